What follows belongs to an exercise in optimizing a design on an open flow for small area, a short achievable clock period and few clock cycles; a production flow would make more cautious choices.
RTL that was checked went through simulation tests only; none was proved equivalent to the original.
Runs are listed by start time; runs that overlapped did not see each other's results, and the first one shown may already differ from the original design.
Not every run is shown, and edits may drop behaviour that the tests do not exercise.
The RTL of run 2 was laid out without a check of its function.

File: config.mk
export PLATFORM = sky130hd
export DESIGN_NAME = nrle
export DESIGN_NICKNAME = nrle
export VERILOG_FILES = /design/flow/design.v
export SDC_FILE = /design/flow/constraint.sdc
export NUM_CORES = 4
export LEC_CHECK = 0
export CAP_MARGIN = 20
export CORE_MARGIN = 2
export CORE_UTILIZATION = 40
export SLEW_MARGIN = 20
File: constraint.sdc
create_clock -name core_clock -period 10.0 [get_ports {clk}]
set_input_delay 2.0000 -clock core_clock [delete_from_list [all_inputs] [get_ports {clk}]]
set_output_delay 2.0000 -clock core_clock [all_outputs]
set_load 0.01 [all_outputs]
File: design.v
module nrle (
    input             clk,
    input             rst,
    input             reg_we,
    input      [4:0]  reg_addr,
    input      [31:0] reg_wdata,
    output reg [31:0] reg_rdata,
    output            busy,
    output            done,
    output reg        src_re,
    output reg [15:0] src_addr,
    input      [7:0]  src_rdata,
    output reg        dst_we,
    output reg [15:0] dst_addr,
    output reg [7:0]  dst_wdata
);
    localparam R_CTRL = 5'd0, R_STATUS = 5'd1, R_CELL = 5'd2, R_SRCB = 5'd3,
               R_SRCL = 5'd4, R_DSTB = 5'd5, R_OUTC = 5'd6, R_NIBC = 5'd7,
               R_ERRP = 5'd8, R_LUTI = 5'd9, R_LUTO = 5'd10;
    localparam E_ITC = 4'd1, E_PLM = 4'd2, E_DIM = 4'd4, E_ILL = 4'd5;
    localparam P_IDLE  = 4'd0,  P_CHECK = 4'd1,  P_EVAL  = 4'd2,  P_ELOAD = 4'd3,
               P_ESCAN = 4'd4,  P_EEMIT = 4'd5,  P_EFLSH = 4'd6,  P_DHEAD = 4'd7,
               P_DCNT  = 4'd8,  P_DRUN  = 4'd9,  P_DTAIL = 4'd10, P_LUT   = 4'd11;
    reg [2:0]  op;
    reg        map;
    reg        st_busy, st_done, st_err;
    reg [3:0]  err_code;
    reg [15:0] cell_count, src_base, src_len, dst_base;
    reg [15:0] out_count;
    reg [16:0] nib_count, err_pos;
    reg [3:0]  lut_in, lut_out;
    reg [3:0]  phase;
    reg        rd_wait;       
    reg [16:0] i;
    reg [4:0]  r;
    reg [3:0]  cur;
    reg [16:0] k;
    reg [3:0]  hold;
    reg        half;
    reg [15:0] wb;
    reg [16:0] p;
    reg [16:0] out;
    reg [4:0]  reps;
    assign busy = st_busy;
    assign done = st_done;
    function valid_code;
        input [3:0] c;
        valid_code = (c == 4'h0) || (c == 4'h2) || (c == 4'h4) ||
                     (c == 4'h8) || (c == 4'hC);
    endfunction
    function [3:0] code_of;
        input [3:0] d;
        case (d)
            4'd0: code_of = 4'h0;
            4'd1: code_of = 4'h2;
            4'd2: code_of = 4'h4;
            4'd3: code_of = 4'h8;
            default: code_of = 4'hC;
        endcase
    endfunction
    function [3:0] id_of;
        input [3:0] c;
        case (c)
            4'h2: id_of = 4'd1;
            4'h4: id_of = 4'd2;
            4'h8: id_of = 4'd3;
            4'hC: id_of = 4'd4;
            default: id_of = 4'd0;
        endcase
    endfunction
    function in_valid;
        input [7:0] b;
        input       m;
        in_valid = m ? (b <= 8'd4) : ((b[7:4] == 4'h0) && valid_code(b[3:0]));
    endfunction
    function [3:0] in_code;
        input [7:0] b;
        input       m;
        in_code = m ? code_of(b[3:0]) : b[3:0];
    endfunction
    function [7:0] out_byte;
        input [3:0] c;
        input       m;
        out_byte = m ? {4'h0, id_of(c)} : {4'h0, c};
    endfunction
    always @(*) begin
        case (reg_addr)
            R_CTRL:   reg_rdata = {27'd0, map, op, 1'b0};
            R_STATUS: reg_rdata = {24'd0, err_code, 1'b0, st_err, st_done, st_busy};
            R_CELL:   reg_rdata = {16'd0, cell_count};
            R_SRCB:   reg_rdata = {16'd0, src_base};
            R_SRCL:   reg_rdata = {16'd0, src_len};
            R_DSTB:   reg_rdata = {16'd0, dst_base};
            R_OUTC:   reg_rdata = {16'd0, out_count};
            R_NIBC:   reg_rdata = {15'd0, nib_count};
            R_ERRP:   reg_rdata = {15'd0, err_pos};
            R_LUTI:   reg_rdata = {28'd0, lut_in};
            R_LUTO:   reg_rdata = {28'd0, lut_out};
            default:  reg_rdata = 32'd0;
        endcase
    end
    wire [16:0] n17   = {1'b0, cell_count};
    wire [16:0] l2    = {src_len, 1'b0};           
    wire [16:0] sb17  = {1'b0, src_base};
    wire [16:0] db17  = {1'b0, dst_base};
    wire [16:0] half_n   = (n17 + 17'd1) >> 1;
    wire        enc_ovf  = (sb17 + n17 > 17'h10000) || (db17 + half_n > 17'h10000);
    wire        dec_ovf  = (sb17 + {1'b0, src_len} > 17'h10000) || (db17 + n17 > 17'h10000);
    function [3:0] pick_nib;
        input [7:0]  b;
        input        lowhalf;
        pick_nib = lowhalf ? b[3:0] : b[7:4];
    endfunction
    wire [3:0] head_nib  = pick_nib(src_rdata, p[0]);
    wire [16:0] p1       = p + 17'd1;
    wire [3:0] count_nib = pick_nib(src_rdata, p1[0]);
    wire [16:0] ir       = i + {12'd0, r};
    wire [16:0] ceil_p   = (p + 17'd1) >> 1;
    always @(*) begin
        src_re    = 1'b0;
        src_addr  = 16'd0;
        dst_we    = 1'b0;
        dst_addr  = 16'd0;
        dst_wdata = 8'd0;
        case (phase)
            P_EVAL: begin
                src_re   = (i != n17) && !rd_wait;
                src_addr = src_base + i[15:0];
            end
            P_ELOAD: begin
                src_re   = !rd_wait;
                src_addr = src_base + i[15:0];
            end
            P_ESCAN: begin
                src_re   = (ir < n17) && (r < 5'd18) && !rd_wait;
                src_addr = src_base + ir[15:0];
            end
            P_EEMIT: begin
                dst_addr = dst_base + wb;
                if (r < 5'd3) begin
                    dst_we    = half;
                    dst_wdata = {hold, cur};
                end else begin
                    dst_we    = 1'b1;
                    dst_wdata = half ? {hold, cur | 4'h1} : {cur | 4'h1, r[3:0] - 4'd3};
                end
            end
            P_EFLSH: begin
                dst_we    = half;
                dst_addr  = dst_base + wb;
                dst_wdata = {hold, 4'h0};
            end
            P_DHEAD: begin
                src_re   = (out != n17) && (p != l2) && !rd_wait;
                src_addr = src_base + p[16:1];
                dst_addr = dst_base + out[15:0];
                dst_wdata = out_byte(head_nib, map);
                dst_we   = rd_wait && valid_code(head_nib & 4'hE) && !head_nib[0];
            end
            P_DCNT: begin
                src_re   = (p1 != l2) && !rd_wait;
                src_addr = src_base + p1[16:1];
            end
            P_DRUN: begin
                dst_we    = 1'b1;
                dst_addr  = dst_base + out[15:0];
                dst_wdata = out_byte(cur, map);
            end
            default: ;
        endcase
    end
    task finish_ok;
        begin
            phase   <= P_IDLE;
            st_busy <= 1'b0;
            st_done <= 1'b1;
        end
    endtask
    task finish_err;
        input [3:0]  code;
        input [16:0] pos;
        begin
            phase     <= P_IDLE;
            st_busy   <= 1'b0;
            st_done   <= 1'b1;
            st_err    <= 1'b1;
            err_code  <= code;
            err_pos   <= pos;
            out_count <= 16'd0;
            nib_count <= 17'd0;
        end
    endtask
    always @(posedge clk) begin
        if (rst || (reg_we && reg_addr == R_CTRL && reg_wdata[15])) begin
            op         <= 3'd0;
            map        <= 1'b0;
            st_busy    <= 1'b0;
            st_done    <= 1'b0;
            st_err     <= 1'b0;
            err_code   <= 4'd0;
            cell_count <= 16'd0;
            src_base   <= 16'd0;
            src_len    <= 16'd0;
            dst_base   <= 16'd0;
            out_count  <= 16'd0;
            nib_count  <= 17'd0;
            err_pos    <= 17'd0;
            lut_in     <= 4'd0;
            lut_out    <= 4'd0;
            phase      <= P_IDLE;
            rd_wait    <= 1'b0;
        end else begin
            if (reg_we && !st_busy) begin
                case (reg_addr)
                    R_CTRL: begin
                        op  <= reg_wdata[3:1];
                        map <= reg_wdata[4];
                        if (reg_wdata[0]) begin
                            st_busy   <= 1'b1;
                            st_done   <= 1'b0;
                            st_err    <= 1'b0;
                            err_code  <= 4'd0;
                            out_count <= 16'd0;
                            nib_count <= 17'd0;
                            err_pos   <= 17'd0;
                            phase     <= P_CHECK;
                            rd_wait   <= 1'b0;
                        end
                    end
                    R_CELL: cell_count <= reg_wdata[15:0];
                    R_SRCB: src_base   <= reg_wdata[15:0];
                    R_SRCL: src_len    <= reg_wdata[15:0];
                    R_DSTB: dst_base   <= reg_wdata[15:0];
                    R_LUTI: lut_in     <= reg_wdata[3:0];
                    default: ;
                endcase
            end
            case (phase)
                P_CHECK: begin
                    case (op)
                        3'd0: if (enc_ovf) finish_err(E_DIM, 17'd0);
                              else begin i <= 17'd0; phase <= P_EVAL; end
                        3'd1: if (dec_ovf) finish_err(E_DIM, 17'd0);
                              else begin p <= 17'd0; out <= 17'd0; phase <= P_DHEAD; end
                        3'd2, 3'd3: phase <= P_LUT;
                        default: finish_err(E_ILL, 17'd0);
                    endcase
                end
                P_LUT: begin
                    if (op == 3'd2) begin
                        if (lut_in <= 4'd4) begin
                            lut_out <= code_of(lut_in);
                            finish_ok;
                        end else begin
                            lut_out <= 4'd0;
                            finish_err(E_ITC, 17'd0);
                        end
                    end else begin
                        if (valid_code(lut_in)) begin
                            lut_out <= id_of(lut_in);
                            finish_ok;
                        end else begin
                            lut_out <= 4'd0;
                            finish_err(E_ITC, 17'd0);
                        end
                    end
                end
                P_EVAL: begin
                    if (i == n17) begin
                        i     <= 17'd0;
                        k     <= 17'd0;
                        half  <= 1'b0;
                        wb    <= 16'd0;
                        phase <= (cell_count == 16'd0) ? P_EFLSH : P_ELOAD;
                    end else if (!rd_wait) begin
                        rd_wait <= 1'b1;
                    end else begin
                        rd_wait <= 1'b0;
                        if (!in_valid(src_rdata, map))
                            finish_err(E_ITC, i);
                        else
                            i <= i + 17'd1;
                    end
                end
                P_ELOAD: begin
                    if (!rd_wait) begin
                        rd_wait <= 1'b1;
                    end else begin
                        rd_wait <= 1'b0;
                        cur     <= in_code(src_rdata, map);
                        r       <= 5'd1;
                        phase   <= P_ESCAN;
                    end
                end
                P_ESCAN: begin
                    if (!rd_wait) begin
                        if ((ir < n17) && (r < 5'd18))
                            rd_wait <= 1'b1;
                        else
                            phase <= P_EEMIT;
                    end else begin
                        rd_wait <= 1'b0;
                        if (in_code(src_rdata, map) == cur)
                            r <= r + 5'd1;
                        else
                            phase <= P_EEMIT;
                    end
                end
                P_EEMIT: begin
                    if (r < 5'd3) begin
                        k <= k + 17'd1;
                        if (half) begin
                            wb   <= wb + 16'd1;
                            half <= 1'b0;
                        end else begin
                            hold <= cur;
                            half <= 1'b1;
                        end
                        i     <= i + 17'd1;
                        phase <= (i + 17'd1 < n17) ? P_ELOAD : P_EFLSH;
                    end else begin
                        k  <= k + 17'd2;
                        wb <= wb + 16'd1;
                        if (half)
                            hold <= r[3:0] - 4'd3;
                        i     <= ir;
                        phase <= (ir < n17) ? P_ELOAD : P_EFLSH;
                    end
                end
                P_EFLSH: begin
                    out_count <= half ? wb + 16'd1 : wb;
                    nib_count <= k;
                    half      <= 1'b0;
                    finish_ok;
                end
                P_DHEAD: begin
                    if (out == n17) begin
                        phase <= P_DTAIL;
                    end else if (p == l2) begin
                        finish_err(E_PLM, p);
                    end else if (!rd_wait) begin
                        rd_wait <= 1'b1;
                    end else begin
                        rd_wait <= 1'b0;
                        if (!valid_code(head_nib & 4'hE)) begin
                            finish_err(E_ITC, p);
                        end else if (!head_nib[0]) begin
                            out <= out + 17'd1;
                            p   <= p + 17'd1;
                        end else begin
                            cur   <= head_nib & 4'hE;
                            phase <= P_DCNT;
                        end
                    end
                end
                P_DCNT: begin
                    if (p1 == l2) begin
                        finish_err(E_PLM, p1);
                    end else if (!rd_wait) begin
                        rd_wait <= 1'b1;
                    end else begin
                        rd_wait <= 1'b0;
                        if (out + {13'd0, count_nib} + 17'd3 > n17) begin
                            finish_err(E_PLM, p);
                        end else begin
                            reps  <= {1'b0, count_nib} + 5'd3;
                            p     <= p + 17'd2;
                            phase <= P_DRUN;
                        end
                    end
                end
                P_DRUN: begin
                    out  <= out + 17'd1;
                    reps <= reps - 5'd1;
                    if (reps == 5'd1)
                        phase <= P_DHEAD;
                end
                P_DTAIL: begin
                    if (ceil_p < {1'b0, src_len}) begin
                        finish_err(E_PLM, p);
                    end else begin
                        out_count <= out[15:0];
                        nib_count <= p;
                        finish_ok;
                    end
                end
                default: ;
            endcase
        end
    end
endmodule
File: run.sh
#!/bin/bash
# synth_recipe.tcl (not shown) runs the flow's synth.tcl, then flattens the netlist and writes it again
# the make line also repeats each setting of config.mk as NAME=value (left out here)
make -C /OpenROAD-flow-scripts/flow DESIGN_CONFIG=/design/flow/config.mk WORK_HOME=/design/flow/orfs CLKGATE_MAP_FILE= SYNTH_SCRIPT=/design/flow/synth_recipe.tcl finish
==> reports/summary.md, run 1 <==
After the flow finishes, the layout carries non-filler instances totaling 3736. The final antenna diode count was 0; the flip-flop and latch area was 0.00586 sq mm. The initial standard-cell utilization of the core was 0.407; the setup TNS after final layout was 0 ps. After clock tree synthesis, the clock-pin slew on the worst setup and hold paths is 70 ps.

Summed over all nets, the half-perimeter wirelength after detailed placement is 74.0 mm. The proportion of netlist area held by the largest area contributor was 0.134; the number of antenna violations at the first check in global routing was 2. The instance area after placement is 0.0246 sq mm, and the post-route cell area is 0.0257 sq mm. The die is 244 microns wide. The synthesized design contains 103 enable-type register cells. Summing all multi-input logic gate instances after layout gives 0.0160 sq mm.

Post-CTS setup-driven buffer insertion count: 0. Summed over all instances, the cell type with the most area after synthesis is edfxtp_1. The final cycle utilization of the critical path is 0.865, and the final-report max-slew violation count is 0. For this design, the sink count on the clock tree is 241. STA classifies the critical path endpoint as an output port.

Commonest register cell after synthesis: dfxtp_1. Type of the tightest min-delay check: flip-flop to flip-flop. The run gives 0.254 as the portion of the post-synthesis area used by sequential elements.

After technology mapping, the gate count stands at 2970. The fmax was 116 MHz; the detailed-route DRC error count was 0. Via count of the first global-routing pass: 22300. The logs give 3680 for the count of placed standard cells including taps and 0 for the final number of hold-violating endpoints. The tools report the number of fill cells in the layout as 5679. Count of antenna-violating nets left after detailed routing: 0. The floorplan step defined a die boundary enclosing 0.0596 sq mm.

The logs give 0.242 for the worst max-slew margin expressed relative to the limit and 0 for the aggregate global routing overflow. The first-pass detailed-route iteration total came out at 9. The reported max-cap violation count was 0; the first-iteration detailed-routing DRC count was 2696.

The area growth from synthesis to layout works out to 11.5%. Sorting the synthesized cells by area gives the leading types as edfxtp_1, dfxtp_1, ha_1. 124 I/O pins were placed. The count of yosys warnings during synthesis is 1. Cell at the root of the clock tree: clkbuf_16. STA puts the critical path data arrival time at 6650 ps. TritonCTS built the clock tree. The run gives 1.02 as the global placer's final weighted congestion. Setup violations remaining at the end of the flow were counted as 0.

In this run the worst path has a maximum fanout of 37. The largest net degree at the start of global routing was 83; the number of gates given a new drive strength after cts was 0. Clock latency on the worst-skew pair, taken at its later pin, is 600 ps. The average wire per standard cell works out to 26.5 microns. The all-layer global routing usage came out at 0.320. Hold repair after CTS inserted 0 buffers.

For the number of buffers between clock root and the deepest sink, the log shows 3. After synthesis the cells add up to 0.0231 sq mm. In the layout the commonest cells are nand2_1, nor2_1, a21oi_1, ha_1, o21ai_0. For the pin with the worst max-slew slack, the measured transition is 1130 ps. The critical path in this run is classified as flip-flop to output port. A synthesized cell averages 7.76 sq um. For the finished layout, the period the worst path requires is 8650 ps.

The initialized floorplan defines 87 standard-cell rows. The run gives 30 as the TritonCTS buffer count. At the end of the flow, the number of nets in the layout was 3197. The count of state elements after synthesis came out at 241. Synthesis instantiated 86 different standard cells from the library.

Using the TritonRoute via totals, the vias-per-cell ratio works out to 6.32. The post-synthesis async set-or-reset flop share was 0; the total number of vias was 23600. Buffers placed on the I/O ports in this run total 92. The flow ran to the end and the layout has no timing, DRC or antenna violations.

For the placeable core area, the log shows 0.0567 sq mm. STA classifies the critical path startpoint as a flip-flop. The run gives 1570 ps as the post-place setup slack. The library cell used most frequently in the layout, excluding fill and tap cells, is nand2_1.

Setup repair after global routing left no endpoint under its margin. The layout cell share with drive strength beyond 1 was 0.0664. The count of H-tree levels built during CTS is 1, and the required time of the critical path is 8000 ps. Vertical die dimension: 244 microns. The first global-routing pass estimated 144 mm of wire. The logs give 99.2 mm for the total wire length and 27.5 ps for the worst setup skew after layout. Across all setup checks in the final design, the least slack found is 1350 ps.
## final cells by class
class,instances,area share
repair buffers,148,0.0529
multi-input cells,2417,0.624
clock inverters,17,0.00560
flip-flops and latches,241,0.228
clock buffers,38,0.0357
inverters,119,0.0174
well taps,756,0.0368
## state kept, by name, summed over array words and instances (netlist names), 16 cells and up
register,cells
cell_count,16
dst_base,16
err_pos,17
i,17
k,17
nib_count,17
out,17
out_count,16
p,17
src_base,16
src_len,16
wb,16
## through the flow
step	hold slack [ps]	util
floorplan	433	-
global placement	460	0.434
detailed placement	463	0.434
CTS	476	0.453
global route	491	0.453
finish	478	0.453
## critical path, stage by stage, from the launching register on
cell and delay [ps]:
dfxtp_1 770, nand2b_1 390, nor3_2 60, buf_4 270, nor2_1 730, nand2_1 430, a21oi_1 340, ha_1 300
nor2b_1 150, o21ai_0 230, a21oi_1 140, o21ai_0 160, nand2b_1 110, a21o_1 200, a41o_1 250, o41ai_1 430
o21ai_0 200, xnor2_1 160, nor2_1 160, clkdlybuf4s50_1 570
## path summary, 6_finish.rpt
kind / from / to / slack (ps) / depth (start not counted)
setup / recovery: phase[2] / src_addr[14] / 1350 / 19
hold / removal: nib_count[1] / nib_count[1] / 480 / 1
setup reg to reg: p[0] / out_count[2] / 3320 / 26
hold reg to reg: nib_count[1] / nib_count[1] / 480 / 1
## logic make-up after synthesis
| group | after synthesis | synth area share |
|---|---|---|
| multiplexers | 38 | 0.0176 |
| flip-flops | 241 | 0.254 |
| XOR/XNOR | 246 | 0.0935 |
| AND/OR/NAND/NOR | 1094 | 0.221 |
| buffers and inverters | 326 | 0.0569 |
| other | 1 | 0.000163 |
| AO/OA/AOI/OAI | 832 | 0.250 |
| adder cells (fa/ha/maj) | 192 | 0.107 |
## metal layers
metal	GRT usage	vias to the layer above	part of all wire
li1	-	10800	-
met1	0.416	11300	0.40
met2	0.505	1219	0.44
met3	0.0522	315	0.088
met4	0.182	4	0.066
met5	0	-	0.00027
## synth_stat cells (all sizes together), types with 25 or more instances
| cell | instances |
|---|---|
| a21o | 41 |
| a21oi | 231 |
| a22oi | 83 |
| and3 | 31 |
| buf | 37 |
| clkbuf | 170 |
| dfxtp | 138 |
| edfxtp | 103 |
| ha | 184 |
| inv | 119 |
| nand2 | 377 |
| nand2b | 34 |
| nand3 | 99 |
| nand4 | 47 |
| nor2 | 280 |
| nor2b | 42 |
| nor3 | 67 |
| nor4 | 25 |
| o21a | 28 |
| o21ai | 149 |
| o2bb2ai | 36 |
| xnor2 | 136 |
| xor2 | 110 |
Testbench counts, summed over its fixed seeds: cycles 456,529.
Power of run 1 is not shown: the default activity estimate is doubtful for this run.
==> inputs of run 2 (changes only) <==
==> design.v (replaced) <==
module nrle (
    input             clk,
    input             rst,
    input             reg_we,
    input      [4:0]  reg_addr,
    input      [31:0] reg_wdata,
    output reg [31:0] reg_rdata,
    output            busy,
    output            done,
    output reg        src_re,
    output reg [15:0] src_addr,
    input      [7:0]  src_rdata,
    output reg        dst_we,
    output reg [15:0] dst_addr,
    output reg [7:0]  dst_wdata
);
    localparam R_CTRL = 5'd0, R_STATUS = 5'd1, R_CELL = 5'd2, R_SRCB = 5'd3,
               R_SRCL = 5'd4, R_DSTB = 5'd5, R_OUTC = 5'd6, R_NIBC = 5'd7,
               R_ERRP = 5'd8, R_LUTI = 5'd9, R_LUTO = 5'd10;
    localparam E_ITC = 4'd1, E_PLM = 4'd2, E_DIM = 4'd4, E_ILL = 4'd5;
    localparam P_IDLE = 3'd0, P_FIN = 3'd1, P_E1 = 3'd2, P_E2 = 3'd3,
               P_EF   = 3'd4, P_EP  = 3'd5, P_DEC = 3'd6;
    reg [2:0]  op;
    reg        map;
    reg        st_busy, st_done, st_err;
    reg [3:0]  err_code;
    reg [15:0] cell_count, src_base, src_len, dst_base;
    reg [3:0]  lut_in, lut_out;
    reg [15:0] o;             
    reg [16:0] k;             
    reg [2:0]  phase;
    reg [15:0] a;             
    reg        rd_on;         
    reg        f1, f2, f2l;   
    reg        tv, tl;        
    reg [2:0]  tc;            
    reg [2:0]  cur;           
    reg [4:0]  r;             
    reg [3:0]  hold;          
    reg        half;
    reg [7:0]  b0, b1;        
    reg [1:0]  nb;            
    reg        fd;            
    reg [4:0]  reps;          
    assign busy = st_busy;
    assign done = st_done;
    function valid_code;
        input [3:0] c;
        valid_code = (c == 4'h0) || (c == 4'h2) || (c == 4'h4) ||
                     (c == 4'h8) || (c == 4'hC);
    endfunction
    function [3:0] code_of;
        input [3:0] d;
        case (d)
            4'd0: code_of = 4'h0;
            4'd1: code_of = 4'h2;
            4'd2: code_of = 4'h4;
            4'd3: code_of = 4'h8;
            default: code_of = 4'hC;
        endcase
    endfunction
    function [3:0] id_of;
        input [3:0] c;
        case (c)
            4'h2: id_of = 4'd1;
            4'h4: id_of = 4'd2;
            4'h8: id_of = 4'd3;
            4'hC: id_of = 4'd4;
            default: id_of = 4'd0;
        endcase
    endfunction
    function in_valid;
        input [7:0] b;
        input       m;
        in_valid = m ? (b <= 8'd4) : ((b[7:4] == 4'h0) && valid_code(b[3:0]));
    endfunction
    function [7:0] out_byte;
        input [3:0] c;
        input       m;
        out_byte = m ? {4'h0, id_of(c)} : {4'h0, c};
    endfunction
    wire res_ok = !st_busy && !st_err;
    always @(*) begin
        case (reg_addr)
            R_CTRL:   reg_rdata = {27'd0, map, op, 1'b0};
            R_STATUS: reg_rdata = {24'd0, err_code, 1'b0, st_err, st_done, st_busy};
            R_CELL:   reg_rdata = {16'd0, cell_count};
            R_SRCB:   reg_rdata = {16'd0, src_base};
            R_SRCL:   reg_rdata = {16'd0, src_len};
            R_DSTB:   reg_rdata = {16'd0, dst_base};
            R_OUTC:   reg_rdata = {16'd0, res_ok ? o : 16'd0};
            R_NIBC:   reg_rdata = {15'd0, res_ok ? k : 17'd0};
            R_ERRP:   reg_rdata = {15'd0, st_err ? k : 17'd0};
            R_LUTI:   reg_rdata = {28'd0, lut_in};
            R_LUTO:   reg_rdata = {28'd0, lut_out};
            default:  reg_rdata = 32'd0;
        endcase
    end
    wire [16:0] n17    = {1'b0, cell_count};
    wire [16:0] sb17   = {1'b0, src_base};
    wire [16:0] db17   = {1'b0, dst_base};
    wire [16:0] half_n = (n17 + 17'd1) >> 1;
    wire enc_ovf = (sb17 + n17 > 17'h10000) || (db17 + half_n > 17'h10000);
    wire dec_ovf = (sb17 + {1'b0, src_len} > 17'h10000) || (db17 + n17 > 17'h10000);
    wire is_dec = op[0];
    wire [15:0] lim   = is_dec ? src_len : cell_count;
    wire [15:0] a_inc = a + 16'd1;
    wire        a_last = (a_inc == lim);
    wire [15:0] o_inc = o + 16'd1;
    wire        o_last = (o_inc == cell_count);
    wire [16:0] k_inc1 = k + 17'd1;
    wire [16:0] k_inc2 = k + 17'd2;
    wire       e_two = (r >= 5'd2);
    wire       e_run = (r >= 5'd3);
    wire [3:0] e_x   = {cur, e_run};
    wire [4:0] r_m3  = r - 5'd3;
    wire [3:0] e_y   = e_run ? r_m3[3:0] : {cur, 1'b0};
    wire       e_we  = half | e_two;
    wire [7:0] e_wd  = half ? {hold, e_x} : {e_x, e_y};
    wire       t_same = (tc == cur) && (r != 5'd18);
    wire       t_emit = (r != 5'd0) && !t_same;
    wire [3:0] d_h     = k[0] ? b0[3:0] : b0[7:4];
    wire [3:0] d_n     = k[0] ? b1[7:4] : b0[3:0];
    wire       d_have0 = (nb != 2'd0);
    wire       d_have1 = k[0] ? nb[1] : d_have0;      
    wire       d_dry   = !rd_on && !fd;               
    wire       d_inrun = (reps != 5'd0);
    wire       d_hval  = valid_code({d_h[3:1], 1'b0});
    wire       d_fit   = ({1'b0, o} + {13'd0, d_n} + 17'd3) <= n17;
    wire       d_lit   = d_have0 && d_hval && !d_h[0];
    wire       d_runok = d_have0 && d_hval && d_h[0] && d_have1 && d_fit;
    wire       d_wr    = d_inrun || d_lit || d_runok;
    wire       d_shift = !d_inrun && ((d_lit && k[0]) || d_runok);
    wire [1:0] d_nbs   = nb - {1'b0, d_shift};        
    wire [1:0] d_nbn   = d_nbs + {1'b0, fd};
    wire [3:0] d_tile  = d_inrun ? {cur, 1'b0} : {d_h[3:1], 1'b0};
    wire [16:0] d_kn   = d_inrun ? k : (d_lit ? k_inc1 : k_inc2);
    wire       d_left  = rd_on || ({1'b0, d_nbs} + {1'b0, fd} > {1'b0, d_kn[0]});
    always @(*) begin
        src_re    = 1'b0;
        src_addr  = src_base + a;
        dst_we    = 1'b0;
        dst_addr  = dst_base + o;
        dst_wdata = 8'd0;
        case (phase)
            P_E1, P_E2: src_re = rd_on;
            P_DEC: begin
                src_re    = rd_on && (d_nbn != 2'd2);
                dst_we    = d_wr && (cell_count != 16'd0);
                dst_wdata = out_byte(d_tile, map);
            end
            default: ;
        endcase
        if (tv && (phase == P_E2) && t_emit) begin
            dst_we    = e_we;
            dst_wdata = e_wd;
        end
        if (phase == P_EF) begin
            dst_we    = (r != 5'd0);
            dst_wdata = half ? {hold, e_x} : {e_x, e_two ? e_y : 4'h0};
        end
        if (phase == P_EP) begin
            dst_we    = 1'b1;
            dst_wdata = {hold, 4'h0};
        end
    end
    task finish_ok;
        begin
            phase   <= P_IDLE;
            st_busy <= 1'b0;
            st_done <= 1'b1;
            rd_on   <= 1'b0;
        end
    endtask
    task finish_err;
        input [3:0]  code;
        input [16:0] pos;
        begin
            phase    <= P_IDLE;
            st_busy  <= 1'b0;
            st_done  <= 1'b1;
            st_err   <= 1'b1;
            err_code <= code;
            k        <= pos;
            rd_on    <= 1'b0;
        end
    endtask
    always @(posedge clk) begin
        f1  <= src_re && (phase == P_E1);
        f2  <= src_re && (phase == P_E2);
        f2l <= src_re && (phase == P_E2) && a_last;
        fd  <= src_re && (phase == P_DEC);
        tv  <= f2;
        tl  <= f2l;
        tc  <= map ? code_of(src_rdata[3:0]) >> 1 : src_rdata[3:1];
        if (rst || (reg_we && reg_addr == R_CTRL && reg_wdata[15])) begin
            op         <= 3'd0;
            map        <= 1'b0;
            st_busy    <= 1'b0;
            st_done    <= 1'b0;
            st_err     <= 1'b0;
            err_code   <= 4'd0;
            cell_count <= 16'd0;
            src_base   <= 16'd0;
            src_len    <= 16'd0;
            dst_base   <= 16'd0;
            o          <= 16'd0;
            k          <= 17'd0;
            lut_in     <= 4'd0;
            lut_out    <= 4'd0;
            phase      <= P_IDLE;
            rd_on      <= 1'b0;
            f1         <= 1'b0;
            f2         <= 1'b0;
            fd         <= 1'b0;
            tv         <= 1'b0;
        end else begin
            if (reg_we && !st_busy) begin
                case (reg_addr)
                    R_CTRL: begin
                        op  <= reg_wdata[3:1];
                        map <= reg_wdata[4];
                        if (reg_wdata[0]) begin
                            st_busy  <= 1'b1;
                            st_done  <= 1'b0;
                            st_err   <= 1'b0;
                            err_code <= 4'd0;
                            o        <= 16'd0;
                            k        <= 17'd0;
                            a        <= 16'd0;
                            r        <= 5'd0;
                            half     <= 1'b0;
                            nb       <= 2'd0;
                            reps     <= 5'd0;
                            rd_on    <= 1'b0;
                            phase    <= P_FIN;
                            if (reg_wdata[3:1] == 3'd0 && !enc_ovf) begin
                                phase <= P_E1;
                                rd_on <= (cell_count != 16'd0);
                            end
                            if (reg_wdata[3:1] == 3'd1 && !dec_ovf) begin
                                phase <= P_DEC;
                                rd_on <= (src_len != 16'd0);
                            end
                        end
                    end
                    R_CELL: cell_count <= reg_wdata[15:0];
                    R_SRCB: src_base   <= reg_wdata[15:0];
                    R_SRCL: src_len    <= reg_wdata[15:0];
                    R_DSTB: dst_base   <= reg_wdata[15:0];
                    R_LUTI: lut_in     <= reg_wdata[3:0];
                    default: ;
                endcase
            end
            if (src_re) begin
                a <= a_inc;
                if (a_last) begin
                    rd_on <= 1'b0;
                    if (phase == P_E1) begin
                        a     <= 16'd0;
                        rd_on <= 1'b1;
                        phase <= P_E2;
                    end
                end
            end
            case (phase)
                P_FIN: begin
                    case (op)
                        3'd0, 3'd1: finish_err(E_DIM, 17'd0);
                        3'd2: begin
                            if (lut_in <= 4'd4) begin
                                lut_out <= code_of(lut_in);
                                finish_ok;
                            end else begin
                                lut_out <= 4'd0;
                                finish_err(E_ITC, 17'd0);
                            end
                        end
                        3'd3: begin
                            if (valid_code(lut_in)) begin
                                lut_out <= id_of(lut_in);
                                finish_ok;
                            end else begin
                                lut_out <= 4'd0;
                                finish_err(E_ITC, 17'd0);
                            end
                        end
                        default: finish_err(E_ILL, 17'd0);
                    endcase
                end
                P_E1: begin
                    if (f1) begin
                        if (!in_valid(src_rdata, map)) finish_err(E_ITC, k);
                        else k <= k_inc1;
                    end
                    if (!rd_on) phase <= P_EF;       
                end
                P_E2: begin
                    if (f1) begin
                        if (!in_valid(src_rdata, map)) finish_err(E_ITC, k);
                        else k <= 17'd0;
                    end
                    if (tv) begin
                        if (r == 5'd0 || !t_same) begin
                            cur <= tc;
                            r   <= 5'd1;
                        end else begin
                            r   <= r + 5'd1;
                        end
                        if (t_emit) begin
                            k <= e_two ? k_inc2 : k_inc1;
                            if (e_we) o <= o_inc;
                            hold <= half ? e_y : e_x;
                            if (!e_two) half <= !half;
                        end
                        if (tl) phase <= P_EF;
                    end
                end
                P_EF: begin
                    if (r != 5'd0) begin
                        k <= e_two ? k_inc2 : k_inc1;
                        o <= o_inc;
                    end
                    if (half && e_two && r != 5'd0) begin
                        hold  <= e_y;
                        phase <= P_EP;
                    end else begin
                        finish_ok;
                    end
                end
                P_EP: begin
                    o <= o_inc;
                    finish_ok;
                end
                P_DEC: begin
                    if (d_shift) b0 <= b1;
                    if (fd) begin
                        if (d_nbs == 2'd0) b0 <= src_rdata;
                        else               b1 <= src_rdata;
                    end
                    nb <= d_nbn;
                    if (cell_count == 16'd0) begin
                        if (src_len != 16'd0) finish_err(E_PLM, 17'd0);
                        else finish_ok;
                    end else if (d_inrun) begin
                        reps <= reps - 5'd1;
                    end else if (!d_have0) begin
                        if (d_dry) finish_err(E_PLM, k);
                    end else if (!d_hval) begin
                        finish_err(E_ITC, k);
                    end else if (d_h[0]) begin
                        if (!d_have1) begin
                            if (d_dry) finish_err(E_PLM, k_inc1);
                        end else if (!d_fit) begin
                            finish_err(E_PLM, k);
                        end else begin
                            cur  <= d_h[3:1];
                            reps <= {1'b0, d_n} + 5'd2;
                        end
                    end
                    if (d_wr && cell_count != 16'd0) begin
                        o <= o_inc;
                        k <= d_kn;
                        if (o_last) begin
                            if (d_left) finish_err(E_PLM, d_kn);
                            else finish_ok;
                        end
                    end
                end
                default: ;
            endcase
        end
    end
endmodule
==> run 2 against run 1 <==
Still clean on timing, DRC and antenna; non-clock buffer count fell by 14; synthesized cell count fell by 14%; core utilization fell by 0.48 points; sequential share of layout area fell by 2.9 points; largest cell class unchanged.
==> reports/summary.md, run 2 <==
The flow ran to the end and the layout has no timing, DRC or antenna violations. The area growth from synthesis to layout came out at 10.6%. The initial standard-cell utilization of the core is 0.406, and the synthesized area divided by synthesized cell count is 7.41 sq um. The area used by multi-input combinational logic was 0.0137 sq mm; the count of input and output buffers was 92. The commonest register cell after synthesis was dfxtp_1. Summing every instance area after synthesis gives 0.0189 sq mm. The tools report the final-report max-slew violation count as 0. The sequential cells in the finished layout cover a total of 0.00415 sq mm. The tools report the HPWL after detailed placement as 56.2 mm.

The required time of the critical path was 8000 ps; the aggregate global routing overflow was 0. The worst setup path is launched from a flip-flop. The run gives 2443 as the first-iteration detailed-routing DRC count. The floorplan has 79 rows. The library cells used most frequently in the layout, excluding fill and tap cells, are nand2_1, a21oi_1, nor2_1, o21ai_0, ha_1. Using the TritonRoute via totals, the vias-per-cell ratio works out to 6.42. Setup repair after global routing left no endpoint under its margin. Synthesis handed over a netlist of 2549 instances. The run gives 18300 as the via count of the first global-routing pass. The delay of the slowest cell on the worst path is 560 ps. The die outline area came out at 0.0490 sq mm.

After the last flow step, the layout net total stands at 2742. The die is 221 microns tall. The floorplan step set the die width to 221 microns. The routed layout has 20400 vias.

The worst hold path belongs to the class flip-flop to flip-flop. The proportion of netlist area held by the largest area contributor came out at 0.137. The layout cell share with drive strength beyond 1 was 0.0499. The number of flip-flops in the largest register was 17; the number of flops mapped to enable cells by yosys was 52. The logs give 0.280 for the worst max-slew margin expressed relative to the limit and 0 for the number of antenna violations at the first check in global routing.

The final cycle utilization of the critical path was 0.950; the setup slack of the most critical reg-to-reg path was 2590 ps. Sorting the synthesized cells by how often they occur yields nand2_1, a21oi_1, nor2_1, o21ai_0, ha_1. The tools report the all-layer global routing usage as 0.297. Dividing the detail-routed wire length by the instance count gives 23.9 microns.

TritonCTS built the clock tree. Wires add up to 75.9 mm. Setup violations remaining at the end of the flow were counted as 0. In the post-synthesis netlist, the cell with the most instances is nand2_1.

In this run, CTS created clock tree buffers numbering 17. The cell sitting at the root of the clock tree is a clkbuf_16. The logs give 13.5 ps for the worst setup skew after layout and 505 ps for the final worst-path setup slack. The core region is 0.0466 sq mm.

Most frequent cell on the critical path: inv_1. Post-synthesis async set-or-reset flop share: 0. Based on the critical path, the design can be clocked at up to 105 MHz. The number of buffers between clock root and the deepest sink was 2. More flip-flops sit in one register than any other, and that register is k. The clock network latency to the later pin of the worst-skew pair is 480 ps. CTS built an H-tree with a depth of 4. After clock tree synthesis, the clock-pin slew on the worst setup and hold paths is 80 ps. The largest individual stage delay along the critical path comes from the cell clkdlybuf4s50_1.

For the global placer's final weighted congestion, the log shows 0.983. In the routed design, unresolved DRC markers number 0. The detail route stage leaves a number of antenna-violating nets equal to 0. Leaving out fill and tap cells, the most frequent cell in the layout is nand2_1. The number of sinks on the clock net came out at 181. Data on the critical path arrives at its endpoint at 7500 ps. The reported max-cap violation count is 0.

For the pin with the worst max-slew slack, the measured transition is 1080 ps. Synthesis inferred 181 register bits. In this run the worst path has a maximum fanout of 14.

By startpoint and endpoint, the worst setup path is classified as flip-flop to output port. The run gives 1 as the count of yosys warnings during synthesis. The element type at the critical path end was an output port. The final critical delay including setup and external delays is 9500 ps.

The largest net degree at the start of global routing came out at 74. The tools report the post-place setup slack as 731 ps. Number of I/O pins: 124.

The count of cell types in the netlist came out at 94. The biggest area contributor in the post-synthesis netlist is dfxtp_1. The final number of hold-violating endpoints is 0. Yosys attributes the largest share of cell area to dfxtp_1, ha_1, edfxtp_1. The first-pass GRT wire length is 113 mm, and the portion of the post-synthesis area used by sequential elements is 0.219. The first detailed-routing pass took 8 iterations. Summed over all failing endpoints, the final setup total negative slack is 0 ps.

After filler insertion, the fill cell instance count of the layout stands at 4675.
-- run 2: changes by cell type after synthesis, moves of 48 or more --
| cell | previous run | this run |
|---|---|---|
| clkbuf_1 | 170 | 122 |
| edfxtp_1 | 103 | 52 |
| ha_1 | 184 | 136 |
| nor2_1 | 280 | 204 |
| xnor2_1 | 136 | 82 |
| xor2_1 | 110 | 55 |
-- run 2: what timing repair did --
action | 4_1_cts | 5_1_grt
setup buffers | 0 | 0
hold buffers | 0 | 0
setup endpoints to repair | 0 | 1
hold endpoints to repair | 0 | 0
resized for setup | 0 | 6
-- run 2: logic make-up (layout without fill, tap and decap cells) --
group                    after synthesis  after routing  share of synthesized area
XOR/XNOR                             144            144                     0.0720
AO/OA/AOI/OAI                        785            785                      0.272
multiplexers                          48             48                     0.0266
flip-flops                           181            181                      0.219
other                                  1             17                   0.000199
AND/OR/NAND/NOR                      977            977                      0.254
adder cells (fa/ha/maj)              143            143                     0.0976
buffers and inverters                270            271                     0.0583
-- run 2: worst paths after layout --
| check | from | end | cells past startpoint |
|---|---|---|---|
| setup / recovery | k[0] | src_re | 30 |
| hold / removal | f2l | tl | 0 |
| setup reg to reg | k[0] | err_code[2] | 32 |
| hold reg to reg | f2l | tl | 0 |
-- run 2: worst max-delay path, delay by kind of cell, from the launching register on --
family	cells	cell delay [ps]
compound gates	5	850
xor+xnor	1	140
fa+ha+maj	7	1890
buf+inv	9	1250
flops	1	510
mux	1	440
simple gates	7	1930
-- run 2: metrics by stage --
step	hold WS [ps]	instance area (sq um)	instances	utilization
finish	340	20900	3173	0.449
global route	346	20900	3171	0.449
global placement	316	20300	3139	0.435
floorplan	310	18900	2563	-
CTS	340	20900	3171	0.448
detailed placement	321	20300	3139	0.435
-- run 2: per-layer routing --
layer  GRT usage  vias up  share of wire
met5           0        -              0
met4       0.107        0          0.031
met3      0.0507      147          0.095
met2       0.461     1055           0.44
met1       0.414     9806           0.43
li1            -     9364              -
-- run 2: area by class of cell --
class / count / share of cell area
Multi-Input combinational cell: 2112 / 0.658
Sequential cell: 181 / 0.198
Timing Repair Buffer: 134 / 0.0592
Tap cell: 607 / 0.0364
Clock buffer: 20 / 0.0210
Inverter: 105 / 0.0189
Clock inverter: 12 / 0.00791
Antenna cell: 2 / 0.000240
Power of run 2 is not shown: the default activity estimate is doubtful for this run.
==> inputs of run 3 (changes only) <==
--- a/design.v
+++ b/design.v
@@ -32,6 +32,6 @@
     reg [15:0] a;             
     reg        rd_on;         
-    reg        f1, f2, f2l;   
-    reg        tv, tl;        
+    reg        f1, f2;        
+    reg        tv;            
     reg [2:0]  tc;            
     reg [2:0]  cur;           
@@ -97,18 +97,15 @@
         endcase
     end
-    wire [16:0] n17    = {1'b0, cell_count};
-    wire [16:0] sb17   = {1'b0, src_base};
-    wire [16:0] db17   = {1'b0, dst_base};
-    wire [16:0] half_n = (n17 + 17'd1) >> 1;
-    wire enc_ovf = (sb17 + n17 > 17'h10000) || (db17 + half_n > 17'h10000);
-    wire dec_ovf = (sb17 + {1'b0, src_len} > 17'h10000) || (db17 + n17 > 17'h10000);
-    wire is_dec = op[0];
-    wire [15:0] lim   = is_dec ? src_len : cell_count;
+    wire        is_dec = st_busy ? op[0] : reg_wdata[1];
+    wire [15:0] lim    = is_dec ? src_len : cell_count;
+    wire        d_cin  = (phase == P_FIN) && !op[0] && cell_count[0];
+    wire [16:0] s_sum  = {1'b0, src_base} + {1'b0, a};
+    wire [16:0] d_sum  = {1'b0, dst_base} + {1'b0, o} + {16'd0, d_cin};
+    wire        win_ovf = (s_sum[16] && (s_sum[15:0] != 16'd0)) ||
+                          (d_sum[16] && (d_sum[15:0] != 16'd0));
     wire [15:0] a_inc = a + 16'd1;
     wire        a_last = (a_inc == lim);
     wire [15:0] o_inc = o + 16'd1;
     wire        o_last = (o_inc == cell_count);
-    wire [16:0] k_inc1 = k + 17'd1;
-    wire [16:0] k_inc2 = k + 17'd2;
     wire       e_two = (r >= 5'd2);
     wire       e_run = (r >= 5'd3);
@@ -126,20 +123,22 @@
     wire       d_dry   = !rd_on && !fd;               
     wire       d_inrun = (reps != 5'd0);
+    wire       d_rend  = (reps == 5'd1);              
     wire       d_hval  = valid_code({d_h[3:1], 1'b0});
-    wire       d_fit   = ({1'b0, o} + {13'd0, d_n} + 17'd3) <= n17;
-    wire       d_lit   = d_have0 && d_hval && !d_h[0];
-    wire       d_runok = d_have0 && d_hval && d_h[0] && d_have1 && d_fit;
-    wire       d_wr    = d_inrun || d_lit || d_runok;
-    wire       d_shift = !d_inrun && ((d_lit && k[0]) || d_runok);
+    wire       d_lit   = !d_inrun && d_have0 && d_hval && !d_h[0];
+    wire       d_runst = !d_inrun && d_have0 && d_hval && d_h[0] && d_have1;
+    wire       d_wr    = d_inrun || d_lit || d_runst;
+    wire       d_shift = !d_inrun && ((d_lit && k[0]) || d_runst);
     wire [1:0] d_nbs   = nb - {1'b0, d_shift};        
     wire [1:0] d_nbn   = d_nbs + {1'b0, fd};
     wire [3:0] d_tile  = d_inrun ? {cur, 1'b0} : {d_h[3:1], 1'b0};
-    wire [16:0] d_kn   = d_inrun ? k : (d_lit ? k_inc1 : k_inc2);
-    wire       d_left  = rd_on || ({1'b0, d_nbs} + {1'b0, fd} > {1'b0, d_kn[0]});
+    wire       d_pend  = k[0] ^ d_lit;
+    wire       d_left  = rd_on || ({1'b0, d_nbs} + {1'b0, fd} > {1'b0, d_pend});
+    wire        k_two  = (phase == P_DEC) ? d_inrun : e_two;
+    wire [16:0] k_inc  = k + {15'd0, k_two, !k_two};
     always @(*) begin
         src_re    = 1'b0;
-        src_addr  = src_base + a;
+        src_addr  = s_sum[15:0];
         dst_we    = 1'b0;
-        dst_addr  = dst_base + o;
+        dst_addr  = d_sum[15:0];
         dst_wdata = 8'd0;
         case (phase)
@@ -147,5 +146,5 @@
             P_DEC: begin
                 src_re    = rd_on && (d_nbn != 2'd2);
-                dst_we    = d_wr && (cell_count != 16'd0);
+                dst_we    = d_wr;
                 dst_wdata = out_byte(d_tile, map);
             end
@@ -189,8 +188,6 @@
         f1  <= src_re && (phase == P_E1);
         f2  <= src_re && (phase == P_E2);
-        f2l <= src_re && (phase == P_E2) && a_last;
         fd  <= src_re && (phase == P_DEC);
         tv  <= f2;
-        tl  <= f2l;
         tc  <= map ? code_of(src_rdata[3:0]) >> 1 : src_rdata[3:1];
         if (rst || (reg_we && reg_addr == R_CTRL && reg_wdata[15])) begin
@@ -226,7 +223,5 @@
                             st_err   <= 1'b0;
                             err_code <= 4'd0;
-                            o        <= 16'd0;
                             k        <= 17'd0;
-                            a        <= 16'd0;
                             r        <= 5'd0;
                             half     <= 1'b0;
@@ -235,12 +230,6 @@
                             rd_on    <= 1'b0;
                             phase    <= P_FIN;
-                            if (reg_wdata[3:1] == 3'd0 && !enc_ovf) begin
-                                phase <= P_E1;
-                                rd_on <= (cell_count != 16'd0);
-                            end
-                            if (reg_wdata[3:1] == 3'd1 && !dec_ovf) begin
-                                phase <= P_DEC;
-                                rd_on <= (src_len != 16'd0);
-                            end
+                            a        <= lim;
+                            o        <= reg_wdata[1] ? cell_count : {1'b0, cell_count[15:1]};
                         end
                     end
@@ -266,6 +255,15 @@
             case (phase)
                 P_FIN: begin
+                    a <= 16'd0;
+                    o <= 16'd0;
                     case (op)
-                        3'd0, 3'd1: finish_err(E_DIM, 17'd0);
+                        3'd0, 3'd1: begin
+                            if (win_ovf) begin
+                                finish_err(E_DIM, 17'd0);
+                            end else begin
+                                phase <= op[0] ? P_DEC : P_E1;
+                                rd_on <= (lim != 16'd0);
+                            end
+                        end
                         3'd2: begin
                             if (lut_in <= 4'd4) begin
@@ -292,5 +290,5 @@
                     if (f1) begin
                         if (!in_valid(src_rdata, map)) finish_err(E_ITC, k);
-                        else k <= k_inc1;
+                        else k <= k_inc;
                     end
                     if (!rd_on) phase <= P_EF;       
@@ -309,15 +307,15 @@
                         end
                         if (t_emit) begin
-                            k <= e_two ? k_inc2 : k_inc1;
+                            k <= k_inc;
                             if (e_we) o <= o_inc;
                             hold <= half ? e_y : e_x;
                             if (!e_two) half <= !half;
                         end
-                        if (tl) phase <= P_EF;
+                        if (!f2) phase <= P_EF;
                     end
                 end
                 P_EF: begin
                     if (r != 5'd0) begin
-                        k <= e_two ? k_inc2 : k_inc1;
+                        k <= k_inc;
                         o <= o_inc;
                     end
@@ -345,24 +343,24 @@
                     end else if (d_inrun) begin
                         reps <= reps - 5'd1;
+                        if (d_rend) k <= k_inc;
                     end else if (!d_have0) begin
                         if (d_dry) finish_err(E_PLM, k);
                     end else if (!d_hval) begin
                         finish_err(E_ITC, k);
-                    end else if (d_h[0]) begin
-                        if (!d_have1) begin
-                            if (d_dry) finish_err(E_PLM, k_inc1);
-                        end else if (!d_fit) begin
-                            finish_err(E_PLM, k);
-                        end else begin
-                            cur  <= d_h[3:1];
-                            reps <= {1'b0, d_n} + 5'd2;
-                        end
+                    end else if (!d_h[0]) begin
+                        k <= k_inc;
+                    end else if (!d_have1) begin
+                        if (d_dry) finish_err(E_PLM, k_inc);
+                    end else begin
+                        cur  <= d_h[3:1];
+                        reps <= {1'b0, d_n} + 5'd2;
                     end
-                    if (d_wr && cell_count != 16'd0) begin
+                    if (d_wr) begin
                         o <= o_inc;
-                        k <= d_kn;
                         if (o_last) begin
-                            if (d_left) finish_err(E_PLM, d_kn);
-                            else finish_ok;
+                            if (d_runst || (d_inrun && !d_rend) || d_left)
+                                finish_err(E_PLM, (d_runst || (d_inrun && !d_rend)) ? k : k_inc);
+                            else
+                                finish_ok;
                         end
                     end
==> run 3 against run 2 <==
Still clean on timing, DRC and antenna; wire length shrank 30%; count of clock-buffer cells in the layout fell by 2; register-to-register slack improved by 650 ps; sequential share of layout area increased by 5.4 points; die area fell by 22%; synthesized cell count decreased by 24%; first-iteration DRC count fell by 16%; via count shrank 26%; hold slack improved by 110 ps.
==> reports/summary.md, run 3 <==
A synthesized cell averages 7.58 sq um. Routability-driven placement finished with a final weighted congestion of 0.968. More flip-flops sit in one register than any other, and that register is k. The post-synthesis async set-or-reset flop share is 0, and the utilization after layout is 0.447. The clock passes through at most 2 buffers.

For the quantity of hold-fixing buffers added after cts, the log shows 0. Clock tree synthesis found a total of 179 sinks. Once the clock tree was built, the setup fixing pass inserted 0 buffers. The overall die width came out at 195 microns.

Ranked by total cell area, the synthesized netlist is headed by dfxtp_1, edfxtp_1, a21oi_1. The path class of the tightest hold or removal check is flip-flop to flip-flop. The run gives 0.280 as the portion of the post-synthesis area used by sequential elements.

The proportion of netlist area held by the largest area contributor came out at 0.174. The first global-routing pass estimated 80.8 mm of wire. The die covers 0.0382 sq mm. The worst max-slew margin expressed relative to the limit was 0.225.

In the layout the commonest cells are nand2_1, a21oi_1, nor2_1, dfxtp_1, clkdlybuf4s50_1. The clock arrives with 17.8 ps of skew. The synthesized design contains 52 enable-type register cells. Post-CTS repair changed the size of 0 cells.

The flow ran to the end and the layout has no timing, DRC or antenna violations. The run gives 99 as the count of cell types in the netlist. In this run the most critical hold path is launched from f2.

The tools report the count of yosys warnings during synthesis as 1. The critical path is of the flip-flop to output port type. The all-layer global routing usage was 0.271. In this run the tool buffered the top-level ports with 92 buffer cells. The synthesized netlist occupies a cell area of 0.0147 sq mm. In this run, synthesis produced a sequential element count of 179. The worst setup path is launched from a flip-flop. In the routed design, unresolved DRC markers number 0. Timing would allow up to 121 MHz.

The worst register-to-register path begins at reps[1]. Data on the critical path is required at its endpoint by 8000 ps. The H-tree was split into 4 levels. Once detail routing completed, the nets flagged for antenna violations numbered 0.

The worst register-to-register path ends at k[3]. The largest net degree at the start of global routing was 83. Setup repair after global routing left no endpoint under its margin.

The tightest hold path in the finished design has a slack of 452 ps. The reported max-cap violation count came out at 0. The first detailed-routing pass took 9 iterations. Dividing the detail-routed wire length by the instance count gives 22.0 microns. The dominant cell by count in the synthesized netlist was nand2_1. The final cycle utilization of the critical path came out at 0.824. For the final antenna diode count, the log shows 0. 124 I/O pins were placed.

The initial standard-cell utilization of the core is 0.403, and the total number of vias is 15000. The final-report max-slew violation count was 0; the setup slack of the most critical reg-to-reg path was 3240 ps. TritonCTS built the clock tree. The share of synthesized cell area in full adder, half adder and majority cells is 0.0473. The simple-gate share of the synthesized area was 0.235; the via count of the first global-routing pass was 13800. In this run the vertical extent of the chip is 195 microns. Total wire length: 52.8 mm. The compound-gate portion of the synthesized area came out at 0.270. Of all nets on the critical path, the largest fanout is 26. The cell count after synthesis came out at 1932. The library cell occupying the most area in the post-synthesis netlist was dfxtp_1. Setup violations remaining at the end of the flow were counted as 0. For hold timing, the worst endpoint is tv. Dividing the detail-routed via count by the number of cells gives 6.28. The transition time at the pin with the least slew margin works out to 1160 ps. The share of cell area taken by muxes after synthesis works out to 0.0443. After synthesis, the largest family of logic cells by area is compound AO/OA/AOI/OAI gates. The xor and xnor fraction of the mapped netlist area is 0.0628. In the final layout, the multi-input gates occupy 0.00976 sq mm. The placeable core area was 0.0363 sq mm; the data arrival time of the critical path was 6240 ps. For this run, the leading register cell type out of synthesis is dfxtp_1. The hold-critical path depth is 1. The leading cell type in the layout, fill and taps excluded was nand2_1.

For the final number of hold-violating endpoints, the log shows 0. The detailed router finished its first iteration with 2056 violations. In the final layout, flip-flops and latches occupy 0.00410 sq mm. For the worst-skew pair, the clock arrives at the later sink with an insertion delay of 470 ps.

After routing, the total negative slack on setup checks comes to 0 ps. The clock edge transition at the registers on the reported setup and hold paths was 80 ps. The final critical delay including setup and external delays was 8240 ps. In this run the clock root is driven by a clkbuf_16.

The layout cell share with drive strength beyond 1 works out to 0.0435. The count of cells along the worst register-to-register path is 21, and the number of antenna violations at the first check in global routing is 1. At the end of the flow, the number of nets in the layout was 2017. Row generation in the floorplan step produced 70 rows. For the TritonCTS buffer count, the log shows 17. By count the netlist is led by nand2_1, a21oi_1, nor2_1, dfxtp_1, clkbuf_1. Global routing finished with a remaining overflow of 0. Detailed placement ended at an HPWL of 38.4 mm. Compared with the post-synthesis result, the final layout area differs by 10.9%. The tools report the element type at the critical path end as an output port.

Fill cells in the final layout number 3634. The register with the most flip-flops in the layout has 17 of them.
run 3: through the flow:
step                      worst slack [ps]  std cells  cell area, sq um
final                                 1760       2397             16200
after global routing                  1420       2397             16200
after CTS                             1810       2397             16200
after detailed placement              2320       2365             15700
after global placement                2370       2364             15700
after floorplan                       3800       1946             14700
run 3: worst max path at each step:
| stage | startpoint | to | cells after the start |
|---|---|---|---|
| after floorplan | reps[0] | src_re | 18 |
| after global placement | reps[0] | src_re | 18 |
| after detailed placement | reps[1] | src_re | 18 |
| after CTS | reps[1] | src_re | 18 |
| after global routing | reps[1] | src_re | 18 |
| final | reps[1] | src_re | 18 |
run 3: cell type report:
type,instances,share of cell area
Timing Repair Buffer,109,0.0645
Multi-Input combinational cell,1561,0.601
Tap cell,468,0.0360
Clock inverter,14,0.00870
Inverter,48,0.0111
Sequential cell,179,0.253
Clock buffer,18,0.0264
run 3: worst max-delay path, stage by stage, from the launching register on:
cell             delay, ps
edfxtp_1               430
inv_1                  150
ha_1                   260
or4b_2                 950
nor2_1                 520
o2111a_1               260
ha_1                   130
nor2_1                  40
nor2_1                 740
ha_1                   410
inv_1                   70
ha_1                   160
inv_1                   60
ha_1                   320
nor2b_1                160
o21ai_0                140
nand3_1                220
inv_1                  200
clkdlybuf4s50_1        550
run 3: cells by family after synthesis:
group / after synthesis
and+or+nand+nor: 728
AOI/OAI and AO/OA: 604
buffers and inverters: 206
DFF: 179
xor gates and xnor gates: 97
muxes: 64
adders and majority gates: 53
other: 1
run 3: layer usage:
metal  track usage  vias to the layer above  part of all wire
met5             0                        -                 0
met4         0.122                        0             0.041
met3        0.0611                      111             0.089
met2         0.411                      674              0.43
met1         0.369                     7210              0.44
li1              -                     7051                 -
Testbench counts for the RTL of run 3, summed over its fixed seeds: cycles 190,696.
Power of run 3 is not shown: the default activity estimate is doubtful for this run.
==> inputs of run 4 (changes only) <==
--- a/config.mk
+++ b/config.mk
@@ -9,3 +9,4 @@
 export CORE_MARGIN = 2
 export CORE_UTILIZATION = 40
+export SETUP_SLACK_MARGIN = 4
 export SLEW_MARGIN = 20
==> run 4 against run 3 <==
Critical path type is now input pin to output port; global-route usage increased by 0.29 points; area after synthesis unchanged; register-to-register slack improved by 1600 ps; first-iteration DRC count decreased by 17%; sequential share of layout area decreased by 0.64 points; clock skew increased by 0.66 ps; hold slack improved by 13 ps; final cell count increased by 1.1%; via count increased by 2.4%; core utilization increased by 1.3 points; count of clock-buffer cells in the layout decreased by 1.
==> reports/summary.md, run 4 <==
The library cell used most frequently in the layout, excluding fill and tap cells, is nand2_1. For the post-synthesis cell count, the log shows 1932. Clock tree synthesis inserted a total of 17 buffers. In this run the worst hold path is classified as flip-flop to flip-flop. The run gives 0.0167 sq mm as the post-route cell area.

CTS built an H-tree with a depth of 4. Hold-critical path depth: 1. Number of vias per cell after detailed routing: 6.36.

The register with the most flip-flops in the layout has 17 of them. Leaving out fill and tap cells, the most frequent cells in the layout are nand2_1, a21oi_1, nor2_1, dfxtp_1, o21ai_0. After detailed routing, the number of remaining DRC violations is 0.

The longest clock path from root to sink contains 2 buffers. The clock reaches the later pin of the worst-skew pair after 470 ps. The all-layer global routing usage was 0.274; the placeable core area was 0.0363 sq mm. The number of nets in the finished design was 2043. The total buffers and inverters traversed by the critical path was 3.

Dividing the synthesized area by the synthesized cell count gives 7.58 sq um. After the first detailed-routing iteration, the DRC count stood at 1706. TritonCTS built the clock tree. The run gives 0 as the number of setup violations in the final report. After synthesis the cells add up to 0.0147 sq mm. Sorting the synthesized cells by area gives the leading types as dfxtp_1, edfxtp_1, a21oi_1. Final number of hold-violating endpoints: 0. The die covers 0.0382 sq mm.

The post-synthesis async set-or-reset flop share is 0, and the vertical die dimension is 195 microns. k holds more flip-flops than any other register. After synthesis the netlist holds a flip-flop and latch count of 179.

Proportion of netlist area held by the largest area contributor: 0.174. Count of yosys warnings during synthesis: 1. The initial standard-cell utilization of the core came out at 0.403.

Across the routed clock network, the largest skew measured is 18.4 ps. Across the whole layout, storage elements account for 0.00412 sq mm. For the worst setup path, the data arrival time is 3960 ps. The run finished with no timing, DRC or antenna violations. In this run the core area contains 70 standard-cell rows.

The die is 195 microns wide. The total overflow left after global routing is 0. The first global-routing pass estimated 82.2 mm of wire. Traced cell by cell, the critical path runs through clkdlybuf4s18_2 -> nand2b_4 -> nor3_4 -> nand3_1 -> a21oi_2 -> buf_6 -> nand2_1 -> nand3_2 -> clkdlybuf4s50_1.

The HPWL after detailed placement was 38.6 mm. 0 antenna diodes ended up in the layout. The area growth from synthesis to layout is 14.1%. The run gives 168 MHz as the fmax.

Dominant cell by count in the synthesized netlist: nand2_1. In this design, the largest share of critical-path delay is due to buffers and inverters. Summing all multi-input logic gate instances after layout gives 0.00995 sq mm. The logs give 6 for the first-pass detailed-route iteration total and 0.280 for the portion of the post-synthesis area used by sequential elements. The number of flops mapped to enable cells by yosys came out at 52. CTS placed an instance of clkbuf_16 at the clock tree root.

Summing all placed instances gives a cell area of 0.0157 sq mm. The count of nets left with antenna violations once routing finished came out at 0. The tools report the via count of the first global-routing pass as 14000. Ranked by instance count, the synthesized netlist is headed by nand2_1, a21oi_1, nor2_1, dfxtp_1, clkbuf_1.

The transition time at the pin with the least slew margin was 1120 ps; the setup TNS after final layout was 0 ps. The layout cell share with drive strength beyond 1 is 0.0772, and the total wire length is 53.8 mm. The logs give 0 for the number of antenna violations at the first check in global routing and 0 for the quantity of hold-fixing buffers added after cts. Setup repair after global routing could not meet its margin everywhere. Count of cells along the worst register-to-register path: 18. The run gives 0 as the final-report max-slew violation count. Commonest register cell after synthesis: dfxtp_1. For the largest net degree at the start of global routing, the log shows 78. The logs give 0.250 for the worst max-slew margin expressed relative to the limit and 3632 for the number of fill cells in the layout. After detailed routing, the average wire length per cell comes to 22.2 microns.

Final critical delay including setup and external delays: 5960 ps. In this run the worst path has a maximum fanout of 5. The delay of the slowest cell on the worst path is 540 ps. During I/O placement, the number of pins put on the boundary was 124. The count of cell types in the netlist is 99. The global placer's final weighted congestion is 0.974, and the cell count along the critical path is 9. STA classifies the critical path startpoint as an input pin. Type of the worst setup path: input pin to output port.

The synthesized design spends more area on one cell type than any other, namely dfxtp_1. After clock tree synthesis, the clock-pin slew on the worst setup and hold paths is 80 ps. The total number of vias is 15400, and the reported max-cap violation count is 0. The final cycle utilization of the critical path was 0.596. The worst setup path is captured at an output port.

Data on the critical path is required at its endpoint by 8000 ps. The number of sinks on the clock net is 179, and the count of input and output buffers is 92. The slowest stage of the critical path is the clkdlybuf4s50_1 cell.
-- run 4: cell types whose count changed in the layout (fill, tap and decap cells not counted), sizes merged, moves of 2 or more --
cell	delta
dlymetal6s2s	+10
dlygate4sd2	+4
clkbuf	+2
clkdlybuf4s15	+4
buf	+24
clkdlybuf4s50	-21
-- run 4: cells by family (layout without fill, tap and decap cells) --
logic type	after synthesis	in the layout	synth area share
other	1	15	0.000256
AOI/OAI and AO/OA	604	604	0.270
buffers and inverters	206	214	0.0599
xor gates and xnor gates	97	97	0.0628
adders and majority gates	53	53	0.0473
DFF	179	179	0.280
and+or+nand+nor	728	729	0.235
muxes	64	64	0.0443
-- run 4: worst register-to-register path, stage by stage (launching register included) --
cell,delay (ps)
edfxtp_1,490
nor3_1,420
and2_1,620
nand2_1,100
o21a_1,170
inv_1,100
ha_1,170
inv_1,60
fa_1,500
nand3b_1,300
nor3_1,650
and3_1,310
o21ai_0,90
a221oi_1,370
o41ai_1,100
a211oi_1,260
o21ai_1,130
o21bai_1,140
a21oi_1,50
-- run 4: layout make-up --
class                      count  area share
multi-input combinational   1562       0.595
timing repair buffer         134      0.0763
inverter                      48      0.0110
clock inverter                15      0.0111
clock buffer                  17      0.0254
sequential                   179       0.246
tap                          468      0.0350
-- run 4: path summary, 6_finish.rpt --
kind	slack [ps]	start	endpoint
setup / recovery	4040	reg_addr[3]	reg_rdata[10]
hold reg to reg	460	f2	tv
setup reg to reg	4810	reps[3]	k[12]
hold / removal	460	f2	tv
-- run 4: what timing repair did --
action | CTS | global route
resized for setup | 61 | 34
pin swaps | 8 | 5
setup buffers | 19 | 6
setup endpoints to repair | 51 | 21
gates cloned | 1 | 1
-- run 4: stage by stage --
stage               std cells  worst slack, ps  utilization  hold slack [ps]
floorplan                1946             4030            -              420
CTS                      2416             3970        0.456              467
global placement         2364             2620        0.431              438
detailed placement       2364             2590        0.431              448
finish                   2423             4040        0.460              465
global route             2423             3960        0.460              495
-- run 4: layer usage --
| layer | track usage | vias up | wire [microns] |
|---|---|---|---|
| li1 | - | 7108 | - |
| met1 | 0.378 | 7410 | 23200 |
| met2 | 0.429 | 762 | 23900 |
| met3 | 0.0484 | 120 | 4790 |
| met4 | 0.100 | 0 | 1900 |
| met5 | 0 | - | 0 |
Power of run 4 is not shown: the default activity estimate is doubtful for this run.
==> inputs of run 5 (changes only) <==
==> design.v (replaced) <==
module nrle (
    input             clk,
    input             rst,
    input             reg_we,
    input      [4:0]  reg_addr,
    input      [31:0] reg_wdata,
    output reg [31:0] reg_rdata,
    output            busy,
    output            done,
    output reg        src_re,
    output     [15:0] src_addr,
    input      [7:0]  src_rdata,
    output reg        dst_we,
    output     [15:0] dst_addr,
    output reg [7:0]  dst_wdata
);
    localparam R_CTRL = 5'd0, R_STATUS = 5'd1, R_CELL = 5'd2, R_SRCB = 5'd3,
               R_SRCL = 5'd4, R_DSTB = 5'd5, R_OUTC = 5'd6, R_NIBC = 5'd7,
               R_ERRP = 5'd8, R_LUTI = 5'd9, R_LUTO = 5'd10;
    localparam E_ITC = 4'd1, E_PLM = 4'd2, E_DIM = 4'd4, E_ILL = 4'd5;
    localparam P_IDLE = 3'd0, P_FIN = 3'd1, P_E1 = 3'd2, P_E2 = 3'd3,
               P_EF   = 3'd4, P_EP  = 3'd5, P_DEC = 3'd6;
    reg [2:0]  op;
    reg        map;
    reg        st_busy, st_done, st_err;
    reg [3:0]  err_code;
    reg [15:0] cell_count, src_base, src_len, dst_base;
    reg [3:0]  lut_in, lut_out;
    reg [15:0] o;             
    reg [16:0] k;             
    reg [2:0]  phase;
    reg [15:0] a;             
    reg        rd_on;         
    reg        f1, f2;        
    reg        tv;            
    reg [2:0]  tc;            
    reg [2:0]  cur;           
    reg [4:0]  cnt;           
    reg [3:0]  hold;          
    reg        half;
    reg [7:0]  b0, b1;        
    reg [1:0]  nb;            
    reg        fd;            
    assign busy = st_busy;
    assign done = st_done;
    function valid_code;
        input [3:0] c;
        valid_code = (c == 4'h0) || (c == 4'h2) || (c == 4'h4) ||
                     (c == 4'h8) || (c == 4'hC);
    endfunction
    function [3:0] code_of;
        input [3:0] d;
        case (d)
            4'd0: code_of = 4'h0;
            4'd1: code_of = 4'h2;
            4'd2: code_of = 4'h4;
            4'd3: code_of = 4'h8;
            default: code_of = 4'hC;
        endcase
    endfunction
    function [3:0] id_of;
        input [3:0] c;
        case (c)
            4'h2: id_of = 4'd1;
            4'h4: id_of = 4'd2;
            4'h8: id_of = 4'd3;
            4'hC: id_of = 4'd4;
            default: id_of = 4'd0;
        endcase
    endfunction
    function in_valid;
        input [7:0] b;
        input       m;
        in_valid = m ? (b <= 8'd4) : ((b[7:4] == 4'h0) && valid_code(b[3:0]));
    endfunction
    function [7:0] out_byte;
        input [3:0] c;
        input       m;
        out_byte = m ? {4'h0, id_of(c)} : {4'h0, c};
    endfunction
    function [16:0] rinc;
        input [16:0] x;
        input        cin;
        integer i;
        reg c;
        begin
            c = cin;
            for (i = 0; i < 17; i = i + 1) begin
                rinc[i] = x[i] ^ c;
                c = c & x[i];
            end
        end
    endfunction
    wire res_ok = !st_busy && !st_err;
    always @(*) begin
        case (reg_addr)
            R_CTRL:   reg_rdata = {27'd0, map, op, 1'b0};
            R_STATUS: reg_rdata = {24'd0, err_code, 1'b0, st_err, st_done, st_busy};
            R_CELL:   reg_rdata = {16'd0, cell_count};
            R_SRCB:   reg_rdata = {16'd0, src_base};
            R_SRCL:   reg_rdata = {16'd0, src_len};
            R_DSTB:   reg_rdata = {16'd0, dst_base};
            R_OUTC:   reg_rdata = {16'd0, res_ok ? o : 16'd0};
            R_NIBC:   reg_rdata = {15'd0, res_ok ? k : 17'd0};
            R_ERRP:   reg_rdata = {15'd0, st_err ? k : 17'd0};
            R_LUTI:   reg_rdata = {28'd0, lut_in};
            R_LUTO:   reg_rdata = {28'd0, lut_out};
            default:  reg_rdata = 32'd0;
        endcase
    end
    wire ph_fin = (phase == P_FIN);
    wire ph_e1  = (phase == P_E1);
    wire ph_e2  = (phase == P_E2);
    wire ph_ef  = (phase == P_EF);
    wire ph_ep  = (phase == P_EP);
    wire ph_dec = (phase == P_DEC);
    wire [15:0] lim    = op[0] ? src_len : cell_count;
    wire        d_odd  = !op[0] && cell_count[0];
    wire [16:0] s_sum  = {1'b0, src_base} + {1'b0, a};
    wire [16:0] d_sum  = {1'b0, dst_base} + {1'b0, o};
    wire        win_ovf = (s_sum[16] && (s_sum[15:0] != 16'd0)) ||
                          (d_sum[16] && (d_odd || (d_sum[15:0] != 16'd0)));
    assign src_addr = s_sum[15:0];
    assign dst_addr = d_sum[15:0];
    wire [16:0] a_inc17 = rinc({1'b0, a}, 1'b1);
    wire [15:0] a_inc   = a_inc17[15:0];
    wire        a_last  = (a_inc == lim);
    wire [16:0] o_inc17 = rinc({1'b0, o}, 1'b1);
    wire [15:0] o_inc   = o_inc17[15:0];
    wire        o_last  = (o_inc == cell_count);
    wire [4:0] r     = cnt;
    wire       r_nz  = (r != 5'd0);
    wire       e_two = (r >= 5'd2);
    wire       e_run = (r >= 5'd3);
    wire [3:0] e_x   = {cur, e_run};
    wire [4:0] r_m3  = r - 5'd3;
    wire [3:0] e_y   = e_run ? r_m3[3:0] : {cur, 1'b0};
    wire       e_we  = half | e_two;
    wire [7:0] e_wd  = half ? {hold, e_x} : {e_x, e_y};
    wire       t_same = (tc == cur) && (r != 5'd18);
    wire       t_emit = tv && r_nz && !t_same;
    wire       in_ok  = in_valid(src_rdata, map);
    wire [3:0] d_h     = k[0] ? b0[3:0] : b0[7:4];
    wire [3:0] d_n     = k[0] ? b1[7:4] : b0[3:0];
    wire       d_have0 = (nb != 2'd0);
    wire       d_have1 = k[0] ? nb[1] : d_have0;      
    wire       d_dry   = !rd_on && !fd;               
    wire       d_inrun = r_nz;
    wire       d_rend  = (cnt == 5'd1);               
    wire       d_hval  = valid_code({d_h[3:1], 1'b0});
    wire       d_step  = !d_inrun && d_have0 && d_hval;
    wire       d_lit   = d_step && !d_h[0];
    wire       d_runst = d_step && d_h[0] && d_have1;
    wire       d_cmiss = d_step && d_h[0] && !d_have1 && d_dry;    
    wire       d_wr    = d_inrun || d_lit || d_runst;
    wire       d_shift = (d_lit && k[0]) || d_runst;
    wire [1:0] d_nbs   = nb - {1'b0, d_shift};        
    wire [1:0] d_nbn   = d_nbs + {1'b0, fd};
    wire [3:0] d_tile  = d_inrun ? {cur, 1'b0} : {d_h[3:1], 1'b0};
    wire       d_pend  = k[0] ^ d_lit;
    wire       d_left  = rd_on || ({1'b0, d_nbs} + {1'b0, fd} > {1'b0, d_pend});
    wire        k_two  = ph_dec ? d_inrun : e_two;
    wire [16:0] k_hi   = rinc({1'b0, k[16:1]}, k_two | k[0]);
    wire [16:0] k_inc  = {k_hi[15:0], k[0] ^ !k_two};
    always @(*) begin
        src_re = rd_on && (ph_e1 || ph_e2 || (ph_dec && d_nbn != 2'd2));
        dst_we = (ph_e2 && t_emit && e_we) || (ph_ef && r_nz) || ph_ep ||
                 (ph_dec && d_wr);
        case (phase)
            P_E2:    dst_wdata = e_wd;
            P_EF:    dst_wdata = half ? {hold, e_x} : {e_x, e_two ? e_y : 4'h0};
            P_EP:    dst_wdata = {hold, 4'h0};
            default: dst_wdata = out_byte(d_tile, map);
        endcase
    end
    wire srst  = rst || (reg_we && reg_addr == R_CTRL && reg_wdata[15]);
    wire wr_ok = reg_we && !st_busy;
    wire start = wr_ok && (reg_addr == R_CTRL) && reg_wdata[0];
    wire       is_cod = (op[2:1] == 2'b00);            
    wire       lut_ok = op[0] ? valid_code(lut_in) : (lut_in <= 4'd4);
    wire [3:0] lut_res = op[0] ? id_of(lut_in) : code_of(lut_in);
    wire       n_zero = (cell_count == 16'd0);
    wire       l_nz   = (lim != 16'd0);
    reg        fin, ferr, k_en, k_clr, go;
    reg [3:0]  ecode_n;
    reg [2:0]  phase_n;
    always @(*) begin
        fin     = 1'b0;
        ferr    = 1'b0;
        ecode_n = E_PLM;
        k_en    = 1'b0;
        k_clr   = 1'b0;
        go      = 1'b0;
        phase_n = phase;
        case (phase)
            P_FIN: begin
                if (!is_cod) begin
                    fin     = 1'b1;
                    ferr    = op[2] || !lut_ok;
                    ecode_n = op[2] ? E_ILL : E_ITC;
                end else if (win_ovf) begin
                    fin     = 1'b1;
                    ferr    = 1'b1;
                    ecode_n = E_DIM;
                end else if (op[0] && n_zero) begin
                    fin     = 1'b1;
                    ferr    = l_nz;
                end else begin
                    go      = 1'b1;
                    phase_n = op[0] ? P_DEC : P_E1;
                end
            end
            P_E1: begin
                if (f1) begin
                    k_en    = in_ok;
                    fin     = !in_ok;
                    ferr    = 1'b1;
                    ecode_n = E_ITC;
                end
                if (!rd_on) phase_n = P_EF;                  
                else if (src_re && a_last) phase_n = P_E2;   
            end
            P_E2: begin
                if (f1) begin
                    k_clr   = in_ok;
                    fin     = !in_ok;
                    ferr    = 1'b1;
                    ecode_n = E_ITC;
                end
                k_en = t_emit;
                if (tv && !f2) phase_n = P_EF;
            end
            P_EF: begin
                k_en = r_nz;
                if (half && e_two && r_nz) phase_n = P_EP;
                else fin = 1'b1;
            end
            P_EP: fin = 1'b1;
            P_DEC: begin
                k_en = d_lit || (d_inrun && d_rend) || d_cmiss;
                if (!d_inrun && ((!d_have0 && d_dry) || (d_have0 && !d_hval) || d_cmiss)) begin
                    fin     = 1'b1;
                    ferr    = 1'b1;
                    ecode_n = (d_have0 && !d_hval) ? E_ITC : E_PLM;
                end
                if (d_wr && o_last) begin
                    fin  = 1'b1;
                    ferr = d_runst || (d_inrun && !d_rend) || d_left;
                end
            end
            default: ;
        endcase
    end
    always @(posedge clk) begin
        f1 <= src_re && ph_e1;
        f2 <= src_re && ph_e2;
        fd <= src_re && ph_dec;
        tv <= f2;
        tc <= map ? code_of(src_rdata[3:0]) >> 1 : src_rdata[3:1];
        if (srst) begin
            op         <= 3'd0;
            map        <= 1'b0;
            cell_count <= 16'd0;
            src_base   <= 16'd0;
            src_len    <= 16'd0;
            dst_base   <= 16'd0;
            lut_in     <= 4'd0;
        end else if (wr_ok) begin
            case (reg_addr)
                R_CTRL: begin
                    op  <= reg_wdata[3:1];
                    map <= reg_wdata[4];
                end
                R_CELL: cell_count <= reg_wdata[15:0];
                R_SRCB: src_base   <= reg_wdata[15:0];
                R_SRCL: src_len    <= reg_wdata[15:0];
                R_DSTB: dst_base   <= reg_wdata[15:0];
                R_LUTI: lut_in     <= reg_wdata[3:0];
                default: ;
            endcase
        end
        if (srst) begin
            st_busy  <= 1'b0;
            st_done  <= 1'b0;
            st_err   <= 1'b0;
            err_code <= 4'd0;
            phase    <= P_IDLE;
        end else if (start) begin
            st_busy  <= 1'b1;
            st_done  <= 1'b0;
            st_err   <= 1'b0;
            err_code <= 4'd0;
            phase    <= P_FIN;
        end else if (fin) begin
            st_busy  <= 1'b0;
            st_done  <= 1'b1;
            st_err   <= ferr;
            if (ferr) err_code <= ecode_n;
            phase    <= P_IDLE;
        end else begin
            phase    <= phase_n;
        end
        if (srst)
            lut_out <= 4'd0;
        else if (ph_fin && !is_cod && !op[2])
            lut_out <= lut_ok ? lut_res : 4'd0;
        if (srst || start || k_clr)
            k <= 17'd0;
        else if (k_en)
            k <= k_inc;
        if (srst || ph_fin)
            o <= 16'd0;
        else if (start)
            o <= reg_wdata[1] ? cell_count : {1'b0, cell_count[15:1]};
        else if (dst_we)
            o <= o_inc;
        if (start)
            a <= reg_wdata[1] ? src_len : cell_count;
        else if (ph_fin || (src_re && a_last && ph_e1))
            a <= 16'd0;
        else if (src_re)
            a <= a_inc;
        if (srst || start || fin)
            rd_on <= 1'b0;
        else if (go)
            rd_on <= l_nz;
        else if (src_re && a_last && !ph_e1)
            rd_on <= 1'b0;
        if (start)
            half <= 1'b0;
        else if (ph_e2 && t_emit && !e_two)
            half <= !half;
        if (ph_e2 && t_emit)
            hold <= half ? e_y : e_x;
        else if (ph_ef)
            hold <= e_y;
        if (start)
            cnt <= 5'd0;
        else if (ph_e2 && tv)
            cnt <= (r_nz && t_same) ? r + 5'd1 : 5'd1;
        else if (ph_dec && d_inrun)
            cnt <= cnt - 5'd1;
        else if (ph_dec && d_runst)
            cnt <= {1'b0, d_n} + 5'd2;
        if (ph_e2 && tv && !(r_nz && t_same))
            cur <= tc;
        else if (ph_dec && d_runst)
            cur <= d_h[3:1];
        if (start)
            nb <= 2'd0;
        else if (ph_dec)
            nb <= d_nbn;
        if (ph_dec) begin
            if (d_shift) b0 <= b1;
            if (fd) begin
                if (d_nbs == 2'd0) b0 <= src_rdata;
                else               b1 <= src_rdata;
            end
        end
    end
endmodule
--- a/config.mk
+++ b/config.mk
@@ -8,5 +8,5 @@
 export CAP_MARGIN = 20
 export CORE_MARGIN = 2
-export CORE_UTILIZATION = 40
-export SETUP_SLACK_MARGIN = 4
+export CORE_UTILIZATION = 60
+export SETUP_SLACK_MARGIN = 4.5
 export SLEW_MARGIN = 20
==> run 5 against run 4 <==
Non-clock buffer count rose by 9; sequential share of layout area up 2.1 points; still clean; sequential cell count is 6 lower; final cell count decreased by 23%; maximum frequency grew 7.6%; largest cell class unchanged; count of clock-buffer cells in the layout rose by 1; design area fell by 13%; critical path depth did not move.
==> reports/summary.md, run 5 <==
The leading cell type in the layout, fill and taps excluded was nand2_1. Counting the buffers created by CTS gives 17. The worst hold slack was 364 ps. At the later pin of the worst-skew pair, clock insertion delay measures 450 ps. The final cycle utilization of the critical path was 0.554. The count of cell types in the netlist is 84. Sorting the synthesized cells by how often they occur yields nand2_1, a21oi_1, dfxtp_1, nor2_1, clkbuf_1. The final number of hold-violating endpoints was 0; the global placer's final weighted congestion was 0.934. Registers take 0.00386 sq mm. For the portion of the post-synthesis area used by sequential elements, the log shows 0.312. The run gives 0 as the detailed-route DRC error count. The count of yosys warnings during synthesis was 1; the number of antenna violations at the first check in global routing was 0.

The critical path in this run is classified as input pin to output port. The tools report the critical path launch point type as an input pin. Summed over all nets, the half-perimeter wirelength after detailed placement is 28.8 mm.

Dividing the detail-routed wire length by the instance count gives 21.5 microns. The category of cells accounting for the largest share of critical-path delay is buffers and inverters. The clock tree synthesis step divided the H-tree into 4 levels. After detailed routing, the total wire length is 40.3 mm. In the post-synthesis netlist, the biggest area contributors are dfxtp_1, edfxtp_1, ha_1. 0 antenna diodes ended up in the layout.

The number of vias per cell after detailed routing is 6.51. The area of the mapped netlist is 0.0123 sq mm, and the number of sinks on the clock net is 173. Entering global routing, the biggest net connects 80 pins. Largest family of logic cells by synthesized area: compound AO/OA/AOI/OAI gates. On the worst path, the slowest cell contributes a delay of 260 ps. The worst max-slew margin expressed relative to the limit was 0.372; the vertical die dimension was 147 microns. The utilization after layout was 0.715; the synthesized area divided by synthesized cell count was 8.06 sq um. Share of cell area taken by muxes after synthesis: 0.0635. The data arrival time of the critical path is 3540 ps, and the fmax is 181 MHz. The tightest min-delay check is of the flip-flop to flip-flop type. The peak fanout along the critical path was 9. The critical path goes through buf_6 -> nor2_1 -> nand2_2 -> buf_4 -> nor3_4 -> buf_4 -> a22oi_2 -> nand4_1 -> clkdlybuf4s15_1. The count of buffers added on input and output ports is 92. In the post-synthesis netlist, the cell with the most instances is nand2_1. In this run, synthesis produced a sequential element count of 173. For the reported max-cap violation count, the log shows 0. The logs give 0.610 for the initial standard-cell utilization of the core and 52 for the number of rows in the core area. Counting the fill cells in the layout gives 1659. In the final design database the tool counted 1728 nets.

The commonest register cell after synthesis was dfxtp_1. For the pin with the worst max-slew slack, the measured transition is 942 ps. The proportion of netlist area held by the largest area contributor was 0.217; the post-synthesis async set-or-reset flop share was 0. Synthesis produced 1531 cells. Number of flops mapped to enable cells by yosys: 39. The biggest area contributor in the post-synthesis netlist is dfxtp_1. After the first detailed-routing iteration, the DRC count stood at 1511. Compound-gate portion of the synthesized area: 0.220. STA puts the critical path data required time at 8000 ps. The xor and xnor fraction of the mapped netlist area is 0.0496.

On the final layout, the worst clock skew is 9.69 ps. The tree is rooted in a clkbuf_16. In the final layout, the multi-input gates occupy 0.00821 sq mm. The library cells used most frequently in the layout, excluding fill and tap cells, are nand2_1, a21oi_1, dfxtp_1, nor2_1, ha_1. Setup repair after global routing could not meet its margin everywhere. The count of placed standard cells including taps came out at 1803. The total buffers and inverters traversed by the critical path was 4; the number of buffers between clock root and the deepest sink was 2. In this run the count of I/O pins placed on the die edge is 124. The overall die width works out to 147 microns. Share of synthesized cell area in full adder, half adder and majority cells: 0.0925.

The first detailed-routing pass took 6 iterations. The layout cell share with drive strength beyond 1 is 0.113, and the count of antenna-violating nets left after detailed routing is 0. In this run the standard cell core region covers 0.0202 sq mm.

For the final-report max-slew violation count, the log shows 0. The first global-routing pass estimated 61.4 mm of wire. The finished layout holds 1873 standard cells, fillers aside. TritonCTS built the clock tree. The setup TNS after final layout came out at 0 ps. The die outline area is 0.0217 sq mm. The simple-gate share of the synthesized area is 0.208. The area growth from synthesis to layout is 17.2%.

STA classifies the critical path endpoint as an output port. The clock edge transition at the registers on the reported setup and hold paths is 70 ps. By instance count, the cell type seen most on the critical path is buf_4. The aggregate global routing overflow is 0, and the total number of vias is 12200.

The flow ran to the end and the layout has no timing, DRC or antenna violations. Among all stages on the critical path, the largest delay is contributed by buf_4. The final critical delay including setup and external delays was 5540 ps; the via count of the first global-routing pass was 11000.

Setup violations remaining at the end of the flow were counted as 0. The register with the most flip-flops is k. The all-layer global routing usage was 0.359. The register with the most flip-flops in the layout has 17 of them.
[run 5: what timing repair did]
action                     in CTS  in global routing
resized for setup              97                 52
pin swaps                       5                 14
hold buffers                    0                  0
gates cloned                    1                  2
setup endpoints to repair      62                 36
setup buffers                  16                 19
[run 5: kinds of logic (layout without fill, tap and decap cells)]
family          after synthesis  in the layout
compound gates              416            416
xor+xnor                     69             69
fa+ha+maj                    90             90
buf+inv                     158            216
flops                       173            173
mux                          77             77
other cells                   1             15
simple gates                547            547
[run 5: cell type report]
cell class	count	share of cell area
Clock buffer	18	0.0297
Clock inverter	14	0.0112
Inverter	41	0.0114
Multi-Input combinational cell	1214	0.567
Sequential cell	173	0.267
Tap cell	270	0.0234
Timing Repair Buffer	143	0.0900
[run 5: worst register-to-register path, stage by stage, from the launching register on]
cell and delay (ps):
dfxtp_1 590, clkinvlp_4 200, nor2_1 180, nand2_2 230
clkinvlp_4 180, buf_4 120, nand2_1 40, o21ai_0 210
ha_1 240, inv_1 40, ha_1 200, ha_1 200
ha_1 180, ha_1 190, ha_1 190, ha_1 190
ha_1 180, ha_1 180, ha_1 190, ha_1 190
ha_1 180, ha_1 180, ha_1 180, ha_1 180
ha_1 170, nor2b_1 140, xnor2_1 150, nor2_1 50
[run 5: per-layer routing]
metal,GRT usage,up-vias,routed length [microns]
met5,0,-,0
met4,0.100,0,1030
met3,0.0935,102,4810
met2,0.540,703,17500
met1,0.512,5743,16900
li1,-,5652,-
[run 5: stage by stage]
stage	area [sq um]	setup WS, ps
after detailed placement	13300	3040
after global routing	14500	4360
final	14500	4460
after CTS	14200	4250
after global placement	13300	3240
after floorplan	12400	4610
[run 5: worst paths after layout]
check | from | slack, ps | cells past startpoint | to
worst max-delay path | reg_addr[4] | 4460 | 9 | reg_rdata[7]
worst min-delay path | f2 | 360 | 0 | tv
worst max register to register | phase[2] | 4750 | 27 | k[16]
worst min register to register | f2 | 360 | 0 | tv
Testbench counts for the RTL of run 5, summed over its fixed seeds: cycles 190,696.
Power of run 5 is not shown: the default activity estimate is doubtful for this run.
==> inputs of run 6 (changes only) <==
--- a/design.v
+++ b/design.v
@@ -117,6 +117,7 @@
     wire [15:0] lim    = op[0] ? src_len : cell_count;
     wire        d_odd  = !op[0] && cell_count[0];
-    wire [16:0] s_sum  = {1'b0, src_base} + {1'b0, a};
-    wire [16:0] d_sum  = {1'b0, dst_base} + {1'b0, o};
+    wire [16:0] s_sum, d_sum;
+    nrle_add16 u_sadd (.a(src_base), .b(a), .s(s_sum));
+    nrle_add16 u_dadd (.a(dst_base), .b(o), .s(d_sum));
     wire        win_ovf = (s_sum[16] && (s_sum[15:0] != 16'd0)) ||
                           (d_sum[16] && (d_odd || (d_sum[15:0] != 16'd0)));
@@ -360,2 +361,66 @@
     end
 endmodule
+module nrle_add16 (
+    input  [15:0] a,
+    input  [15:0] b,
+    output [16:0] s
+);
+    wire [15:0] g0 = a & b;
+    wire [15:0] p0 = a ^ b;
+    wire [15:0] g1, p1, g2, p2, g3, p3, g4;
+    genvar i;
+    generate
+        for (i = 0; i < 16; i = i + 1) begin : l1
+            if (i % 2 == 1) begin : n
+                assign g1[i] = g0[i] | (p0[i] & g0[i-1]);
+                assign p1[i] = p0[i] & p0[i-1];
+            end else begin : t
+                assign g1[i] = g0[i];
+                assign p1[i] = p0[i];
+            end
+        end
+        for (i = 0; i < 16; i = i + 1) begin : l2
+            if (i % 4 == 3) begin : n
+                assign g2[i] = g1[i] | (p1[i] & g1[i-2]);
+                assign p2[i] = p1[i] & p1[i-2];
+            end else begin : t
+                assign g2[i] = g1[i];
+                assign p2[i] = p1[i];
+            end
+        end
+        for (i = 0; i < 16; i = i + 1) begin : l3
+            if (i % 8 == 7) begin : n
+                assign g3[i] = g2[i] | (p2[i] & g2[i-4]);
+                assign p3[i] = p2[i] & p2[i-4];
+            end else begin : t
+                assign g3[i] = g2[i];
+                assign p3[i] = p2[i];
+            end
+        end
+        for (i = 0; i < 16; i = i + 1) begin : l4
+            if (i == 15) begin : n
+                assign g4[i] = g3[i] | (p3[i] & g3[i-8]);
+            end else begin : t
+                assign g4[i] = g3[i];
+            end
+        end
+    endgenerate
+    wire [15:0] c;
+    assign c[0]  = g4[0];
+    assign c[1]  = g4[1];
+    assign c[3]  = g4[3];
+    assign c[7]  = g4[7];
+    assign c[15] = g4[15];
+    assign c[11] = g4[11] | (p2[11] & c[7]);
+    assign c[5]  = g4[5]  | (p1[5]  & c[3]);
+    assign c[9]  = g4[9]  | (p1[9]  & c[7]);
+    assign c[13] = g4[13] | (p1[13] & c[11]);
+    assign c[2]  = g0[2]  | (p0[2]  & c[1]);
+    assign c[4]  = g0[4]  | (p0[4]  & c[3]);
+    assign c[6]  = g0[6]  | (p0[6]  & c[5]);
+    assign c[8]  = g0[8]  | (p0[8]  & c[7]);
+    assign c[10] = g0[10] | (p0[10] & c[9]);
+    assign c[12] = g0[12] | (p0[12] & c[11]);
+    assign c[14] = g0[14] | (p0[14] & c[13]);
+    assign s = {c[15], p0 ^ {c[14:0], 1'b0}};
+endmodule
--- a/config.mk
+++ b/config.mk
@@ -9,4 +9,5 @@
 export CORE_MARGIN = 2
 export CORE_UTILIZATION = 60
+export CTS_BUF_LIST = sky130_fd_sc_hd__clkbuf_8
 export SETUP_SLACK_MARGIN = 4.5
 export SLEW_MARGIN = 20
==> run 6 against run 5 <==
Critical path type is now flip-flop to output port; die area down 5.3%; maximum frequency fell by 1.1%; area after synthesis is 5.5% lower; first-iteration DRC count fell by 25%; critical endpoint is now src_re.
==> reports/summary.md, run 6 <==
The quantity of hold-fixing buffers added after cts was 0; the number of fill cells in the layout was 1537. The tools report the number of antenna violations at the first check in global routing as 0. The leading cell type in the layout, fill and taps excluded is nand2_1. The peak fanout along the critical path came out at 9. The number of setup violations in the final report was 0; the clock edge transition at the registers on the reported setup and hold paths was 90 ps.

TritonCTS built the clock tree. The number of sinks on the clock net was 173. The layout cell share with drive strength beyond 1 is 0.116.

The largest net degree at the start of global routing is 80. Counting tap cells, the placed design contains a total of 1649 instances. For the initial standard-cell utilization of the core, the log shows 0.617. Across the routed clock network, the largest skew measured is 18.2 ps. The proportion of netlist area held by the largest area contributor came out at 0.230. Pin placement for this block handled 124 I/O pins.

The total area inside the core boundary comes to 0.0189 sq mm. The run gives 0.938 as the global placer's final weighted congestion. The type of the worst setup path was flip-flop to output port. The HPWL after detailed placement is 26.4 mm. The commonest register cell after synthesis is dfxtp_1. Max-cap violations in this run came to 0. Each instance of the synthesized netlist takes up on average 8.48 sq um. The worst path in the final design needs a cycle of 5600 ps, including I/O delays and setup. Synthesis produced 1375 cells.

Category of cells accounting for the largest share of critical-path delay: simple AND/OR/NAND/NOR gates. At the pin with the least slew margin, the transition time is 1010 ps. Setup repair after global routing could not meet its margin everywhere.

During placement, the flow inserted port buffers numbering 92. The run gives 10400 as the via count of the first global-routing pass. The die is 143 microns wide.

The number of clock buffers added by TritonCTS is 17. For the post-place setup slack, the log shows 3200 ps. The logs give 0 for the final-report max-slew violation count and 36.2 mm for the total wire length. The tools report the area of the mapped netlist as 0.0117 sq mm.

The floorplan has 50 rows. The netlist uses 73 different library cells. The signal on the critical path passes through inv_2 -> ha_4 -> or4b_4 -> or3_4 -> nand2b_4 -> ha_1 -> inv_1 -> ha_2 -> inv_2 -> ha_4 -> a21oi_4 -> o211ai_1 -> buf_4 -> inv_1 -> dlygate4sd2_1. The slowest stage cell on the critical path is or4b_4.

The library cell occupying the most area in the post-synthesis netlist is dfxtp_1. Timing would allow up to 179 MHz. The utilization after layout was 0.717; the detailed-route DRC error count was 0.

The final worst-path setup slack came out at 4400 ps. The tools report the required time of the critical path as 8000 ps. The die covers 0.0206 sq mm.

The final non-filler cell total is 1714, and the number of flops mapped to enable cells by yosys is 39. The first-pass detailed-route iteration total is 7, and the count of H-tree levels built during CTS is 4. The detailed router finished its first iteration with 1139 violations.

Critical path launch point type: a flip-flop. Counting along the longest clock path gives a buffer depth of 2. The all-layer global routing usage was 0.358. The register with the most flip-flops was k.

The count of yosys warnings during synthesis was 1; the first-pass GRT wire length was 57.1 mm. The post-synthesis async set-or-reset flop share came out at 0. The delay of the slowest cell on the worst path came out at 490 ps. The register with the most flip-flops in the layout has 17 of them.

Element type at the critical path end: an output port. The count of antenna-violating nets left after detailed routing was 0; the number of vias per cell after detailed routing was 6.38. Yosys instantiated no cell more often than nand2_1. Final cycle utilization of the critical path: 0.560. The data arrival time of the critical path is 3600 ps, and the area growth from synthesis to layout is 16.2%.

The portion of the post-synthesis area used by sequential elements is 0.330. The cell at the root of the clock tree is clkbuf_8. The count of state elements after synthesis works out to 173. Counting instances in the post-synthesis netlist gives the leading cell types as nand2_1, a21oi_1, dfxtp_1, ha_1, nor2_1. The flow ran to the end and the layout has no timing, DRC or antenna violations.

The final antenna diode count was 0; the aggregate global routing overflow was 0. In this run the vertical extent of the chip is 143 microns. Sorting the synthesized cells by area gives the leading types as dfxtp_1, edfxtp_1, ha_1. The total number of vias is 10900. The clock network latency to the later pin of the worst-skew pair was 490 ps; the worst max-slew margin expressed relative to the limit was 0.327. The final number of hold-violating endpoints came out at 0.

For the final routed database, the setup TNS stands at 0 ps. The number of nets in the finished design was 1591. The library cells used most frequently in the layout, excluding fill and tap cells, are nand2_1, a21oi_1, dfxtp_1, ha_1, nor2_1. Type of the tightest min-delay check: flip-flop to flip-flop. The number of buffers and inverters on the critical path is 6. Average wire per standard cell: 21.1 microns.
[run 6: cell count changes after synthesis, moves of 11 or more]
cell and change:
fa_1 +14, a21oi_1 -16, clkbuf_1 -13, a221o_1 +11
nand2_1 -40, nor2_1 -15, o2bb2ai_1 +14
[run 6: layer usage]
layer	routed length, microns	vias to the layer above	track usage
met1	15900	5243	0.520
li1	-	5080	-
met4	945	0	0.119
met3	3440	71	0.0700
met5	0	-	0
met2	15900	549	0.535
[run 6: worst reg2reg max path, cell delays in order, from the launching register on]
cell and delay [ps]:
edfxtp_1 420, buf_4 170, ha_1 190, ha_1 180, ha_1 210, ha_1 200, ha_1 190, ha_1 190
ha_1 190, ha_1 180, ha_1 190, ha_1 180, ha_1 190, ha_1 190, ha_1 190, ha_1 300
xor2_1 260, nand4_1 120, nor3_1 170, nand4_1 330, a211oi_1 550, nand4b_1 190, o211ai_1 90
[run 6: final timing paths]
path / cells after the start / endpoint / slack [ps] / start
worst max-delay path: 15 / src_re / 4400 / cnt[1]
worst max register to register: 22 / phase[0] / 4800 / a[0]
worst min-delay path: 0 / tv / 350 / f2
worst min register to register: 0 / tv / 350 / f2
[run 6: kinds of logic (layout without fill, tap and decap cells)]
logic type / Yosys count / count (layout) / synth area share
xor+xnor: 64 / 64 / 0.0481
flops: 173 / 173 / 0.330
simple gates: 441 / 441 / 0.173
buf+inv: 145 / 210 / 0.0536
other cells: 1 / 15 / 0.000322
compound gates: 376 / 376 / 0.212
fa+ha+maj: 102 / 102 / 0.120
mux: 73 / 73 / 0.0633
[run 6: layout make-up]
class                      instances  area [sq um]  area share
clock inverter                    15           161      0.0119
tap                              260           325      0.0240
sequential                       173          3870       0.286
multi-input combinational       1071          7530       0.556
timing repair buffer             139          1280      0.0942
clock buffer                      17           234      0.0173
inverter                          39           153      0.0113
[run 6: stage by stage]
| step | hold slack [ps] | instance area (sq um) |
|---|---|---|
| final | 351 | 13600 |
| after global routing | 361 | 13600 |
| after CTS | 350 | 13300 |
| after detailed placement | 331 | 12600 |
| after global placement | 328 | 12600 |
| after floorplan | 326 | 11700 |
[run 6: what timing repair did]
action,4_1_cts,5_1_grt
resized for setup,126,56
setup buffers,22,10
pin swaps,16,20
cloned,1,0
setup endpoints to repair,67,44
Testbench counts for the RTL of run 6, summed over its fixed seeds: cycles 190,696.
Power of run 6 is not shown: the default activity estimate is doubtful for this run.
==> inputs of run 7 (changes only) <==
--- a/design.v
+++ b/design.v
@@ -23,5 +23,5 @@
     reg [2:0]  op;
     reg        map;
-    reg        st_busy, st_done, st_err;
+    reg        st_done, st_err;
     reg [3:0]  err_code;
     reg [15:0] cell_count, src_base, src_len, dst_base;
@@ -42,4 +42,5 @@
     reg [1:0]  nb;            
     reg        fd;            
+    wire   st_busy = (phase != P_IDLE);
     assign busy = st_busy;
     assign done = st_done;
@@ -93,20 +94,28 @@
     endfunction
     wire res_ok = !st_busy && !st_err;
-    always @(*) begin
-        case (reg_addr)
-            R_CTRL:   reg_rdata = {27'd0, map, op, 1'b0};
-            R_STATUS: reg_rdata = {24'd0, err_code, 1'b0, st_err, st_done, st_busy};
-            R_CELL:   reg_rdata = {16'd0, cell_count};
-            R_SRCB:   reg_rdata = {16'd0, src_base};
-            R_SRCL:   reg_rdata = {16'd0, src_len};
-            R_DSTB:   reg_rdata = {16'd0, dst_base};
-            R_OUTC:   reg_rdata = {16'd0, res_ok ? o : 16'd0};
-            R_NIBC:   reg_rdata = {15'd0, res_ok ? k : 17'd0};
-            R_ERRP:   reg_rdata = {15'd0, st_err ? k : 17'd0};
-            R_LUTI:   reg_rdata = {28'd0, lut_in};
-            R_LUTO:   reg_rdata = {28'd0, lut_out};
-            default:  reg_rdata = 32'd0;
-        endcase
-    end
+    wire [9:0] sel;
+    nrle_rdec u_rdec (.addr(reg_addr), .ok(res_ok), .err(st_err), .sel(sel));
+    wire [31:0] rdata;
+    wire [15:0] st_bits = {8'd0, err_code, 1'b0, st_err, st_done, st_busy};
+    wire [15:0] ct_bits = {11'd0, map, op, 1'b0};
+    genvar gi;
+    generate
+        for (gi = 0; gi < 4; gi = gi + 1) begin : g_lo
+            nrle_ror10 u_or (.s(sel), .d({lut_out[gi], lut_in[gi], k[gi], o[gi], dst_base[gi],
+                             src_len[gi], src_base[gi], cell_count[gi], st_bits[gi], ct_bits[gi]}),
+                             .y(rdata[gi]));
+        end
+        for (gi = 4; gi < 8; gi = gi + 1) begin : g_mid
+            nrle_ror8 u_or (.s(sel[7:0]), .d({k[gi], o[gi], dst_base[gi], src_len[gi], src_base[gi],
+                            cell_count[gi], st_bits[gi], ct_bits[gi]}), .y(rdata[gi]));
+        end
+        for (gi = 8; gi < 16; gi = gi + 1) begin : g_hi
+            nrle_ror6 u_or (.s(sel[7:2]), .d({k[gi], o[gi], dst_base[gi], src_len[gi], src_base[gi],
+                            cell_count[gi]}), .y(rdata[gi]));
+        end
+    endgenerate
+    assign rdata[16] = sel[7] && k[16];
+    assign rdata[31:17] = 15'd0;
+    always @(*) reg_rdata = rdata;
     wire ph_fin = (phase == P_FIN);
     wire ph_e1  = (phase == P_E1);
@@ -178,4 +187,11 @@
     wire wr_ok = reg_we && !st_busy;
     wire start = wr_ok && (reg_addr == R_CTRL) && reg_wdata[0];
+    wire [15:0] wd_g = reg_wdata[15:0] & {16{!srst}};
+    wire ld_ctrl = srst || (wr_ok && reg_addr == R_CTRL);
+    wire ld_cell = srst || (wr_ok && reg_addr == R_CELL);
+    wire ld_srcb = srst || (wr_ok && reg_addr == R_SRCB);
+    wire ld_srcl = srst || (wr_ok && reg_addr == R_SRCL);
+    wire ld_dstb = srst || (wr_ok && reg_addr == R_DSTB);
+    wire ld_luti = srst || (wr_ok && reg_addr == R_LUTI);
     wire       is_cod = (op[2:1] == 2'b00);            
     wire       lut_ok = op[0] ? valid_code(lut_in) : (lut_in <= 4'd4);
@@ -259,28 +275,14 @@
         tv <= f2;
         tc <= map ? code_of(src_rdata[3:0]) >> 1 : src_rdata[3:1];
-        if (srst) begin
-            op         <= 3'd0;
-            map        <= 1'b0;
-            cell_count <= 16'd0;
-            src_base   <= 16'd0;
-            src_len    <= 16'd0;
-            dst_base   <= 16'd0;
-            lut_in     <= 4'd0;
-        end else if (wr_ok) begin
-            case (reg_addr)
-                R_CTRL: begin
-                    op  <= reg_wdata[3:1];
-                    map <= reg_wdata[4];
-                end
-                R_CELL: cell_count <= reg_wdata[15:0];
-                R_SRCB: src_base   <= reg_wdata[15:0];
-                R_SRCL: src_len    <= reg_wdata[15:0];
-                R_DSTB: dst_base   <= reg_wdata[15:0];
-                R_LUTI: lut_in     <= reg_wdata[3:0];
-                default: ;
-            endcase
+        if (ld_ctrl) begin
+            op  <= wd_g[3:1];
+            map <= wd_g[4];
         end
+        if (ld_cell) cell_count <= wd_g[15:0];
+        if (ld_srcb) src_base   <= wd_g[15:0];
+        if (ld_srcl) src_len    <= wd_g[15:0];
+        if (ld_dstb) dst_base   <= wd_g[15:0];
+        if (ld_luti) lut_in     <= wd_g[3:0];
         if (srst) begin
-            st_busy  <= 1'b0;
             st_done  <= 1'b0;
             st_err   <= 1'b0;
@@ -288,5 +290,4 @@
             phase    <= P_IDLE;
         end else if (start) begin
-            st_busy  <= 1'b1;
             st_done  <= 1'b0;
             st_err   <= 1'b0;
@@ -294,5 +295,4 @@
             phase    <= P_FIN;
         end else if (fin) begin
-            st_busy  <= 1'b0;
             st_done  <= 1'b1;
             st_err   <= ferr;
@@ -425,2 +425,28 @@
     assign s = {c[15], p0 ^ {c[14:0], 1'b0}};
 endmodule
+module nrle_rdec (
+    input  [4:0] addr,
+    input        ok,      
+    input        err,     
+    output [9:0] sel
+);
+    assign sel[0] = (addr == 5'd0);
+    assign sel[1] = (addr == 5'd1);
+    assign sel[2] = (addr == 5'd2);
+    assign sel[3] = (addr == 5'd3);
+    assign sel[4] = (addr == 5'd4);
+    assign sel[5] = (addr == 5'd5);
+    assign sel[6] = (addr == 5'd6) && ok;
+    assign sel[7] = ((addr == 5'd7) && ok) || ((addr == 5'd8) && err);
+    assign sel[8] = (addr == 5'd9);
+    assign sel[9] = (addr == 5'd10);
+endmodule
+module nrle_ror10 (input [9:0] s, input [9:0] d, output y);
+    assign y = |(s & d);
+endmodule
+module nrle_ror8 (input [7:0] s, input [7:0] d, output y);
+    assign y = |(s & d);
+endmodule
+module nrle_ror6 (input [5:0] s, input [5:0] d, output y);
+    assign y = |(s & d);
+endmodule
--- a/config.mk
+++ b/config.mk
@@ -12,2 +12,3 @@
 export SETUP_SLACK_MARGIN = 4.5
 export SLEW_MARGIN = 20
+export SYNTH_HIERARCHICAL = 1
==> run 7 against run 6 <==
Still clean; die area is 1.5% lower; non-clock buffer count is 17 higher; area after synthesis is 1.6% lower.
==> reports/summary.md, run 7 <==
After floorplanning, the core was divided into 50 placement rows. The number of placed instances, taps included, is 1433. The smallest clock period supported by the final layout is computed as 5550 ps. The vertical die dimension is 142 microns. Wires add up to 34.0 mm. The floorplan step defined a die boundary enclosing 0.0203 sq mm.

The run gives 13.0 ps as the worst setup skew after layout. Counting every sink on the clock net gives 172. The final number of hold-violating endpoints is 0, and the reported max-cap violation count is 0. Global routing finished with a remaining overflow of 0. For the number of antenna violations at the first check in global routing, the log shows 0. Leaving out fill and tap cells, the most frequent cells in the layout are edfxtp_1, nor2_1, ha_1, a21oi_1, mux2i_1. The tools report the worst max-slew margin expressed relative to the limit as 0.319. Setup repair after global routing could not meet its margin everywhere.

The number of I/O pins is 124, and the global placer's final weighted congestion is 0.925. The signal on the critical path passes through buf_8 -> or3_4 -> buf_6 -> nor3_4 -> a22oi_1 -> nand4_1 -> buf_2. During placement, the flow inserted port buffers numbering 92. Once layout is done, the placed cells without fillers occupy 0.0136 sq mm. The final cycle utilization of the critical path was 0.555. The layer with the highest usage after global routing is met1. The compound-gate portion of the synthesized area came out at 0.185.

Clock-pin slew was measured on the worst setup and hold paths at 100 ps. The first global-routing pass estimated 50.9 mm of wire. The data arrival time of the critical path was 3550 ps. The area growth from synthesis to layout works out to 18.3%. Entering global routing, the biggest net connects 51 pins. In this run the cell area of the synthesized design comes to 0.0115 sq mm. The count of state elements after synthesis was 172.

The tree is rooted in a clkbuf_8. For this block, the initial DRC count from the detailed router was 1064. The number of nets in the finished design is 1416. Counting flops per register, the top entry is k. The share of synthesized cell area in full adder, half adder and majority cells was 0.122; the xor and xnor fraction of the mapped netlist area was 0.0504. The final-report max-slew violation count was 0. By count the netlist is led by edfxtp_1, ha_1, nor2_1, a21oi_1, mux2i_1. The slowest stage cell on the critical path is or3_4.

The tools report the first-pass detailed-route iteration total as 7. The final antenna diode count was 0. The count of cell types in the netlist is 76. Summed over all failing endpoints, the final setup total negative slack is 0 ps.

For the instance area after placement, the log shows 0.0126 sq mm. The run gives 0 as the count of antenna-violating nets left after detailed routing. The tools report the met1 layer usage reported by global route as 0.495. Type of the worst setup path: input pin to output port. The logs give 1513 for the final non-filler cell total and 1425 for the number of fill cells in the layout.

The number of clock buffers added by TritonCTS is 17. The average wire per standard cell is 22.5 microns. The run gives 9124 as the via count of the first global-routing pass.

Ranked by total cell area, the synthesized netlist is headed by edfxtp_1, dfxtp_1, ha_1. The simple-gate share of the synthesized area is 0.136, and the fmax is 180 MHz. The post-synthesis async set-or-reset flop share came out at 0. Required time of the critical path: 8000 ps. The floorplan step set the die width to 142 microns. In this run the worst hold path is classified as flip-flop to flip-flop. After synthesis, the largest family of logic cells by area is compound AO/OA/AOI/OAI gates. The average instance in the mapped netlist occupies 10.2 sq um.

The transition time at the pin with the least slew margin is 1020 ps, and the global-route track usage on met2 is 0.481. The layout cell share with drive strength beyond 1 was 0.149. The share of cell area taken by muxes after synthesis came out at 0.0625. The run finished with no timing, DRC or antenna violations. The biggest area contributor in the post-synthesis netlist is edfxtp_1. Leaving out fill and tap cells, the most frequent cell in the layout is edfxtp_1. The register with the most flip-flops in the layout has 17 of them.

Among all cell types in the netlist, the one instantiated most often is edfxtp_1. The logs give 24.3 mm for the HPWL after detailed placement and 4 for the count of H-tree levels built during CTS. The routed layout has 9810 vias. The peak fanout along the critical path was 6; the delay of the slowest cell on the worst path was 440 ps. In the routed layout, each cell is associated on average with a via count of 6.48. For this run, design rule violations remaining after detail routing come to 0. The proportion of netlist area held by the largest area contributor was 0.290. The routing usage on met3 came out at 0.0908. For this run, the number of Yosys warnings is 7. The number of flops mapped to enable cells by yosys is 111, and the number of setup violations in the final report is 0. The portion of the post-synthesis area used by sequential elements is 0.397.

In this run the standard cell core region covers 0.0188 sq mm. Synthesis handed over a netlist of 1130 instances. Commonest register cell after synthesis: edfxtp_1.

The critical path launch point type was an input pin. The run gives 0.612 as the initial standard-cell utilization of the core. The clock reaches the later pin of the worst-skew pair after 480 ps. The clock passes through at most 2 buffers.

Element type at the critical path end: an output port. For the all-layer global routing usage, the log shows 0.334. TritonCTS built the clock tree.
run 7: cell types whose count changed in the layout (fill, tap and decap cells not counted), moves of 16 or more:
| cell | delta |
|---|---|
| a22oi_1 | +33 |
| a21oi_1 | -69 |
| and2_1 | +16 |
| dfxtp_1 | -71 |
| nand2_1 | -153 |
| edfxtp_1 | +72 |
run 7: final cells by class:
cell class                 instances  area (sq um)  area share
clock buffer                      17           234      0.0172
clock inverter                    15           140      0.0103
inverter                          51           195      0.0144
multi-input combinational        868          6700       0.493
sequential                       172          4560       0.336
tap                              234           293      0.0216
timing repair buffer             156          1460       0.107
run 7: logic make-up after synthesis:
logic type / Yosys count
multiplexers: 71
other: 1
AO/OA/AOI/OAI: 301
AND/OR/NAND/NOR: 307
adder cells (fa/ha/maj): 102
buffers and inverters: 110
XOR/XNOR: 66
flip-flops: 172
run 7: metrics by stage:
| stage | hold slack, ps | worst slack (ps) | utilization |
|---|---|---|---|
| after floorplan | 323 | 4500 | - |
| after global placement | 325 | 3210 | 0.669 |
| after detailed placement | 327 | 3180 | 0.669 |
| after CTS | 350 | 4370 | 0.710 |
| after global routing | 362 | 4370 | 0.724 |
| final | 349 | 4450 | 0.724 |
run 7: worst max-delay path: cells and delay by family:
family / cells / cell delay (ps)
buffers and inverters: 3 / 410
AND/OR/NAND/NOR: 3 / 990
AO/OA/AOI/OAI: 1 / 160
run 7: path summary, 6_finish.rpt:
path | from | end | slack (ps) | cells past startpoint
worst max-delay path | reg_addr[4] | reg_rdata[4] | 4450 | 7
worst min-delay path | f2 | tv | 350 | 0
worst max register to register | a[0] | a[2] | 4690 | 20
worst min register to register | f2 | tv | 350 | 0
run 7: Yosys stat by module, one instance, submodules excluded:
module,cell area [sq um],times used
nrle,9520,1
nrle_add16,638,2
nrle_rdec,108,1
nrle_ror10,52.6,4
nrle_ror6,27.5,8
nrle_ror8,36.3,4
run 7: routing by layer:
metal  part of all wire  vias up
met5                  0        -
met4              0.023        0
met3               0.11       54
met2               0.42      543
met1               0.44     4705
li1                   -     4508
run 7: timing repair:
item | 4_1_cts | 5_1_grt
endpoints found under the setup margin | 44 | 44
gates resized for setup | 128 | 44
pin swaps | 14 | 19
setup buffers | 30 | 16
gates cloned | 1 | 0
hold buffers | 0 | 0
Testbench counts for the RTL of run 7, summed over its fixed seeds: cycles 190,696.
Power of run 7 is not shown: the default activity estimate is doubtful for this run.
==> inputs of run 8 (changes only) <==
--- a/design.v
+++ b/design.v
@@ -34,5 +34,4 @@
     reg        f1, f2;        
     reg        tv;            
-    reg [2:0]  tc;            
     reg [2:0]  cur;           
     reg [4:0]  cnt;           
@@ -40,5 +39,5 @@
     reg        half;
     reg [7:0]  b0, b1;        
-    reg [1:0]  nb;            
+    reg        h0, h1;        
     reg        fd;            
     wire   st_busy = (phase != P_IDLE);
@@ -94,28 +93,20 @@
     endfunction
     wire res_ok = !st_busy && !st_err;
-    wire [9:0] sel;
-    nrle_rdec u_rdec (.addr(reg_addr), .ok(res_ok), .err(st_err), .sel(sel));
-    wire [31:0] rdata;
-    wire [15:0] st_bits = {8'd0, err_code, 1'b0, st_err, st_done, st_busy};
-    wire [15:0] ct_bits = {11'd0, map, op, 1'b0};
-    genvar gi;
-    generate
-        for (gi = 0; gi < 4; gi = gi + 1) begin : g_lo
-            nrle_ror10 u_or (.s(sel), .d({lut_out[gi], lut_in[gi], k[gi], o[gi], dst_base[gi],
-                             src_len[gi], src_base[gi], cell_count[gi], st_bits[gi], ct_bits[gi]}),
-                             .y(rdata[gi]));
-        end
-        for (gi = 4; gi < 8; gi = gi + 1) begin : g_mid
-            nrle_ror8 u_or (.s(sel[7:0]), .d({k[gi], o[gi], dst_base[gi], src_len[gi], src_base[gi],
-                            cell_count[gi], st_bits[gi], ct_bits[gi]}), .y(rdata[gi]));
-        end
-        for (gi = 8; gi < 16; gi = gi + 1) begin : g_hi
-            nrle_ror6 u_or (.s(sel[7:2]), .d({k[gi], o[gi], dst_base[gi], src_len[gi], src_base[gi],
-                            cell_count[gi]}), .y(rdata[gi]));
-        end
-    endgenerate
-    assign rdata[16] = sel[7] && k[16];
-    assign rdata[31:17] = 15'd0;
-    always @(*) reg_rdata = rdata;
+    always @(*) begin
+        case (reg_addr)
+            R_CTRL:   reg_rdata = {27'd0, map, op, 1'b0};
+            R_STATUS: reg_rdata = {24'd0, err_code, 1'b0, st_err, st_done, st_busy};
+            R_CELL:   reg_rdata = {16'd0, cell_count};
+            R_SRCB:   reg_rdata = {16'd0, src_base};
+            R_SRCL:   reg_rdata = {16'd0, src_len};
+            R_DSTB:   reg_rdata = {16'd0, dst_base};
+            R_OUTC:   reg_rdata = {16'd0, res_ok ? o : 16'd0};
+            R_NIBC:   reg_rdata = {15'd0, res_ok ? k : 17'd0};
+            R_ERRP:   reg_rdata = {15'd0, st_err ? k : 17'd0};
+            R_LUTI:   reg_rdata = {28'd0, lut_in};
+            R_LUTO:   reg_rdata = {28'd0, lut_out};
+            default:  reg_rdata = 32'd0;
+        endcase
+    end
     wire ph_fin = (phase == P_FIN);
     wire ph_e1  = (phase == P_E1);
@@ -148,4 +139,6 @@
     wire       e_we  = half | e_two;
     wire [7:0] e_wd  = half ? {hold, e_x} : {e_x, e_y};
+    wire [3:0] tc4    = map ? code_of(b1[3:0]) : b1[3:0];
+    wire [2:0] tc     = tc4[3:1];
     wire       t_same = (tc == cur) && (r != 5'd18);
     wire       t_emit = tv && r_nz && !t_same;
@@ -153,6 +146,6 @@
     wire [3:0] d_h     = k[0] ? b0[3:0] : b0[7:4];
     wire [3:0] d_n     = k[0] ? b1[7:4] : b0[3:0];
-    wire       d_have0 = (nb != 2'd0);
-    wire       d_have1 = k[0] ? nb[1] : d_have0;      
+    wire       d_have0 = h0;
+    wire       d_have1 = k[0] ? h1 : h0;              
     wire       d_dry   = !rd_on && !fd;               
     wire       d_inrun = r_nz;
@@ -165,14 +158,15 @@
     wire       d_wr    = d_inrun || d_lit || d_runst;
     wire       d_shift = (d_lit && k[0]) || d_runst;
-    wire [1:0] d_nbs   = nb - {1'b0, d_shift};        
-    wire [1:0] d_nbn   = d_nbs + {1'b0, fd};
+    wire       d_v0    = d_shift ? h1 : h0;
+    wire       d_v1    = !d_shift && h1;
+    wire       d_full  = d_v1 || (fd && d_v0);
     wire [3:0] d_tile  = d_inrun ? {cur, 1'b0} : {d_h[3:1], 1'b0};
     wire       d_pend  = k[0] ^ d_lit;
-    wire       d_left  = rd_on || ({1'b0, d_nbs} + {1'b0, fd} > {1'b0, d_pend});
+    wire       d_left  = rd_on || (d_pend ? d_full : (d_v0 || fd));
     wire        k_two  = ph_dec ? d_inrun : e_two;
     wire [16:0] k_hi   = rinc({1'b0, k[16:1]}, k_two | k[0]);
     wire [16:0] k_inc  = {k_hi[15:0], k[0] ^ !k_two};
     always @(*) begin
-        src_re = rd_on && (ph_e1 || ph_e2 || (ph_dec && d_nbn != 2'd2));
+        src_re = rd_on && (ph_e1 || ph_e2 || (ph_dec && !d_full));
         dst_we = (ph_e2 && t_emit && e_we) || (ph_ef && r_nz) || ph_ep ||
                  (ph_dec && d_wr);
@@ -274,5 +268,4 @@
         fd <= src_re && ph_dec;
         tv <= f2;
-        tc <= map ? code_of(src_rdata[3:0]) >> 1 : src_rdata[3:1];
         if (ld_ctrl) begin
             op  <= wd_g[3:1];
@@ -348,15 +341,17 @@
         else if (ph_dec && d_runst)
             cur <= d_h[3:1];
-        if (start)
-            nb <= 2'd0;
-        else if (ph_dec)
-            nb <= d_nbn;
+        if (start) begin
+            h0 <= 1'b0;
+            h1 <= 1'b0;
+        end else if (ph_dec) begin
+            h0 <= d_v0 || fd;
+            h1 <= d_full;
+        end
         if (ph_dec) begin
             if (d_shift) b0 <= b1;
-            if (fd) begin
-                if (d_nbs == 2'd0) b0 <= src_rdata;
-                else               b1 <= src_rdata;
-            end
+            if (fd && !d_v0) b0 <= src_rdata;
         end
+        if (!ph_dec || (fd && d_v0))
+            b1 <= src_rdata;
     end
 endmodule
@@ -425,28 +420,2 @@
     assign s = {c[15], p0 ^ {c[14:0], 1'b0}};
 endmodule
-module nrle_rdec (
-    input  [4:0] addr,
-    input        ok,      
-    input        err,     
-    output [9:0] sel
-);
-    assign sel[0] = (addr == 5'd0);
-    assign sel[1] = (addr == 5'd1);
-    assign sel[2] = (addr == 5'd2);
-    assign sel[3] = (addr == 5'd3);
-    assign sel[4] = (addr == 5'd4);
-    assign sel[5] = (addr == 5'd5);
-    assign sel[6] = (addr == 5'd6) && ok;
-    assign sel[7] = ((addr == 5'd7) && ok) || ((addr == 5'd8) && err);
-    assign sel[8] = (addr == 5'd9);
-    assign sel[9] = (addr == 5'd10);
-endmodule
-module nrle_ror10 (input [9:0] s, input [9:0] d, output y);
-    assign y = |(s & d);
-endmodule
-module nrle_ror8 (input [7:0] s, input [7:0] d, output y);
-    assign y = |(s & d);
-endmodule
-module nrle_ror6 (input [5:0] s, input [5:0] d, output y);
-    assign y = |(s & d);
-endmodule
==> flow/run.sh (new file) <==
#!/bin/bash
# The standard layout (standard.sh: standard synthesis, then ORFS to finish), with one
# change: the port buffers that buffer_ports inserts are buf_2 cells instead of the delay
# buffers it picks by default. Every port still gets its buffer. make's full output goes to
# flow_make.log in this folder; ORFS keeps each step's log under orfs/logs.
set -o pipefail
bash standard.sh BUFFER_PORTS_ARGS="-buffer_cell sky130_fd_sc_hd__buf_2" finish > flow_make.log 2>&1
==> standard.sh (new file) <==
#!/bin/bash
# synth_recipe.tcl (not shown) runs the flow's synth.tcl, then flattens the netlist and writes it again
# the make line also repeats each setting of config.mk as NAME=value (left out here)
make -C /OpenROAD-flow-scripts/flow DESIGN_CONFIG=/design/flow/config.mk WORK_HOME=/design/flow/orfs CLKGATE_MAP_FILE= SYNTH_SCRIPT=/design/flow/synth_recipe.tcl "${@:-finish}"
--- a/config.mk
+++ b/config.mk
@@ -12,3 +12,2 @@
 export SETUP_SLACK_MARGIN = 4.5
 export SLEW_MARGIN = 20
-export SYNTH_HIERARCHICAL = 1
removed: run.sh
==> run 8 against run 7 <==
Still clean on timing, DRC and antenna; global-route usage shrank 0.41 points; first-iteration DRC count grew 6.8%; synthesized cell count shrank 3.0%; final cell count shrank 3.5%; core utilization shrank 2.3 points; largest cell class unchanged.
==> reports/summary.md, run 8 <==
The total wire length is 33.4 mm. The reported max-cap violation count was 0. Counting flops with a built-in enable in the synthesized netlist gives 111. The logs give 0.399 for the portion of the post-synthesis area used by sequential elements and 4790 ps for the setup slack of the most critical reg-to-reg path. The post-place setup slack came out at 4080 ps. The number of nets in the finished design was 1356. More flip-flops sit in one register than any other, and that register is k. Number of flip-flops in the largest register: 17.

The end of the worst hold path is tv. In the routed design, unresolved DRC markers number 0. Buffers inserted during clock tree synthesis total 17. In this run, distinct cell masters in the synthesized netlist total 77. The tightest hold path in the finished design has a slack of 353 ps. The worst max-slew margin expressed relative to the limit was 0.413; the final number of hold-violating endpoints was 0.

The peak fanout along the critical path is 7. In this run the tool buffered the top-level ports with 92 buffer cells. Clock tree synthesis found a total of 169 sinks.

The logs give 8548 for the via count of the first global-routing pass and 0 for the count of antenna-violating nets left after detailed routing. In this run the vertical extent of the chip is 141 microns. In this run the deepest clock path goes through 2 buffers. Using the TritonRoute via totals, the vias-per-cell ratio works out to 6.48.

Setup slack closes at 4430 ps. At the end of routability-driven placement, the weighted congestion stood at 0.950. The area used by multi-input combinational logic was 0.00662 sq mm; the area of the mapped netlist was 0.0113 sq mm.

After synthesis, the most frequently instantiated cells are edfxtp_1, ha_1, nand2_1, nor2_1, a21oi_1. Setup repair after global routing could not meet its margin everywhere. The type of the tightest min-delay check is flip-flop to flip-flop. The leading cell type in the layout, fill and taps excluded is edfxtp_1.

The first global-routing pass estimated 49.4 mm of wire. Detailed placement ended at an HPWL of 24.4 mm. The worst hold path was traced through 0 stages.

The number of antenna violations at the first check in global routing was 1; the number of I/O pins was 124. Summing over every cut layer, the via total after detailed routing is 9467. The layout has 1442 filler cells. The transition time at the pin with the least slew margin is 881 ps, and the count of cells along the worst register-to-register path is 23. Final non-filler cell total: 1460. Sorting the synthesized cells by area gives the leading types as edfxtp_1, dfxtp_1, ha_1. The proportion of netlist area held by the largest area contributor is 0.296, and the flip-flop and latch area is 0.00449 sq mm. The run gives 0.0199 sq mm as the die outline area. The tools report the count of yosys warnings during synthesis as 1.

In this run the critical register-to-register path is captured at a[7]. The initial standard-cell utilization of the core is 0.606. The final cycle utilization of the critical path was 0.557. For the data arrival time of the critical path, the log shows 3570 ps. From left edge to right edge, the die measures 141 microns. Layout cell share with drive strength beyond 1: 0.211. The logs give 54 for the largest net degree at the start of global routing and 0.0186 sq mm for the placeable core area. The worst setup path is launched from an input pin.

Clock-pin slew was measured on the worst setup and hold paths at 100 ps. The post-synthesis async set-or-reset flop share is 0. CTS built an H-tree with a depth of 4. Leaving out fill and tap cells, the most frequent cells in the layout are edfxtp_1, buf_2, ha_1, nand2_1, nor2_1.

The area growth from synthesis to layout came out at 15.6%. TritonCTS built the clock tree. The worst register-to-register path begins at a[0].

In the final timing run, aggregate negative setup slack is 0 ps. Counting every instance in the synthesized netlist gives 1096. Static timing analysis puts the maximum clock frequency at 179 MHz. The commonest register cell after synthesis is edfxtp_1. The final-report max-slew violation count came out at 0. All-layer global routing usage: 0.330.

The worst setup path is of the input pin to output port kind. The first routing iteration left 1136 violations. The tools report the clock network latency to the later pin of the worst-skew pair as 490 ps. The count of state elements after synthesis came out at 169. The required time of the critical path was 8000 ps; the count of placed standard cells including taps was 1385. Clock skew on the completed layout was measured at 18.6 ps.

By instance count, the leading cell after synthesis is edfxtp_1. The total overflow left after global routing is 0. The number of setup violations in the final report is 0. The run finished with no timing, DRC or antenna violations. The first detailed-routing pass took 5 iterations.

After detailed routing, the average wire length per cell comes to 22.8 microns. Row generation in the floorplan step produced 50 rows. Cell at the root of the clock tree: clkbuf_8. The launch instance of the worst min-delay path is f2. Final critical delay including setup and external delays: 5570 ps. The worst setup path is captured at an output port. The synthesized area divided by synthesized cell count was 10.3 sq um. Summed over all instances, the cell type with the most area after synthesis is edfxtp_1.
[run 8: changes by cell type in the layout (fill, tap and decap cells not counted), moves of 12 or more]
cell             before  now
a221o_1               0   18
buf_4                52   40
nor2_1               82   64
clkdlybuf4s50_1      62    0
a22oi_1              50   28
nand2_1              53   66
xnor2_1              45   32
buf_2                11   86
nand3_1              24   12
inv_1                46   33
[run 8: metal layers]
layer	GRT usage	wire length, microns
met4	0.0784	482
met1	0.505	15600
met5	0	0
met2	0.471	14200
met3	0.0822	3150
[run 8: how the worst max path moves through the flow]
stage / from / end / slack [ps] / depth (start not counted)
after detailed placement: reg_addr[2] / reg_rdata[2] / 4080 / 7
final: reg_addr[4] / reg_rdata[0] / 4430 / 8
after global routing: reg_addr[2] / reg_rdata[3] / 4370 / 8
after CTS: dst_base[0] / dst_addr[15] / 4460 / 13
after global placement: reg_addr[2] / reg_rdata[2] / 4090 / 7
after floorplan: reg_addr[2] / reg_rdata[2] / 4550 / 7
[run 8: critical path, cell delays in order]
cell	delay, ps
buf_6	80
or3_4	190
nor2_4	40
buf_6	140
a222oi_1	380
nand3_1	230
a221o_1	350
buf_2	150
[run 8: area by class of cell]
type | count | area share
Multi-Input combinational cell | 844 | 0.509
Sequential cell | 169 | 0.345
Timing Repair Buffer | 147 | 0.0799
Tap cell | 234 | 0.0225
Clock buffer | 17 | 0.0180
Clock inverter | 15 | 0.0161
Inverter | 33 | 0.00951
Antenna cell | 1 | 0.000192
[run 8: kinds of logic (layout without fill, tap and decap cells)]
kind of cell,count (synthesis),in the layout,synth area share
compound gates,302,302,0.192
simple gates,298,298,0.139
flops,169,169,0.399
buf+inv,97,212,0.0404
fa+ha+maj,96,96,0.117
mux,70,70,0.0637
xor+xnor,63,63,0.0490
other cells,1,16,0.000333
[run 8: repair_timing]
action	CTS	global route
cloned	0	4
hold buffers	0	0
setup endpoints to repair	26	41
resized for setup	33	45
setup buffers	24	14
pin swaps	29	25
[run 8: per-stage QoR]
stage / cell area [sq um] / util
after floorplan: 11300 / -
after global placement: 11900 / 0.639
after detailed placement: 11900 / 0.639
after CTS: 12600 / 0.680
after global routing: 13000 / 0.701
final: 13000 / 0.701
Testbench counts for the RTL of run 8, summed over its fixed seeds: cycles 190,696.
Power of run 8 is not shown: the default activity estimate is doubtful for this run.
==> inputs of run 9 (changes only) <==
--- a/design.v
+++ b/design.v
@@ -93,20 +93,28 @@
     endfunction
     wire res_ok = !st_busy && !st_err;
-    always @(*) begin
-        case (reg_addr)
-            R_CTRL:   reg_rdata = {27'd0, map, op, 1'b0};
-            R_STATUS: reg_rdata = {24'd0, err_code, 1'b0, st_err, st_done, st_busy};
-            R_CELL:   reg_rdata = {16'd0, cell_count};
-            R_SRCB:   reg_rdata = {16'd0, src_base};
-            R_SRCL:   reg_rdata = {16'd0, src_len};
-            R_DSTB:   reg_rdata = {16'd0, dst_base};
-            R_OUTC:   reg_rdata = {16'd0, res_ok ? o : 16'd0};
-            R_NIBC:   reg_rdata = {15'd0, res_ok ? k : 17'd0};
-            R_ERRP:   reg_rdata = {15'd0, st_err ? k : 17'd0};
-            R_LUTI:   reg_rdata = {28'd0, lut_in};
-            R_LUTO:   reg_rdata = {28'd0, lut_out};
-            default:  reg_rdata = 32'd0;
-        endcase
-    end
+    wire [9:0] sel;
+    nrle_rdec u_rdec (.addr(reg_addr), .ok(res_ok), .err(st_err), .sel(sel));
+    wire [31:0] rdata;
+    wire [15:0] st_bits = {8'd0, err_code, 1'b0, st_err, st_done, st_busy};
+    wire [15:0] ct_bits = {11'd0, map, op, 1'b0};
+    genvar gi;
+    generate
+        for (gi = 0; gi < 4; gi = gi + 1) begin : g_lo
+            nrle_ror10 u_or (.s(sel), .d({lut_out[gi], lut_in[gi], k[gi], o[gi], dst_base[gi],
+                             src_len[gi], src_base[gi], cell_count[gi], st_bits[gi], ct_bits[gi]}),
+                             .y(rdata[gi]));
+        end
+        for (gi = 4; gi < 8; gi = gi + 1) begin : g_mid
+            nrle_ror8 u_or (.s(sel[7:0]), .d({k[gi], o[gi], dst_base[gi], src_len[gi], src_base[gi],
+                            cell_count[gi], st_bits[gi], ct_bits[gi]}), .y(rdata[gi]));
+        end
+        for (gi = 8; gi < 16; gi = gi + 1) begin : g_hi
+            nrle_ror6 u_or (.s(sel[7:2]), .d({k[gi], o[gi], dst_base[gi], src_len[gi], src_base[gi],
+                            cell_count[gi]}), .y(rdata[gi]));
+        end
+    endgenerate
+    assign rdata[16] = sel[7] && k[16];
+    assign rdata[31:17] = 15'd0;
+    always @(*) reg_rdata = rdata;
     wire ph_fin = (phase == P_FIN);
     wire ph_e1  = (phase == P_E1);
@@ -420,2 +428,28 @@
     assign s = {c[15], p0 ^ {c[14:0], 1'b0}};
 endmodule
+module nrle_rdec (
+    input  [4:0] addr,
+    input        ok,      
+    input        err,     
+    output [9:0] sel
+);
+    assign sel[0] = (addr == 5'd0);
+    assign sel[1] = (addr == 5'd1);
+    assign sel[2] = (addr == 5'd2);
+    assign sel[3] = (addr == 5'd3);
+    assign sel[4] = (addr == 5'd4);
+    assign sel[5] = (addr == 5'd5);
+    assign sel[6] = (addr == 5'd6) && ok;
+    assign sel[7] = ((addr == 5'd7) && ok) || ((addr == 5'd8) && err);
+    assign sel[8] = (addr == 5'd9);
+    assign sel[9] = (addr == 5'd10);
+endmodule
+module nrle_ror10 (input [9:0] s, input [9:0] d, output y);
+    assign y = |(s & d);
+endmodule
+module nrle_ror8 (input [7:0] s, input [7:0] d, output y);
+    assign y = |(s & d);
+endmodule
+module nrle_ror6 (input [5:0] s, input [5:0] d, output y);
+    assign y = |(s & d);
+endmodule
--- a/config.mk
+++ b/config.mk
@@ -10,4 +10,5 @@
 export CORE_UTILIZATION = 60
 export CTS_BUF_LIST = sky130_fd_sc_hd__clkbuf_8
-export SETUP_SLACK_MARGIN = 4.5
+export SETUP_SLACK_MARGIN = 4.6
 export SLEW_MARGIN = 20
+export SYNTH_HIERARCHICAL = 1
==> run 9 against run 8 <==
Still clean on timing, DRC and antenna; register-to-register slack improved by 60 ps; sequential cell count unchanged; global-route usage decreased by 0.27 points; area after synthesis increased by 1.6%; first-iteration DRC count decreased by 26%; die area increased by 1.5%; wire length decreased by 0.56%; design area decreased by 2.3%; core utilization decreased by 2.1 points; worst setup slack improved by 180 ps.
==> reports/summary.md, run 9 <==
The final number of hold-violating endpoints is 0, and the area of the mapped netlist is 0.0114 sq mm. Setup repair after global routing could not meet its margin everywhere. After synthesis, the most frequently instantiated cells are edfxtp_1, nor2_1, ha_1, a21oi_1, mux2i_1. Timing would allow up to 185 MHz.

The min-delay analysis places its worst path in the category flip-flop to flip-flop. The final-report max-slew violation count came out at 0. For the first-pass detailed-route iteration total, the log shows 5.

The first global-routing pass estimated 50.4 mm of wire. Adding up every negative setup slack in the final design gives 0 ps. In this run the number of H-tree levels came out at 4. Counting flops and latches in the post-synthesis netlist gives 169. Element type at the critical path end: an output port.

The initial standard-cell utilization of the core was 0.611; the data arrival time of the critical path was 3400 ps. Port buffering added 92 buffers. The die is 142 microns wide. For this run, the slowest stage of the critical path takes 390 ps. After clock tree synthesis, the flow added hold-fix buffers numbering 0.

The all-layer global routing usage is 0.328. On the critical path, the stage with the largest delay is an instance of or3_4. The run finished with no timing, DRC or antenna violations. For this run, the leading register cell type out of synthesis is edfxtp_1.

The final critical delay including setup and external delays works out to 5400 ps. For the routing usage on met3, the log shows 0.0488. The library cell occupying the most area in the post-synthesis netlist was edfxtp_1. For the portion of the post-synthesis area used by sequential elements, the log shows 0.393. The run gives 0.0127 sq mm as the post-route cell area.

The number of sinks on the clock net came out at 169. The number of antenna violations at the first check in global routing was 1; the via count of the first global-routing pass was 9039. After global routing, the most crowded layer is met2. Type of the worst setup path: input pin to output port. The global placer's final weighted congestion came out at 0.944. The run gives 0 as the final antenna diode count. The number of I/O pins is 124.

At the placement stage, the worst setup path has a slack of 3860 ps. Count of cell types in the netlist: 81. The floorplan has 50 rows. The aggregate global routing overflow is 0. After clock tree synthesis, the clock-pin slew on the worst setup and hold paths is 80 ps.

The post-synthesis cell count was 1129. The reported max-cap violation count was 0; the number of flops mapped to enable cells by yosys was 111. During synthesis, Yosys emitted a total of 7 warnings.

The die covers 0.0202 sq mm. The number of nets in the finished design is 1366. The run gives 0.375 as the worst max-slew margin expressed relative to the limit. Yosys instantiated no cell more often than edfxtp_1. The post-synthesis async set-or-reset flop share was 0.

The area growth from synthesis to layout came out at 11.2%. Count of antenna-violating nets left after detailed routing: 0. The instance area after placement was 0.0121 sq mm; the final worst-path setup slack was 4600 ps.

Setup violations remaining at the end of the flow were counted as 0. Entering global routing, the biggest net connects 56 pins. The first-iteration detailed-routing DRC count was 843. Using the TritonRoute via totals, the vias-per-cell ratio works out to 6.51.

The register with the most flip-flops in the layout has 17 of them. For the worst setup path, the data required time is 8000 ps. The tools report the clock network latency to the later pin of the worst-skew pair as 480 ps. Yosys attributes the largest share of cell area to edfxtp_1, dfxtp_1, ha_1.

The root buffer cell chosen for the clock tree is clkbuf_8. Summed over all layers, the routed wires come to 33.2 mm. Most frequent cell on the critical path: buf_12. For this run, design rule violations remaining after detail routing come to 0. Number of buffers between clock root and the deepest sink: 2. The signal on the critical path passes through buf_8 -> nand2_2 -> or3_4 -> a21oi_4 -> buf_12 -> buf_12 -> a22oi_1 -> nand4_1 -> buf_2. At the pin with the least slew margin, the transition time is 935 ps. Critical path launch point type: an input pin. In this run the mean area of a mapped cell was 10.1 sq um. The run gives 24.5 mm as the HPWL after detailed placement. The die is 142 microns tall. Dividing the detail-routed wire length by the instance count gives 22.6 microns. Peak fanout along the critical path: 7. The leading cell type in the layout, fill and taps excluded was edfxtp_1.

The top cell types in the final layout, fill and taps aside, are edfxtp_1, buf_2, ha_1, nor2_1, a21oi_1. TritonCTS built the clock tree. The routed layout has 9556 vias.

The layout cell share with drive strength beyond 1 came out at 0.170. Final hold analysis gives a worst-case slack of 351 ps. The final cycle utilization of the critical path is 0.540. More flip-flops sit in one register than any other, and that register is k. Global-route track usage on met2: 0.555. The proportion of netlist area held by the largest area contributor is 0.291.

TritonCTS created 17 clock buffers. The tools report the setup slack of the most critical reg-to-reg path as 4850 ps. Across the routed clock network, the largest skew measured is 13.7 ps. The tools report the placeable core area as 0.0187 sq mm. The met1 layer usage reported by global route came out at 0.419.
run 9: modules after synthesis, one instance, submodules excluded:
module,copies in the design,flops+latches,area [sq um]
nrle_ror6,8,0,27.5
nrle_rdec,1,0,108
nrle_ror10,4,0,52.6
nrle,1,169,9480
nrle_add16,2,0,638
nrle_ror8,4,0,36.3
run 9: final cells by class:
type                    instances  area (sq um)
well taps                     234           293
repair buffers                117           751
inverters                      52           195
fillers                      1546          5990
clock buffers                  20           275
flip-flops and latches        169          4490
multi-input cells             865          6620
clock inverters                12          91.3
run 9: cells by family (layout without fill, tap and decap cells):
kind of cell	count (synthesis)	after routing	share of synthesized area
other cells	1	21	0.000328
mux	71	71	0.0635
simple gates	306	306	0.139
fa+ha+maj	96	96	0.116
flops	169	169	0.393
compound gates	308	308	0.193
xor+xnor	63	63	0.0482
buf+inv	115	201	0.0470
run 9: per-layer routing:
layer | up-vias | share of wire
met5 | - | 0
met2 | 423 | 0.48
met1 | 4624 | 0.41
met3 | 71 | 0.071
li1 | 4438 | -
met4 | 0 | 0.037
run 9: worst paths after layout:
check / startpoint / cells after the start / endpoint
worst max-delay path: reg_addr[2] / 9 / reg_rdata[4]
worst min-delay path: f2 / 0 / tv
worst max register to register: cnt[2] / 22 / k[15]
worst min register to register: f2 / 0 / tv
run 9: metrics by stage:
step,std cells,utilization
final,1469,0.680
after global routing,1469,0.680
after CTS,1466,0.676
after detailed placement,1426,0.646
after global placement,1426,0.646
after floorplan,1149,-
run 9: worst max-delay path: cells and delay by family:
| family | cells | cell delay [ps] |
|---|---|---|
| simple gates | 3 | 590 |
| buf+inv | 4 | 530 |
| compound gates | 2 | 270 |
run 9: repair_timing:
action,4_1_cts,5_1_grt
cloned,1,2
setup buffers,7,1
pin swaps,4,8
gates resized for setup,22,16
setup endpoints to repair,18,15
Testbench counts for the RTL of run 9, summed over its fixed seeds: cycles 190,696.
Power of run 9 is not shown: the default activity estimate is doubtful for this run.
==> inputs of run 10 (changes only) <==
--- a/design.v
+++ b/design.v
@@ -126,13 +126,13 @@
     wire        d_odd  = !op[0] && cell_count[0];
     wire [16:0] s_sum, d_sum;
-    nrle_add16 u_sadd (.a(src_base), .b(a), .s(s_sum));
+    nrle_add16 u_sadd (.a(src_base), .b(lim), .s(s_sum));
     nrle_add16 u_dadd (.a(dst_base), .b(o), .s(d_sum));
     wire        win_ovf = (s_sum[16] && (s_sum[15:0] != 16'd0)) ||
                           (d_sum[16] && (d_odd || (d_sum[15:0] != 16'd0)));
-    assign src_addr = s_sum[15:0];
+    assign src_addr = a;
     assign dst_addr = d_sum[15:0];
     wire [16:0] a_inc17 = rinc({1'b0, a}, 1'b1);
     wire [15:0] a_inc   = a_inc17[15:0];
-    wire        a_last  = (a_inc == lim);
+    wire        a_last  = (a_inc == s_sum[15:0]);
     wire [16:0] o_inc17 = rinc({1'b0, o}, 1'b1);
     wire [15:0] o_inc   = o_inc17[15:0];
@@ -317,8 +317,6 @@
         else if (dst_we)
             o <= o_inc;
-        if (start)
-            a <= reg_wdata[1] ? src_len : cell_count;
-        else if (ph_fin || (src_re && a_last && ph_e1))
-            a <= 16'd0;
+        if (start || (src_re && a_last && ph_e1))
+            a <= src_base;
         else if (src_re)
             a <= a_inc;
==> run 10 against run 9 <==
Register-to-register slack worse by 80 ps; synthesized cell count is 3.3% lower; count of clock-buffer cells in the layout shrank 3; worst setup slack lost 19 ps; global-route usage increased by 0.88 points; via count is 1.8% lower; maximum frequency fell by 0.35%; hold slack improved by 9.4 ps; die area decreased by 1.3%; largest cell class unchanged.
==> reports/summary.md, run 10 <==
Number of rows in the core area: 50. The register with the most flip-flops in the layout has 17 of them. The final number of hold-violating endpoints came out at 0. The run gives 0.0113 sq mm as the area of the mapped netlist. The portion of the post-synthesis area used by sequential elements was 0.398; the overall die width was 141 microns. By area the synthesized netlist is led by edfxtp_1, dfxtp_1, ha_1. The final cycle utilization of the critical path is 0.541, and the number of antenna violations at the first check in global routing is 1. The type of the worst setup path was input pin to output port.

The number of flops mapped to enable cells by yosys is 111, and the synthesized area divided by synthesized cell count is 10.3 sq um. The proportion of netlist area held by the largest area contributor is 0.295, and the clock network latency to the later pin of the worst-skew pair is 480 ps. Synthesis produced 1092 cells. The logs give 19.5 ps for the worst setup skew after layout and 1455 for the number of fill cells in the layout. TritonCTS created 17 clock buffers. The peak fanout along the critical path was 8; the fmax was 185 MHz. The final-report max-slew violation count was 0; the count of H-tree levels built during CTS was 4. From synthesis to final layout, the design area changed by 13.5%. Leaving out fill and tap cells, the most frequent cell in the layout is edfxtp_1.

The min-delay analysis places its worst path in the category flip-flop to flip-flop. The average wire per standard cell came out at 22.6 microns. The worst setup path is captured at an output port. All-layer global routing usage: 0.336. At the pin with the least slew margin, the transition time is 922 ps. The run gives 0.0199 sq mm as the die outline area.

Global routing finished with a remaining overflow of 0. The first global-routing pass estimated 50.7 mm of wire. The placeable core area was 0.0186 sq mm.

The register with the most flip-flops is k. Once detail routing completed, the nets flagged for antenna violations numbered 0. Start point of the critical path: reg_addr[3].

The tools report the initial standard-cell utilization of the core as 0.607. The commonest register cell after synthesis is edfxtp_1. The via count of the first global-routing pass is 8784. Routability-driven placement finished with a final weighted congestion of 0.935. The tools report the total wire length as 32.9 mm.

The clock edge transition at the registers on the reported setup and hold paths was 90 ps. The biggest area contributor in the post-synthesis netlist is edfxtp_1. The die is 141 microns tall.

In this run, synthesis produced a sequential element count of 169. In this run the deepest clock path goes through 2 buffers. Counting I/O delays and the setup requirement, the final critical path takes 5410 ps. The tree is rooted in a clkbuf_8. Setup repair after global routing could not meet its margin everywhere. 124 I/O pins were placed.

The logs give 9380 for the total number of vias and 169 for the number of sinks on the clock net. The HPWL after detailed placement is 24.7 mm. Summed over all failing endpoints, the final setup total negative slack is 0 ps.

Count of cell types in the netlist: 82. In the final layout, flip-flops and latches occupy 0.00450 sq mm. The detailed router finished its first iteration with 901 violations.

Dividing the detail-routed via count by the number of cells gives 6.43. For this run, the number of Yosys warnings is 7. The launch point of the worst reg-to-reg path was op[0]. Among all cell types in the netlist, the one instantiated most often is edfxtp_1. The data arrival time of the critical path was 3410 ps; the detailed-route DRC error count was 0. The category of cells accounting for the largest share of critical-path delay was simple AND/OR/NAND/NOR gates.

Data on the critical path is required at its endpoint by 8000 ps. Final antenna diode count: 0. First-pass detailed-route iteration total: 6. The count of input and output buffers was 92; the worst max-slew margin expressed relative to the limit was 0.377.

In the layout the commonest cells are edfxtp_1, buf_2, ha_1, nor2_1, nand2_1. The run finished with no timing, DRC or antenna violations. Setup violations remaining at the end of the flow were counted as 0. The slowest stage of the critical path belongs to the cell or3_4.

The total buffers and inverters traversed by the critical path works out to 2. By count the netlist is led by edfxtp_1, ha_1, nor2_1, nand2_1. The largest net degree at the start of global routing was 38. Launch instance of the worst min-delay path: f2. Post-synthesis async set-or-reset flop share: 0. The tools report the number of nets in the finished design as 1355. Summing all multi-input logic gate instances after layout gives 0.00656 sq mm. The signal on the critical path passes through buf_4 -> or3_4 -> nor3_4 -> a22oi_1 -> nand4_1 -> buf_2.

TritonCTS built the clock tree. On the worst path, the slowest cell contributes a delay of 440 ps. The worst setup path is launched from an input pin. The tool flagged a number of max-cap violations equal to 0. The layout cell share with drive strength beyond 1 works out to 0.218.
[run 10: through the flow]
step	hold slack [ps]	cells	setup slack [ps]	instance area, sq um	util
after detailed placement	345	1398	4020	11900	0.643
after CTS	356	1437	4580	12500	0.675
final	360	1458	4590	12800	0.689
after floorplan	331	1112	4670	11400	-
after global placement	336	1398	4020	11900	0.643
after global routing	363	1458	4540	12800	0.689
[run 10: repair_timing]
| item | 4_1_cts | 5_1_grt |
|---|---|---|
| cloned | 1 | 2 |
| setup buffers | 6 | 19 |
| pin swaps | 8 | 16 |
| setup endpoints to repair | 23 | 38 |
| gates resized for setup | 30 | 27 |
| hold buffers | 0 | 0 |
| endpoints found under the hold margin | 0 | 0 |
[run 10: final cells by class]
type,count,share of cell area
Multi-Input combinational cell,843,0.512
Timing Repair Buffer,134,0.0702
Clock inverter,15,0.0121
Tap cell,234,0.0229
Sequential cell,169,0.351
Inverter,46,0.0135
Clock buffer,17,0.0183
[run 10: metal layers]
metal / global-route usage / part of all wire / vias up
li1: - / - / 4336
met1: 0.517 / 0.45 / 4567
met2: 0.483 / 0.43 / 425
met3: 0.0669 / 0.10 / 50
met4: 0.0921 / 0.020 / 2
met5: 0 / 0.00039 / -
[run 10: path summary, 6_finish.rpt]
path | to | slack, ps | depth (start not counted)
max | reg_rdata[4] | 4590 | 6
min | tv | 360 | 0
max reg2reg | err_code[0] | 4770 | 19
min reg2reg | tv | 360 | 0
[run 10: cells by family after synthesis]
kind of cell             after synthesis  share of synthesized area
other                                  1                   0.000332
AND/OR/NAND/NOR                      308                      0.141
multiplexers                          87                     0.0820
adder cells (fa/ha/maj)               96                      0.117
flip-flops                           169                      0.398
XOR/XNOR                              62                     0.0481
AO/OA/AOI/OAI                        269                      0.172
buffers and inverters                100                     0.0414
[run 10: per-module statistics from Yosys, one instance, submodules excluded]
module / cells inside / flops+latches / copies in the design / cell area [sq um]
nrle_ror6: 4 / 0 / 8 / 27.5
nrle_rdec: 23 / 0 / 1 / 108
nrle_ror8: 5 / 0 / 4 / 36.3
nrle_add16: 70 / 0 / 2 / 638
nrle: 853 / 169 / 1 / 9330
nrle_ror10: 6 / 0 / 4 / 52.6
Testbench counts for the RTL of run 10, summed over its fixed seeds: cycles 190,696.
Power of run 10 is not shown: the default activity estimate is doubtful for this run.
==> inputs of run 11 (changes only) <==
--- a/design.v
+++ b/design.v
@@ -94,5 +94,8 @@
     wire res_ok = !st_busy && !st_err;
     wire [9:0] sel;
-    nrle_rdec u_rdec (.addr(reg_addr), .ok(res_ok), .err(st_err), .sel(sel));
+    wire [3:0] adr_lo;
+    wire [2:0] adr_hi;
+    nrle_pdec u_pdec (.addr(reg_addr), .lo(adr_lo), .hi(adr_hi));
+    nrle_rsel u_rsel (.lo(adr_lo), .hi(adr_hi), .ok(res_ok), .err(st_err), .sel(sel));
     wire [31:0] rdata;
     wire [15:0] st_bits = {8'd0, err_code, 1'b0, st_err, st_done, st_busy};
@@ -426,20 +429,34 @@
     assign s = {c[15], p0 ^ {c[14:0], 1'b0}};
 endmodule
-module nrle_rdec (
+module nrle_pdec (
     input  [4:0] addr,
+    output [3:0] lo,
+    output [2:0] hi
+);
+    assign lo[0] = (addr[1:0] == 2'd0);
+    assign lo[1] = (addr[1:0] == 2'd1);
+    assign lo[2] = (addr[1:0] == 2'd2);
+    assign lo[3] = (addr[1:0] == 2'd3);
+    assign hi[0] = (addr[4:2] == 3'd0);
+    assign hi[1] = (addr[4:2] == 3'd1);
+    assign hi[2] = (addr[4:2] == 3'd2);
+endmodule
+module nrle_rsel (
+    input  [3:0] lo,
+    input  [2:0] hi,
     input        ok,      
     input        err,     
     output [9:0] sel
 );
-    assign sel[0] = (addr == 5'd0);
-    assign sel[1] = (addr == 5'd1);
-    assign sel[2] = (addr == 5'd2);
-    assign sel[3] = (addr == 5'd3);
-    assign sel[4] = (addr == 5'd4);
-    assign sel[5] = (addr == 5'd5);
-    assign sel[6] = (addr == 5'd6) && ok;
-    assign sel[7] = ((addr == 5'd7) && ok) || ((addr == 5'd8) && err);
-    assign sel[8] = (addr == 5'd9);
-    assign sel[9] = (addr == 5'd10);
+    assign sel[0] = hi[0] && lo[0];                                   
+    assign sel[1] = hi[0] && lo[1];                                   
+    assign sel[2] = hi[0] && lo[2];                                   
+    assign sel[3] = hi[0] && lo[3];                                   
+    assign sel[4] = hi[1] && lo[0];                                   
+    assign sel[5] = hi[1] && lo[1];                                   
+    assign sel[6] = hi[1] && lo[2] && ok;                             
+    assign sel[7] = (hi[1] && lo[3] && ok) || (hi[2] && lo[0] && err);  
+    assign sel[8] = hi[2] && lo[1];                                   
+    assign sel[9] = hi[2] && lo[2];                                   
 endmodule
 module nrle_ror10 (input [9:0] s, input [9:0] d, output y);
==> run 11 against run 10 <==
Still clean on timing, DRC and antenna; sequential cell count did not move; wire length shrank 0.93%; core utilization down 1.2 points; critical endpoint is now reg_rdata[0]; area after synthesis about the same; register-to-register slack lost 40 ps; non-clock buffer count is 17 lower; die area barely moved.
==> reports/summary.md, run 11 <==
The worst path in the final design needs a cycle of 5390 ps, including I/O delays and setup. The tools report the number of fill cells in the layout as 1506. The tools report the portion of the post-synthesis area used by sequential elements as 0.398. The library cell occupying the most area in the post-synthesis netlist was edfxtp_1. The run finished with no timing, DRC or antenna violations. The number of sinks on the clock net is 169, and the count of cells along the worst register-to-register path is 19.

The commonest register cell after synthesis was edfxtp_1. TritonCTS built the clock tree. For the largest net degree at the start of global routing, the log shows 38. From synthesis to final layout, the design area changed by 11.5%.

The post-synthesis async set-or-reset flop share was 0; the quantity of hold-fixing buffers added after cts was 0. The type of the tightest min-delay check was flip-flop to flip-flop. The worst max-slew margin expressed relative to the limit is 0.454, and the number of buffers between clock root and the deepest sink is 2.

The average wire per standard cell was 22.7 microns; the number of flip-flops in the largest register was 17. The final route contains 9375 vias. Counting flops per register, the top entry is k.

For this run the aggregate overflow at the end of global routing stands at 0. Critical path launch point type: an input pin. The startpoint identified for the worst hold timing path is f2. The floorplan step defined a core boundary enclosing 0.0186 sq mm. The root buffer cell chosen for the clock tree is clkbuf_8. For this block, the initial DRC count from the detailed router was 992. The tools report the global placer's final weighted congestion as 0.944.

Setup repair after global routing could not meet its margin everywhere. Data arrives at the worst endpoint at 3390 ps. The layout cell share with drive strength beyond 1 is 0.209. The final-report max-slew violation count is 0, and the via count of the first global-routing pass is 8625.

The tool flagged a number of max-cap violations equal to 0. For the pin with the worst max-slew slack, the measured transition is 819 ps. The required time of the critical path was 8000 ps; the total wire length was 32.6 mm. The number of flops mapped to enable cells by yosys was 111.

The run gives 0 ps as the setup TNS after final layout. The run gives 17 as the TritonCTS buffer count. For this design the top-level I/O count stands at 124. Leaving out fill and tap cells, the most frequent cells in the layout are edfxtp_1, buf_2, ha_1, nor2_1, nand2_1. For the worst-skew pair, the clock arrives at the later sink with an insertion delay of 480 ps. The worst register-to-register path has a setup slack of 4730 ps.

In the final layout, the multi-input gates occupy 0.00654 sq mm. The worst setup skew after layout is 17.9 ps. Yosys instantiated no cell more often than edfxtp_1. The tools report the post-route cell area as 0.0126 sq mm.

STA classifies the critical path endpoint as an output port. For the flip-flop and latch area, the log shows 0.00450 sq mm. The proportion of netlist area held by the largest area contributor was 0.295. For hold timing, the worst endpoint is tv. The worst hold path passes through 0 cells. The post-synthesis cell count came out at 1088. The number of vias per cell after detailed routing came out at 6.52. For the initial standard-cell utilization of the core, the log shows 0.608.

The floorplan step defined a die boundary enclosing 0.0199 sq mm. The count of yosys warnings during synthesis is 7. Once placement finished, the instance area stood at 0.0119 sq mm. In this run the tool buffered the top-level ports with 92 buffer cells. Number of rows in the core area: 50. In the routed design, unresolved DRC markers number 0.

Leaving out fill and tap cells, the most frequent cell in the layout is edfxtp_1. The number of setup violations in the final report came out at 0. Of all nets on the critical path, the largest fanout is 8.

The all-layer global routing usage is 0.331. The count of state elements after synthesis is 169. The worst setup path is of the input pin to output port kind. The worst register-to-register path ends at err_code[0].

By area the synthesized netlist is led by edfxtp_1, dfxtp_1, ha_1. The vertical die dimension is 141 microns. The final cycle utilization of the critical path was 0.539; the first-pass detailed-route iteration total was 6.

The tools report the count of H-tree levels built during CTS as 4. The number of nets in the finished design came out at 1334. In this run the critical register-to-register path is launched from op[0]. The first-pass GRT wire length came out at 50.0 mm. The synthesized area divided by synthesized cell count came out at 10.4 sq um.

The final antenna diode count was 0. The fmax is 185 MHz. The logs give 0 for the number of antenna violations at the first check in global routing and 82 for the count of cell types in the netlist. The HPWL after detailed placement came out at 24.6 mm. Clock-pin slew was measured on the worst setup and hold paths at 90 ps.

Ranked by instance count, the synthesized netlist is headed by edfxtp_1, ha_1, nand2_1, nor2_1. The area of the mapped netlist was 0.0113 sq mm. The final number of hold-violating endpoints is 0, and the overall die width is 141 microns.

For the utilization after layout, the log shows 0.678. The count of nets left with antenna violations once routing finished came out at 0.
-- run 11: cell types whose count changed in the layout (fill, tap and decap cells not counted), sizes merged, moves of 3 or more --
cell    previous run  this run
nor3              18        15
nor2              70        63
buf              133       117
nand2             67        63
and2              23        32
clkinv             5         2
-- run 11: cell families after synthesis --
group | share of synthesized area
simple gates | 0.142
flops | 0.398
compound gates | 0.171
mux | 0.0820
buf+inv | 0.0413
xor+xnor | 0.0481
other cells | 0.000332
fa+ha+maj | 0.117
-- run 11: area by class of cell --
cell class,count,area share
repair buffers,117,0.0535
multi-input cells,839,0.519
inverters,46,0.0137
well taps,234,0.0233
flip-flops and latches,169,0.357
clock buffers,18,0.0197
clock inverters,14,0.0134
-- run 11: metrics by stage --
| stage | setup WS, ps | std cells | hold WS, ps |
|---|---|---|---|
| finish | 4610 | 1437 | 363 |
| global route | 4580 | 1437 | 364 |
| CTS | 4570 | 1427 | 363 |
| detailed placement | 4120 | 1391 | 349 |
| global placement | 4130 | 1391 | 334 |
| floorplan | 4910 | 1108 | 331 |
-- run 11: worst max-delay path by stage --
| stage | startpoint | to | slack, ps | cells after the start |
|---|---|---|---|---|
| floorplan | reg_addr[4] | reg_rdata[10] | 4910 | 4 |
| global placement | reg_addr[2] | reg_rdata[0] | 4130 | 8 |
| detailed placement | reg_addr[2] | reg_rdata[0] | 4120 | 8 |
| CTS | reg_addr[2] | reg_rdata[0] | 4570 | 8 |
| global route | op[0] | err_code[0] | 4580 | 19 |
| finish | reg_addr[2] | reg_rdata[0] | 4610 | 8 |
-- run 11: repair_timing --
item                                    in CTS  in global routing
endpoints found under the setup margin      28                 50
pin swaps                                    3                 13
gates resized for setup                     18                 31
setup buffers                                4                 10
-- run 11: per-layer routing --
layer	part of all wire	GRT usage	wire length, microns	vias to the layer above
met3	0.089	0.0659	2890	37
met1	0.45	0.502	14800	4586
met2	0.45	0.493	14500	447
met4	0.013	0.0711	411	0
met5	0	0	0	-
li1	-	-	-	4305
-- run 11: critical path, cell delays in order --
cell and delay, ps:
buf_4 140, nor3b_4 170, nand3_2 80, nand2_4 110, a22o_1 290, a221oi_2 210
nand4_1 200, buf_2 200
-- run 11: Yosys stat by module (local to each module, per instance) --
module | times used | cell area, sq um
nrle | 1 | 9330
nrle_add16 | 2 | 638
nrle_pdec | 1 | 42.5
nrle_ror10 | 4 | 52.6
nrle_ror6 | 8 | 27.5
nrle_ror8 | 4 | 36.3
nrle_rsel | 1 | 72.6
Testbench counts for the RTL of run 11, summed over its fixed seeds: cycles 190,696.
Power of run 11 is not shown: the default activity estimate is doubtful for this run.

-- re-timing with driven ports --
How much do the figures lean on ideal ports? The routed layouts below were timed once more, with nothing changed but the port constraints. Step 1: set_driving_cell puts a clkbuf_16 on clk and a buf_2 on each other input, an assumption about the parent block. Step 2 adds t to the input delays and takes it off the output delays; t is the mean of the earliest and latest rising clock arrival at the registers after step 1. Input paths then give back, and output paths get back, about the clock's delay inside the block. Slacks: ideal ports / drivers / drivers and shift; pairs: ideal ports / drivers.
| run | t (ns) | setup slack, ns | worst register clock-pin slew, ns | pins driven straight from the clock port |
|---|---|---|---|---|
| run 1 | 0.647 | 1.352 / 1.292 / 1.538 | 0.07 / 0.07 | 1 |
| run 2 | 0.529 | 0.505 / 0.450 / 0.979 | 0.08 / 0.08 | 1 |
| run 3 | 0.516 | 1.756 / 1.704 / 2.220 | 0.09 / 0.09 | 1 |
| run 4 | 0.515 | 4.044 / 4.020 / 3.719 | 0.09 / 0.09 | 1 |
| run 5 | 0.488 | 4.465 / 4.434 / 4.434 | 0.08 / 0.08 | 1 |
| run 6 | 0.520 | 4.405 / 4.363 / 4.471 | 0.11 / 0.11 | 1 |
| run 7 | 0.514 | 4.454 / 4.416 / 4.416 | 0.11 / 0.11 | 1 |
| run 8 | 0.530 | 4.429 / 4.376 / 4.376 | 0.12 / 0.12 | 1 |
| run 9 | 0.511 | 4.605 / 4.540 / 4.540 | 0.10 / 0.10 | 1 |
| run 10 | 0.512 | 4.586 / 4.497 / 4.497 | 0.11 / 0.11 | 1 |
| run 11 | 0.510 | 4.606 / 4.574 / 4.574 | 0.11 / 0.11 | 1 |
After both steps setup and hold are still met in every run listed. For run 4, which loses most, drivers alone change the setup slack by -0.024 ns; drivers and shift together by -0.325 ns.
